What follows belongs to an exercise in optimizing a design on an open flow for small area, a short achievable clock period and few clock cycles; a production flow would make more cautious choices. Where RTL was checked, it was by simulation tests only, not by an equivalence proof against the original. Order is by start time. A run may have started before the one above it ended, and the first run may already hold edits. Not every run is shown, and edits may drop behaviour that the tests do not exercise. Only the layout flow was run in runs 2 to 5, 7, 8, 17 to 19 and 21; the RTL was not checked for function there. No activity file was given, so power comes from the tool's default toggle rates.

### run.sh
#!/bin/bash
# synth_recipe.tcl (not shown) runs the flow's synth.tcl, then flattens the netlist and writes it again
# the make line also repeats each setting of config.mk as NAME=value (left out here)
make -C /OpenROAD-flow-scripts/flow DESIGN_CONFIG=/design/flow/config.mk WORK_HOME=/design/flow/orfs CLKGATE_MAP_FILE= SYNTH_SCRIPT=/design/flow/synth_recipe.tcl finish
### constraint.sdc
create_clock -name core_clock -period 10.0 [get_ports {clk}]
set_input_delay 2.0000 -clock core_clock [delete_from_list [all_inputs] [get_ports {clk}]]
set_output_delay 2.0000 -clock core_clock [all_outputs]
set_load 0.01 [all_outputs]
### design.v
module psiframe_pkt #(
  parameter NSLOT = 16                
) (
  input  wire        clk,
  input  wire        rst,             
  input  wire        cmd_valid,
  input  wire [63:0] cmd,
  output wire        cmd_ready,
  output wire        ev_valid,
  output wire [9:0]  ev,
  output wire [41:0] ev_pcr,
  input  wire        ev_ready,
  output wire        idle,
  output wire [63:0] st
);
  localparam [1:0] M_IDLE = 2'd0, M_PKT = 2'd2, M_FAULT = 2'd3;
  localparam [3:0] F_FIELD = 4'd2, F_SEQ = 4'd3, F_DUP = 4'd4, F_NOTFOUND = 4'd5,
                   F_OPCODE = 4'd6, F_FULL = 4'd7;
  localparam [7:0] OP_NOP = 8'h00, OP_ABORT = 8'h01, OP_CC_ADD = 8'h20,
                   OP_CC_DROP = 8'h21, OP_LD_PCR = 8'h22, OP_PKT_OPEN = 8'h23,
                   OP_PL_BYTE = 8'h24, OP_PL_FILL = 8'h25;
  localparam [41:0] PCR_LIMIT  = 42'h25800000000;        
  localparam [63:0] ABORT_WORD = 64'h0100000000000000;
  localparam [7:0] MK_PE_NONE = 8'h01, MK_PE_PCR = 8'h02, MK_AB = 8'h03;
  reg [1:0]  mode;
  reg [3:0]  fault;
  reg [41:0] pcr;
  reg        pcrv;
  reg [32:0] pcr_base;     
  reg [8:0]  pcr_ext;      
  reg [3:0]  pkslot;       
  reg [7:0]  pkleft;
  reg        pkpcrv;
  reg [41:0] pkpcr;
  reg             rv  [0:NSLOT-1];
  reg [12:0]      rpid[0:NSLOT-1];
  reg [3:0]       rcc [0:NSLOT-1];
  localparam [1:0] S_READY = 2'd0, S_EMIT = 2'd1, S_DIV = 2'd2;
  localparam [1:0] E_OPEN = 2'd0, E_BYTE = 2'd1, E_FILL = 2'd2, E_MARK = 2'd3;
  reg [1:0]  state;
  reg [1:0]  ekind;        
  reg [7:0]  bi;           
  reg [7:0]  hlen;         
  reg [7:0]  hb1, hb2, hb3;    
  reg [7:0]  aflen, afflags;
  reg        hpcr;         
  reg        close_after;  
  reg        bump;         
  reg [7:0]  pbyte;        
  reg [7:0]  mk_code;
  reg        mk_pcrv;
  reg [41:0] mk_pcr;
  reg [41:0] div_q;
  reg [8:0]  div_rem;
  reg [5:0]  div_cnt;
  wire [7:0]  op   = cmd[63:56];
  wire [12:0] pid  = cmd[12:0];
  wire        pusi = cmd[13];
  wire        tp   = cmd[14];
  wire        rai  = cmd[15];
  wire        pcrf = cmd[16];
  wire [7:0]  np   = cmd[31:24];
  wire [41:0] cpcr = cmd[41:0];
  reg known, rsv;
  always @(*) begin
    known = 1'b1;
    rsv   = 1'b0;
    case (op)
      OP_NOP, OP_ABORT, OP_PL_FILL: rsv = |cmd[55:0];
      OP_CC_ADD, OP_CC_DROP:        rsv = |cmd[55:13];
      OP_LD_PCR:                    rsv = |cmd[55:42];
      OP_PKT_OPEN:                  rsv = (|cmd[55:32]) | (|cmd[23:17]);
      OP_PL_BYTE:                   rsv = |cmd[55:8];
      default:                      known = 1'b0;
    endcase
  end
  reg       hit, has_free;
  reg [3:0] hit_slot, free_slot;
  integer i;
  always @(*) begin
    hit = 1'b0;
    hit_slot = 4'd0;
    has_free = 1'b0;
    free_slot = 4'd0;
    for (i = NSLOT - 1; i >= 0; i = i - 1) begin
      if (rv[i] && rpid[i] == pid) begin
        hit = 1'b1;
        hit_slot = i[3:0];
      end
      if (!rv[i]) begin
        has_free = 1'b1;
        free_slot = i[3:0];
      end
    end
  end
  wire [7:0] afmin   = pcrf ? 8'd8 : (rai ? 8'd2 : 8'd0);
  wire [7:0] afsz    = 8'd184 - np;
  reg [3:0] fcode;
  always @(*) begin
    fcode = 4'd0;
    if (!known)                                   fcode = F_OPCODE;
    else if (rsv)                                 fcode = F_FIELD;
    else case (op)
      OP_NOP, OP_ABORT: ;
      OP_CC_ADD:
        if (mode != M_IDLE)                       fcode = F_SEQ;
        else if (hit)                             fcode = F_DUP;
        else if (!has_free)                       fcode = F_FULL;
      OP_CC_DROP:
        if (mode != M_IDLE)                       fcode = F_SEQ;
        else if (!hit)                            fcode = F_NOTFOUND;
      OP_LD_PCR:
        if (mode != M_IDLE)                       fcode = F_SEQ;
        else if (cpcr >= PCR_LIMIT)               fcode = F_FIELD;
      OP_PKT_OPEN:
        if (mode != M_IDLE)                       fcode = F_SEQ;
        else if (np > 8'd184)                     fcode = F_FIELD;
        else if (afsz < afmin)                    fcode = F_FIELD;
        else if (pusi && np == 8'd0)              fcode = F_FIELD;
        else if (!hit)                            fcode = F_NOTFOUND;
        else if (pcrf && !pcrv)                   fcode = F_SEQ;
      default:                                     
        if (mode != M_PKT)                        fcode = F_SEQ;
    endcase
  end
  wire [47:0] pcr_field = {pcr_base, 6'b111111, pcr_ext};
  wire [9:0] div_t    = {div_rem, div_q[41]};
  wire       div_ge   = div_t >= 10'd300;
  wire [9:0] div_tsub = div_t - 10'd300;
  wire [8:0] div_nrem = div_ge ? div_tsub[8:0] : div_t[8:0];
  reg [7:0] open_byte;
  always @(*) begin
    case (bi)
      8'd0: open_byte = 8'h47;
      8'd1: open_byte = hb1;
      8'd2: open_byte = hb2;
      8'd3: open_byte = hb3;
      8'd4: open_byte = aflen;
      8'd5: open_byte = afflags;
      default:
        if (hpcr && bi <= 8'd11)
          case (bi)
            8'd6:    open_byte = pcr_field[47:40];
            8'd7:    open_byte = pcr_field[39:32];
            8'd8:    open_byte = pcr_field[31:24];
            8'd9:    open_byte = pcr_field[23:16];
            8'd10:   open_byte = pcr_field[15:8];
            default: open_byte = pcr_field[7:0];
          endcase
        else
          open_byte = 8'hFF;
    endcase
  end
  wire emitting = state == S_EMIT;
  reg [9:0] ev_r;
  always @(*) begin
    case (ekind)
      E_OPEN:  ev_r = {2'b01, open_byte};
      E_BYTE:  ev_r = {2'b01, pbyte};
      E_FILL:  ev_r = {2'b01, 8'hFF};
      default: ev_r = {2'b10, mk_code};
    endcase
  end
  assign cmd_ready = state == S_READY;
  assign idle      = state == S_READY;
  assign ev_valid  = emitting;
  assign ev        = emitting ? ev_r : 10'd0;
  assign ev_pcr    = (emitting && ekind == E_MARK && mk_pcrv) ? mk_pcr : 42'd0;
  assign st = {32'hFFFFFFFF, 1'b0, pkleft, 12'd0, 3'd0, pcrv, 1'b0, fault, mode};
  wire accept = cmd_ready && cmd_valid;
  wire [3:0] ccf = (np != 8'd0) ? rcc[hit_slot] : rcc[hit_slot] - 4'd1;
  wire [1:0] afc = {afsz != 8'd0, np != 8'd0};
  integer j;
  always @(posedge clk) begin
    if (rst) begin
      mode        <= M_IDLE;
      fault       <= 4'd0;
      pcrv        <= 1'b0;
      pkslot      <= 4'd0;
      pkleft      <= 8'd0;
      pkpcrv      <= 1'b0;
      pkpcr       <= 42'd0;
      state       <= S_READY;
      div_q       <= 42'd0;
      div_rem     <= 9'd0;
      div_cnt     <= 6'd0;
      ekind       <= E_OPEN;
      bi          <= 8'd0;
      hlen        <= 8'd0;
      hb1         <= 8'd0;
      hb2         <= 8'd0;
      hb3         <= 8'd0;
      aflen       <= 8'd0;
      afflags     <= 8'd0;
      hpcr        <= 1'b0;
      close_after <= 1'b0;
      bump        <= 1'b0;
      pbyte       <= 8'd0;
      mk_code     <= 8'd0;
      mk_pcrv     <= 1'b0;
      mk_pcr      <= 42'd0;
      for (j = 0; j < NSLOT; j = j + 1)
        rv[j] <= 1'b0;
    end else if (state == S_READY) begin
      if (accept) begin
        if (mode == M_FAULT) begin
          if (cmd == ABORT_WORD) begin
            mode    <= M_IDLE;
            fault   <= 4'd0;
            pcrv    <= 1'b0;
            pkslot  <= 4'd0;
            pkleft  <= 8'd0;
            pkpcrv  <= 1'b0;
            pkpcr   <= 42'd0;
            mk_code <= MK_AB;
            mk_pcrv <= 1'b0;
            ekind   <= E_MARK;
            state   <= S_EMIT;
          end
        end else if (fcode != 4'd0) begin
          mode  <= M_FAULT;
          fault <= fcode;
        end else begin
          case (op)
            OP_ABORT: begin
              if (mode != M_IDLE) begin
                mk_code <= MK_AB;
                mk_pcrv <= 1'b0;
                ekind   <= E_MARK;
                state   <= S_EMIT;
              end
              mode   <= M_IDLE;
              pcrv   <= 1'b0;
              pkslot <= 4'd0;
              pkleft <= 8'd0;
              pkpcrv <= 1'b0;
              pkpcr  <= 42'd0;
            end
            OP_CC_ADD: begin
              rv[free_slot]   <= 1'b1;
              rpid[free_slot] <= pid;
              rcc[free_slot]  <= 4'd0;
            end
            OP_CC_DROP: begin
              rv[hit_slot] <= 1'b0;
            end
            OP_LD_PCR: begin
              pcr     <= cpcr;
              pcrv    <= 1'b1;
              div_q   <= cpcr;
              div_rem <= 9'd0;
              div_cnt <= 6'd42;
              state   <= S_DIV;
            end
            OP_PKT_OPEN: begin
              hb1     <= {1'b0, pusi, tp, pid[12:8]};
              hb2     <= pid[7:0];
              hb3     <= {2'b00, afc, ccf};
              hlen    <= 8'd4 + afsz;
              aflen   <= afsz - 8'd1;
              afflags <= {1'b0, rai, 1'b0, pcrf, 4'b0000};
              hpcr    <= pcrf;
              bi      <= 8'd0;
              ekind   <= E_OPEN;
              state   <= S_EMIT;
              if (pcrf)
                pcrv <= 1'b0;
              pkpcrv  <= pcrf;
              pkpcr   <= pcrf ? pcr : 42'd0;
              pkslot  <= hit_slot;
              if (np != 8'd0) begin
                mode        <= M_PKT;
                pkleft      <= np;
                close_after <= 1'b0;
              end else begin
                close_after <= 1'b1;
                bump        <= 1'b0;
              end
            end
            OP_PL_BYTE: begin
              pbyte       <= cmd[7:0];
              ekind       <= E_BYTE;
              state       <= S_EMIT;
              close_after <= pkleft == 8'd1;
              bump        <= 1'b1;
            end
            OP_PL_FILL: begin
              bi          <= pkleft;
              ekind       <= E_FILL;
              state       <= S_EMIT;
              close_after <= 1'b1;
              bump        <= 1'b1;
            end
            default: ;                           
          endcase
        end
      end
    end else if (state == S_DIV) begin
      div_q   <= {div_q[40:0], div_ge};
      div_rem <= div_nrem;
      div_cnt <= div_cnt - 6'd1;
      if (div_cnt == 6'd1) begin
        pcr_base <= {div_q[31:0], div_ge};
        pcr_ext  <= div_nrem;
        state    <= S_READY;
      end
    end else if (ev_ready) begin
      case (ekind)
        E_OPEN: begin
          if (bi == hlen - 8'd1) begin
            if (close_after) begin
              mk_code <= pkpcrv ? MK_PE_PCR : MK_PE_NONE;
              mk_pcrv <= pkpcrv;
              mk_pcr  <= pkpcr;
              ekind <= E_MARK;
            end else
              state <= S_READY;
          end else
            bi <= bi + 8'd1;
        end
        E_BYTE: begin
          pkleft <= pkleft - 8'd1;
          if (close_after) begin
            mk_code <= pkpcrv ? MK_PE_PCR : MK_PE_NONE;
            mk_pcrv <= pkpcrv;
            mk_pcr  <= pkpcr;
            ekind <= E_MARK;
          end else
            state <= S_READY;
        end
        E_FILL: begin
          pkleft <= pkleft - 8'd1;
          bi     <= bi - 8'd1;
          if (bi == 8'd1) begin
            mk_code <= pkpcrv ? MK_PE_PCR : MK_PE_NONE;
            mk_pcrv <= pkpcrv;
            mk_pcr  <= pkpcr;
            ekind <= E_MARK;
          end
        end
        default: begin                           
          state <= S_READY;
          if (mk_code != MK_AB) begin
            if (bump)
              rcc[pkslot] <= rcc[pkslot] + 4'd1;
            mode   <= M_IDLE;
            pkslot <= 4'd0;
            pkleft <= 8'd0;
            pkpcrv <= 1'b0;
            pkpcr  <= 42'd0;
          end
        end
      endcase
    end
  end
endmodule
### config.mk
export PLATFORM = sky130hd
export DESIGN_NAME = psiframe_pkt
export DESIGN_NICKNAME = psiframe_pkt
export VERILOG_FILES = /design/flow/design.v
export SDC_FILE = /design/flow/constraint.sdc
export NUM_CORES = 4
export LEC_CHECK = 0
export CAP_MARGIN = 20
export CORE_MARGIN = 2
export CORE_UTILIZATION = 40
export SLEW_MARGIN = 20
==> flow_metrics.env, run 1 <==
export IMPL_vdd_drop_max_uv=165
export IMPL_critical_path_slowest_cell="nor2_1"
export IMPL_cts_tree="built"
export IMPL_busiest_layer="met2"
export IMPL_grt_remaining_overflow=0
export IMPL_syn2layout_area_growth_pct=14.4
export IMPL_use_met2_pct=36.5
export IMPL_clkTransAtPathRegs_ns=0.06
export IMPL_path_cells="clkdlybuf4s50_1 -> inv_1 -> ha_1 -> nand2b_1 -> or4_1 -> nor3_4 -> nand3_1 -> a311oi_2 -> o211ai_2 -> nor3_1 -> nand3_1 -> or3_1 -> or3_1 -> nor2_1"
export IMPL_antenna_found_initial=0
export IMPL_cp_max_fo=13
export IMPL_clockBufferDepth=3
export IMPL_die_height_microns=273
export IMPL_dpl_cell_count=3659
export IMPL_grt_pass1_vias=20600
export IMPL_clock_root_buffer="clkbuf_16"
export IMPL_hpwl_microns=58500
export IMPL_skew_ns=0.0228
export IMPL_wirelength_microns=84300
export IMPL_tns_ns=0
export IMPL_crit_path_max_incr_delay_ns=0.88
export IMPL_cellLeakagePower_nw=11.3
export IMPL_ys_seq_elements=600
export IMPL_post_synth_top_area_fraction_pct=38.7
export IMPL_fin_cells=3784
export IMPL_grt_max_degree=99
export IMPL_numCtsBuffers=67
export IMPL_final_setup_viol_count=0
export IMPL_yosys_top_cells_area="edfxtp_1 (39%), dfxtp_1 (16%), xnor2_1 (7.2%)"
export IMPL_final_nets=2873
export IMPL_final_hold_violation_count=0
export IMPL_ys_seq_area_share_pct=54.5
export IMPL_vias_per_cell=5.72
export IMPL_yosysWarnings=1
export IMPL_rsz0062_at_grt="no"
export IMPL_p_total_mw=5.35
export IMPL_syn_avg_cell_area_sq_um=10.7
export IMPL_synthTopCellsByCount="edfxtp_1 (372), nand2_1 (295), xnor2_1 (237)"
export IMPL_fin_util_pct=46.3
export IMPL_ios=187
export IMPL_drive_gt1_share_pct=8.82
export IMPL_worstHoldPathType="register to register"
export IMPL_io_buffer_count=136
export IMPL_wl_per_cell_microns=22.3
export IMPL_drt_iter0_markers=2367
export IMPL_rows=98
export IMPL_ys_flop_type="edfxtp_1"
export IMPL_slew_violations=0
export IMPL_synth_async_reset_ratio_pct=0
export IMPL_start_util_pct=40.4
export IMPL_timing_fmax_ghz=0.140
export IMPL_yosysUniqueCellTypes=84
export IMPL_antenna_left=0
export IMPL_dieWidth_microns=273
export IMPL_status="complete, no violations"
export IMPL_antennaDiodeCount=0
export IMPL_cap_violations=0
export IMPL_endpoint_kind="register"
export IMPL_core_area_sq_um=71500
export IMPL_clock_latency_ns=0.61
export IMPL_crit_path_start_kind="input port"
export IMPL_drc_errors=0
export IMPL_synth_top_cell_by_area="edfxtp_1"
export IMPL_arrival_ns=7.37
export IMPL_period_share_pct=71.5
export IMPL_crit_type="input port to register"
export IMPL_cts_resized=0
export IMPL_holdWs_ns=0.458
export IMPL_die_area_sq_um=74400
export IMPL_finalCriticalPeriod_ns=7.15
export IMPL_htreeDepth=3
export IMPL_relSlewSlack_pct=25.6
export IMPL_yosysMostFrequentCell="edfxtp_1"
export IMPL_drtPass1Iterations=6
export IMPL_dr_total_vias=21700
export IMPL_critPathRequiredTime_ns=10.22
export IMPL_cts_hold_buf=0
export IMPL_grt_use_met1_pct=29.6
export IMPL_tightestPinTransition_ns=1.11
export IMPL_gp_congestion=0.959
export IMPL_synthesis_area_sq_um=28900
export IMPL_cts_sinks=600
export IMPL_power_density_nw_per_um2=162
export IMPL_track_usage_pct=22.2
export IMPL_fill_cells=6534
export IMPL_cts_setup_buffers=0
export IMPL_synth_edf_count=372
export IMPL_synthesis_instances=2690
export IMPL_use_met3_pct=3.24
export IMPL_grt_pass1_wl_microns=127000
-- layout by cell type, fill, tap and decap left out, drive strengths merged, types with 69 or more instances in the layout --
cell and count:
nor2 235, nand3 82, nand2 295, edfxtp 372, mux2i 69, clkdlybuf4s50 122, clkbuf 88, a21oi 110
xnor2 237, dfxtp 228, nand4 103, o21ai 97, buf 70
-- stage by stage --
step	setup WS [ns]	instance area, sq um
6_report	2.85	33100
5_1_grt	2.54	33100
4_1_cts	2.89	33000
3_5_place_dp	2.30	30800
3_3_place_gp	2.41	30800
2_1_floorplan	3.02	29100
-- sequential cells by signal, indices dropped and copies added, names as in the netlist, 6 cells and up, named ones only --
register,flops
rpid,208
rcc,64
div_q,42
mk_pcr,42
pcr,42
pkpcr,42
pcr_base,33
rv,16
div_rem,9
pcr_ext,9
aflen,8
bi,8
hb2,8
hlen,8
pbyte,8
pkleft,8
hb1,7
div_cnt,6
hb3,6
-- worst paths after layout --
path / cells past startpoint / start / endpoint / slack [ns]
worst max-delay path: 14 / cmd[24] / rpid[2][0] / 2.85
worst min-delay path: 2 / pkpcr[28] / pkpcr[28] / 0.46
worst max register to register: 13 / rpid[6][10] / rpid[2][0] / 4.79
worst min register to register: 2 / pkpcr[28] / pkpcr[28] / 0.46
-- power by group --
part / internal [mW] / total (mW) / switching (mW) / leakage [nW]
registers: 2.62 / 2.63 / 0.0103 / 5.37
clock network: 1.46 / 2.48 / 1.02 / 1.09
logic: 0.0803 / 0.242 / 0.162 / 4.80
total: 4.16 / 5.35 / 1.19 / 11.3
-- per-layer routing --
| metal | vias up | share of wire (%) |
|---|---|---|
| li1 | 9979 | - |
| met1 | 10700 | 42 |
| met2 | 830 | 48 |
| met3 | 160 | 6.0 |
| met4 | 0 | 3.6 |
| met5 | - | 0 |
-- cell type report --
type                            count  area [sq um]  share of cell area [%]
Clock buffer                       88          1870                    5.65
Clock inverter                     36           337                    1.02
Inverter                           46           173                   0.522
Multi-Input combinational cell   1872         12000                    36.4
Sequential cell                   600         15700                    47.6
Tap cell                          950          1190                    3.59
Timing Repair Buffer              192          1720                    5.20
-- cells by family (layout without fill, tap and decap cells) --
kind of cell    after synthesis  after routing  share of synthesized area (%)
compound gates              463            463                           10.9
buf+inv                     266            362                           4.77
other cells                   2             50                         0.0260
mux                          96             96                           4.38
fa+ha+maj                    27             27                           1.16
flops                       600            600                           54.5
xor+xnor                    251            251                           7.61
simple gates                985            985                           16.7
-- worst max-delay path: cells and delay by family --
kind                     cells  cell delay, ns
AO/OA/AOI/OAI                2            0.52
AND/OR/NAND/NOR              9            3.83
adder cells (fa/ha/maj)      1            0.23
buffers and inverters        2            0.78
Testbench counts, summed over its fixed seeds: cycles 414,689.
==> inputs of run 2 (changes only) <==
==> design.v (replaced) <==
module psiframe_pkt (
  input  wire        clk,
  input  wire        rst,             
  input  wire        cmd_valid,
  input  wire [63:0] cmd,
  output wire        cmd_ready,
  output wire        ev_valid,
  output wire [9:0]  ev,
  output wire [41:0] ev_pcr,
  input  wire        ev_ready,
  output wire        idle,
  output wire [63:0] st
);
  localparam [1:0] M_IDLE = 2'd0, M_PKT = 2'd2, M_FAULT = 2'd3;
  localparam [3:0] F_FIELD = 4'd2, F_SEQ = 4'd3, F_DUP = 4'd4, F_NOTFOUND = 4'd5,
                   F_OPCODE = 4'd6, F_FULL = 4'd7;
  localparam [3:0] C_NOP = 4'b0000, C_ABORT = 4'b0001, C_ADD = 4'b1000,
                   C_DROP = 4'b1001, C_LD = 4'b1010, C_OPEN = 4'b1011,
                   C_BYTE = 4'b1100, C_FILL = 4'b1101;
  localparam [2:0] G_IDLE = 3'd0, G_OPEN = 3'd1, G_FILL = 3'd2, G_BYTE = 3'd3,
                   G_PE = 3'd4, G_AB = 3'd5;
  reg [1:0]  mode;
  reg [3:0]  fault;
  reg        pcrv;
  reg [41:0] pcr;
  reg [7:0]  pkleft;
  reg        pkpcrv;       
  reg [3:0]  pkslot;       
  reg [3:0]  ccr;          
  reg        rv  [0:15];
  reg [12:0] rpid[0:15];
  reg [3:0]  rcc [0:15];
  reg        crdy;
  reg        cv;
  reg        cunk;         
  reg [3:0]  cop;
  reg        chi;          
  reg [41:0] cf;           
  reg        J;            
  reg [2:0]  gk;
  reg [7:0]  gd;           
  reg        gpe;          
  reg        evv;
  reg [9:0]  evq;
  reg        evpep;        
  reg        idle_q;
  reg [33:0] dq;
  reg [6:0]  drem;
  reg [4:0]  dcnt;
  assign cmd_ready = crdy;
  assign ev_valid  = evv;
  assign ev        = evq;
  assign ev_pcr    = pcr;
  assign idle      = idle_q;
  assign st = {32'hFFFFFFFF, 1'b0, pkleft, 15'd0, pcrv, 1'b0, fault, mode};
  wire [7:0] iop  = cmd[63:56];
  wire       iunk = (|iop[7:6]) | (|iop[4:3]) |
                    (iop[5] ? (iop[2] & iop[1]) : (|iop[2:1]));
  wire [3:0] icop = {iop[5], iop[2:0]};
  wire is_nop   = cop == C_NOP;
  wire is_abort = cop == C_ABORT;
  wire is_add   = cop == C_ADD;
  wire is_drop  = cop == C_DROP;
  wire is_ld    = cop == C_LD;
  wire is_open  = cop == C_OPEN;
  wire is_byte  = cop == C_BYTE;
  wire is_fill  = cop == C_FILL;
  wire [12:0] pid  = cf[12:0];
  wire        pusi = cf[13];
  wire        tp   = cf[14];
  wire        rai  = cf[15];
  wire        pcrf = cf[16];
  wire [7:0]  np   = cf[31:24];
  wire g41_32 = |cf[41:32];
  wire g23_17 = |cf[23:17];
  wire g31_13 = (|cf[31:24]) | g23_17 | (|cf[16:13]);
  wire g12_8  = |cf[12:8];
  wire g7_0   = |cf[7:0];
  reg rsv;
  always @(*) begin
    case (cop)
      C_ADD, C_DROP: rsv = chi | g41_32 | g31_13;
      C_LD:          rsv = chi;
      C_OPEN:        rsv = chi | g41_32 | g23_17;
      C_BYTE:        rsv = chi | g41_32 | g31_13 | g12_8;
      default:       rsv = chi | g41_32 | g31_13 | g12_8 | g7_0;
    endcase
  end
  reg [15:0] hit, freev;
  reg        anyfree;
  integer i;
  always @(*) begin
    anyfree = 1'b0;
    for (i = 0; i < 16; i = i + 1) begin
      hit[i]   = rv[i] && rpid[i] == pid;
      freev[i] = !rv[i] && !anyfree;
      anyfree  = anyfree | !rv[i];
    end
  end
  wire anyhit = |hit;
  reg [3:0] hslot, fslot, hcc;
  always @(*) begin
    hslot = 4'd0;
    fslot = 4'd0;
    hcc   = 4'd0;
    for (i = 0; i < 16; i = i + 1) begin
      if (hit[i])   hslot = hslot | i[3:0];
      if (freev[i]) fslot = fslot | i[3:0];
      if (hit[i])   hcc   = hcc | rcc[i];
    end
  end
  wire np0      = np == 8'd0;
  wire fielderr = (np > 8'd184) | (pcrf & (np > 8'd176)) | (rai & (np > 8'd182)) |
                  (pusi & np0);
  wire pcrge    = cf[41:33] >= 9'd300;
  wire midle    = mode == M_IDLE;
  reg [3:0] fcode;
  always @(*) begin
    fcode = 4'd0;
    if (cunk)                                  fcode = F_OPCODE;
    else if (rsv)                              fcode = F_FIELD;
    else case (cop)
      C_ADD:
        if (!midle)                            fcode = F_SEQ;
        else if (anyhit)                       fcode = F_DUP;
        else if (!anyfree)                     fcode = F_FULL;
      C_DROP:
        if (!midle)                            fcode = F_SEQ;
        else if (!anyhit)                      fcode = F_NOTFOUND;
      C_LD:
        if (!midle)                            fcode = F_SEQ;
        else if (pcrge)                        fcode = F_FIELD;
      C_OPEN:
        if (!midle)                            fcode = F_SEQ;
        else if (fielderr)                     fcode = F_FIELD;
        else if (!anyhit)                      fcode = F_NOTFOUND;
        else if (pcrf && !pcrv)                fcode = F_SEQ;
      C_BYTE, C_FILL:
        if (mode != M_PKT)                     fcode = F_SEQ;
      default: ;
    endcase
  end
  wire fm    = mode == M_FAULT;
  wire go    = cv & J;
  wire abw   = !cunk & is_abort & !rsv;           
  wire ok    = !fm & (fcode == 4'd0);
  wire xg    = go & ok;                            
  wire do_ab = go & (fm ? abw : (ok & is_abort));  
  wire last_byte = pkleft == 8'd1;
  wire x_open = xg & is_open;
  wire x_byte = xg & is_byte;
  wire x_fill = xg & is_fill;
  wire x_add  = xg & is_add;
  wire x_drop = xg & is_drop;
  wire x_ld   = xg & is_ld;
  wire x_close = x_fill | (x_byte & last_byte);  
  reg [2:0] eg_k;
  reg [7:0] eg_d;
  reg       eg_pe;
  always @(*) begin
    eg_k  = gk;
    eg_d  = gd;
    eg_pe = gpe;
    if (go) begin
      eg_k  = G_IDLE;
      eg_d  = 8'd0;
      eg_pe = 1'b0;
      if (do_ab && (fm || !midle))
        eg_k = G_AB;
      else if (x_open)
        eg_k = G_OPEN;
      else if (x_fill)
        eg_k = G_FILL;
      else if (x_byte) begin
        eg_k  = G_BYTE;
        eg_d  = cf[7:0];
        eg_pe = last_byte;
      end
    end
  end
  wire [7:0] dt1  = {drem, dq[33]};
  wire       dq1  = dt1 >= 8'd75;
  wire [6:0] dr1  = dq1 ? dt1 - 8'd75 : dt1[6:0];
  wire [7:0] dt0  = {dr1, dq[32]};
  wire       dq0  = dt0 >= 8'd75;
  wire [6:0] drem0 = dq0 ? dt0 - 8'd75 : dt0[6:0];
  wire [32:0] base = dq[32:0];
  wire [8:0]  ext  = {drem, pcr[1:0]};
  wire [47:0] pcr_field = {base, 6'b111111, ext};
  wire        ddone = dcnt == 5'd0;
  wire [3:0] ccf  = np0 ? ccr - 4'd1 : ccr;
  wire [7:0] aflen = 8'd183 - np;
  reg  [7:0] open_byte;
  reg        open_wait;
  always @(*) begin
    open_wait = 1'b0;
    case (eg_d)
      8'd0: open_byte = 8'h47;
      8'd1: open_byte = {1'b0, pusi, tp, pid[12:8]};
      8'd2: open_byte = pid[7:0];
      8'd3: open_byte = {2'b00, np != 8'd184, !np0, ccf};
      8'd4: open_byte = aflen;
      8'd5: open_byte = {1'b0, rai, 1'b0, pcrf, 4'b0000};
      8'd6: begin open_byte = pcrf ? pcr_field[47:40] : 8'hFF; open_wait = pcrf & !ddone; end
      8'd7: open_byte = pcrf ? pcr_field[39:32] : 8'hFF;
      8'd8: open_byte = pcrf ? pcr_field[31:24] : 8'hFF;
      8'd9: open_byte = pcrf ? pcr_field[23:16] : 8'hFF;
      8'd10: open_byte = pcrf ? pcr_field[15:8] : 8'hFF;
      8'd11: open_byte = pcrf ? pcr_field[7:0] : 8'hFF;
      default: open_byte = 8'hFF;
    endcase
  end
  wire open_last = (eg_d + np) == 8'd187;
  reg [9:0] cur;
  reg       has;
  always @(*) begin
    has = eg_k != G_IDLE;
    case (eg_k)
      G_OPEN: begin cur = {2'b01, open_byte}; has = !open_wait; end
      G_FILL: cur = {2'b01, 8'hFF};
      G_BYTE: cur = {2'b01, eg_d};
      G_PE:   cur = {2'b10, 6'd0, pkpcrv, !pkpcrv};
      default: cur = {2'b10, 8'h03};
    endcase
  end
  wire ofree = !evv | ev_ready;
  wire adv   = ofree & has;                         
  reg [2:0] n_k;
  reg [7:0] n_d;
  reg       n_pe;
  reg       open_done;
  always @(*) begin
    n_k  = eg_k;
    n_d  = eg_d;
    n_pe = eg_pe;
    open_done = 1'b0;
    if (adv) begin
      case (eg_k)
        G_OPEN:
          if (open_last) begin
            n_k = np0 ? G_PE : G_IDLE;
            open_done = 1'b1;
          end else
            n_d = eg_d + 8'd1;
        G_FILL: if (last_byte) n_k = G_PE;
        G_BYTE: n_k = eg_pe ? G_PE : G_IDLE;
        default: n_k = G_IDLE;
      endcase
    end
  end
  wire n_evv   = ofree ? has : evv;
  wire n_evpep = ofree ? (has && eg_k == G_PE && pkpcrv) : evpep;
  wire n_J     = (n_k == G_IDLE) && !n_evpep;
  wire n_cv    = crdy ? cmd_valid : (go ? x_open : (cv & !open_done));
  wire n_open  = crdy ? (icop == C_OPEN) : (cop == C_OPEN);
  wire n_crdy  = !n_cv | (n_J & !n_open);
  integer j;
  always @(posedge clk) begin
    if (crdy) begin
      cunk <= iunk;
      cop  <= icop;
      chi  <= |cmd[55:42];
      cf   <= cmd[41:0];
    end
    gk  <= n_k;
    gd  <= n_d;
    gpe <= n_pe;
    if (ofree) evq <= cur;
    if (x_ld) begin
      dq   <= cf[35:2];
      drem <= {1'b0, cf[41:36]};
      dcnt <= 5'd17;
    end else if (!ddone) begin
      dq   <= {dq[31:0], dq1, dq0};
      drem <= drem0;
      dcnt <= dcnt - 5'd1;
    end
    if (do_ab) begin
      mode   <= M_IDLE;
      fault  <= 4'd0;
      pcrv   <= 1'b0;
      pkleft <= 8'd0;
    end else if (go && !fm && !ok) begin
      mode  <= M_FAULT;
      fault <= fcode;
    end
    if (x_ld) begin
      pcr  <= cf;
      pcrv <= 1'b1;
    end
    if (x_open) begin
      if (pcrf) pcrv <= 1'b0;
      pkpcrv <= pcrf;
      pkslot <= hslot;
      ccr    <= hcc;
      if (!np0) begin
        mode   <= M_PKT;
        pkleft <= np;
      end
    end
    if (x_byte | (adv && eg_k == G_FILL))
      pkleft <= pkleft - 8'd1;
    if (x_close)
      mode <= M_IDLE;
    for (j = 0; j < 16; j = j + 1) begin
      if (x_add && freev[j]) begin
        rpid[j] <= pid;
        rcc[j]  <= 4'd0;
      end
      if (x_close && pkslot == j[3:0])
        rcc[j] <= ccr + 4'd1;
    end
    if (rst) begin
      mode   <= M_IDLE;
      fault  <= 4'd0;
      pcrv   <= 1'b0;
      pkleft <= 8'd0;
      crdy   <= 1'b1;
      cv     <= 1'b0;
      J      <= 1'b1;
      gk     <= G_IDLE;
      evv    <= 1'b0;
      evpep  <= 1'b0;
      idle_q <= 1'b1;
      dcnt   <= 5'd0;
      for (j = 0; j < 16; j = j + 1)
        rv[j] <= 1'b0;
    end else begin
      crdy   <= n_crdy;
      cv     <= n_cv;
      J      <= n_J;
      evv    <= n_evv;
      evpep  <= n_evpep;
      idle_q <= !n_cv && n_k == G_IDLE && !n_evv;
      for (j = 0; j < 16; j = j + 1) begin
        if (x_add && freev[j]) rv[j] <= 1'b1;
        if (x_drop && hit[j])  rv[j] <= 1'b0;
      end
    end
  end
endmodule
==> flow_metrics.env, run 2 <==
export IMPL_ios=187
export IMPL_final_cell_mix="edfxtp_1 (421), xnor2_1 (231), clkdlybuf4s50_1 (136)"
export IMPL_relSlewSlack_pct=25.7
export IMPL_endpoint_kind="register"
export IMPL_synthesis_area_sq_um=22700
export IMPL_synth_simple_area_share_pct=13.7
export IMPL_cts_setup_buffers=0
export IMPL_holdWs_ns=0.450
export IMPL_final_hold_violation_count=0
export IMPL_ys_seq_elements=475
export IMPL_clkTransAtPathRegs_ns=0.06
export IMPL_final_setup_viol_count=0
export IMPL_synth_compound_area_share_pct=8.82
export IMPL_skew_ns=0.0448
export IMPL_cp_max_fo=24
export IMPL_crit_path_start_kind="register"
export IMPL_crit_family="simple AND/OR/NAND/NOR gates"
export IMPL_cap_violations=0
export IMPL_vdd_drop_max_uv=139
export IMPL_critPathLaunch="cf[8]"
export IMPL_reg2reg_depth=21
export IMPL_top_register="rpid"
export IMPL_drtPass1Iterations=8
export IMPL_status="complete, no violations"
export IMPL_die_area_sq_um=58600
export IMPL_fin_util_pct=46.9
export IMPL_cts_tree="built"
export IMPL_path_cells="buf_4 -> xnor2_1 -> nand4_1 -> nor4_4 -> nor4_1 -> nand4_1 -> nand3_2 -> o21a_1 -> o31ai_1 -> ha_1 -> a221oi_1 -> xnor2_1 -> nor3_1 -> a31oi_1 -> or4_1 -> nor2b_1 -> mux2_2 -> o2111ai_1 -> and3b_1 -> o31ai_1 -> o41ai_1"
export IMPL_worst_path_buf_inv=1
export IMPL_start_util_pct=40.3
export IMPL_antenna_found_initial=0
export IMPL_ys_flop_type="edfxtp_1"
export IMPL_core_area_sq_um=56300
export IMPL_design_area_sq_um=26400
export IMPL_htreeDepth=2
export IMPL_syn_avg_cell_area_sq_um=12.6
export IMPL_synthesis_instances=1806
export IMPL_synthAdderAreaFrac_pct=1.41
export IMPL_timing_fmax_ghz=0.150
export IMPL_largest_reg_flops=208
export IMPL_dieWidth_microns=242
export IMPL_crit_path_end="crdy"
export IMPL_slew_violations=0
export IMPL_rows=87
export IMPL_post_synth_top_area_fraction_pct=55.7
export IMPL_drt_iter0_markers=1654
export IMPL_pwr_share_clk_pct=36.4
export IMPL_grt_max_degree=45
export IMPL_critical_path_slowest_cell="edfxtp_1"
export IMPL_synth_top_cell_by_area="edfxtp_1"
export IMPL_rsz0062_at_grt="no"
export IMPL_cts_hold_buf=0
export IMPL_drive_gt1_share_pct=8.65
export IMPL_crit_type="register to register"
export IMPL_crit_path_max_incr_delay_ns=0.77
export IMPL_clock_root_buffer="clkbuf_16"
export IMPL_yosysUniqueCellTypes=83
export IMPL_yosysWarnings=4
export IMPL_grt_pass1_vias=15500
export IMPL_grt_remaining_overflow=0
export IMPL_final_nets=2054
export IMPL_path_depth=21
export IMPL_critPathRequiredTime_ns=10.43
export IMPL_holdCritStartpoint="cf[7]"
export IMPL_synth_edf_count=421
export IMPL_cellLeakagePower_nw=8.22
export IMPL_r2r_start="cf[8]"
export IMPL_synth_async_reset_ratio_pct=0
export IMPL_wirelength_microns=64400
export IMPL_synth_mux_area_share_pct=1.96
export IMPL_wl_per_cell_microns=23.4
export IMPL_dpl_cell_area_sq_um=24800
export IMPL_vias_per_cell=5.69
export IMPL_dr_total_vias=15700
export IMPL_cts_sinks=475
export IMPL_clock_latency_ns=0.60
export IMPL_antenna_left=0
export IMPL_synth_xor_area_share_pct=9.38
export IMPL_ys_seq_area_share_pct=60.5
export IMPL_fill_cells=5062
export IMPL_finalCriticalPeriod_ns=6.66
export IMPL_rr_endpoint="crdy"
export IMPL_track_usage_pct=21.6
export IMPL_synth_comb_area_leader="simple AND/OR/NAND/NOR gates"
export IMPL_power_density_nw_per_um2=187
export IMPL_syn2layout_area_growth_pct=16.3
export IMPL_combPwrFrac_pct=13.5
export IMPL_die_height_microns=242
export IMPL_antennaDiodeCount=0
export IMPL_net_switching_power_mw=1.29
export IMPL_r2r_slack_ns=3.34
export IMPL_tightestPinTransition_ns=1.11
export IMPL_clockBufferDepth=3
export IMPL_cts_resized=0
export IMPL_period_share_pct=66.6
export IMPL_seq_power_share_pct=50.0
export IMPL_p_sw_share_pct=26.0
export IMPL_grt_pass1_wl_microns=97100
export IMPL_drc_errors=0
export IMPL_yosysMostFrequentCell="edfxtp_1"
export IMPL_yosys_top_cells_area="edfxtp_1 (56%), xnor2_1 (9.0%), dfxtp_1 (4.8%)"
export IMPL_layout_top_registers="rpid: 208 flops, rcc: 64 flops"
export IMPL_tns_ns=0
export IMPL_internal_power_mw=3.66
export IMPL_numCtsBuffers=50
export IMPL_final_common_cell="edfxtp_1"
export IMPL_synthTopCellsByCount="edfxtp_1 (421), xnor2_1 (232), nor2_1 (139)"
export IMPL_hpwl_microns=44600
export IMPL_io_buffer_count=136
export IMPL_gp_congestion=0.966
export IMPL_arrival_ns=7.09
export IMPL_worstHoldPathType="register to register"
run 2: power groups by stage:
stage	Clock [mW]	Sequential (mW)	Combinational, mW
2_1_floorplan	0	2.46	0.492
4_1_cts	1.83	2.47	0.668
3_5_place_dp	0	2.51	0.662
5_1_grt	1.90	2.49	0.745
3_3_place_gp	0	2.51	0.647
6_report	1.80	2.47	0.668
run 2: stage by stage:
stage	setup WS [ns]	std cells	power, mW
floorplan	3.89	1854	2.96
global placement	3.46	2663	3.16
detailed placement	3.44	2663	3.17
CTS	3.38	2753	4.97
global route	2.83	2755	5.13
finish	3.34	2755	4.94
run 2: kinds of logic after synthesis:
kind of cell | count (synthesis)
simple gates | 570
flops | 475
compound gates | 282
xor+xnor | 243
buf+inv | 169
mux | 40
fa+ha+maj | 25
other cells | 2
run 2: routing by layer:
layer	share of wire [%]	vias to the layer above	GRT usage, %
li1	-	7032	-
met1	43	7784	29.4
met2	47	726	35.0
met3	7.5	131	3.63
met4	3.1	0	7.66
met5	0	-	0
run 2: cell type report:
class	instances	area (sq um)	share of cell area (%)
Tap cell	756	946	3.58
Multi-Input combinational cell	1210	8300	31.5
Clock buffer	70	1350	5.10
Timing Repair Buffer	180	1700	6.42
Clock inverter	20	215	0.815
Inverter	44	165	0.626
Sequential cell	475	13700	52.0
run 2: how the worst min path moves through the flow:
stage	to	cells past startpoint	slack, ns
2_1_floorplan	gpe	1	0.44
3_3_place_gp	pcr[7]	0	0.43
3_5_place_dp	pcr[3]	0	0.44
4_1_cts	pcr[7]	0	0.45
5_1_grt	pcr[7]	0	0.46
6_report	pcr[7]	0	0.45
==> inputs of run 3 (changes only) <==
--- a/design.v
+++ b/design.v
@@ -27,7 +27,11 @@
   reg        pkpcrv;       
-  reg [3:0]  pkslot;       
+  reg        pkopen;       
+  reg        wpend;        
   reg [3:0]  ccr;          
-  reg        rv  [0:15];
-  reg [12:0] rpid[0:15];
-  reg [3:0]  rcc [0:15];
+  reg [3:0]  pos;          
+  reg        found;
+  reg [2:0]  sc;           
+  reg        rv[0:15];
+  reg [12:0] rp[0:15];
+  reg [3:0]  rc[0:15];
   reg        crdy;
@@ -59,3 +63,5 @@
   wire [3:0] icop = {iop[5], iop[2:0]};
-  wire is_nop   = cop == C_NOP;
+  function holds(input [3:0] c);
+    holds = c == C_ABORT || c == C_ADD || c == C_DROP || c == C_OPEN;
+  endfunction
   wire is_abort = cop == C_ABORT;
@@ -88,24 +94,24 @@
   end
-  reg [15:0] hit, freev;
-  reg        anyfree;
+  reg       m_any;
+  reg [3:0] m_pos, m_cc;
   integer i;
   always @(*) begin
-    anyfree = 1'b0;
-    for (i = 0; i < 16; i = i + 1) begin
-      hit[i]   = rv[i] && rpid[i] == pid;
-      freev[i] = !rv[i] && !anyfree;
-      anyfree  = anyfree | !rv[i];
-    end
+    m_any = 1'b0;
+    m_pos = 4'd0;
+    m_cc  = 4'd0;
+    for (i = 0; i < 4; i = i + 1)
+      if (rv[4*i] && rp[4*i] == pid) begin
+        m_any = 1'b1;
+        m_pos = m_pos | (4*i + 1);
+        m_cc  = m_cc | rc[4*i];
+      end
   end
-  wire anyhit = |hit;
-  reg [3:0] hslot, fslot, hcc;
+  wire sfree     = !pkopen && !wpend;
+  wire searching = (sc != 3'd0) && sfree;
+  wire sdone     = sc == 3'd0;
+  reg anyfree;
   always @(*) begin
-    hslot = 4'd0;
-    fslot = 4'd0;
-    hcc   = 4'd0;
-    for (i = 0; i < 16; i = i + 1) begin
-      if (hit[i])   hslot = hslot | i[3:0];
-      if (freev[i]) fslot = fslot | i[3:0];
-      if (hit[i])   hcc   = hcc | rcc[i];
-    end
+    anyfree = 1'b0;
+    for (i = 0; i < 16; i = i + 1)
+      anyfree = anyfree | !rv[i];
   end
@@ -116,2 +122,3 @@
   wire midle    = mode == M_IDLE;
+  wire fm       = mode == M_FAULT;
   reg [3:0] fcode;
@@ -124,3 +131,3 @@
         if (!midle)                            fcode = F_SEQ;
-        else if (anyhit)                       fcode = F_DUP;
+        else if (found)                        fcode = F_DUP;
         else if (!anyfree)                     fcode = F_FULL;
@@ -128,3 +135,3 @@
         if (!midle)                            fcode = F_SEQ;
-        else if (!anyhit)                      fcode = F_NOTFOUND;
+        else if (!found)                       fcode = F_NOTFOUND;
       C_LD:
@@ -135,3 +142,3 @@
         else if (fielderr)                     fcode = F_FIELD;
-        else if (!anyhit)                      fcode = F_NOTFOUND;
+        else if (!found)                       fcode = F_NOTFOUND;
         else if (pcrf && !pcrv)                fcode = F_SEQ;
@@ -142,6 +149,20 @@
   end
-  wire fm    = mode == M_FAULT;
-  wire go    = cv & J;
   wire abw   = !cunk & is_abort & !rsv;           
   wire ok    = !fm & (fcode == 4'd0);
+  wire pos15 = pos == 4'd15;
+  reg rdy;
+  always @(*) begin
+    rdy = 1'b1;
+    if (fm)
+      rdy = !abw | !pkopen | pos15;
+    else if (!cunk && !rsv && midle && (is_add || is_drop || is_open) && !sdone)
+      rdy = 1'b0;
+    else if (ok && is_add)
+      rdy = !rv[15];
+    else if (ok && is_drop)
+      rdy = pos15;
+    else if (ok && is_abort)
+      rdy = !pkopen | pos15;
+  end
+  wire go    = cv & J & rdy;
   wire xg    = go & ok;                            
@@ -149,8 +170,8 @@
   wire last_byte = pkleft == 8'd1;
-  wire x_open = xg & is_open;
-  wire x_byte = xg & is_byte;
-  wire x_fill = xg & is_fill;
-  wire x_add  = xg & is_add;
-  wire x_drop = xg & is_drop;
-  wire x_ld   = xg & is_ld;
+  wire x_open  = xg & is_open;
+  wire x_byte  = xg & is_byte;
+  wire x_fill  = xg & is_fill;
+  wire x_add   = xg & is_add;
+  wire x_drop  = xg & is_drop;
+  wire x_ld    = xg & is_ld;
   wire x_close = x_fill | (x_byte & last_byte);  
@@ -196,15 +217,15 @@
     open_wait = 1'b0;
-    case (eg_d)
-      8'd0: open_byte = 8'h47;
-      8'd1: open_byte = {1'b0, pusi, tp, pid[12:8]};
-      8'd2: open_byte = pid[7:0];
-      8'd3: open_byte = {2'b00, np != 8'd184, !np0, ccf};
-      8'd4: open_byte = aflen;
-      8'd5: open_byte = {1'b0, rai, 1'b0, pcrf, 4'b0000};
-      8'd6: begin open_byte = pcrf ? pcr_field[47:40] : 8'hFF; open_wait = pcrf & !ddone; end
-      8'd7: open_byte = pcrf ? pcr_field[39:32] : 8'hFF;
-      8'd8: open_byte = pcrf ? pcr_field[31:24] : 8'hFF;
-      8'd9: open_byte = pcrf ? pcr_field[23:16] : 8'hFF;
-      8'd10: open_byte = pcrf ? pcr_field[15:8] : 8'hFF;
-      8'd11: open_byte = pcrf ? pcr_field[7:0] : 8'hFF;
+    case (eg_d[3:0])
+      4'd0: open_byte = 8'h47;
+      4'd1: open_byte = {1'b0, pusi, tp, pid[12:8]};
+      4'd2: open_byte = pid[7:0];
+      4'd3: open_byte = {2'b00, np != 8'd184, !np0, ccf};
+      4'd4: open_byte = aflen;
+      4'd5: open_byte = {1'b0, rai, 1'b0, pcrf, 4'b0000};
+      4'd6: begin open_byte = pcrf ? pcr_field[47:40] : 8'hFF; open_wait = pcrf & !ddone; end
+      4'd7: open_byte = pcrf ? pcr_field[39:32] : 8'hFF;
+      4'd8: open_byte = pcrf ? pcr_field[31:24] : 8'hFF;
+      4'd9: open_byte = pcrf ? pcr_field[23:16] : 8'hFF;
+      4'd10: open_byte = pcrf ? pcr_field[15:8] : 8'hFF;
+      4'd11: open_byte = pcrf ? pcr_field[7:0] : 8'hFF;
       default: open_byte = 8'hFF;
@@ -212,3 +233,3 @@
   end
-  wire open_last = (eg_d + np) == 8'd187;
+  wire open_last = go ? (np == 8'd187) : (pkleft == 8'd0);
   reg [9:0] cur;
@@ -242,3 +263,3 @@
             open_done = 1'b1;
-          end else
+          end else if (eg_d[3:0] != 4'd12)
             n_d = eg_d + 8'd1;
@@ -254,4 +275,9 @@
   wire n_cv    = crdy ? cmd_valid : (go ? x_open : (cv & !open_done));
-  wire n_open  = crdy ? (icop == C_OPEN) : (cop == C_OPEN);
-  wire n_crdy  = !n_cv | (n_J & !n_open);
+  wire n_hold  = crdy ? holds(icop) : holds(cop);
+  wire n_crdy  = !n_cv | (n_J & !n_hold);
+  wire addw = x_add;                                
+  wire dropw = x_drop;                              
+  wire restore = do_ab & pkopen;
+  wire ccw  = pos15 & (wpend | restore);
+  wire [3:0] ccwv = restore ? ccr : ccr + 4'd1;
   integer j;
@@ -264,2 +290,23 @@
     end
+    for (j = 1; j < 16; j = j + 1) begin
+      rv[j] <= rv[j-1] & !rst;
+      rp[j] <= rp[j-1];
+      rc[j] <= rc[j-1];
+    end
+    rv[0] <= !rst & ((rv[15] & !dropw) | addw);
+    rp[0] <= addw ? pid : rp[15];
+    rc[0] <= addw ? 4'd0 : (ccw ? ccwv : rc[15]);
+    if (crdy)
+      sc <= 3'd4;
+    else if (searching)
+      sc <= sc - 3'd1;
+    if (searching && m_any) begin
+      pos <= m_pos;
+      ccr <= m_cc;
+    end else
+      pos <= pos + 4'd1;
+    if (crdy)
+      found <= 1'b0;
+    else if (searching && m_any)
+      found <= 1'b1;
     gk  <= n_k;
@@ -277,2 +324,4 @@
     end
+    if (pos15)
+      wpend <= 1'b0;                                
     if (do_ab) begin
@@ -282,2 +331,4 @@
       pkleft <= 8'd0;
+      pkopen <= 1'b0;
+      wpend  <= 1'b0;
     end else if (go && !fm && !ok) begin
@@ -293,8 +344,13 @@
       pkpcrv <= pcrf;
-      pkslot <= hslot;
-      ccr    <= hcc;
-      if (!np0) begin
-        mode   <= M_PKT;
+      pkopen <= !np0;
+      wpend  <= !np0;
+      pkleft <= 8'd187 - np;
+      if (!np0)
+        mode <= M_PKT;
+    end
+    if (adv && eg_k == G_OPEN) begin
+      if (open_last)
         pkleft <= np;
-      end
+      else
+        pkleft <= (go ? 8'd187 - np : pkleft) - 8'd1;
     end
@@ -302,11 +358,5 @@
       pkleft <= pkleft - 8'd1;
-    if (x_close)
-      mode <= M_IDLE;
-    for (j = 0; j < 16; j = j + 1) begin
-      if (x_add && freev[j]) begin
-        rpid[j] <= pid;
-        rcc[j]  <= 4'd0;
-      end
-      if (x_close && pkslot == j[3:0])
-        rcc[j] <= ccr + 4'd1;
+    if (x_close) begin
+      mode   <= M_IDLE;
+      pkopen <= 1'b0;
     end
@@ -317,2 +367,4 @@
       pkleft <= 8'd0;
+      pkopen <= 1'b0;
+      wpend  <= 1'b0;
       crdy   <= 1'b1;
@@ -325,4 +377,3 @@
       dcnt   <= 5'd0;
-      for (j = 0; j < 16; j = j + 1)
-        rv[j] <= 1'b0;
+      sc     <= 3'd0;
     end else begin
@@ -334,6 +385,2 @@
       idle_q <= !n_cv && n_k == G_IDLE && !n_evv;
-      for (j = 0; j < 16; j = j + 1) begin
-        if (x_add && freev[j]) rv[j] <= 1'b1;
-        if (x_drop && hit[j])  rv[j] <= 1'b0;
-      end
     end
--- a/config.mk
+++ b/config.mk
@@ -10,2 +10,3 @@
 export CORE_UTILIZATION = 40
+export SETUP_SLACK_MARGIN = 5
 export SLEW_MARGIN = 20
==> flow_metrics.env, run 3 <==
export IMPL_status="complete, no violations"
export IMPL_tns_ns=0
export IMPL_post_synth_top_area_fraction_pct=38.4
export IMPL_synth_async_reset_ratio_pct=0
export IMPL_clockBufferDepth=3
export IMPL_top_register="rp"
export IMPL_holdWs_ns=0.319
export IMPL_worstHoldPathType="register to register"
export IMPL_slew_violations=0
export IMPL_clock_latency_ns=0.59
export IMPL_final_common_cell="dfxtp_1"
export IMPL_relSlewSlack_pct=36.3
export IMPL_track_usage_pct=20.0
export IMPL_drc_errors=0
export IMPL_grt_pass1_vias=11500
export IMPL_synthTopCellsByCount="dfxtp_1 (336), nand2_1 (176), edfxtp_1 (145)"
export IMPL_dr_total_vias=11800
export IMPL_cellLeakagePower_nw=8.05
export IMPL_tightestPinTransition_ns=0.955
export IMPL_endpoint_kind="register"
export IMPL_cts_tree="built"
export IMPL_r2r_start="cf[34]"
export IMPL_synth_top_cell_by_area="dfxtp_1"
export IMPL_power_density_nw_per_um2=253
export IMPL_crit_type="register to register"
export IMPL_syn2layout_area_growth_pct=22.8
export IMPL_r2r_slack_ns=5.06
export IMPL_yosysWarnings=4
export IMPL_antennaDiodeCount=0
export IMPL_wirelength_microns=45600
export IMPL_io_buffer_count=136
export IMPL_timing_fmax_ghz=0.203
export IMPL_clkTransAtPathRegs_ns=0.06
export IMPL_grt_max_degree=49
export IMPL_yosysUniqueCellTypes=105
export IMPL_drt_iter0_markers=931
export IMPL_numCtsBuffers=48
export IMPL_drive_gt1_share_pct=14.4
export IMPL_reg2reg_depth=13
export IMPL_yosysMostFrequentCell="dfxtp_1"
export IMPL_synth_edf_count=145
export IMPL_ys_seq_elements=481
export IMPL_final_nets=1771
export IMPL_hold_depth=0
export IMPL_dieWidth_microns=213
export IMPL_gp_congestion=0.870
export IMPL_crit_top_cell="buf_4"
export IMPL_synthesis_instances=1501
export IMPL_final_cell_mix="dfxtp_1 (335), nand2_1 (174), edfxtp_1 (145)"
export IMPL_critical_path_slowest_cell="or4b_1"
export IMPL_wl_per_cell_microns=19.8
export IMPL_die_height_microns=213
export IMPL_largest_reg_flops=208
export IMPL_crit_path_max_incr_delay_ns=0.62
export IMPL_yosys_top_cells_area="dfxtp_1 (38%), edfxtp_1 (25%), nand2_1 (3.8%)"
export IMPL_cts_hold_buf=0
export IMPL_hpwl_microns=31000
export IMPL_finalCriticalPeriod_ns=4.94
export IMPL_cap_violations=0
export IMPL_ys_seq_area_share_pct=63.3
export IMPL_start_util_pct=40.5
export IMPL_hold_end="rp[12][2]"
export IMPL_ios=187
export IMPL_grt_remaining_overflow=0
export IMPL_multi_input_area_sq_um=6050
export IMPL_syn_avg_cell_area_sq_um=11.7
export IMPL_fill_cells=3859
export IMPL_skew_ns=0.0210
export IMPL_layout_top_registers="rp: 208 flops, rc: 64 flops"
export IMPL_crit_path_start_kind="register"
export IMPL_grt_pass1_wl_microns=69100
export IMPL_drtPass1Iterations=6
export IMPL_synthesis_area_sq_um=17500
export IMPL_path_cells="nor4_2 -> nand4_1 -> o31a_1 -> or4_4 -> buf_4 -> or4b_1 -> o32ai_4 -> nor2_1 -> buf_4 -> nand2_1 -> o221ai_2 -> and3_1 -> a221oi_1"
export IMPL_cts_sinks=481
export IMPL_arrival_ns=5.31
export IMPL_critPathRequiredTime_ns=10.37
export IMPL_rsz0062_at_grt="yes"
export IMPL_antenna_left=0
export IMPL_final_hold_violation_count=0
export IMPL_rr_endpoint="evq[2]"
export IMPL_clock_root_buffer="clkbuf_16"
export IMPL_vias_per_cell=5.13
export IMPL_core_area_sq_um=43200
export IMPL_die_area_sq_um=45400
export IMPL_period_share_pct=49.4
export IMPL_regArea_sq_um=11100
export IMPL_vdd_drop_max_uv=161
export IMPL_final_setup_viol_count=0
export IMPL_cp_max_fo=25
export IMPL_holdCritStartpoint="rp[11][2]"
export IMPL_htreeDepth=2
export IMPL_antenna_found_initial=1
export IMPL_ys_flop_type="dfxtp_1"
export IMPL_rows=76
## run 3: changes by cell type in the layout (fill, tap and decap cells not counted), moves of 24 or more
cell,previous run,this run
dfxtp_1,53,335
edfxtp_1,421,145
xnor2_1,231,65
nand4_1,98,23
nand2_1,117,174
nor2_1,125,81
mux2_1,32,0
a221oi_1,37,6
nor4_1,47,23
## run 3: worst max-delay path by stage
| stage | startpoint | endpoint | slack, ns |
|---|---|---|---|
| after floorplan | cf[26] | crdy | 5.00 |
| after global placement | cf[27] | evq[2] | 3.73 |
| after detailed placement | cf[27] | evq[2] | 3.53 |
| after CTS | cf[27] | evq[2] | 4.96 |
| after global routing | cf[28] | evq[6] | 4.95 |
| final | cf[34] | evq[2] | 5.06 |
## run 3: critical path: cells and delay by family, from the launching register on
family | cells | cell delay (ns)
and+or+nand+nor | 7 | 2.56
AOI/OAI and AO/OA | 4 | 1.30
DFF | 1 | 0.42
buffers and inverters | 2 | 0.43
## run 3: timing repair
action / CTS / global route
setup buffers: 22 / 20
pin swaps: 7 / 18
gates resized for setup: 24 / 32
cloned: 1 / 0
setup endpoints to repair: 38 / 73
## run 3: cell families after synthesis
group / count (synthesis) / synth area share (%)
multiplexers: 29 / 1.82
AO/OA/AOI/OAI: 251 / 9.93
other: 2 / 0.0429
flip-flops: 481 / 63.3
buffers and inverters: 154 / 5.05
adder cells (fa/ha/maj): 23 / 1.63
XOR/XNOR: 98 / 4.90
AND/OR/NAND/NOR: 463 / 13.3
## run 3: routing by layer
layer,share of wire (%),vias up,wire length [microns],global-route usage [%]
met5,0.024,-,11,0
met4,3.1,2,1420,7.18
met3,5.9,91,2670,3.24
met2,46,402,21200,32.6
met1,45,5752,20300,27.0
li1,-,5583,-,-
## run 3: report_power, final
| part | switching [mW] | internal [mW] | total [mW] |
|---|---|---|---|
| registers | 0.155 | 2.26 | 2.41 |
| clock network | 0.770 | 1.05 | 1.82 |
| logic | 0.714 | 0.494 | 1.21 |
| total | 1.64 | 3.80 | 5.44 |
## run 3: stage by stage
step	setup slack, ns	utilization, %	power, mW	cell area, sq um	instances
global route	4.95	49.8	5.69	21500	2306
finish	5.06	49.8	5.44	21500	2306
floorplan	5.00	-	3.18	17700	1549
global placement	3.73	44.5	3.54	19200	2173
detailed placement	3.53	44.5	3.55	19200	2173
CTS	4.96	49.1	5.43	21200	2286
## run 3: cell type report
cell class | count | share of cell area [%]
inverter | 34 | 0.594
tap | 585 | 3.41
multi-input combinational | 915 | 28.2
clock inverter | 19 | 1.07
sequential | 481 | 51.6
clock buffer | 71 | 6.57
timing repair buffer | 201 | 8.63
==> inputs of run 4 (changes only) <==
--- a/design.v
+++ b/design.v
@@ -24,3 +24,2 @@
   reg        pcrv;
-  reg [41:0] pcr;
   reg [7:0]  pkleft;
@@ -40,3 +39,4 @@
   reg [3:0]  cop;
-  reg        chi;          
+  reg        crsv;         
+  reg        cfe;          
   reg [41:0] cf;           
@@ -52,3 +52,5 @@
   reg [6:0]  drem;
-  reg [4:0]  dcnt;
+  reg [1:0]  p10;          
+  reg [4:0]  dcnt;         
+  reg        dinv;         
   assign cmd_ready = crdy;
@@ -56,3 +58,3 @@
   assign ev        = evq;
-  assign ev_pcr    = pcr;
+  assign ev_pcr    = {drem[5:0], dq, p10};
   assign idle      = idle_q;
@@ -63,2 +65,18 @@
   wire [3:0] icop = {iop[5], iop[2:0]};
+  wire ia = |cmd[55:42], ib = |cmd[41:32], ic = |cmd[31:24], id = |cmd[23:17],
+       ie = |cmd[16:13], ih = |cmd[12:8], ig = |cmd[7:0];
+  reg irsv;
+  always @(*) begin
+    case (icop)
+      C_ADD, C_DROP: irsv = ia | ib | ic | id | ie;
+      C_LD:          irsv = ia;
+      C_OPEN:        irsv = ia | ib | id;
+      C_BYTE:        irsv = ia | ib | ic | id | ie | ih;
+      default:       irsv = ia | ib | ic | id | ie | ih | ig;
+    endcase
+  end
+  wire [7:0] inp  = cmd[31:24];
+  wire ife = (icop == C_LD) ? (cmd[41:33] >= 9'd300) :
+             ((inp > 8'd184) | (cmd[16] & (inp > 8'd176)) | (cmd[15] & (inp > 8'd182)) |
+              (cmd[13] & (inp == 8'd0)));
   function holds(input [3:0] c);
@@ -79,17 +97,3 @@
   wire [7:0]  np   = cf[31:24];
-  wire g41_32 = |cf[41:32];
-  wire g23_17 = |cf[23:17];
-  wire g31_13 = (|cf[31:24]) | g23_17 | (|cf[16:13]);
-  wire g12_8  = |cf[12:8];
-  wire g7_0   = |cf[7:0];
-  reg rsv;
-  always @(*) begin
-    case (cop)
-      C_ADD, C_DROP: rsv = chi | g41_32 | g31_13;
-      C_LD:          rsv = chi;
-      C_OPEN:        rsv = chi | g41_32 | g23_17;
-      C_BYTE:        rsv = chi | g41_32 | g31_13 | g12_8;
-      default:       rsv = chi | g41_32 | g31_13 | g12_8 | g7_0;
-    endcase
-  end
+  wire rsv = crsv;
   reg       m_any;
@@ -118,5 +122,2 @@
   wire np0      = np == 8'd0;
-  wire fielderr = (np > 8'd184) | (pcrf & (np > 8'd176)) | (rai & (np > 8'd182)) |
-                  (pusi & np0);
-  wire pcrge    = cf[41:33] >= 9'd300;
   wire midle    = mode == M_IDLE;
@@ -138,6 +139,6 @@
         if (!midle)                            fcode = F_SEQ;
-        else if (pcrge)                        fcode = F_FIELD;
+        else if (cfe)                          fcode = F_FIELD;
       C_OPEN:
         if (!midle)                            fcode = F_SEQ;
-        else if (fielderr)                     fcode = F_FIELD;
+        else if (cfe)                          fcode = F_FIELD;
         else if (!found)                       fcode = F_NOTFOUND;
@@ -177,26 +178,2 @@
   wire x_close = x_fill | (x_byte & last_byte);  
-  reg [2:0] eg_k;
-  reg [7:0] eg_d;
-  reg       eg_pe;
-  always @(*) begin
-    eg_k  = gk;
-    eg_d  = gd;
-    eg_pe = gpe;
-    if (go) begin
-      eg_k  = G_IDLE;
-      eg_d  = 8'd0;
-      eg_pe = 1'b0;
-      if (do_ab && (fm || !midle))
-        eg_k = G_AB;
-      else if (x_open)
-        eg_k = G_OPEN;
-      else if (x_fill)
-        eg_k = G_FILL;
-      else if (x_byte) begin
-        eg_k  = G_BYTE;
-        eg_d  = cf[7:0];
-        eg_pe = last_byte;
-      end
-    end
-  end
   wire [7:0] dt1  = {drem, dq[33]};
@@ -207,6 +184,9 @@
   wire [6:0] drem0 = dq0 ? dt0 - 8'd75 : dt0[6:0];
+  wire [7:0] ut0  = {1'b0, drem} + (dq[0] ? 8'd75 : 8'd0);
+  wire [7:0] ut1  = {1'b0, ut0[7:1]} + (dq[1] ? 8'd75 : 8'd0);
   wire [32:0] base = dq[32:0];
-  wire [8:0]  ext  = {drem, pcr[1:0]};
+  wire [8:0]  ext  = {drem, p10};
   wire [47:0] pcr_field = {base, 6'b111111, ext};
   wire        ddone = dcnt == 5'd0;
+  wire        dfwd  = ddone & !dinv;                
   wire [3:0] ccf  = np0 ? ccr - 4'd1 : ccr;
@@ -217,3 +197,3 @@
     open_wait = 1'b0;
-    case (eg_d[3:0])
+    case (gd[3:0])
       4'd0: open_byte = 8'h47;
@@ -224,3 +204,3 @@
       4'd5: open_byte = {1'b0, rai, 1'b0, pcrf, 4'b0000};
-      4'd6: begin open_byte = pcrf ? pcr_field[47:40] : 8'hFF; open_wait = pcrf & !ddone; end
+      4'd6: begin open_byte = pcrf ? pcr_field[47:40] : 8'hFF; open_wait = pcrf & !dfwd; end
       4'd7: open_byte = pcrf ? pcr_field[39:32] : 8'hFF;
@@ -233,44 +213,64 @@
   end
-  wire open_last = go ? (np == 8'd187) : (pkleft == 8'd0);
-  reg [9:0] cur;
-  reg       has;
+  wire open_last = pkleft == 8'd0;
+  reg [9:0] c_cur;
+  reg       c_has;
   always @(*) begin
-    has = eg_k != G_IDLE;
-    case (eg_k)
-      G_OPEN: begin cur = {2'b01, open_byte}; has = !open_wait; end
-      G_FILL: cur = {2'b01, 8'hFF};
-      G_BYTE: cur = {2'b01, eg_d};
-      G_PE:   cur = {2'b10, 6'd0, pkpcrv, !pkpcrv};
-      default: cur = {2'b10, 8'h03};
+    c_has = gk != G_IDLE;
+    case (gk)
+      G_OPEN: begin c_cur = {2'b01, open_byte}; c_has = !open_wait; end
+      G_FILL: c_cur = {2'b01, 8'hFF};
+      G_BYTE: c_cur = {2'b01, gd};
+      G_PE:   c_cur = {2'b10, 6'd0, pkpcrv, !pkpcrv};
+      default: c_cur = {2'b10, 8'h03};
     endcase
   end
-  wire ofree = !evv | ev_ready;
-  wire adv   = ofree & has;                         
-  reg [2:0] n_k;
-  reg [7:0] n_d;
-  reg       n_pe;
+  reg [2:0] c_k;
+  reg [7:0] c_d;
   reg       open_done;
   always @(*) begin
-    n_k  = eg_k;
-    n_d  = eg_d;
-    n_pe = eg_pe;
+    c_k = G_IDLE;
+    c_d = gd;
     open_done = 1'b0;
-    if (adv) begin
-      case (eg_k)
-        G_OPEN:
-          if (open_last) begin
-            n_k = np0 ? G_PE : G_IDLE;
-            open_done = 1'b1;
-          end else if (eg_d[3:0] != 4'd12)
-            n_d = eg_d + 8'd1;
-        G_FILL: if (last_byte) n_k = G_PE;
-        G_BYTE: n_k = eg_pe ? G_PE : G_IDLE;
-        default: n_k = G_IDLE;
-      endcase
+    case (gk)
+      G_OPEN:
+        if (open_last) begin
+          c_k = np0 ? G_PE : G_IDLE;
+          open_done = 1'b1;
+        end else begin
+          c_k = G_OPEN;
+          if (gd[3:0] != 4'd12) c_d = gd + 8'd1;
+        end
+      G_FILL: c_k = last_byte ? G_PE : G_FILL;
+      G_BYTE: c_k = gpe ? G_PE : G_IDLE;
+      default: c_k = G_IDLE;
+    endcase
+  end
+  reg [2:0] s_k, s_k1;
+  reg [9:0] s_cur;
+  always @(*) begin
+    s_k   = G_IDLE;
+    s_cur = {2'b10, 8'h03};
+    if (fm || is_abort)
+      s_k = (fm ? abw : (ok & !midle)) ? G_AB : G_IDLE;
+    else if (ok) begin
+      if (is_open) begin s_k = G_OPEN; s_cur = {2'b01, 8'h47}; end
+      if (is_fill) begin s_k = G_FILL; s_cur = {2'b01, 8'hFF}; end
+      if (is_byte) begin s_k = G_BYTE; s_cur = {2'b01, cf[7:0]}; end
     end
+    s_k1 = G_IDLE;
+    if (s_k == G_OPEN) s_k1 = G_OPEN;
+    if (s_k == G_FILL || s_k == G_BYTE) s_k1 = last_byte ? G_PE : (s_k == G_FILL ? G_FILL : G_IDLE);
   end
-  wire n_evv   = ofree ? has : evv;
-  wire n_evpep = ofree ? (has && eg_k == G_PE && pkpcrv) : evpep;
+  wire ofree = !evv | ev_ready;
+  wire adv   = ofree & (go ? (s_k != G_IDLE) : c_has);  
+  wire [2:0] n_k  = go ? (ofree ? s_k1 : s_k) : (adv ? c_k : gk);
+  wire [7:0] n_d  = go ? ((ofree || s_k != G_BYTE) ? {7'd0, ofree} : cf[7:0])
+                       : (adv ? c_d : gd);
+  wire       n_pe = go ? last_byte : gpe;
+  wire [9:0] cur  = go ? s_cur : c_cur;
+  wire       c_adv = !go & ofree & c_has;         
+  wire n_evv   = ofree ? (go ? (s_k != G_IDLE) : c_has) : evv;
+  wire n_evpep = ofree ? (!go && c_has && gk == G_PE && pkpcrv) : evpep;
   wire n_J     = (n_k == G_IDLE) && !n_evpep;
-  wire n_cv    = crdy ? cmd_valid : (go ? x_open : (cv & !open_done));
+  wire n_cv    = crdy ? cmd_valid : (go ? x_open : (cv & !(c_adv & open_done)));
   wire n_hold  = crdy ? holds(icop) : holds(cop);
@@ -287,3 +287,4 @@
       cop  <= icop;
-      chi  <= |cmd[55:42];
+      crsv <= irsv;
+      cfe  <= ife;
       cf   <= cmd[41:0];
@@ -318,6 +319,16 @@
       drem <= {1'b0, cf[41:36]};
+      p10  <= cf[1:0];
       dcnt <= 5'd17;
+      dinv <= 1'b0;
+    end else if (c_adv && gk == G_OPEN && gd[3:0] == 4'd11 && pcrf) begin
+      dcnt <= 5'd17;                                
+      dinv <= 1'b1;
     end else if (!ddone) begin
-      dq   <= {dq[31:0], dq1, dq0};
-      drem <= drem0;
+      if (dinv) begin
+        dq   <= {ut1[0], ut0[0], dq[33:2]};
+        drem <= ut1[7:1];
+      end else begin
+        dq   <= {dq[31:0], dq1, dq0};
+        drem <= drem0;
+      end
       dcnt <= dcnt - 5'd1;
@@ -337,6 +348,4 @@
     end
-    if (x_ld) begin
-      pcr  <= cf;
+    if (x_ld)
       pcrv <= 1'b1;
-    end
     if (x_open) begin
@@ -346,3 +355,3 @@
       wpend  <= !np0;
-      pkleft <= 8'd187 - np;
+      pkleft <= ofree ? 8'd186 - np : 8'd187 - np;
       if (!np0)
@@ -350,9 +359,5 @@
     end
-    if (adv && eg_k == G_OPEN) begin
-      if (open_last)
-        pkleft <= np;
-      else
-        pkleft <= (go ? 8'd187 - np : pkleft) - 8'd1;
-    end
-    if (x_byte | (adv && eg_k == G_FILL))
+    if (c_adv && gk == G_OPEN)
+      pkleft <= open_last ? np : pkleft - 8'd1;
+    if (x_byte | (x_fill & ofree) | (c_adv && gk == G_FILL))
       pkleft <= pkleft - 8'd1;
@@ -377,2 +382,3 @@
       dcnt   <= 5'd0;
+      dinv   <= 1'b0;
       sc     <= 3'd0;
==> flow/run.sh (new file) <==
#!/bin/bash
# Own layout flow: the standard synthesis unchanged, then the standard
# layout (standard.sh) with two extra make settings:
#  - BUFFER_PORTS_ARGS: every input and output port still gets its buffer, but
#    a plain sky130_fd_sc_hd__buf_2 instead of the delay buffer picked by default.
# Each tool's full output stays in this folder: make's output in flow_*.log,
# and ORFS's per-step logs under orfs/logs/.
set -uo pipefail
MARGIN=$(cat flow/margin.txt 2>/dev/null || echo 6)
bash standard.sh synth > flow_synth.log 2>&1 || { tail -50 flow_synth.log; exit 1; }
bash standard.sh "SETUP_SLACK_MARGIN=$MARGIN" \
  "BUFFER_PORTS_ARGS=-buffer_cell sky130_fd_sc_hd__buf_2" finish > flow_layout.log 2>&1 \
  || { tail -50 flow_layout.log; exit 1; }
tail -5 flow_layout.log
==> flow/margin.txt (new file) <==
6.5
==> standard.sh (new file) <==
#!/bin/bash
# synth_recipe.tcl (not shown) runs the flow's synth.tcl, then flattens the netlist and writes it again
# the make line also repeats each setting of config.mk as NAME=value (left out here)
make -C /OpenROAD-flow-scripts/flow DESIGN_CONFIG=/design/flow/config.mk WORK_HOME=/design/flow/orfs CLKGATE_MAP_FILE= SYNTH_SCRIPT=/design/flow/synth_recipe.tcl "${@:-finish}"
--- a/config.mk
+++ b/config.mk
@@ -9,4 +9,3 @@
 export CORE_MARGIN = 2
-export CORE_UTILIZATION = 40
-export SETUP_SLACK_MARGIN = 5
+export CORE_UTILIZATION = 65
 export SLEW_MARGIN = 20
removed: run.sh
==> flow_metrics.env, run 4 <==
export IMPL_status="complete, no violations"
export IMPL_antenna_found_initial=1
export IMPL_endpoint_kind="output pin"
export IMPL_start_util_pct=66.5
export IMPL_dpl_cell_count=1909
export IMPL_grt_pass1_wl_microns=66500
export IMPL_skew_ns=0.0333
export IMPL_synth_comb_area_leader="simple AND/OR/NAND/NOR gates"
export IMPL_drive_gt1_share_pct=16.9
export IMPL_synth_edf_count=115
export IMPL_synthesis_instances=1517
export IMPL_hold_depth=0
export IMPL_dr_total_vias=12000
export IMPL_top_register="rp"
export IMPL_cts_tree="built"
export IMPL_numCtsBuffers=41
export IMPL_htreeDepth=2
export IMPL_drc_errors=0
export IMPL_crit_type="register to output pin"
export IMPL_dpl_cell_area_sq_um=17500
export IMPL_die_area_sq_um=27200
export IMPL_wirelength_microns=44100
export IMPL_clock_latency_ns=0.55
export IMPL_antennaDiodeCount=0
export IMPL_final_cell_mix="dfxtp_1 (326), buf_2 (136), nand2_1 (118)"
export IMPL_dieWidth_microns=165
export IMPL_hpwl_microns=28900
export IMPL_holdWs_ns=0.318
export IMPL_path_cells="buf_2"
export IMPL_clock_root_buffer="clkbuf_16"
export IMPL_ys_seq_area_share_pct=59.5
export IMPL_crit_family="flip-flops"
export IMPL_cellLeakagePower_nw=7.47
export IMPL_cp_max_fo=13
export IMPL_yosysMostFrequentCell="dfxtp_1"
export IMPL_clockBufferDepth=3
export IMPL_arrival_ns=1.47
export IMPL_slew_violations=0
export IMPL_yosysWarnings=4
export IMPL_antenna_left=0
export IMPL_ys_flop_type="dfxtp_1"
export IMPL_design_area_sq_um=19100
export IMPL_reg2reg_depth=11
export IMPL_synthTopCellsByCount="dfxtp_1 (328), nand2_1 (120), edfxtp_1 (115)"
export IMPL_post_synth_top_area_fraction_pct=39.0
export IMPL_syn2layout_area_growth_pct=13.4
export IMPL_crit_path_start_kind="register"
export IMPL_syn_avg_cell_area_sq_um=11.1
export IMPL_tns_ns=0
export IMPL_power_density_nw_per_um2=261
export IMPL_yosys_top_cells_area="dfxtp_1 (39%), edfxtp_1 (21%), xnor2_1 (3.4%)"
export IMPL_timing_fmax_ghz=0.288
export IMPL_final_common_cell="dfxtp_1"
export IMPL_critical_path_slowest_cell="edfxtp_1"
export IMPL_yosysUniqueCellTypes=85
export IMPL_synth_compound_area_share_pct=11.2
export IMPL_worst_path_buf_inv=1
export IMPL_holdCritStartpoint="rp[9][8]"
export IMPL_fin_cells=2002
export IMPL_rows=58
export IMPL_grt_remaining_overflow=0
export IMPL_grt_max_degree=46
export IMPL_largest_reg_flops=208
export IMPL_r2r_start="mode[0]"
export IMPL_synth_top_cell_by_area="dfxtp_1"
export IMPL_synth_async_reset_ratio_pct=0
export IMPL_rsz0062_at_grt="yes"
export IMPL_crit_path_max_incr_delay_ns=0.70
export IMPL_hold_end="rp[10][8]"
export IMPL_track_usage_pct=32.4
export IMPL_ys_seq_elements=443
export IMPL_ios=187
export IMPL_clkTransAtPathRegs_ns=0.07
export IMPL_final_setup_viol_count=0
export IMPL_wl_per_cell_microns=22.1
export IMPL_rr_endpoint="drem[3]"
export IMPL_relSlewSlack_pct=37.8
export IMPL_p_total_mw=4.98
export IMPL_synthAdderAreaFrac_pct=2.44
export IMPL_synth_simple_area_share_pct=12.6
export IMPL_period_share_pct=34.7
export IMPL_cts_sinks=443
export IMPL_synthesis_area_sq_um=16800
export IMPL_tightestPinTransition_ns=0.926
export IMPL_grt_pass1_vias=11600
export IMPL_gp_congestion=0.946
export IMPL_cap_violations=0
export IMPL_critPathRequiredTime_ns=8.00
export IMPL_drtPass1Iterations=5
export IMPL_cts_hold_buf=0
export IMPL_worstHoldPathType="register to register"
export IMPL_io_buffer_count=136
export IMPL_final_nets=1739
export IMPL_r2r_slack_ns=6.65
export IMPL_layout_top_registers="rp: 208 flops, rc: 64 flops, cf: 42 flops"
export IMPL_synth_mux_area_share_pct=3.69
export IMPL_final_hold_violation_count=0
export IMPL_synth_xor_area_share_pct=5.20
export IMPL_drt_iter0_markers=1355
export IMPL_core_area_sq_um=25300
export IMPL_die_height_microns=165
export IMPL_finalCriticalPeriod_ns=3.47
export IMPL_vias_per_cell=6.00
export IMPL_vdd_drop_max_uv=211
-- run 4: worst max path at each step --
stage / startpoint / end / slack, ns / cells past startpoint
after global placement: cop[0] / drem[2] / 5.63 / 10
after CTS: drem[4] / ev_pcr[40] / 6.50 / 1
after detailed placement: cop[0] / drem[3] / 5.47 / 10
after floorplan: ev_ready / idle_q / 6.50 / 10
final: drem[2] / ev_pcr[38] / 6.53 / 1
after global routing: drem[2] / drem[1] / 6.41 / 11
-- run 4: power breakdown --
part | internal (mW) | switching [mW] | total, mW
logic | 0.473 | 0.629 | 1.10
clock network | 0.902 | 0.675 | 1.58
registers | 2.05 | 0.257 | 2.31
-- run 4: cells by family after synthesis --
| kind of cell | after synthesis |
|---|---|
| and+or+nand+nor | 419 |
| adders and majority gates | 32 |
| muxes | 60 |
| xor gates and xnor gates | 100 |
| buffers and inverters | 165 |
| AOI/OAI and AO/OA | 296 |
| DFF | 443 |
| other | 2 |
-- run 4: metal layers --
metal / wire length (microns) / GRT usage, %
met2: 21200 / 53.9
met4: 1370 / 11.1
met5: 0 / 0
met1: 18300 / 44.0
met3: 3300 / 4.29
-- run 4: cell type report --
type,count,area (sq um)
clock inverters,9,125
fillers,1732,6240
flip-flops and latches,443,10000
clock buffers,65,1260
well taps,330,413
multi-input cells,957,6210
repair buffers,163,900
inverters,33,140
repair inverters,2,13.8
-- run 4: repair_timing --
| item | CTS | global route |
|---|---|---|
| resized for setup | 9 | 13 |
| setup buffers | 5 | 12 |
| endpoints found under the setup margin | 118 | 84 |
| gates cloned | 2 | 0 |
-- run 4: stage by stage --
stage	utilization [%]	setup slack, ns
after floorplan	-	6.50
after global placement	68.9	5.63
after detailed placement	69.0	5.47
after CTS	74.8	6.50
after global routing	75.4	6.41
final	75.4	6.53
==> inputs of run 5 (changes only) <==
==> run.sh (new file) <==
#!/bin/bash
# synth_recipe.tcl (not shown) runs the flow's synth.tcl, then flattens the netlist and writes it again
# the make line also repeats each setting of config.mk as NAME=value (left out here)
make -C /OpenROAD-flow-scripts/flow DESIGN_CONFIG=/design/flow/config.mk WORK_HOME=/design/flow/orfs CLKGATE_MAP_FILE= SYNTH_SCRIPT=/design/flow/synth_recipe.tcl finish
--- a/config.mk
+++ b/config.mk
@@ -10,2 +10,5 @@
 export CORE_UTILIZATION = 65
+export CTS_BUF_LIST = sky130_fd_sc_hd__clkbuf_8
+export CTS_CLUSTER_SIZE = 20
+export SETUP_SLACK_MARGIN = 5
 export SLEW_MARGIN = 20
removed: flow/run.sh
removed: flow/margin.txt
removed: standard.sh
==> flow_metrics.env, run 5 <==
export IMPL_fill_cells=1643
export IMPL_crit_type="register to register"
export IMPL_design_area_sq_um=19500
export IMPL_syn_avg_cell_area_sq_um=11.1
export IMPL_core_area_sq_um=25300
export IMPL_vias_per_cell=5.99
export IMPL_track_usage_pct=33.2
export IMPL_synth_edf_count=115
export IMPL_clock_root_buffer="clkbuf_8"
export IMPL_grt_pass1_vias=11800
export IMPL_top_register="rp"
export IMPL_slew_violations=0
export IMPL_regArea_sq_um=10000
export IMPL_wl_met1_microns=18300
export IMPL_htreeDepth=3
export IMPL_skew_ns=0.0295
export IMPL_drive_gt1_share_pct=8.45
export IMPL_net_switching_power_mw=1.61
export IMPL_worst_slack_ns=5.62
export IMPL_ys_seq_area_share_pct=59.5
export IMPL_drt_iter0_markers=1399
export IMPL_power_density_nw_per_um2=257
export IMPL_synthesis_instances=1517
export IMPL_vdd_drop_max_uv=244
export IMPL_dieWidth_microns=165
export IMPL_rows=58
export IMPL_multi_input_area_sq_um=6120
export IMPL_yosysUniqueCellTypes=85
export IMPL_pwr_share_clk_pct=30.7
export IMPL_cts_hold_buf=0
export IMPL_numCtsBuffers=68
export IMPL_tightestPinTransition_ns=1.17
export IMPL_seq_power_share_pct=45.9
export IMPL_cts_setup_buffers=0
export IMPL_synth_top_cell_by_area="dfxtp_1"
export IMPL_start_util_pct=66.5
export IMPL_relSlewSlack_pct=21.3
export IMPL_cp_max_fo=75
export IMPL_clkTransAtPathRegs_ns=0.07
export IMPL_combPwrFrac_pct=23.4
export IMPL_ys_seq_elements=443
export IMPL_ys_flop_type="dfxtp_1"
export IMPL_synthesis_area_sq_um=16800
export IMPL_grt_remaining_overflow=0
export IMPL_critPathRequiredTime_ns=10.35
export IMPL_endpoint_kind="register"
export IMPL_cap_violations=0
export IMPL_top_layer_used="met4"
export IMPL_syn2layout_area_growth_pct=15.9
export IMPL_arrival_ns=4.73
export IMPL_io_buffer_count=136
export IMPL_crit_path_start_kind="register"
export IMPL_grt_max_degree=76
export IMPL_p_sw_share_pct=32.1
export IMPL_yosysWarnings=4
export IMPL_cts_sinks=443
export IMPL_internal_power_mw=3.41
export IMPL_dr_total_vias=12200
export IMPL_final_hold_violation_count=0
export IMPL_final_setup_viol_count=0
export IMPL_clock_latency_ns=0.61
export IMPL_p_total_mw=5.02
export IMPL_ios=187
export IMPL_die_height_microns=165
export IMPL_dr_wl_met2_microns=21500
export IMPL_die_area_sq_um=27200
export IMPL_layout_top_registers="rp: 208 flops, rc: 64 flops, cf: 42 flops"
export IMPL_yosysMostFrequentCell="dfxtp_1"
export IMPL_post_synth_top_area_fraction_pct=39.0
export IMPL_timing_fmax_ghz=0.229
export IMPL_status="complete, no violations"
export IMPL_drtPass1Iterations=6
export IMPL_final_cell_mix="dfxtp_1 (326), clkdlybuf4s50_1 (136), nand2_1 (120)"
export IMPL_dp_worst_setup_slack_ns=5.46
export IMPL_final_common_cell="dfxtp_1"
export IMPL_clockBufferDepth=3
export IMPL_cellLeakagePower_nw=7.44
export IMPL_synth_async_reset_ratio_pct=0
export IMPL_grt_pass1_wl_microns=68100
export IMPL_gp_congestion=0.967
export IMPL_hpwl_microns=29200
export IMPL_yosys_top_cells_area="dfxtp_1 (39%), edfxtp_1 (21%), xnor2_1 (3.4%)"
export IMPL_wl_per_cell_microns=21.9
export IMPL_drc_errors=0
export IMPL_largest_reg_flops=208
export IMPL_finalCriticalPeriod_ns=4.38
export IMPL_antennaDiodeCount=0
export IMPL_period_share_pct=43.8
export IMPL_wirelength_microns=44500
export IMPL_cts_resized=0
export IMPL_tns_ns=0
export IMPL_antenna_found_initial=1
export IMPL_wl_met3_microns=3400
export IMPL_cts_tree="built"
export IMPL_worstHoldPathType="register to register"
export IMPL_final_nets=1748
export IMPL_dpl_cell_area_sq_um=18100
export IMPL_rsz0062_at_grt="no"
export IMPL_synthTopCellsByCount="dfxtp_1 (328), nand2_1 (120), edfxtp_1 (115)"
export IMPL_antenna_left=0
export IMPL_r2r_slack_ns=5.62
==> run 5: cell type report <==
cell class / instances / area share (%)
flip-flops and latches: 443 / 51.3
multi-input cells: 957 / 31.3
repair buffers: 147 / 7.40
clock buffers: 77 / 5.43
well taps: 330 / 2.12
clock inverters: 47 / 1.74
inverters: 33 / 0.641
==> run 5: cell families (layout without fill, tap and decap cells) <==
logic type	count (synthesis)	after routing	synth area share (%)
fa+ha+maj	32	32	2.44
compound gates	296	296	11.2
mux	60	60	3.69
buf+inv	165	304	5.22
simple gates	419	419	12.6
flops	443	443	59.5
xor+xnor	100	100	5.20
other cells	2	50	0.0446
==> run 5: power by group through the flow <==
stage / Combinational, mW / Sequential [mW] / Clock, mW
global route: 1.29 / 2.31 / 1.63
CTS: 1.17 / 2.30 / 1.56
floorplan: 0.799 / 2.23 / 0
global placement: 1.12 / 2.33 / 0
finish: 1.17 / 2.31 / 1.54
detailed placement: 1.16 / 2.33 / 0
==> run 5: path summary, 6_finish.rpt <==
path | depth (start not counted) | startpoint | to
setup / recovery | 10 | cop[0] | drem[2]
hold / removal | 0 | rc[9][3] | rc[10][3]
setup reg to reg | 10 | cop[0] | drem[2]
hold reg to reg | 0 | rc[9][3] | rc[10][3]
==> run 5: worst max-delay path: stages (launching register included) <==
cell and delay (ns):
edfxtp_1 0.69, and4b_1 0.33, o311a_1 0.30, a2111oi_1 0.40
and2_1 0.40, nand3_4 0.20, nor2_4 0.26, nand4b_4 0.33
clkinv_2 0.76, a21oi_1 0.12, a32o_1 0.30
==> run 5: layer usage <==
layer	vias to the layer above	track usage [%]
met1	5882	44.5
met4	0	12.2
met3	98	5.75
met5	-	0
met2	640	54.7
li1	5558	-
==> run 5: through the flow <==
| stage | utilization, % | hold slack [ns] | instances |
|---|---|---|---|
| floorplan | - | 0.310 | 1565 |
| global placement | 71.5 | 0.310 | 1910 |
| detailed placement | 71.5 | 0.312 | 1910 |
| CTS | 77.1 | 0.307 | 2034 |
| global route | 77.1 | 0.311 | 2034 |
| finish | 77.1 | 0.318 | 2034 |
==> inputs of run 6 (changes only) <==
--- a/design.v
+++ b/design.v
@@ -178,2 +178,26 @@
   wire x_close = x_fill | (x_byte & last_byte);  
+  reg [2:0] eg_k;
+  reg [7:0] eg_d;
+  reg       eg_pe;
+  always @(*) begin
+    eg_k  = gk;
+    eg_d  = gd;
+    eg_pe = gpe;
+    if (go) begin
+      eg_k  = G_IDLE;
+      eg_d  = 8'd0;
+      eg_pe = 1'b0;
+      if (do_ab && (fm || !midle))
+        eg_k = G_AB;
+      else if (x_open)
+        eg_k = G_OPEN;
+      else if (x_fill)
+        eg_k = G_FILL;
+      else if (x_byte) begin
+        eg_k  = G_BYTE;
+        eg_d  = cf[7:0];
+        eg_pe = last_byte;
+      end
+    end
+  end
   wire [7:0] dt1  = {drem, dq[33]};
@@ -197,3 +221,3 @@
     open_wait = 1'b0;
-    case (gd[3:0])
+    case (eg_d[3:0])
       4'd0: open_byte = 8'h47;
@@ -213,64 +237,44 @@
   end
-  wire open_last = pkleft == 8'd0;
-  reg [9:0] c_cur;
-  reg       c_has;
+  wire open_last = go ? (np == 8'd187) : (pkleft == 8'd0);
+  reg [9:0] cur;
+  reg       has;
   always @(*) begin
-    c_has = gk != G_IDLE;
-    case (gk)
-      G_OPEN: begin c_cur = {2'b01, open_byte}; c_has = !open_wait; end
-      G_FILL: c_cur = {2'b01, 8'hFF};
-      G_BYTE: c_cur = {2'b01, gd};
-      G_PE:   c_cur = {2'b10, 6'd0, pkpcrv, !pkpcrv};
-      default: c_cur = {2'b10, 8'h03};
+    has = eg_k != G_IDLE;
+    case (eg_k)
+      G_OPEN: begin cur = {2'b01, open_byte}; has = !open_wait; end
+      G_FILL: cur = {2'b01, 8'hFF};
+      G_BYTE: cur = {2'b01, eg_d};
+      G_PE:   cur = {2'b10, 6'd0, pkpcrv, !pkpcrv};
+      default: cur = {2'b10, 8'h03};
     endcase
   end
-  reg [2:0] c_k;
-  reg [7:0] c_d;
+  wire ofree = !evv | ev_ready;
+  wire adv   = ofree & has;                         
+  reg [2:0] n_k;
+  reg [7:0] n_d;
+  reg       n_pe;
   reg       open_done;
   always @(*) begin
-    c_k = G_IDLE;
-    c_d = gd;
+    n_k  = eg_k;
+    n_d  = eg_d;
+    n_pe = eg_pe;
     open_done = 1'b0;
-    case (gk)
-      G_OPEN:
-        if (open_last) begin
-          c_k = np0 ? G_PE : G_IDLE;
-          open_done = 1'b1;
-        end else begin
-          c_k = G_OPEN;
-          if (gd[3:0] != 4'd12) c_d = gd + 8'd1;
-        end
-      G_FILL: c_k = last_byte ? G_PE : G_FILL;
-      G_BYTE: c_k = gpe ? G_PE : G_IDLE;
-      default: c_k = G_IDLE;
-    endcase
-  end
-  reg [2:0] s_k, s_k1;
-  reg [9:0] s_cur;
-  always @(*) begin
-    s_k   = G_IDLE;
-    s_cur = {2'b10, 8'h03};
-    if (fm || is_abort)
-      s_k = (fm ? abw : (ok & !midle)) ? G_AB : G_IDLE;
-    else if (ok) begin
-      if (is_open) begin s_k = G_OPEN; s_cur = {2'b01, 8'h47}; end
-      if (is_fill) begin s_k = G_FILL; s_cur = {2'b01, 8'hFF}; end
-      if (is_byte) begin s_k = G_BYTE; s_cur = {2'b01, cf[7:0]}; end
-    end
-    s_k1 = G_IDLE;
-    if (s_k == G_OPEN) s_k1 = G_OPEN;
-    if (s_k == G_FILL || s_k == G_BYTE) s_k1 = last_byte ? G_PE : (s_k == G_FILL ? G_FILL : G_IDLE);
+    if (adv) begin
+      case (eg_k)
+        G_OPEN:
+          if (open_last) begin
+            n_k = np0 ? G_PE : G_IDLE;
+            open_done = 1'b1;
+          end else if (eg_d[3:0] != 4'd12)
+            n_d = eg_d + 8'd1;
+        G_FILL: if (last_byte) n_k = G_PE;
+        G_BYTE: n_k = eg_pe ? G_PE : G_IDLE;
+        default: n_k = G_IDLE;
+      endcase
+    end
   end
-  wire ofree = !evv | ev_ready;
-  wire adv   = ofree & (go ? (s_k != G_IDLE) : c_has);  
-  wire [2:0] n_k  = go ? (ofree ? s_k1 : s_k) : (adv ? c_k : gk);
-  wire [7:0] n_d  = go ? ((ofree || s_k != G_BYTE) ? {7'd0, ofree} : cf[7:0])
-                       : (adv ? c_d : gd);
-  wire       n_pe = go ? last_byte : gpe;
-  wire [9:0] cur  = go ? s_cur : c_cur;
-  wire       c_adv = !go & ofree & c_has;         
-  wire n_evv   = ofree ? (go ? (s_k != G_IDLE) : c_has) : evv;
-  wire n_evpep = ofree ? (!go && c_has && gk == G_PE && pkpcrv) : evpep;
+  wire n_evv   = ofree ? has : evv;
+  wire n_evpep = ofree ? (has && eg_k == G_PE && pkpcrv) : evpep;
   wire n_J     = (n_k == G_IDLE) && !n_evpep;
-  wire n_cv    = crdy ? cmd_valid : (go ? x_open : (cv & !(c_adv & open_done)));
+  wire n_cv    = crdy ? cmd_valid : (go ? x_open : (cv & !open_done));
   wire n_hold  = crdy ? holds(icop) : holds(cop);
@@ -322,3 +326,3 @@
       dinv <= 1'b0;
-    end else if (c_adv && gk == G_OPEN && gd[3:0] == 4'd11 && pcrf) begin
+    end else if (adv && eg_k == G_OPEN && eg_d[3:0] == 4'd11 && pcrf) begin
       dcnt <= 5'd17;                                
@@ -355,3 +359,3 @@
       wpend  <= !np0;
-      pkleft <= ofree ? 8'd186 - np : 8'd187 - np;
+      pkleft <= 8'd187 - np;
       if (!np0)
@@ -359,5 +363,9 @@
     end
-    if (c_adv && gk == G_OPEN)
-      pkleft <= open_last ? np : pkleft - 8'd1;
-    if (x_byte | (x_fill & ofree) | (c_adv && gk == G_FILL))
+    if (adv && eg_k == G_OPEN) begin
+      if (open_last)
+        pkleft <= np;
+      else
+        pkleft <= (go ? 8'd187 - np : pkleft) - 8'd1;
+    end
+    if (x_byte | (adv && eg_k == G_FILL))
       pkleft <= pkleft - 8'd1;
--- a/config.mk
+++ b/config.mk
@@ -10,4 +10,2 @@
 export CORE_UTILIZATION = 65
-export CTS_BUF_LIST = sky130_fd_sc_hd__clkbuf_8
-export CTS_CLUSTER_SIZE = 20
 export SETUP_SLACK_MARGIN = 5
==> flow_metrics.env, run 6 <==
export IMPL_antenna_found_initial=1
export IMPL_internal_power_mw=3.77
export IMPL_antennaDiodeCount=0
export IMPL_top_layer_used="met5"
export IMPL_status="complete, no violations"
export IMPL_fill_cells=1655
export IMPL_top_register="rp"
export IMPL_ys_seq_elements=443
export IMPL_vdd_drop_max_uv=337
export IMPL_clkTransAtPathRegs_ns=0.06
export IMPL_synthesis_area_sq_um=17000
export IMPL_gp_congestion=0.936
export IMPL_cts_sinks=443
export IMPL_largest_reg_flops=208
export IMPL_yosysWarnings=4
export IMPL_period_share_pct=47.2
export IMPL_final_setup_viol_count=0
export IMPL_final_hold_violation_count=0
export IMPL_endpoint_kind="register"
export IMPL_syn2layout_area_growth_pct=17.2
export IMPL_yosysMostFrequentCell="dfxtp_1"
export IMPL_wl_met1_microns=19000
export IMPL_die_area_sq_um=27400
export IMPL_drtPass1Iterations=6
export IMPL_layout_top_registers="rp: 208 flops, rc: 64 flops, cf: 42 flops"
export IMPL_grt_max_degree=78
export IMPL_ios=187
export IMPL_drive_gt1_share_pct=7.39
export IMPL_clock_root_buffer="clkbuf_16"
export IMPL_hold_end="rp[6][6]"
export IMPL_track_usage_pct=33.5
export IMPL_dr_wl_met2_microns=21200
export IMPL_rr_endpoint="evq[6]"
export IMPL_power_density_nw_per_um2=281
export IMPL_vias_per_cell=6.15
export IMPL_synthesis_instances=1556
export IMPL_synth_top_cell_by_area="dfxtp_1"
export IMPL_post_synth_top_area_fraction_pct=39.7
export IMPL_seq_power_share_pct=43.2
export IMPL_ys_seq_area_share_pct=58.4
export IMPL_antenna_left=0
export IMPL_grt_remaining_overflow=0
export IMPL_hpwl_microns=31300
export IMPL_finalCriticalPeriod_ns=4.72
export IMPL_final_cell_mix="dfxtp_1 (335), clkdlybuf4s50_1 (136), nand2_1 (116)"
export IMPL_holdCritStartpoint="rp[5][6]"
export IMPL_die_height_microns=166
export IMPL_clockBufferDepth=3
export IMPL_grt_pass1_wl_microns=71500
export IMPL_start_util_pct=65.8
export IMPL_core_area_sq_um=25800
export IMPL_crit_type="register to register"
export IMPL_timing_fmax_ghz=0.212
export IMPL_yosys_top_cells_area="dfxtp_1 (40%), edfxtp_1 (19%), xnor2_1 (3.9%)"
export IMPL_arrival_ns=4.94
export IMPL_cap_violations=0
export IMPL_cts_hold_buf=0
export IMPL_dr_total_vias=12500
export IMPL_final_common_cell="dfxtp_1"
export IMPL_drc_errors=0
export IMPL_combPwrFrac_pct=26.6
export IMPL_synth_edf_count=106
export IMPL_htreeDepth=2
export IMPL_final_nets=1770
export IMPL_skew_ns=0.0643
export IMPL_io_buffer_count=136
export IMPL_cts_tree="built"
export IMPL_ys_flop_type="dfxtp_1"
export IMPL_pwr_share_clk_pct=30.1
export IMPL_tns_ns=0
export IMPL_wl_met3_microns=4660
export IMPL_holdWs_ns=0.321
export IMPL_wl_per_cell_microns=22.9
export IMPL_grt_pass1_vias=12300
export IMPL_synthTopCellsByCount="dfxtp_1 (337), nand2_1 (116), a21oi_1 (106), edfxtp_1 (106), nor2_1 (106)"
export IMPL_rows=59
export IMPL_syn_avg_cell_area_sq_um=10.9
export IMPL_cp_max_fo=27
export IMPL_critPathRequiredTime_ns=10.22
export IMPL_tightestPinTransition_ns=1.24
export IMPL_drt_iter0_markers=1590
export IMPL_synth_async_reset_ratio_pct=0
export IMPL_fin_util_pct=77.0
export IMPL_reg2reg_depth=15
export IMPL_worstHoldPathType="register to register"
export IMPL_hold_depth=0
export IMPL_r2r_slack_ns=5.28
export IMPL_crit_path_start_kind="register"
export IMPL_relSlewSlack_pct=16.2
export IMPL_p_sw_share_pct=32.6
export IMPL_net_switching_power_mw=1.83
export IMPL_rsz0062_at_grt="no"
export IMPL_wirelength_microns=46800
export IMPL_yosysUniqueCellTypes=87
export IMPL_slew_violations=0
export IMPL_dieWidth_microns=166
export IMPL_r2r_start="cop[1]"
export IMPL_cellLeakagePower_nw=7.46
export IMPL_clock_latency_ns=0.57
export IMPL_numCtsBuffers=42
run 6: cell count changes in the layout (fill, tap and decap cells not counted), moves of 10 or more:
| cell | previous run | this run |
|---|---|---|
| a21oi_1 | 65 | 106 |
| nand3_1 | 28 | 41 |
| or3_1 | 6 | 16 |
| clkbuf_8 | 77 | 5 |
| clkbuf_16 | 0 | 42 |
| inv_1 | 55 | 36 |
| nor2_1 | 89 | 106 |
| o21ai_0 | 90 | 47 |
run 6: critical path, stage by stage, from the launching register on:
cell	delay (ns)
edfxtp_1	0.55
or3b_1	0.45
nor4_2	0.34
nand2_1	0.17
o21ai_4	0.41
nor4_4	0.14
and2_1	0.25
a22oi_2	0.28
inv_1	0.18
ha_1	0.23
buf_4	0.23
nor2_1	0.21
or3_1	0.23
a21oi_1	0.12
nor4_1	0.37
o21ai_0	0.23
run 6: worst max-delay path by stage:
stage          cells past startpoint    from         to  slack, ns
6_report                          15  cop[1]     evq[6]       5.28
4_1_cts                           13  cop[2]  pkleft[2]       5.03
3_5_place_dp                      12  cop[0]      dq[0]       3.92
2_1_floorplan                     15  cop[2]      dq[0]       5.69
3_3_place_gp                      12  cop[1]      dq[6]       4.04
5_1_grt                           15  cop[1]     evq[6]       5.02
run 6: final cells by class:
class	instances	area, sq um	share of cell area [%]
inverters	37	139	0.698
multi-input cells	993	6440	32.3
repair buffers	154	1500	7.52
clock inverters	27	345	1.73
flip-flops and latches	443	9930	49.9
clock buffers	51	1130	5.70
well taps	335	419	2.11
run 6: logic make-up (layout without fill, tap and decap cells):
logic type	Yosys count	count (layout)	synth area share (%)
AO/OA/AOI/OAI	318	318	12.7
XOR/XNOR	110	110	5.67
adder cells (fa/ha/maj)	32	32	2.43
buffers and inverters	170	269	5.28
flip-flops	443	443	58.4
multiplexers	57	57	3.40
other	2	50	0.0442
AND/OR/NAND/NOR	424	426	12.1
run 6: per-stage QoR:
stage                     setup slack (ns)  total power [mW]  instance area (sq um)  cells
after floorplan                       5.69              3.31                  17200   1604
after global placement                4.04              3.82                  18300   1957
after detailed placement              3.92              3.87                  18300   1957
after CTS                             5.03              5.57                  19900   2038
after global routing                  5.02              5.81                  19900   2040
final                                 5.28              5.60                  19900   2040
run 6: power groups by stage:
stage | sequential, mW | combinational [mW] | clock, mW
2_1_floorplan | 2.32 | 0.988 | 0
3_3_place_gp | 2.44 | 1.38 | 0
3_5_place_dp | 2.45 | 1.43 | 0
4_1_cts | 2.41 | 1.46 | 1.70
5_1_grt | 2.43 | 1.61 | 1.76
6_report | 2.42 | 1.49 | 1.69
run 6: what timing repair did:
item / 4_1_cts / 5_1_grt
gates resized for setup: 7 / 7
setup endpoints to repair: 78 / 73
setup buffers: 2 / 1
cloned: 1 / 1
pin swaps: 1 / 1
run 6: metal layers:
| metal | GRT usage [%] | vias up |
|---|---|---|
| met5 | 0 | - |
| met4 | 13.7 | 2 |
| met3 | 7.10 | 149 |
| met2 | 52.1 | 729 |
| met1 | 46.2 | 5986 |
| li1 | - | 5673 |
Testbench counts for the RTL of run 6, summed over its fixed seeds: cycles 232,333.
==> inputs of run 7 (changes only) <==
--- a/design.v
+++ b/design.v
@@ -41,3 +41,3 @@
   reg        cfe;          
-  reg [41:0] cf;           
+  reg [31:0] cf;           
   reg        J;            
@@ -178,26 +178,2 @@
   wire x_close = x_fill | (x_byte & last_byte);  
-  reg [2:0] eg_k;
-  reg [7:0] eg_d;
-  reg       eg_pe;
-  always @(*) begin
-    eg_k  = gk;
-    eg_d  = gd;
-    eg_pe = gpe;
-    if (go) begin
-      eg_k  = G_IDLE;
-      eg_d  = 8'd0;
-      eg_pe = 1'b0;
-      if (do_ab && (fm || !midle))
-        eg_k = G_AB;
-      else if (x_open)
-        eg_k = G_OPEN;
-      else if (x_fill)
-        eg_k = G_FILL;
-      else if (x_byte) begin
-        eg_k  = G_BYTE;
-        eg_d  = cf[7:0];
-        eg_pe = last_byte;
-      end
-    end
-  end
   wire [7:0] dt1  = {drem, dq[33]};
@@ -221,3 +197,3 @@
     open_wait = 1'b0;
-    case (eg_d[3:0])
+    case (gd[3:0])
       4'd0: open_byte = 8'h47;
@@ -237,46 +213,72 @@
   end
-  wire open_last = go ? (np == 8'd187) : (pkleft == 8'd0);
-  reg [9:0] cur;
-  reg       has;
+  wire open_last = pkleft == 8'd0;
+  reg [9:0] c_cur;
+  reg       c_has;
   always @(*) begin
-    has = eg_k != G_IDLE;
-    case (eg_k)
-      G_OPEN: begin cur = {2'b01, open_byte}; has = !open_wait; end
-      G_FILL: cur = {2'b01, 8'hFF};
-      G_BYTE: cur = {2'b01, eg_d};
-      G_PE:   cur = {2'b10, 6'd0, pkpcrv, !pkpcrv};
-      default: cur = {2'b10, 8'h03};
+    c_has = gk != G_IDLE;
+    case (gk)
+      G_OPEN: begin c_cur = {2'b01, open_byte}; c_has = !open_wait; end
+      G_FILL: c_cur = {2'b01, 8'hFF};
+      G_BYTE: c_cur = {2'b01, gd};
+      G_PE:   c_cur = {2'b10, 6'd0, pkpcrv, !pkpcrv};
+      default: c_cur = {2'b10, 8'h03};
     endcase
   end
-  wire ofree = !evv | ev_ready;
-  wire adv   = ofree & has;                         
-  reg [2:0] n_k;
-  reg [7:0] n_d;
-  reg       n_pe;
+  reg [2:0] c_k;
+  reg [7:0] c_d;
   reg       open_done;
   always @(*) begin
-    n_k  = eg_k;
-    n_d  = eg_d;
-    n_pe = eg_pe;
+    c_k = G_IDLE;
+    c_d = gd;
     open_done = 1'b0;
-    if (adv) begin
-      case (eg_k)
-        G_OPEN:
-          if (open_last) begin
-            n_k = np0 ? G_PE : G_IDLE;
-            open_done = 1'b1;
-          end else if (eg_d[3:0] != 4'd12)
-            n_d = eg_d + 8'd1;
-        G_FILL: if (last_byte) n_k = G_PE;
-        G_BYTE: n_k = eg_pe ? G_PE : G_IDLE;
-        default: n_k = G_IDLE;
-      endcase
+    case (gk)
+      G_OPEN:
+        if (open_last) begin
+          c_k = np0 ? G_PE : G_IDLE;
+          open_done = 1'b1;
+        end else begin
+          c_k = G_OPEN;
+          if (gd[3:0] != 4'd12) c_d = gd + 8'd1;
+        end
+      G_FILL: c_k = last_byte ? G_PE : G_FILL;
+      G_BYTE: c_k = gpe ? G_PE : G_IDLE;
+      default: c_k = G_IDLE;
+    endcase
+  end
+  reg [2:0] s_k, s_k1;
+  reg [9:0] s_cur;
+  always @(*) begin
+    s_k   = G_IDLE;
+    s_cur = {2'b10, 8'h03};
+    if (fm || is_abort)
+      s_k = (fm ? abw : (ok & !midle)) ? G_AB : G_IDLE;
+    else if (ok) begin
+      if (is_open) begin s_k = G_OPEN; s_cur = {2'b01, 8'h47}; end
+      if (is_fill) begin s_k = G_FILL; s_cur = {2'b01, 8'hFF}; end
+      if (is_byte) begin s_k = G_BYTE; s_cur = {2'b01, cf[7:0]}; end
     end
+    s_k1 = G_IDLE;
+    if (s_k == G_OPEN) s_k1 = G_OPEN;
+    if (s_k == G_FILL || s_k == G_BYTE) s_k1 = last_byte ? G_PE : (s_k == G_FILL ? G_FILL : G_IDLE);
   end
-  wire n_evv   = ofree ? has : evv;
-  wire n_evpep = ofree ? (has && eg_k == G_PE && pkpcrv) : evpep;
-  wire n_J     = (n_k == G_IDLE) && !n_evpep;
-  wire n_cv    = crdy ? cmd_valid : (go ? x_open : (cv & !open_done));
+  wire ofree = !evv | ev_ready;
+  wire adv   = ofree & (go ? (s_k != G_IDLE) : c_has);  
+  wire [2:0] n_k  = go ? (ofree ? s_k1 : s_k) : (adv ? c_k : gk);
+  wire [7:0] n_d  = go ? ((ofree || s_k != G_BYTE) ? {7'd0, ofree} : cf[7:0])
+                       : (adv ? c_d : gd);
+  wire       n_pe = go ? last_byte : gpe;
+  wire [9:0] cur  = go ? s_cur : c_cur;
+  wire       c_adv = !go & ofree & c_has;         
+  wire n_evv   = ofree ? (go ? (s_k != G_IDLE) : c_has) : evv;
+  wire n_evpep = ofree ? (!go && c_has && gk == G_PE && pkpcrv) : evpep;
+  wire n_J     = n_k == G_IDLE;
+  wire n_cv    = crdy ? cmd_valid : (go ? x_open : (cv & !(c_adv & open_done)));
   wire n_hold  = crdy ? holds(icop) : holds(cop);
-  wire n_crdy  = !n_cv | (n_J & !n_hold);
+  wire [3:0] n_cop = crdy ? icop : cop;
+  wire n_pkpcrv = x_open ? pcrf : pkpcrv;
+  wire n_pep   = n_evpep |
+                 (n_pkpcrv & ((n_k == G_FILL) | (n_k == G_PE) | ((n_k == G_BYTE) & n_pe) |
+                              (n_cv & (mode == M_PKT) & (n_cop == C_FILL ||
+                                       (n_cop == C_BYTE && pkleft <= 8'd2)))));
+  wire n_crdy  = (!n_cv | (n_J & !n_hold)) & !n_pep;
   wire addw = x_add;                                
@@ -293,3 +295,3 @@
       cfe  <= ife;
-      cf   <= cmd[41:0];
+      cf   <= cmd[31:0];
     end
@@ -320,9 +322,12 @@
     if (ofree) evq <= cur;
-    if (x_ld) begin
-      dq   <= cf[35:2];
-      drem <= {1'b0, cf[41:36]};
-      p10  <= cf[1:0];
+    if (crdy && cmd_valid && iop == 8'h22) begin
+      dq   <= cmd[35:2];                            
+      drem <= {1'b0, cmd[41:36]};
+      p10  <= cmd[1:0];
+      dcnt <= 5'd0;
+      dinv <= 1'b1;
+    end else if (x_ld) begin
       dcnt <= 5'd17;
       dinv <= 1'b0;
-    end else if (adv && eg_k == G_OPEN && eg_d[3:0] == 4'd11 && pcrf) begin
+    end else if (c_adv && gk == G_OPEN && gd[3:0] == 4'd11 && pcrf) begin
       dcnt <= 5'd17;                                
@@ -359,3 +364,3 @@
       wpend  <= !np0;
-      pkleft <= 8'd187 - np;
+      pkleft <= ofree ? 8'd186 - np : 8'd187 - np;
       if (!np0)
@@ -363,9 +368,5 @@
     end
-    if (adv && eg_k == G_OPEN) begin
-      if (open_last)
-        pkleft <= np;
-      else
-        pkleft <= (go ? 8'd187 - np : pkleft) - 8'd1;
-    end
-    if (x_byte | (adv && eg_k == G_FILL))
+    if (c_adv && gk == G_OPEN)
+      pkleft <= open_last ? np : pkleft - 8'd1;
+    if (x_byte | (x_fill & ofree) | (c_adv && gk == G_FILL))
       pkleft <= pkleft - 8'd1;
==> flow/run.sh (new file) <==
#!/bin/bash
# Own layout flow: the standard synthesis unchanged (standard.sh synth),
# then the standard layout (standard.sh) with extra make settings:
#  - BUFFER_PORTS_ARGS: every input and output port still gets its buffer, but
#    a plain sky130_fd_sc_hd__buf_2 instead of the delay buffer picked by default;
#  - CTS_ARGS: ORFS's own clock-tree options, without the dummy loads that CTS
#    adds to even out its leaf buffers' loads.
# Each tool's full output stays in this folder: make's output in flow_*.log,
# and ORFS's per-step logs under orfs/logs/.
set -uo pipefail
MARGIN=$(cat flow/margin.txt 2>/dev/null || echo 6.5)
bash standard.sh synth > flow_synth.log 2>&1 || { tail -50 flow_synth.log; exit 1; }
bash standard.sh "SETUP_SLACK_MARGIN=$MARGIN" \
  "BUFFER_PORTS_ARGS=-buffer_cell sky130_fd_sc_hd__buf_2" \
  "CTS_ARGS=-sink_clustering_enable -repair_clock_nets -dont_use_dummy_load" \
  finish > flow_layout.log 2>&1 || { tail -50 flow_layout.log; exit 1; }
tail -5 flow_layout.log
==> flow/margin.txt (new file) <==
6.5
==> standard.sh (new file) <==
#!/bin/bash
# synth_recipe.tcl (not shown) runs the flow's synth.tcl, then flattens the netlist and writes it again
# the make line also repeats each setting of config.mk as NAME=value (left out here)
make -C /OpenROAD-flow-scripts/flow DESIGN_CONFIG=/design/flow/config.mk WORK_HOME=/design/flow/orfs CLKGATE_MAP_FILE= SYNTH_SCRIPT=/design/flow/synth_recipe.tcl "${@:-finish}"
--- a/config.mk
+++ b/config.mk
@@ -10,3 +10,2 @@
 export CORE_UTILIZATION = 65
-export SETUP_SLACK_MARGIN = 5
 export SLEW_MARGIN = 20
removed: run.sh
==> flow_metrics.env, run 7 <==
export IMPL_layout_top_registers="rp: 208 flops, rc: 64 flops, dq: 34 flops"
export IMPL_relSlewSlack_pct=31.2
export IMPL_timing_fmax_ghz=0.286
export IMPL_antenna_found_initial=0
export IMPL_dr_total_vias=12200
export IMPL_holdWs_ns=0.275
export IMPL_grt_remaining_overflow=0
export IMPL_final_cell_mix="dfxtp_1 (330), buf_2 (136), nand2_1 (127)"
export IMPL_worst_path_buf_inv=1
export IMPL_yosysUniqueCellTypes=96
export IMPL_syn_avg_cell_area_sq_um=10.8
export IMPL_final_hold_violation_count=0
export IMPL_critical_path_slowest_cell="or4_1"
export IMPL_top_register="rp"
export IMPL_worst_slack_ns=6.51
export IMPL_crit_type="input port to register"
export IMPL_drive_gt1_share_pct=16.6
export IMPL_tightestPinTransition_ns=1.02
export IMPL_power_density_nw_per_um2=250
export IMPL_clock_root_buffer="clkbuf_16"
export IMPL_ys_seq_elements=426
export IMPL_synthesis_instances=1555
export IMPL_io_buffer_count=136
export IMPL_syn2layout_area_growth_pct=11.5
export IMPL_cts_sinks=426
export IMPL_drtPass1Iterations=5
export IMPL_status="complete, no violations"
export IMPL_antennaDiodeCount=0
export IMPL_post_synth_top_area_fraction_pct=39.9
export IMPL_rows=58
export IMPL_clock_latency_ns=0.55
export IMPL_track_usage_pct=31.3
export IMPL_fin_util_pct=74.0
export IMPL_vdd_drop_max_uv=319
export IMPL_drt_iter0_markers=1238
export IMPL_cap_violations=0
export IMPL_path_cells="buf_2 -> or4_1 -> nor2_2 -> nand2_1 -> nor3_4 -> o221ai_1"
export IMPL_slew_violations=0
export IMPL_ys_seq_area_share_pct=56.3
export IMPL_vias_per_cell=6.07
export IMPL_crit_path_max_incr_delay_ns=0.59
export IMPL_cellLeakagePower_nw=7.18
export IMPL_cts_tree="built"
export IMPL_design_area_sq_um=18700
export IMPL_synthTopCellsByCount="dfxtp_1 (334), nand2_1 (131), edfxtp_1 (92)"
export IMPL_final_common_cell="dfxtp_1"
export IMPL_finalCriticalPeriod_ns=3.49
export IMPL_final_setup_viol_count=0
export IMPL_synth_edf_count=92
export IMPL_synth_top_cell_by_area="dfxtp_1"
export IMPL_period_share_pct=34.9
export IMPL_crit_family="simple AND/OR/NAND/NOR gates"
export IMPL_numCtsBuffers=41
export IMPL_yosys_top_cells_area="dfxtp_1 (40%), edfxtp_1 (16%), xnor2_1 (3.2%)"
export IMPL_wirelength_microns=42900
export IMPL_dp_worst_setup_slack_ns=5.07
export IMPL_grt_max_degree=73
export IMPL_core_area_sq_um=25300
export IMPL_grt_pass1_vias=11400
export IMPL_final_nets=1774
export IMPL_wl_per_cell_microns=21.4
export IMPL_htreeDepth=2
export IMPL_tns_ns=0
export IMPL_yosysWarnings=4
export IMPL_antenna_left=0
export IMPL_skew_ns=0.0603
export IMPL_ys_flop_type="dfxtp_1"
export IMPL_largest_reg_flops=208
export IMPL_ios=187
export IMPL_drc_errors=0
export IMPL_cp_max_fo=4
export IMPL_dpl_cell_area_sq_um=17400
export IMPL_critPathRequiredTime_ns=10.19
export IMPL_start_util_pct=66.4
export IMPL_dieWidth_microns=165
export IMPL_die_area_sq_um=27100
export IMPL_endpoint_kind="register"
export IMPL_grt_pass1_wl_microns=64900
export IMPL_gp_congestion=0.962
export IMPL_hpwl_microns=29600
export IMPL_rsz0062_at_grt="yes"
export IMPL_synth_async_reset_ratio_pct=0
export IMPL_dpl_cell_count=1946
export IMPL_p_total_mw=4.68
export IMPL_clockBufferDepth=3
export IMPL_worstHoldPathType="register to register"
export IMPL_arrival_ns=3.68
export IMPL_die_height_microns=165
export IMPL_yosysMostFrequentCell="dfxtp_1"
export IMPL_crit_path_start_kind="input port"
export IMPL_clkTransAtPathRegs_ns=0.06
export IMPL_fin_cells=2001
export IMPL_synthesis_area_sq_um=16800
[run 7: repair_timing]
item | 4_1_cts | 5_1_grt
pin swaps | 1 | 8
setup endpoints to repair | 113 | 79
gates cloned | 1 | 1
hold endpoints to repair | 0 | 0
setup buffers | 5 | 7
resized for setup | 13 | 19
hold buffers | 0 | 0
[run 7: cells by family after synthesis]
| group | share of synthesized area (%) |
|---|---|
| AOI/OAI and AO/OA | 12.8 |
| xor gates and xnor gates | 5.17 |
| adders and majority gates | 2.67 |
| buffers and inverters | 5.44 |
| DFF | 56.3 |
| muxes | 3.84 |
| other | 0.0448 |
| and+or+nand+nor | 13.6 |
[run 7: final timing paths]
path                            depth (start not counted)  startpoint        end  slack (ns)
worst max-delay path                                    6     cmd[24]       crsv        6.51
worst max register to register                         12      dq[33]    drem[0]        6.56
worst min register to register                          0   rp[1][12]  rp[2][12]        0.27
worst min-delay path                                    0   rp[1][12]  rp[2][12]        0.27
[run 7: worst reg2reg max path: stages, from the launching register on]
cell and delay, ns:
edfxtp_1 0.44, ha_2 0.21, o21a_2 0.22, o31a_1 0.34, or3_1 0.33, and2_1 0.19
ha_1 0.22, a31oi_2 0.16, nand2_2 0.11, a2111oi_4 0.36, nor2_2 0.12, xor2_1 0.16
a221o_1 0.32
[run 7: layout make-up]
cell class | instances | area (sq um)
Multi-Input combinational cell | 1002 | 6770
Tap cell | 330 | 413
Fill cell | 1766 | 6560
Inverter | 40 | 154
Clock buffer | 41 | 1030
Timing Repair inverter | 1 | 5.00
Sequential cell | 426 | 9450
Timing Repair Buffer | 161 | 880
[run 7: routing by layer]
metal | global-route usage [%] | vias to the layer above | share of wire [%]
met3 | 5.45 | 96 | 8.1
met1 | 43.4 | 5822 | 42
li1 | - | 5663 | -
met4 | 10.9 | 0 | 3.5
met5 | 0 | - | 0
met2 | 49.9 | 573 | 46
[run 7: where the power goes]
part	internal (mW)	switching (mW)	total, mW
sequential	1.96	0.238	2.20
combinational	0.510	0.671	1.18
clock	0.719	0.577	1.30
total	3.19	1.49	4.68
==> inputs of run 8 (changes only) <==
--- a/flow/run.sh
+++ b/flow/run.sh
@@ -14,3 +14,3 @@
   "BUFFER_PORTS_ARGS=-buffer_cell sky130_fd_sc_hd__buf_2" \
-  "CTS_ARGS=-sink_clustering_enable -repair_clock_nets -dont_use_dummy_load" \
+  "CTS_ARGS=-sink_clustering_enable -repair_clock_nets -dont_use_dummy_load -sink_clustering_size 30 -sink_clustering_max_diameter 100" \
   finish > flow_layout.log 2>&1 || { tail -50 flow_layout.log; exit 1; }
==> flow_metrics.env, run 8 <==
export IMPL_rsz0062_at_grt="yes"
export IMPL_p_sw_share_pct=33.3
export IMPL_final_nets=1752
export IMPL_path_cells="buf_2 -> nor4_1 -> nand2_1 -> nor3_2 -> o221ai_1"
export IMPL_cap_violations=0
export IMPL_clkTransAtPathRegs_ns=0.10
export IMPL_worst_path_buf_inv=1
export IMPL_timing_fmax_ghz=0.278
export IMPL_synth_top_cell_by_area="dfxtp_1"
export IMPL_cts_sinks=426
export IMPL_yosysUniqueCellTypes=96
export IMPL_final_setup_viol_count=0
export IMPL_cts_tree="built"
export IMPL_core_area_sq_um=25300
export IMPL_holdCritStartpoint="rp[13][7]"
export IMPL_top_register="rp"
export IMPL_crit_type="input port to register"
export IMPL_dieWidth_microns=165
export IMPL_synth_async_reset_ratio_pct=0
export IMPL_power_density_nw_per_um2=231
export IMPL_drc_errors=0
export IMPL_internal_power_mw=2.79
export IMPL_gp_congestion=0.962
export IMPL_crit_path_start_kind="input port"
export IMPL_syn_avg_cell_area_sq_um=10.8
export IMPL_antenna_left=0
export IMPL_vdd_drop_max_uv=319
export IMPL_hold_depth=0
export IMPL_rows=58
export IMPL_clock_root_buffer="clkbuf_16"
export IMPL_yosysMostFrequentCell="dfxtp_1"
export IMPL_drt_iter0_markers=1343
export IMPL_skew_ns=0.0422
export IMPL_pwr_share_clk_pct=19.4
export IMPL_final_hold_violation_count=0
export IMPL_critPathRequiredTime_ns=10.23
export IMPL_start_util_pct=66.4
export IMPL_numCtsBuffers=18
export IMPL_yosysWarnings=4
export IMPL_crit_path_max_incr_delay_ns=0.78
export IMPL_cellLeakagePower_nw=6.91
export IMPL_ys_flop_type="dfxtp_1"
export IMPL_antennaDiodeCount=0
export IMPL_endpoint_kind="register"
export IMPL_track_usage_pct=30.2
export IMPL_finalCriticalPeriod_ns=3.59
export IMPL_drtPass1Iterations=6
export IMPL_syn2layout_area_growth_pct=8.21
export IMPL_antenna_found_initial=0
export IMPL_ys_seq_area_share_pct=56.3
export IMPL_arrival_ns=3.83
export IMPL_tns_ns=0
export IMPL_largest_reg_flops=208
export IMPL_hold_end="rp[14][7]"
export IMPL_synthTopCellsByCount="dfxtp_1 (334), nand2_1 (131), edfxtp_1 (92)"
export IMPL_combPwrFrac_pct=28.0
export IMPL_final_cell_mix="dfxtp_1 (329), buf_2 (136), nand2_1 (127)"
export IMPL_cp_max_fo=4
export IMPL_clock_latency_ns=0.53
export IMPL_crit_family="simple AND/OR/NAND/NOR gates"
export IMPL_net_switching_power_mw=1.40
export IMPL_worstHoldPathType="register to register"
export IMPL_layout_top_registers="rp: 208 flops, rc: 64 flops, dq: 34 flops"
export IMPL_grt_max_degree=73
export IMPL_clockBufferDepth=3
export IMPL_yosys_top_cells_area="dfxtp_1 (40%), edfxtp_1 (16%), xnor2_1 (3.2%)"
export IMPL_post_synth_top_area_fraction_pct=39.9
export IMPL_ios=187
export IMPL_htreeDepth=1
export IMPL_r2r_slack_ns=6.54
export IMPL_relSlewSlack_pct=21.5
export IMPL_fin_util_pct=71.8
export IMPL_synthesis_area_sq_um=16800
export IMPL_r2r_start="dq[33]"
export IMPL_final_common_cell="dfxtp_1"
export IMPL_vias_per_cell=6.06
export IMPL_reg2reg_depth=12
export IMPL_drive_gt1_share_pct=15.5
export IMPL_io_buffer_count=136
export IMPL_fin_cells=1979
export IMPL_grt_remaining_overflow=0
export IMPL_wirelength_microns=41900
export IMPL_dp_worst_setup_slack_ns=5.07
export IMPL_slew_violations=0
export IMPL_rr_endpoint="drem[0]"
export IMPL_synthesis_instances=1555
export IMPL_die_height_microns=165
export IMPL_wl_per_cell_microns=21.2
export IMPL_tightestPinTransition_ns=1.17
export IMPL_worst_slack_ns=6.41
export IMPL_ys_seq_elements=426
export IMPL_critical_path_slowest_cell="nor4_1"
export IMPL_die_area_sq_um=27100
export IMPL_synth_edf_count=92
export IMPL_grt_pass1_wl_microns=62400
export IMPL_seq_power_share_pct=52.5
export IMPL_grt_pass1_vias=10900
export IMPL_period_share_pct=35.9
export IMPL_dpl_cell_count=1946
export IMPL_dr_total_vias=12000
export IMPL_hpwl_microns=29600
export IMPL_status="complete, no violations"
==> run 8: cell counts after synthesis <==
No cell type changed its count.
==> run 8: cell type report <==
class                           instances  area [sq um]
Clock buffer                           18           450
Timing Repair Buffer                  162           912
Tap cell                              330           413
Fill cell                            1843          7110
Multi-Input combinational cell       1002          6760
Sequential cell                       426          9460
Timing Repair inverter                  1          5.00
Inverter                               40           154
==> run 8: repair_timing <==
action                     in CTS  in global routing
setup buffers                   5                  7
pin swaps                       2                  8
hold buffers                    0                  0
hold endpoints to repair        0                  0
cloned                          1                  2
resized for setup              14                 19
setup endpoints to repair     113                 75
==> run 8: metal layers <==
layer	vias to the layer above	GRT usage, %	part of all wire, %
met5	-	0	0
met4	0	10.9	3.8
met3	83	4.55	8.0
met2	546	46.7	45
met1	5740	43.2	43
li1	5617	-	-
==> run 8: cells by family (layout without fill, tap and decap cells) <==
| logic type | count (synthesis) | after routing | share of synthesized area (%) |
|---|---|---|---|
| other cells | 2 | 50 | 0.0448 |
| compound gates | 317 | 317 | 12.8 |
| xor+xnor | 99 | 99 | 5.17 |
| flops | 426 | 426 | 56.3 |
| simple gates | 438 | 439 | 13.6 |
| buf+inv | 176 | 221 | 5.44 |
| mux | 62 | 62 | 3.84 |
| fa+ha+maj | 35 | 35 | 2.67 |
==> run 8: through the flow <==
step | instance area (sq um) | power, mW | hold WS, ns
2_1_floorplan | 17000 | 2.97 | 0.310
3_3_place_gp | 17400 | 3.29 | 0.310
3_5_place_dp | 17400 | 3.32 | 0.312
4_1_cts | 18000 | 4.13 | 0.296
5_1_grt | 18100 | 4.37 | 0.308
6_report | 18100 | 4.19 | 0.313
==> run 8: worst register-to-register path, delay by kind of cell, from the launching register on <==
family / cells / cell delay, ns
AOI/OAI and AO/OA: 5 / 1.41
xor gates and xnor gates: 1 / 0.16
adders and majority gates: 2 / 0.43
DFF: 1 / 0.46
and+or+nand+nor: 4 / 0.75
==> run 8: worst max path at each step <==
| stage | from | end | slack [ns] | depth (start not counted) |
|---|---|---|---|---|
| floorplan | cmd[61] | p10[0] | 6.52 | 7 |
| global placement | cmd[61] | drem[0] | 5.16 | 9 |
| detailed placement | cmd[59] | drem[0] | 5.07 | 7 |
| CTS | dq[33] | drem[0] | 6.35 | 12 |
| global route | dq[33] | drem[0] | 6.44 | 12 |
| finish | cmd[13] | crsv | 6.41 | 5 |
==> run 8: power by group through the flow <==
stage	registers [mW]	clock network (mW)	logic (mW)
global placement	2.23	0	1.06
floorplan	2.14	0	0.830
detailed placement	2.23	0	1.09
global route	2.21	0.873	1.28
finish	2.20	0.814	1.17
CTS	2.19	0.822	1.12
==> inputs of run 9 (changes only) <==
--- a/design.v
+++ b/design.v
@@ -50,6 +50,6 @@
   reg        idle_q;
-  reg [33:0] dq;
+  reg [32:0] dq;
   reg [6:0]  drem;
   reg [1:0]  p10;          
-  reg [4:0]  dcnt;         
+  reg [5:0]  dcnt;         
   reg        dinv;         
@@ -58,3 +58,3 @@
   assign ev        = evq;
-  assign ev_pcr    = {drem[5:0], dq, p10};
+  assign ev_pcr    = {drem, dq, p10};
   assign idle      = idle_q;
@@ -178,10 +178,7 @@
   wire x_close = x_fill | (x_byte & last_byte);  
-  wire [7:0] dt1  = {drem, dq[33]};
-  wire       dq1  = dt1 >= 8'd75;
-  wire [6:0] dr1  = dq1 ? dt1 - 8'd75 : dt1[6:0];
-  wire [7:0] dt0  = {dr1, dq[32]};
-  wire       dq0  = dt0 >= 8'd75;
-  wire [6:0] drem0 = dq0 ? dt0 - 8'd75 : dt0[6:0];
-  wire [7:0] ut0  = {1'b0, drem} + (dq[0] ? 8'd75 : 8'd0);
-  wire [7:0] ut1  = {1'b0, ut0[7:1]} + (dq[1] ? 8'd75 : 8'd0);
+  wire [7:0] dt   = {drem, dq[32]};
+  wire       dqb  = dt >= 8'd75;
+  wire [7:0] dts  = dt - 8'd75;
+  wire [6:0] dr   = dqb ? dts[6:0] : dt[6:0];
+  wire [7:0] ut   = {1'b0, drem} + (dq[0] ? 8'd75 : 8'd0);
   wire [32:0] base = dq[32:0];
@@ -189,3 +186,3 @@
   wire [47:0] pcr_field = {base, 6'b111111, ext};
-  wire        ddone = dcnt == 5'd0;
+  wire        ddone = dcnt == 6'd0;
   wire        dfwd  = ddone & !dinv;                
@@ -323,12 +320,9 @@
     if (crdy && cmd_valid && iop == 8'h22) begin
-      dq   <= cmd[35:2];                            
-      drem <= {1'b0, cmd[41:36]};
+      dq   <= cmd[34:2];                            
+      drem <= cmd[41:35];
       p10  <= cmd[1:0];
-      dcnt <= 5'd0;
-      dinv <= 1'b1;
-    end else if (x_ld) begin
-      dcnt <= 5'd17;
+      dcnt <= 6'd33;
       dinv <= 1'b0;
     end else if (c_adv && gk == G_OPEN && gd[3:0] == 4'd11 && pcrf) begin
-      dcnt <= 5'd17;                                
+      dcnt <= 6'd33;                                
       dinv <= 1'b1;
@@ -336,9 +330,9 @@
       if (dinv) begin
-        dq   <= {ut1[0], ut0[0], dq[33:2]};
-        drem <= ut1[7:1];
+        dq   <= {ut[0], dq[32:1]};
+        drem <= ut[7:1];
       end else begin
-        dq   <= {dq[31:0], dq1, dq0};
-        drem <= drem0;
+        dq   <= {dq[31:0], dqb};
+        drem <= dr;
       end
-      dcnt <= dcnt - 5'd1;
+      dcnt <= dcnt - 6'd1;
     end
@@ -390,3 +384,3 @@
       idle_q <= 1'b1;
-      dcnt   <= 5'd0;
+      dcnt   <= 6'd0;
       dinv   <= 1'b0;
--- a/flow/run.sh
+++ b/flow/run.sh
@@ -14,3 +14,3 @@
   "BUFFER_PORTS_ARGS=-buffer_cell sky130_fd_sc_hd__buf_2" \
-  "CTS_ARGS=-sink_clustering_enable -repair_clock_nets -dont_use_dummy_load -sink_clustering_size 30 -sink_clustering_max_diameter 100" \
+  "CTS_ARGS=-sink_clustering_enable -repair_clock_nets -dont_use_dummy_load" \
   finish > flow_layout.log 2>&1 || { tail -50 flow_layout.log; exit 1; }
==> flow/margin.txt (replaced) <==
6.6
--- a/config.mk
+++ b/config.mk
@@ -9,3 +9,3 @@
 export CORE_MARGIN = 2
-export CORE_UTILIZATION = 65
+export CORE_UTILIZATION = 75
 export SLEW_MARGIN = 20
==> flow_metrics.env, run 9 <==
export IMPL_status="complete, no violations"
export IMPL_crit_family="simple AND/OR/NAND/NOR gates"
export IMPL_dieWidth_microns=150
export IMPL_antenna_left=0
export IMPL_tightestPinTransition_ns=1.14
export IMPL_timing_fmax_ghz=0.287
export IMPL_r2r_start="rv[8]"
export IMPL_drt_iter0_markers=1439
export IMPL_ys_flop_type="dfxtp_1"
export IMPL_ios=187
export IMPL_die_area_sq_um=22400
export IMPL_slew_violations=0
export IMPL_p_total_mw=4.19
export IMPL_path_cells="nand4_1 -> nor4_2 -> a21oi_1 -> nand4_1 -> and3_1 -> a21oi_1 -> nor2_1 -> nor2_1 -> a211oi_1"
export IMPL_final_common_cell="dfxtp_1"
export IMPL_net_switching_power_mw=1.24
export IMPL_seq_power_share_pct=51.5
export IMPL_synth_async_reset_ratio_pct=0
export IMPL_critPathLaunch="rv[8]"
export IMPL_wl_per_cell_microns=24.0
export IMPL_yosysMostFrequentCell="dfxtp_1"
export IMPL_internal_power_mw=2.95
export IMPL_final_cell_mix="dfxtp_1 (330), buf_2 (136), nand2_1 (106)"
export IMPL_arrival_ns=3.89
export IMPL_finalCriticalPeriod_ns=3.48
export IMPL_p_sw_share_pct=29.6
export IMPL_cap_violations=0
export IMPL_clock_latency_ns=0.55
export IMPL_synthesis_area_sq_um=15900
export IMPL_crit_path_start_kind="register"
export IMPL_io_buffer_count=136
export IMPL_hpwl_microns=27200
export IMPL_grt_max_degree=75
export IMPL_critPathRequiredTime_ns=10.41
export IMPL_rows=53
export IMPL_post_synth_top_area_fraction_pct=42.0
export IMPL_clockBufferDepth=3
export IMPL_worst_path_buf_inv=0
export IMPL_cts_sinks=426
export IMPL_combPwrFrac_pct=18.0
export IMPL_endpoint_kind="register"
export IMPL_wirelength_microns=44500
export IMPL_htreeDepth=2
export IMPL_holdWs_ns=0.293
export IMPL_worstHoldPathType="register to register"
export IMPL_grt_remaining_overflow=0
export IMPL_final_nets=1679
export IMPL_skew_ns=0.0559
export IMPL_dp_worst_setup_slack_ns=5.07
export IMPL_syn2layout_area_growth_pct=12.2
export IMPL_synth_edf_count=92
export IMPL_synth_top_cell_by_area="dfxtp_1"
export IMPL_yosysUniqueCellTypes=82
export IMPL_syn_avg_cell_area_sq_um=10.9
export IMPL_yosys_top_cells_area="dfxtp_1 (42%), edfxtp_1 (17%), xnor2_1 (3.2%)"
export IMPL_synthTopCellsByCount="dfxtp_1 (334), nand2_1 (106), nor2_1 (96)"
export IMPL_layout_top_registers="rp: 208 flops, rc: 64 flops, dq: 33 flops"
export IMPL_grt_pass1_wl_microns=65900
export IMPL_antennaDiodeCount=0
export IMPL_grt_pass1_vias=11600
export IMPL_clock_root_buffer="clkbuf_16"
export IMPL_top_register="rp"
export IMPL_crit_type="register to register"
export IMPL_ys_seq_area_share_pct=59.4
export IMPL_rsz0062_at_grt="no"
export IMPL_core_area_sq_um=20900
export IMPL_die_height_microns=150
export IMPL_start_util_pct=76.1
export IMPL_worst_slack_ns=6.52
export IMPL_yosysWarnings=4
export IMPL_drtPass1Iterations=9
export IMPL_period_share_pct=34.8
export IMPL_drc_errors=0
export IMPL_vdd_drop_max_uv=200
export IMPL_holdCritStartpoint="rp[5][7]"
export IMPL_largest_reg_flops=208
export IMPL_clkTransAtPathRegs_ns=0.07
export IMPL_critical_path_slowest_cell="nor4_2"
export IMPL_crit_path_max_incr_delay_ns=0.64
export IMPL_cp_max_fo=7
export IMPL_relSlewSlack_pct=23.3
export IMPL_gp_congestion=0.967
export IMPL_tns_ns=0
export IMPL_power_density_nw_per_um2=235
export IMPL_antenna_found_initial=2
export IMPL_track_usage_pct=38.6
export IMPL_numCtsBuffers=39
export IMPL_final_hold_violation_count=0
export IMPL_drive_gt1_share_pct=16.7
export IMPL_final_setup_viol_count=0
export IMPL_pwr_share_clk_pct=30.4
export IMPL_cellLeakagePower_nw=6.98
export IMPL_synthesis_instances=1454
export IMPL_ys_seq_elements=426
export IMPL_cts_tree="built"
export IMPL_vias_per_cell=6.54
export IMPL_dr_total_vias=12100
run 9: metal layers:
layer,GRT usage (%),wire [microns],vias up
li1,-,-,5289
met1,50.7,16500,5753
met2,62.2,20900,893
met3,7.29,4490,211
met4,18.6,2600,2
met5,0,13,-
run 9: final timing paths:
check | to | slack [ns] | cells after the start
worst max-delay path | rc[0][1] | 6.52 | 9
worst min-delay path | rp[6][7] | 0.29 | 0
worst max register to register | rc[0][1] | 6.52 | 9
worst min register to register | rp[6][7] | 0.29 | 0
run 9: area by class of cell:
| type | instances | area (sq um) |
|---|---|---|
| Clock buffer | 39 | 976 |
| Sequential cell | 426 | 9450 |
| Fill cell | 1018 | 3040 |
| Timing Repair Buffer | 164 | 906 |
| Timing Repair inverter | 1 | 8.76 |
| Inverter | 33 | 144 |
| Tap cell | 275 | 344 |
| Multi-Input combinational cell | 920 | 6020 |
run 9: metrics by stage:
stage                     util, %  instances  instance area (sq um)
after floorplan                 -       1502                  16100
after global placement       79.4       1803                  16600
after detailed placement     79.4       1803                  16600
after CTS                    84.5       1845                  17700
after global routing         85.5       1858                  17900
final                        85.5       1858                  17900
run 9: kinds of logic after synthesis:
family                     count (synthesis)  share of synthesized area (%)
buffers and inverters                    156                           4.99
xor gates and xnor gates                  91                           5.01
other                                      2                         0.0472
adders and majority gates                 28                           2.22
DFF                                      426                           59.4
and+or+nand+nor                          411                           13.3
muxes                                     60                           3.93
AOI/OAI and AO/OA                        280                           11.1
run 9: repair_timing:
| action | in CTS | in global routing |
|---|---|---|
| hold buffers | 0 | 0 |
| gates cloned | 0 | 1 |
| pin swaps | 1 | 5 |
| resized for setup | 19 | 20 |
| setup endpoints to repair | 133 | 90 |
| setup buffers | 3 | 12 |
run 9: power groups by stage:
stage	registers, mW	clock network, mW	logic, mW
final	2.16	1.27	0.756
after floorplan	2.13	0	0.484
after global routing	2.17	1.34	0.827
after CTS	2.15	1.27	0.730
after global placement	2.18	0	0.683
after detailed placement	2.18	0	0.712
Testbench counts for the RTL of run 9, summed over its fixed seeds: cycles 233,424.
==> inputs of run 10 (changes only) <==
==> flow/margin.txt (replaced) <==
6.5
--- a/config.mk
+++ b/config.mk
@@ -9,3 +9,3 @@
 export CORE_MARGIN = 2
-export CORE_UTILIZATION = 75
+export CORE_UTILIZATION = 65
 export SLEW_MARGIN = 20
==> flow_metrics.env, run 10 <==
export IMPL_antenna_found_initial=0
export IMPL_crit_path_start_kind="register"
export IMPL_reg2reg_depth=11
export IMPL_wl_per_cell_microns=20.1
export IMPL_period_share_pct=34.4
export IMPL_cts_hold_buf=0
export IMPL_finalCriticalPeriod_ns=3.44
export IMPL_path_cells="inv_1 -> ha_1 -> nand2b_1 -> or4_1 -> or4_4 -> a311oi_2 -> a221oi_2 -> a21oi_4 -> mux2i_1 -> and3_1 -> a2111oi_2"
export IMPL_grt_max_degree=75
export IMPL_crit_type="register to register"
export IMPL_drive_gt1_share_pct=15.8
export IMPL_tns_ns=0
export IMPL_dr_total_vias=11100
export IMPL_tightestPinTransition_ns=1.01
export IMPL_synth_async_reset_ratio_pct=0
export IMPL_yosysUniqueCellTypes=82
export IMPL_worst_path_buf_inv=1
export IMPL_die_height_microns=160
export IMPL_dp_worst_setup_slack_ns=5.11
export IMPL_ys_seq_area_share_pct=59.4
export IMPL_cap_violations=0
export IMPL_final_nets=1674
export IMPL_skew_ns=0.0637
export IMPL_gp_congestion=0.925
export IMPL_final_hold_violation_count=0
export IMPL_antennaDiodeCount=0
export IMPL_p_sw_share_pct=28.8
export IMPL_start_util_pct=65.8
export IMPL_clkTransAtPathRegs_ns=0.06
export IMPL_largest_reg_flops=208
export IMPL_status="complete, no violations"
export IMPL_drtPass1Iterations=6
export IMPL_cellLeakagePower_nw=6.93
export IMPL_cts_tree="built"
export IMPL_critPathRequiredTime_ns=10.39
export IMPL_clock_latency_ns=0.55
export IMPL_crit_family="simple AND/OR/NAND/NOR gates"
export IMPL_track_usage_pct=29.5
export IMPL_grt_remaining_overflow=0
export IMPL_final_common_cell="dfxtp_1"
export IMPL_syn_avg_cell_area_sq_um=10.9
export IMPL_clockBufferDepth=3
export IMPL_r2r_slack_ns=6.56
export IMPL_relSlewSlack_pct=31.9
export IMPL_synth_top_cell_by_area="dfxtp_1"
export IMPL_net_switching_power_mw=1.21
export IMPL_fill_cells=1719
export IMPL_synthesis_instances=1454
export IMPL_vias_per_cell=5.84
export IMPL_yosys_top_cells_area="dfxtp_1 (42%), edfxtp_1 (17%), xnor2_1 (3.2%)"
export IMPL_worstHoldPathType="register to register"
export IMPL_power_density_nw_per_um2=234
export IMPL_rr_endpoint="crdy"
export IMPL_drc_errors=0
export IMPL_arrival_ns=3.83
export IMPL_r2r_start="cf[24]"
export IMPL_synthesis_area_sq_um=15900
export IMPL_vdd_drop_max_uv=168
export IMPL_layout_top_registers="rp: 208 flops, rc: 64 flops, dq: 33 flops"
export IMPL_synthTopCellsByCount="dfxtp_1 (334), nand2_1 (106), nor2_1 (96)"
export IMPL_seq_power_share_pct=51.6
export IMPL_top_register="rp"
export IMPL_critical_path_slowest_cell="or4_1"
export IMPL_die_area_sq_um=25700
export IMPL_post_synth_top_area_fraction_pct=42.0
export IMPL_ys_flop_type="dfxtp_1"
export IMPL_synth_edf_count=92
export IMPL_yosysMostFrequentCell="dfxtp_1"
export IMPL_holdCritStartpoint="rp[5][11]"
export IMPL_yosysWarnings=4
export IMPL_core_area_sq_um=24200
export IMPL_internal_power_mw=2.98
export IMPL_hpwl_microns=26100
export IMPL_drt_iter0_markers=994
export IMPL_ys_seq_elements=426
export IMPL_dieWidth_microns=160
export IMPL_multi_input_area_sq_um=5970
export IMPL_wirelength_microns=38300
export IMPL_final_cell_mix="dfxtp_1 (330), buf_2 (136), nand2_1 (106)"
export IMPL_final_setup_viol_count=0
export IMPL_critPathLaunch="cf[24]"
export IMPL_ios=187
export IMPL_cp_max_fo=8
export IMPL_hold_end="rp[6][11]"
export IMPL_combPwrFrac_pct=17.4
export IMPL_hold_depth=0
export IMPL_syn2layout_area_growth_pct=12.2
export IMPL_rsz0062_at_grt="yes"
export IMPL_rows=57
export IMPL_htreeDepth=2
export IMPL_endpoint_kind="register"
export IMPL_pwr_share_clk_pct=31.0
export IMPL_path_depth=11
export IMPL_numCtsBuffers=41
export IMPL_grt_pass1_vias=10700
export IMPL_regArea_sq_um=9450
export IMPL_slew_violations=0
export IMPL_grt_pass1_wl_microns=59300
export IMPL_crit_path_max_incr_delay_ns=0.70
export IMPL_timing_fmax_ghz=0.291
export IMPL_cts_sinks=426
export IMPL_clock_root_buffer="clkbuf_16"
export IMPL_antenna_left=0
export IMPL_worst_slack_ns=6.56
export IMPL_io_buffer_count=136
[run 10: final cells by class]
| cell class | instances | area share (%) |
|---|---|---|
| Sequential cell | 426 | 53.0 |
| Clock buffer | 41 | 5.75 |
| Timing Repair Buffer | 158 | 4.78 |
| Multi-Input combinational cell | 920 | 33.4 |
| Inverter | 33 | 0.778 |
| Tap cell | 324 | 2.27 |
[run 10: per-layer routing]
metal | vias to the layer above | global-route usage, % | part of all wire, % | wire [microns]
li1 | 5263 | - | - | -
met1 | 5276 | 40.6 | 43 | 16500
met2 | 486 | 48.2 | 47 | 17900
met3 | 77 | 4.24 | 7.0 | 2680
met4 | 0 | 10.1 | 3.1 | 1170
met5 | - | 0 | 0 | 0
[run 10: kinds of logic (layout without fill, tap and decap cells)]
family                   Yosys count  in the layout  synth area share (%)
AND/OR/NAND/NOR                  411            411                  13.3
XOR/XNOR                          91             91                  5.01
multiplexers                      60             60                  3.93
other                              2             50                0.0472
adder cells (fa/ha/maj)           28             28                  2.22
flip-flops                       426            426                  59.4
buffers and inverters            156            232                  4.99
AO/OA/AOI/OAI                    280            280                  11.1
[run 10: how the worst max path moves through the flow]
stage	slack [ns]	endpoint
6_report	6.56	crdy
2_1_floorplan	6.29	dq[0]
5_1_grt	6.36	crdy
3_3_place_gp	5.24	dq[25]
4_1_cts	6.50	crdy
3_5_place_dp	5.11	dq[5]
[run 10: metrics by stage]
| stage | cell area (sq um) | cells | hold slack [ns] | util [%] | total power [mW] |
|---|---|---|---|---|---|
| 3_3_place_gp | 16700 | 1853 | 0.310 | 68.9 | 2.87 |
| 3_5_place_dp | 16700 | 1853 | 0.312 | 68.9 | 2.89 |
| 6_report | 17800 | 1902 | 0.287 | 73.8 | 4.18 |
| 4_1_cts | 17800 | 1897 | 0.294 | 73.4 | 4.18 |
| 5_1_grt | 17800 | 1902 | 0.293 | 73.8 | 4.35 |
| 2_1_floorplan | 16100 | 1502 | 0.310 | - | 2.61 |
[run 10: power groups by stage]
stage / sequential (mW) / clock [mW] / combinational, mW
6_report: 2.16 / 1.30 / 0.727
5_1_grt: 2.17 / 1.37 / 0.807
4_1_cts: 2.15 / 1.31 / 0.717
3_5_place_dp: 2.19 / 0 / 0.708
3_3_place_gp: 2.18 / 0 / 0.691
2_1_floorplan: 2.13 / 0 / 0.484
[run 10: repair_timing]
| item | 4_1_cts | 5_1_grt |
|---|---|---|
| setup buffers | 3 | 5 |
| resized for setup | 13 | 12 |
| endpoints found under the setup margin | 117 | 80 |
| gates cloned | 0 | 0 |
| pin swaps | 1 | 2 |
==> inputs of run 11 (changes only) <==
--- a/flow/run.sh
+++ b/flow/run.sh
@@ -5,3 +5,3 @@
 #    a plain sky130_fd_sc_hd__buf_2 instead of the delay buffer picked by default;
-#  - CTS_ARGS: ORFS's own clock-tree options, without the dummy loads that CTS
+#  - CTS_ARGS: ORFS's own clock-tree options with clkbuf_8 buffers, without the dummy loads that CTS
 #    adds to even out its leaf buffers' loads.
@@ -14,3 +14,3 @@
   "BUFFER_PORTS_ARGS=-buffer_cell sky130_fd_sc_hd__buf_2" \
-  "CTS_ARGS=-sink_clustering_enable -repair_clock_nets -dont_use_dummy_load" \
+  "CTS_ARGS=-sink_clustering_enable -repair_clock_nets -dont_use_dummy_load -buf_list sky130_fd_sc_hd__clkbuf_8" \
   finish > flow_layout.log 2>&1 || { tail -50 flow_layout.log; exit 1; }
==> flow_metrics.env, run 11 <==
export IMPL_wl_per_cell_microns=19.6
export IMPL_internal_power_mw=2.85
export IMPL_final_nets=1697
export IMPL_worstHoldPathType="register to register"
export IMPL_net_switching_power_mw=1.20
export IMPL_antenna_left=0
export IMPL_timing_fmax_ghz=0.287
export IMPL_clockBufferDepth=3
export IMPL_drt_iter0_markers=949
export IMPL_slew_violations=0
export IMPL_grt_pass1_wl_microns=59100
export IMPL_yosysWarnings=4
export IMPL_cts_tree="built"
export IMPL_skew_ns=0.0746
export IMPL_dr_total_vias=11200
export IMPL_rows=57
export IMPL_die_height_microns=160
export IMPL_grt_pass1_vias=10900
export IMPL_top_register="rp"
export IMPL_clock_latency_ns=0.60
export IMPL_pwr_share_clk_pct=28.9
export IMPL_wirelength_microns=37800
export IMPL_dpl_cell_area_sq_um=16700
export IMPL_rsz0062_at_grt="yes"
export IMPL_hpwl_microns=26100
export IMPL_numCtsBuffers=67
export IMPL_tightestPinTransition_ns=1.09
export IMPL_post_synth_top_area_fraction_pct=42.0
export IMPL_drive_gt1_share_pct=16.9
export IMPL_combPwrFrac_pct=17.8
export IMPL_holdWs_ns=0.273
export IMPL_antennaDiodeCount=0
export IMPL_ys_seq_area_share_pct=59.4
export IMPL_vdd_drop_max_uv=166
export IMPL_final_setup_viol_count=0
export IMPL_worst_slack_ns=6.52
export IMPL_crit_type="input port to register"
export IMPL_synthesis_instances=1454
export IMPL_drtPass1Iterations=5
export IMPL_final_common_cell="dfxtp_1"
export IMPL_cts_sinks=426
export IMPL_htreeDepth=3
export IMPL_gp_congestion=0.925
export IMPL_grt_remaining_overflow=0
export IMPL_arrival_ns=3.72
export IMPL_syn_avg_cell_area_sq_um=10.9
export IMPL_yosys_top_cells_area="dfxtp_1 (42%), edfxtp_1 (17%), xnor2_1 (3.2%)"
export IMPL_ios=187
export IMPL_final_hold_violation_count=0
export IMPL_p_total_mw=4.05
export IMPL_yosysMostFrequentCell="dfxtp_1"
export IMPL_endpoint_kind="register"
export IMPL_dieWidth_microns=160
export IMPL_grt_max_degree=75
export IMPL_cp_max_fo=4
export IMPL_p_sw_share_pct=29.7
export IMPL_cts_hold_buf=0
export IMPL_crit_path_max_incr_delay_ns=0.56
export IMPL_final_cell_mix="dfxtp_1 (330), buf_2 (136), nand2_1 (106)"
export IMPL_largest_reg_flops=208
export IMPL_period_share_pct=34.8
export IMPL_synthTopCellsByCount="dfxtp_1 (334), nand2_1 (106), nor2_1 (96)"
export IMPL_synth_top_cell_by_area="dfxtp_1"
export IMPL_io_buffer_count=136
export IMPL_start_util_pct=65.8
export IMPL_crit_path_start_kind="input port"
export IMPL_synthesis_area_sq_um=15900
export IMPL_antenna_found_initial=0
export IMPL_clock_root_buffer="clkbuf_8"
export IMPL_synth_async_reset_ratio_pct=0
export IMPL_track_usage_pct=29.4
export IMPL_path_cells="buf_2 -> or4_1 -> nor2_2 -> nand2_1 -> nor3_1 -> o221ai_1"
export IMPL_finalCriticalPeriod_ns=3.48
export IMPL_cellLeakagePower_nw=6.91
export IMPL_layout_top_registers="rp: 208 flops, rc: 64 flops, dq: 33 flops"
export IMPL_syn2layout_area_growth_pct=11.4
export IMPL_ys_seq_elements=426
export IMPL_cap_violations=0
export IMPL_status="complete, no violations"
export IMPL_vias_per_cell=5.81
export IMPL_tns_ns=0
export IMPL_design_area_sq_um=17700
export IMPL_power_density_nw_per_um2=229
export IMPL_ys_flop_type="dfxtp_1"
export IMPL_worst_path_buf_inv=1
export IMPL_drc_errors=0
export IMPL_core_area_sq_um=24200
export IMPL_seq_power_share_pct=53.3
export IMPL_relSlewSlack_pct=26.9
export IMPL_die_area_sq_um=25700
export IMPL_clkTransAtPathRegs_ns=0.05
export IMPL_dp_worst_setup_slack_ns=5.11
export IMPL_critPathRequiredTime_ns=10.24
export IMPL_critical_path_slowest_cell="or4_1"
export IMPL_yosysUniqueCellTypes=82
export IMPL_synth_edf_count=92
export IMPL_crit_family="simple AND/OR/NAND/NOR gates"
## run 11: area by class of cell
class | count | area [sq um]
Sequential cell | 426 | 9450
Multi-Input combinational cell | 920 | 5960
Fill cell | 1742 | 6460
Timing Repair Buffer | 155 | 831
Inverter | 33 | 143
Tap cell | 324 | 405
Clock buffer | 67 | 922
## run 11: cell families after synthesis
family | count (synthesis) | synth area share [%]
simple gates | 411 | 13.3
flops | 426 | 59.4
other cells | 2 | 0.0472
fa+ha+maj | 28 | 2.22
buf+inv | 156 | 4.99
compound gates | 280 | 11.1
mux | 60 | 3.93
xor+xnor | 91 | 5.01
## run 11: metal layers
metal / vias up / share of wire, % / track usage (%)
li1: 5301 / - / -
met2: 496 / 46 / 46.4
met4: 0 / 3.9 / 12.2
met1: 5306 / 43 / 40.2
met3: 89 / 7.2 / 5.58
met5: - / 0 / 0
## run 11: per-stage QoR
step           utilization [%]  std cells
3_5_place_dp              68.9       1853
3_3_place_gp              68.9       1853
6_report                  73.3       1925
2_1_floorplan                -       1502
5_1_grt                   73.3       1925
4_1_cts                   73.0       1924
## run 11: what timing repair did
item                       4_1_cts  5_1_grt
gates resized for setup          9       12
setup endpoints to repair      112       73
gates cloned                     0        0
setup buffers                    4        1
pin swaps                        1        1
## run 11: final timing paths
check	from	end	slack, ns	depth (start not counted)
hold reg to reg	rp[5][2]	rp[6][2]	0.27	0
setup reg to reg	cf[24]	crdy	6.60	11
hold / removal	rp[5][2]	rp[6][2]	0.27	0
setup / recovery	cmd[24]	crsv	6.52	6
## run 11: power groups by stage
stage	clock network, mW	logic (mW)	registers [mW]
final	1.17	0.720	2.16
after global routing	1.26	0.801	2.17
after CTS	1.19	0.713	2.15
after detailed placement	0	0.708	2.19
after global placement	0	0.691	2.18
after floorplan	0	0.484	2.13
==> inputs of run 12 (changes only) <==
--- a/config.mk
+++ b/config.mk
@@ -9,3 +9,3 @@
 export CORE_MARGIN = 2
-export CORE_UTILIZATION = 65
+export CORE_UTILIZATION = 55
 export SLEW_MARGIN = 20
==> flow_metrics.env, run 12 <==
export IMPL_finalCriticalPeriod_ns=3.43
export IMPL_arrival_ns=1.43
export IMPL_antenna_found_initial=0
export IMPL_drc_errors=0
export IMPL_skew_ns=0.0849
export IMPL_combPwrFrac_pct=17.9
export IMPL_grt_remaining_overflow=0
export IMPL_p_sw_share_pct=29.6
export IMPL_htreeDepth=3
export IMPL_timing_fmax_ghz=0.292
export IMPL_antennaDiodeCount=0
export IMPL_path_cells="clkbuf_8 -> buf_2"
export IMPL_vdd_drop_max_uv=148
export IMPL_final_hold_violation_count=0
export IMPL_top_register="rp"
export IMPL_largest_reg_flops=208
export IMPL_period_share_pct=34.3
export IMPL_worst_path_buf_inv=2
export IMPL_tightestPinTransition_ns=1.08
export IMPL_critical_path_slowest_cell="clkbuf_8"
export IMPL_die_area_sq_um=30300
export IMPL_clock_latency_ns=0.60
export IMPL_crit_type="register to output pin"
export IMPL_ys_seq_elements=426
export IMPL_ys_seq_area_share_pct=59.4
export IMPL_fin_util_pct=62.2
export IMPL_layout_top_registers="rp: 208 flops, rc: 64 flops, dq: 33 flops"
export IMPL_worstHoldPathType="register to register"
export IMPL_cts_tree="built"
export IMPL_yosys_top_cells_area="dfxtp_1 (42%), edfxtp_1 (17%), xnor2_1 (3.2%)"
export IMPL_ios=187
export IMPL_antenna_left=0
export IMPL_synthesis_area_sq_um=15900
export IMPL_pwr_share_clk_pct=28.6
export IMPL_wirelength_microns=38700
export IMPL_numCtsBuffers=67
export IMPL_endpoint_kind="output pin"
export IMPL_crit_path_max_incr_delay_ns=0.36
export IMPL_syn_avg_cell_area_sq_um=10.9
export IMPL_yosysMostFrequentCell="dfxtp_1"
export IMPL_status="complete, no violations"
export IMPL_rsz0062_at_grt="yes"
export IMPL_dr_total_vias=11100
export IMPL_core_area_sq_um=28600
export IMPL_final_setup_viol_count=0
export IMPL_yosysWarnings=4
export IMPL_clockBufferDepth=3
export IMPL_cellLeakagePower_nw=6.90
export IMPL_clkTransAtPathRegs_ns=0.06
export IMPL_power_density_nw_per_um2=227
export IMPL_cp_max_fo=43
export IMPL_net_switching_power_mw=1.20
export IMPL_slew_violations=0
export IMPL_synth_async_reset_ratio_pct=0
export IMPL_final_common_cell="dfxtp_1"
export IMPL_final_cell_mix="dfxtp_1 (329), buf_2 (136), nand2_1 (106)"
export IMPL_post_synth_top_area_fraction_pct=42.0
export IMPL_cts_hold_buf=0
export IMPL_track_usage_pct=25.6
export IMPL_io_buffer_count=136
export IMPL_hpwl_microns=27200
export IMPL_critPathRequiredTime_ns=8.00
export IMPL_dieWidth_microns=174
export IMPL_final_nets=1695
export IMPL_fill_cells=2416
export IMPL_drt_iter0_markers=925
export IMPL_ys_flop_type="dfxtp_1"
export IMPL_wl_per_cell_microns=19.5
export IMPL_yosysUniqueCellTypes=82
export IMPL_grt_pass1_wl_microns=60700
export IMPL_synthTopCellsByCount="dfxtp_1 (334), nand2_1 (106), nor2_1 (96)"
export IMPL_grt_max_degree=75
export IMPL_synth_top_cell_by_area="dfxtp_1"
export IMPL_seq_power_share_pct=53.5
export IMPL_drtPass1Iterations=5
export IMPL_relSlewSlack_pct=27.6
export IMPL_r2r_slack_ns=6.63
export IMPL_drive_gt1_share_pct=17.0
export IMPL_vias_per_cell=5.59
export IMPL_rows=62
export IMPL_cap_violations=0
export IMPL_syn2layout_area_growth_pct=11.9
export IMPL_tns_ns=0
export IMPL_synthesis_instances=1454
export IMPL_internal_power_mw=2.85
export IMPL_synth_edf_count=92
export IMPL_grt_pass1_vias=10700
export IMPL_start_util_pct=55.6
export IMPL_crit_path_start_kind="register"
export IMPL_crit_family="buffers and inverters"
export IMPL_die_height_microns=174
export IMPL_cts_sinks=426
export IMPL_clock_root_buffer="clkbuf_8"
export IMPL_gp_congestion=0.893
==> run 12: cell counts after synthesis <==
Identical to the previous run, type by type.
==> run 12: metal layers <==
metal | GRT usage (%) | share of wire, %
met5 | 0 | 0
met4 | 9.98 | 3.6
met3 | 4.88 | 6.1
met2 | 39.3 | 44
met1 | 35.9 | 46
==> run 12: cells by family after synthesis <==
family / after synthesis / synth area share [%]
AO/OA/AOI/OAI: 280 / 11.1
adder cells (fa/ha/maj): 28 / 2.22
flip-flops: 426 / 59.4
XOR/XNOR: 91 / 5.01
other: 2 / 0.0472
multiplexers: 60 / 3.93
AND/OR/NAND/NOR: 411 / 13.3
buffers and inverters: 156 / 4.99
==> run 12: per-stage QoR <==
step,std cells,power [mW],instance area (sq um),setup slack [ns],hold slack [ns]
final,1983,4.04,17800,6.57,0.262
after global routing,1983,4.26,17800,6.44,0.270
after CTS,1982,4.07,17700,6.50,0.259
after detailed placement,1911,2.91,16700,5.00,0.312
after global placement,1911,2.90,16700,5.13,0.310
after floorplan,1502,2.61,16100,6.29,0.310
==> run 12: path summary, 6_finish.rpt <==
kind | depth (start not counted) | from | end
worst max-delay path | 2 | crdy | cmd_ready
worst min-delay path | 0 | rp[10][0] | rp[11][0]
worst max register to register | 10 | mode[0] | crdy
worst min register to register | 0 | rp[10][0] | rp[11][0]
==> run 12: final cells by class <==
| cell class | count | area (sq um) | area share (%) |
|---|---|---|---|
| Clock buffer | 67 | 922 | 5.18 |
| Multi-Input combinational cell | 920 | 5980 | 33.6 |
| Tap cell | 384 | 480 | 2.70 |
| Sequential cell | 426 | 9460 | 53.1 |
| Inverter | 33 | 143 | 0.801 |
| Timing Repair Buffer | 153 | 818 | 4.60 |
==> run 12: worst register-to-register path: stages, from the launching register on <==
cell and delay (ns):
dfxtp_1 0.40, and2_1 0.26, or4_1 0.47, o32ai_1 0.24
nand4_1 0.36, and2_1 0.32, buf_4 0.23, o211a_2 0.19
nor4b_4 0.33, nand2_1 0.10, a2111oi_2 0.35
==> run 12: repair_timing <==
| action | 4_1_cts | 5_1_grt |
|---|---|---|
| gates cloned | 0 | 0 |
| gates resized for setup | 12 | 14 |
| pin swaps | 1 | 0 |
| setup endpoints to repair | 132 | 85 |
| setup buffers | 4 | 1 |
| hold endpoints to repair | 0 | 0 |
==> run 12: power groups by stage <==
stage	clock (mW)	sequential, mW	combinational [mW]
floorplan	0	2.13	0.484
global placement	0	2.20	0.699
detailed placement	0	2.19	0.713
CTS	1.19	2.16	0.720
global route	1.27	2.18	0.809
finish	1.16	2.16	0.724
==> inputs of run 13 (changes only) <==
==> flow/margin.txt (replaced) <==
6.85
==> flow_metrics.env, run 13 <==
export IMPL_final_nets=1788
export IMPL_clkTransAtPathRegs_ns=0.05
export IMPL_core_area_sq_um=28600
export IMPL_vdd_drop_max_uv=152
export IMPL_cts_sinks=426
export IMPL_r2r_slack_ns=6.90
export IMPL_drc_errors=0
export IMPL_yosysWarnings=4
export IMPL_clockBufferDepth=3
export IMPL_io_buffer_count=136
export IMPL_synth_top_cell_by_area="dfxtp_1"
export IMPL_layout_top_registers="rp: 208 flops, rc: 64 flops, dq: 33 flops"
export IMPL_grt_max_degree=75
export IMPL_syn2layout_area_growth_pct=18.4
export IMPL_wirelength_microns=41600
export IMPL_endpoint_kind="register"
export IMPL_critPathLaunch="ev_ready"
export IMPL_synthesis_instances=1454
export IMPL_slew_violations=0
export IMPL_synth_async_reset_ratio_pct=0
export IMPL_final_cell_mix="dfxtp_1 (319), buf_2 (131), nand2_1 (104)"
export IMPL_rsz0062_at_grt="yes"
export IMPL_crit_type="input port to register"
export IMPL_arrival_ns=3.64
export IMPL_ys_seq_elements=426
export IMPL_crit_path_start_kind="input port"
export IMPL_vias_per_cell=5.64
export IMPL_ys_seq_area_share_pct=59.4
export IMPL_crit_path_end="pkleft[1]"
export IMPL_cts_tree="built"
export IMPL_skew_ns=0.0703
export IMPL_syn_avg_cell_area_sq_um=10.9
export IMPL_wl_per_cell_microns=20.0
export IMPL_yosysMostFrequentCell="dfxtp_1"
export IMPL_die_height_microns=174
export IMPL_gp_congestion=0.918
export IMPL_rr_endpoint="crdy"
export IMPL_clock_root_buffer="clkbuf_8"
export IMPL_r2r_start="cf[26]"
export IMPL_synthesis_area_sq_um=15900
export IMPL_clock_latency_ns=0.59
export IMPL_post_synth_top_area_fraction_pct=42.0
export IMPL_drtPass1Iterations=5
export IMPL_ys_flop_type="dfxtp_1"
export IMPL_design_area_sq_um=18800
export IMPL_die_area_sq_um=30300
export IMPL_worstHoldPathType="register to register"
export IMPL_cp_max_fo=8
export IMPL_reg2reg_depth=11
export IMPL_tightestPinTransition_ns=0.801
export IMPL_final_hold_violation_count=0
export IMPL_cellLeakagePower_nw=7.42
export IMPL_numCtsBuffers=68
export IMPL_relSlewSlack_pct=46.2
export IMPL_antenna_found_initial=1
export IMPL_rows=62
export IMPL_worst_slack_ns=6.75
export IMPL_finalCriticalPeriod_ns=3.25
export IMPL_final_setup_viol_count=0
export IMPL_cap_violations=0
export IMPL_htreeDepth=3
export IMPL_power_density_nw_per_um2=231
export IMPL_yosys_top_cells_area="dfxtp_1 (42%), edfxtp_1 (17%), xnor2_1 (3.2%)"
export IMPL_dieWidth_microns=174
export IMPL_dr_total_vias=11700
export IMPL_dp_worst_setup_slack_ns=5.08
export IMPL_grt_pass1_wl_microns=63500
export IMPL_hpwl_microns=27300
export IMPL_yosysUniqueCellTypes=82
export IMPL_antenna_left=0
export IMPL_drive_gt1_share_pct=24.2
export IMPL_timing_fmax_ghz=0.308
export IMPL_ios=187
export IMPL_status="complete, no violations"
export IMPL_dpl_cell_area_sq_um=16800
export IMPL_synthTopCellsByCount="dfxtp_1 (334), nand2_1 (106), nor2_1 (96)"
export IMPL_critPathRequiredTime_ns=10.39
export IMPL_p_total_mw=4.35
export IMPL_synth_edf_count=92
export IMPL_grt_pass1_vias=11200
export IMPL_final_common_cell="dfxtp_1"
export IMPL_period_share_pct=32.5
export IMPL_start_util_pct=55.6
export IMPL_top_register="rp"
export IMPL_grt_remaining_overflow=0
export IMPL_tns_ns=0
export IMPL_largest_reg_flops=208
export IMPL_track_usage_pct=26.9
export IMPL_drt_iter0_markers=1019
[run 13: changes by cell type in the layout (fill, tap and decap cells not counted), moves of 4 or more]
cell / previous run / this run
buf_2: 136 / 131
a21oi_1: 75 / 70
dfxtp_2: 4 / 11
buf_4: 15 / 99
nor4_2: 3 / 7
buf_6: 1 / 10
nor4_1: 26 / 21
dfxtp_1: 329 / 319
o21ai_0: 87 / 51
o21ai_1: 0 / 35
nor2_1: 95 / 89
a21oi_2: 1 / 6
[run 13: logic make-up (layout without fill, tap and decap cells)]
group	count (synthesis)	after routing	share of synthesized area (%)
flip-flops	426	426	59.4
AND/OR/NAND/NOR	411	411	13.3
AO/OA/AOI/OAI	280	280	11.1
buffers and inverters	156	346	4.99
XOR/XNOR	91	91	5.01
multiplexers	60	60	3.93
adder cells (fa/ha/maj)	28	28	2.22
other	2	51	0.0472
[run 13: critical path, stage by stage]
cell,delay (ns)
buf_6,0.07
nor2b_4,0.05
inv_8,0.07
o311ai_4,0.13
buf_4,0.20
or4_4,0.44
o2bb2ai_4,0.19
nor4_4,0.09
a221oi_1,0.32
nor2_1,0.06
[run 13: worst min path at each step]
stage                          from         to  slack, ns  cells after the start
after global placement     rp[5][0]   rp[6][0]       0.31                      0
final                     rp[2][10]  rp[3][10]       0.27                      0
after floorplan            rc[9][0]  rc[10][0]       0.31                      0
after CTS                 rp[11][1]  rp[12][1]       0.26                      0
after global routing      rp[11][1]  rp[12][1]       0.27                      0
after detailed placement   rc[2][3]   rc[3][3]       0.31                      0
[run 13: power breakdown]
group | switching (mW) | internal [mW]
sequential | 0.124 | 1.95
clock | 0.575 | 0.600
combinational | 0.599 | 0.494
total | 1.30 | 3.05
[run 13: area by class of cell]
cell class | instances | area (sq um)
clock buffers | 68 | 936
repair inverters | 1 | 6.26
fillers | 2339 | 9790
diodes | 1 | 2.50
flip-flops and latches | 426 | 9480
well taps | 384 | 480
multi-input cells | 920 | 6180
repair buffers | 244 | 1610
inverters | 33 | 144
[run 13: layer usage]
metal	GRT usage, %	wire length [microns]
met1	36.7	17900
met3	4.88	3110
met4	11.4	1650
met2	42.5	18900
met5	0	0
[run 13: what timing repair did]
| item | in CTS | in global routing |
|---|---|---|
| gates cloned | 2 | 1 |
| gates resized for setup | 56 | 34 |
| setup buffers | 74 | 16 |
| endpoints found under the hold margin | 0 | 0 |
| hold buffers | 0 | 0 |
| setup endpoints to repair | 202 | 131 |
| pin swaps | 14 | 15 |
[run 13: through the flow]
stage          util, %  instances  hold WS [ns]
2_1_floorplan        -       1502         0.310
3_3_place_gp      58.7       1915         0.310
3_5_place_dp      58.7       1915         0.312
4_1_cts           64.8       2059         0.259
5_1_grt           65.8       2077         0.271
6_report          65.8       2077         0.268
==> inputs of run 14 (changes only) <==
==> flow/margin.txt (replaced) <==
7.0
==> flow_metrics.env, run 14 <==
export IMPL_status="complete, no violations"
export IMPL_crit_top_cell="buf_6"
export IMPL_final_hold_violation_count=0
export IMPL_drc_errors=0
export IMPL_worstHoldPathType="register to register"
export IMPL_design_area_sq_um=19800
export IMPL_final_common_cell="dfxtp_1"
export IMPL_power_density_nw_per_um2=235
export IMPL_numCtsBuffers=68
export IMPL_relSlewSlack_pct=47.9
export IMPL_syn2layout_area_growth_pct=24.5
export IMPL_synth_top_cell_by_area="dfxtp_1"
export IMPL_grt_max_degree=71
export IMPL_rsz0062_at_grt="yes"
export IMPL_crit_path_max_incr_delay_ns=0.32
export IMPL_vdd_drop_max_uv=158
export IMPL_ys_seq_elements=426
export IMPL_crit_path_start_kind="input port"
export IMPL_skew_ns=0.0789
export IMPL_gp_congestion=0.898
export IMPL_endpoint_kind="register"
export IMPL_io_buffer_count=136
export IMPL_htreeDepth=3
export IMPL_tightestPinTransition_ns=0.775
export IMPL_rows=62
export IMPL_cts_sinks=426
export IMPL_cp_max_fo=4
export IMPL_vias_per_cell=5.71
export IMPL_start_util_pct=55.6
export IMPL_grt_remaining_overflow=0
export IMPL_ys_seq_area_share_pct=59.4
export IMPL_slew_violations=0
export IMPL_synthesis_instances=1454
export IMPL_yosysMostFrequentCell="dfxtp_1"
export IMPL_drt_iter0_markers=1027
export IMPL_cap_violations=0
export IMPL_die_height_microns=174
export IMPL_final_cell_mix="dfxtp_1 (315), buf_4 (119), buf_2 (116)"
export IMPL_drtPass1Iterations=5
export IMPL_grt_pass1_wl_microns=66400
export IMPL_core_area_sq_um=28600
export IMPL_drive_gt1_share_pct=27.6
export IMPL_top_register="rp"
export IMPL_dp_worst_setup_slack_ns=5.41
export IMPL_layout_top_registers="rp: 208 flops, rc: 64 flops, dq: 33 flops"
export IMPL_ys_flop_type="dfxtp_1"
export IMPL_antenna_left=0
export IMPL_worst_slack_ns=6.77
export IMPL_dr_total_vias=12100
export IMPL_final_nets=1835
export IMPL_yosys_top_cells_area="dfxtp_1 (42%), edfxtp_1 (17%), xnor2_1 (3.2%)"
export IMPL_fin_cells=2123
export IMPL_cellLeakagePower_nw=7.83
export IMPL_finalCriticalPeriod_ns=3.23
export IMPL_tns_ns=0
export IMPL_antennaDiodeCount=0
export IMPL_cts_tree="built"
export IMPL_critPathRequiredTime_ns=10.41
export IMPL_arrival_ns=3.64
export IMPL_synthesis_area_sq_um=15900
export IMPL_syn_avg_cell_area_sq_um=10.9
export IMPL_ios=187
export IMPL_dpl_cell_count=1916
export IMPL_timing_fmax_ghz=0.309
export IMPL_grt_pass1_vias=11600
export IMPL_path_cells="buf_6 -> nor2b_4 -> inv_8 -> o311ai_4 -> buf_6 -> a221oi_4 -> a21oi_4 -> mux2i_1 -> and3_1 -> a2111oi_2"
export IMPL_synthTopCellsByCount="dfxtp_1 (334), nand2_1 (106), nor2_1 (96)"
export IMPL_fill_cells=2194
export IMPL_crit_type="input port to register"
export IMPL_clock_latency_ns=0.59
export IMPL_clock_root_buffer="clkbuf_8"
export IMPL_die_area_sq_um=30300
export IMPL_post_synth_top_area_fraction_pct=42.0
export IMPL_synth_edf_count=92
export IMPL_clkTransAtPathRegs_ns=0.06
export IMPL_final_setup_viol_count=0
export IMPL_period_share_pct=32.3
export IMPL_dieWidth_microns=174
export IMPL_synth_async_reset_ratio_pct=0
export IMPL_hpwl_microns=27700
export IMPL_wl_per_cell_microns=20.9
export IMPL_yosysWarnings=4
export IMPL_largest_reg_flops=208
export IMPL_dpl_cell_area_sq_um=16800
export IMPL_antenna_found_initial=0
export IMPL_track_usage_pct=28.4
export IMPL_yosysUniqueCellTypes=82
export IMPL_clockBufferDepth=3
export IMPL_wirelength_microns=44300
export IMPL_critical_path_slowest_cell="a2111oi_2"
==> run 14: power breakdown <==
group / internal (mW) / total (mW) / switching (mW)
clock network: 0.601 / 1.18 / 0.577
logic: 0.702 / 1.40 / 0.694
registers: 1.95 / 2.08 / 0.127
total: 3.25 / 4.65 / 1.40
==> run 14: area by class of cell <==
cell class,instances,area [sq um],area share [%]
Sequential cell,426,9510,48.0
Multi-Input combinational cell,920,6370,32.2
Timing Repair Buffer,291,2360,11.9
Clock buffer,68,936,4.73
Tap cell,384,480,2.43
Inverter,33,144,0.727
Timing Repair inverter,1,6.26,0.0316
==> run 14: routing by layer <==
layer,vias up,GRT usage (%),wire length [microns],part of all wire (%)
li1,5580,-,-,-
met1,5817,38.6,19000,43
met2,591,45.3,20100,45
met3,130,4.55,3240,7.3
met4,0,12.2,1970,4.4
met5,-,0,0,0
==> run 14: repair_timing <==
action / in CTS / in global routing
cloned: 9 / 5
setup buffers: 101 / 24
hold buffers: 0 / 0
endpoints found under the hold margin: 0 / 0
resized for setup: 122 / 49
pin swaps: 25 / 18
endpoints found under the setup margin: 220 / 196
==> run 14: metrics by stage <==
stage	utilization (%)	total power, mW	hold slack (ns)
finish	69.2	4.65	0.259
global route	69.2	4.85	0.258
CTS	67.3	4.57	0.251
detailed placement	58.9	2.94	0.312
global placement	58.9	2.93	0.310
floorplan	-	2.64	0.310
==> run 14: cell families after synthesis <==
group,share of synthesized area (%)
xor+xnor,5.01
mux,3.93
compound gates,11.1
other cells,0.0472
simple gates,13.3
fa+ha+maj,2.22
buf+inv,4.99
flops,59.4
==> run 14: worst max-delay path, delay by kind of cell <==
family	cells	cell delay [ns]
AOI/OAI and AO/OA	4	0.74
buffers and inverters	3	0.34
muxes	1	0.13
and+or+nand+nor	2	0.42
==> run 14: path summary, 6_finish.rpt <==
kind | start | to | slack [ns] | depth (start not counted)
max | ev_ready | crdy | 6.77 | 10
min | rp[11][0] | rp[12][0] | 0.26 | 0
max reg2reg | cf[27] | crdy | 6.85 | 11
min reg2reg | rp[11][0] | rp[12][0] | 0.26 | 0
==> inputs of run 15 (changes only) <==
==> flow/margin.txt (replaced) <==
6.75
==> flow_metrics.env, run 15 <==
export IMPL_status="complete, no violations"
export IMPL_die_area_sq_um=30300
export IMPL_dieWidth_microns=174
export IMPL_crit_type="input port to register"
export IMPL_final_hold_violation_count=0
export IMPL_fin_cells=2033
export IMPL_hpwl_microns=27300
export IMPL_synthTopCellsByCount="dfxtp_1 (334), nand2_1 (106), nor2_1 (96)"
export IMPL_crit_path_start_kind="input port"
export IMPL_grt_pass1_wl_microns=62100
export IMPL_synth_edf_count=92
export IMPL_clockBufferDepth=3
export IMPL_drt_iter0_markers=855
export IMPL_numCtsBuffers=66
export IMPL_syn2layout_area_growth_pct=15.4
export IMPL_cp_max_fo=8
export IMPL_ys_seq_elements=426
export IMPL_wirelength_microns=40200
export IMPL_vias_per_cell=5.62
export IMPL_finalCriticalPeriod_ns=3.38
export IMPL_dpl_cell_count=1914
export IMPL_dpl_cell_area_sq_um=16800
export IMPL_final_common_cell="dfxtp_1"
export IMPL_syn_avg_cell_area_sq_um=10.9
export IMPL_wl_per_cell_microns=19.8
export IMPL_timing_fmax_ghz=0.296
export IMPL_antennaDiodeCount=0
export IMPL_power_density_nw_per_um2=226
export IMPL_slew_violations=0
export IMPL_cts_tree="built"
export IMPL_cellLeakagePower_nw=7.19
export IMPL_ios=187
export IMPL_start_util_pct=55.6
export IMPL_relSlewSlack_pct=34.5
export IMPL_crit_path_max_incr_delay_ns=0.54
export IMPL_dr_total_vias=11400
export IMPL_clock_latency_ns=0.60
export IMPL_tightestPinTransition_ns=0.974
export IMPL_path_cells="buf_6 -> nor2b_4 -> inv_8 -> o311ai_4 -> buf_4 -> or4_4 -> o2bb2ai_4 -> nor4_4 -> buf_6 -> buf_4 -> a21oi_2 -> a21oi_2"
export IMPL_drive_gt1_share_pct=21.2
export IMPL_post_synth_top_area_fraction_pct=42.0
export IMPL_ys_flop_type="dfxtp_1"
export IMPL_cap_violations=0
export IMPL_die_height_microns=174
export IMPL_grt_pass1_vias=11000
export IMPL_io_buffer_count=136
export IMPL_endpoint_kind="register"
export IMPL_arrival_ns=3.80
export IMPL_grt_remaining_overflow=0
export IMPL_final_nets=1745
export IMPL_yosysWarnings=4
export IMPL_skew_ns=0.106
export IMPL_yosys_top_cells_area="dfxtp_1 (42%), edfxtp_1 (17%), xnor2_1 (3.2%)"
export IMPL_fill_cells=2391
export IMPL_critical_path_slowest_cell="or4_4"
export IMPL_top_register="rp"
export IMPL_synthesis_area_sq_um=15900
export IMPL_vdd_drop_max_uv=152
export IMPL_ys_seq_area_share_pct=59.4
export IMPL_synth_async_reset_ratio_pct=0
export IMPL_drtPass1Iterations=7
export IMPL_grt_max_degree=75
export IMPL_design_area_sq_um=18400
export IMPL_yosysMostFrequentCell="dfxtp_1"
export IMPL_core_area_sq_um=28600
export IMPL_synth_top_cell_by_area="dfxtp_1"
export IMPL_p_total_mw=4.15
export IMPL_largest_reg_flops=208
export IMPL_cts_sinks=426
export IMPL_rsz0062_at_grt="yes"
export IMPL_yosysUniqueCellTypes=82
export IMPL_clock_root_buffer="clkbuf_8"
export IMPL_drc_errors=0
export IMPL_tns_ns=0
export IMPL_antenna_found_initial=0
export IMPL_layout_top_registers="rp: 208 flops, rc: 64 flops, dq: 33 flops"
export IMPL_antenna_left=0
export IMPL_worstHoldPathType="register to register"
export IMPL_rows=62
export IMPL_synthesis_instances=1454
export IMPL_critPathRequiredTime_ns=10.42
export IMPL_gp_congestion=0.906
export IMPL_final_setup_viol_count=0
export IMPL_period_share_pct=33.8
export IMPL_htreeDepth=3
export IMPL_track_usage_pct=26.5
export IMPL_clkTransAtPathRegs_ns=0.06
export IMPL_final_cell_mix="dfxtp_1 (327), buf_2 (135), nand2_1 (106)"
-- run 15: cell count changes in the layout (fill, tap and decap cells not counted), sizes merged --
cell / before / now
buf: 287 / 202
clkbuf: 71 / 67
bufbuf: 1 / 0
-- run 15: final timing paths --
kind	start	end	slack [ns]	depth (start not counted)
hold / removal	rp[7][0]	rp[8][0]	0.27	0
setup reg to reg	cf[26]	crdy	6.76	11
setup / recovery	ev_ready	pkleft[0]	6.62	12
hold reg to reg	rp[7][0]	rp[8][0]	0.27	0
-- run 15: area by class of cell --
type | instances | area (sq um) | area share [%]
well taps | 384 | 480 | 2.62
repair inverters | 1 | 6.26 | 0.0341
flip-flops and latches | 426 | 9460 | 51.5
repair buffers | 203 | 1250 | 6.79
clock buffers | 66 | 908 | 4.95
inverters | 33 | 139 | 0.756
multi-input cells | 920 | 6120 | 33.3
-- run 15: worst max-delay path, delay by kind of cell --
| kind | cells | cell delay, ns |
|---|---|---|
| AOI/OAI and AO/OA | 4 | 0.52 |
| and+or+nand+nor | 3 | 0.66 |
| buffers and inverters | 5 | 0.60 |
-- run 15: routing by layer --
layer / track usage [%] / vias to the layer above / part of all wire (%)
met3: 5.12 / 94 / 6.3
li1: - / 5396 / -
met1: 36.2 / 5492 / 45
met5: 0 / - / 0
met2: 41.9 / 443 / 45
met4: 10.3 / 0 / 3.7
-- run 15: cells by family (layout without fill, tap and decap cells) --
family / Yosys count / in the layout / share of synthesized area (%)
XOR/XNOR: 91 / 91 / 5.01
other: 2 / 50 / 0.0472
AO/OA/AOI/OAI: 280 / 280 / 11.1
adder cells (fa/ha/maj): 28 / 28 / 2.22
buffers and inverters: 156 / 303 / 4.99
multiplexers: 60 / 60 / 3.93
AND/OR/NAND/NOR: 411 / 411 / 13.3
flip-flops: 426 / 426 / 59.4
-- run 15: timing repair --
action | CTS | global route
endpoints found under the setup margin | 154 | 94
cloned | 1 | 1
setup buffers | 31 | 20
hold buffers | 0 | 0
pin swaps | 7 | 13
gates resized for setup | 31 | 33
-- run 15: per-stage QoR --
step / hold slack, ns / setup WS [ns] / utilization (%)
5_1_grt: 0.275 / 6.57 / 64.2
3_3_place_gp: 0.310 / 5.10 / 58.6
2_1_floorplan: 0.310 / 6.29 / -
4_1_cts: 0.269 / 6.75 / 63.0
3_5_place_dp: 0.312 / 4.96 / 58.6
6_report: 0.273 / 6.62 / 64.2
-- run 15: power by group --
part / total [mW] / switching (mW) / internal (mW)
Clock: 1.16 / 0.572 / 0.583
Combinational: 0.886 / 0.508 / 0.378
Sequential: 2.11 / 0.157 / 1.95
Total: 4.15 / 1.24 / 2.92
==> inputs of run 16 (changes only) <==
--- a/config.mk
+++ b/config.mk
@@ -9,3 +9,3 @@
 export CORE_MARGIN = 2
-export CORE_UTILIZATION = 55
+export CORE_UTILIZATION = 65
 export SLEW_MARGIN = 20
==> flow_metrics.env, run 16 <==
export IMPL_tightestPinTransition_ns=0.973
export IMPL_cts_sinks=426
export IMPL_rows=57
export IMPL_wl_per_cell_microns=20.2
export IMPL_numCtsBuffers=67
export IMPL_die_area_sq_um=25700
export IMPL_wirelength_microns=39700
export IMPL_ios=187
export IMPL_final_cell_mix="dfxtp_1 (328), buf_2 (136), nand2_1 (106)"
export IMPL_gp_congestion=0.935
export IMPL_drt_iter0_markers=1128
export IMPL_clock_root_buffer="clkbuf_8"
export IMPL_clkTransAtPathRegs_ns=0.06
export IMPL_ys_seq_area_share_pct=59.4
export IMPL_worstHoldPathType="register to register"
export IMPL_start_util_pct=65.8
export IMPL_synth_async_reset_ratio_pct=0
export IMPL_fin_util_pct=75.4
export IMPL_clockBufferDepth=3
export IMPL_final_hold_violation_count=0
export IMPL_syn2layout_area_growth_pct=14.6
export IMPL_status="complete, no violations"
export IMPL_cts_tree="built"
export IMPL_antenna_found_initial=0
export IMPL_grt_pass1_vias=11300
export IMPL_rsz0062_at_grt="yes"
export IMPL_dp_worst_setup_slack_ns=5.11
export IMPL_dpl_cell_area_sq_um=16700
export IMPL_timing_fmax_ghz=0.309
export IMPL_grt_remaining_overflow=0
export IMPL_final_setup_viol_count=0
export IMPL_ys_flop_type="dfxtp_1"
export IMPL_die_height_microns=160
export IMPL_layout_top_registers="rp: 208 flops, rc: 64 flops, dq: 33 flops"
export IMPL_finalCriticalPeriod_ns=3.24
export IMPL_yosys_top_cells_area="dfxtp_1 (42%), edfxtp_1 (17%), xnor2_1 (3.2%)"
export IMPL_r2r_start="pkleft[2]"
export IMPL_synthesis_instances=1454
export IMPL_critPathRequiredTime_ns=10.42
export IMPL_power_density_nw_per_um2=226
export IMPL_dr_total_vias=11600
export IMPL_cap_violations=0
export IMPL_yosysMostFrequentCell="dfxtp_1"
export IMPL_yosysWarnings=4
export IMPL_relSlewSlack_pct=34.6
export IMPL_core_area_sq_um=24200
export IMPL_io_buffer_count=136
export IMPL_endpoint_kind="register"
export IMPL_crit_type="register to register"
export IMPL_ys_seq_elements=426
export IMPL_vdd_drop_max_uv=193
export IMPL_synthesis_area_sq_um=15900
export IMPL_syn_avg_cell_area_sq_um=10.9
export IMPL_holdWs_ns=0.284
export IMPL_final_common_cell="dfxtp_1"
export IMPL_grt_max_degree=75
export IMPL_cellLeakagePower_nw=7.14
export IMPL_antenna_left=0
export IMPL_slew_violations=0
export IMPL_top_register="rp"
export IMPL_synth_top_cell_by_area="dfxtp_1"
export IMPL_skew_ns=0.0668
export IMPL_holdCritStartpoint="rc[1][2]"
export IMPL_vias_per_cell=5.91
export IMPL_htreeDepth=3
export IMPL_track_usage_pct=30.6
export IMPL_hpwl_microns=26500
export IMPL_fill_cells=1688
export IMPL_critPathLaunch="pkleft[2]"
export IMPL_cp_max_fo=7
export IMPL_crit_path_start_kind="register"
export IMPL_synthTopCellsByCount="dfxtp_1 (334), nand2_1 (106), nor2_1 (96)"
export IMPL_post_synth_top_area_fraction_pct=42.0
export IMPL_final_nets=1735
export IMPL_antennaDiodeCount=0
export IMPL_period_share_pct=32.4
export IMPL_grt_pass1_wl_microns=61500
export IMPL_dieWidth_microns=160
export IMPL_tns_ns=0
export IMPL_worst_slack_ns=6.76
export IMPL_design_area_sq_um=18200
export IMPL_drtPass1Iterations=6
export IMPL_clock_latency_ns=0.58
export IMPL_drc_errors=0
export IMPL_drive_gt1_share_pct=20.7
export IMPL_largest_reg_flops=208
export IMPL_cts_hold_buf=0
export IMPL_synth_edf_count=92
export IMPL_yosysUniqueCellTypes=82
export IMPL_arrival_ns=3.66
run 16: cell counts after synthesis:
No cell type changed its count.
run 16: cell families (layout without fill, tap and decap cells):
group | Yosys count | after routing | synth area share [%]
and+or+nand+nor | 411 | 412 | 13.3
xor gates and xnor gates | 91 | 91 | 5.01
buffers and inverters | 156 | 292 | 4.99
AOI/OAI and AO/OA | 280 | 280 | 11.1
other | 2 | 50 | 0.0472
DFF | 426 | 426 | 59.4
muxes | 60 | 60 | 3.93
adders and majority gates | 28 | 28 | 2.22
run 16: path summary, 6_finish.rpt:
path | to | slack (ns) | cells past startpoint
max | crdy | 6.76 | 9
min | rc[2][2] | 0.28 | 0
max reg2reg | crdy | 6.76 | 9
min reg2reg | rc[2][2] | 0.28 | 0
run 16: final cells by class:
| cell class | instances | area (sq um) | share of cell area [%] |
|---|---|---|---|
| well taps | 324 | 405 | 2.22 |
| clock buffers | 67 | 922 | 5.06 |
| repair inverters | 1 | 6.26 | 0.0343 |
| repair buffers | 191 | 1150 | 6.32 |
| flip-flops and latches | 426 | 9460 | 51.9 |
| inverters | 33 | 139 | 0.762 |
| multi-input cells | 921 | 6140 | 33.7 |
run 16: worst max-delay path: stages, from the launching register on:
cell	delay [ns]
dfxtp_1	0.37
or3_1	0.43
nand4bb_1	0.50
or4_4	0.59
a311oi_4	0.36
a221oi_4	0.07
a21oi_4	0.22
mux2i_1	0.11
and3_4	0.19
a2111oi_4	0.30
run 16: where the power goes:
part	total (mW)	internal (mW)	switching (mW)	leakage, nW
Combinational	0.836	0.348	0.488	3.02
Sequential	2.12	1.95	0.168	3.64
Clock	1.17	0.592	0.577	0.482
Total	4.13	2.89	1.23	7.14
run 16: per-stage QoR:
| step | power, mW | std cells |
|---|---|---|
| after floorplan | 2.62 | 1502 |
| after global placement | 2.88 | 1852 |
| after detailed placement | 2.91 | 1852 |
| after CTS | 4.12 | 1952 |
| after global routing | 4.30 | 1963 |
| final | 4.13 | 1963 |
run 16: repair_timing:
| action | 4_1_cts | 5_1_grt |
|---|---|---|
| gates cloned | 3 | 0 |
| setup buffers | 30 | 11 |
| hold endpoints to repair | 0 | 0 |
| endpoints found under the setup margin | 156 | 85 |
| resized for setup | 30 | 30 |
| pin swaps | 7 | 7 |
run 16: metal layers:
metal  GRT usage, %  vias to the layer above  share of wire [%]
li1               -                     5376                  -
met1           41.2                     5562                 42
met2           49.4                      564                 47
met3           5.24                       95                7.6
met4           12.8                        0                3.5
met5              0                        -                  0
==> inputs of run 17 (changes only) <==
--- a/design.v
+++ b/design.v
@@ -43,2 +43,4 @@
   reg        J;            
+  reg        addq;         
+  reg        dropq;        
   reg [2:0]  gk;
@@ -161,5 +163,5 @@
     else if (ok && is_add)
-      rdy = !rv[15];
+      rdy = addq & !rv[15];
     else if (ok && is_drop)
-      rdy = pos15;
+      rdy = dropq & pos15;
     else if (ok && is_abort)
@@ -174,4 +176,4 @@
   wire x_fill  = xg & is_fill;
-  wire x_add   = xg & is_add;
-  wire x_drop  = xg & is_drop;
+  wire x_add   = cv & J & addq & !rv[15];
+  wire x_drop  = cv & J & dropq & pos15;
   wire x_ld    = xg & is_ld;
@@ -274,6 +276,5 @@
   wire [3:0] n_cop = crdy ? icop : cop;
-  wire n_pkpcrv = x_open ? pcrf : pkpcrv;
+  wire n_pkpcrv = pkpcrv | (is_open & pcrf);       
   wire n_pep   = n_evpep |
-                 (n_pkpcrv & ((n_k == G_FILL) | (n_k == G_PE) | ((n_k == G_BYTE) & n_pe) |
-                              (n_cv & (mode == M_PKT) & (n_cop == C_FILL ||
+                 (n_pkpcrv & (!n_J | (n_cv & (mode == M_PKT) & (n_cop == C_FILL ||
                                        (n_cop == C_BYTE && pkleft <= 8'd2)))));
@@ -378,2 +379,4 @@
       crdy   <= 1'b1;
+      addq   <= 1'b0;
+      dropq  <= 1'b0;
       cv     <= 1'b0;
@@ -389,2 +392,4 @@
       crdy   <= n_crdy;
+      addq   <= cv & is_add & sdone & ok & !x_add;
+      dropq  <= cv & is_drop & sdone & ok & !x_drop;
       cv     <= n_cv;
==> flow_metrics.env, run 17 <==
export IMPL_clock_root_buffer="clkbuf_8"
export IMPL_tightestPinTransition_ns=0.961
export IMPL_clkTransAtPathRegs_ns=0.06
export IMPL_synthesis_area_sq_um=16200
export IMPL_cts_tree="built"
export IMPL_cts_sinks=428
export IMPL_cap_violations=0
export IMPL_synth_edf_count=94
export IMPL_antenna_left=0
export IMPL_rr_endpoint="dq[0]"
export IMPL_cts_hold_buf=0
export IMPL_critical_path_slowest_cell="a31o_2"
export IMPL_dieWidth_microns=162
export IMPL_hold_depth=0
export IMPL_start_util_pct=66.5
export IMPL_top_register="rp"
export IMPL_skew_ns=0.0681
export IMPL_grt_max_degree=74
export IMPL_layout_top_registers="rp: 208 flops, rc: 64 flops, dq: 33 flops"
export IMPL_die_area_sq_um=26200
export IMPL_syn2layout_area_growth_pct=13.1
export IMPL_status="complete, no violations"
export IMPL_final_common_cell="dfxtp_1"
export IMPL_cp_max_fo=40
export IMPL_die_height_microns=162
export IMPL_vias_per_cell=6.06
export IMPL_dp_worst_setup_slack_ns=4.95
export IMPL_worst_path_buf_inv=3
export IMPL_reg2reg_depth=7
export IMPL_yosysMostFrequentCell="dfxtp_1"
export IMPL_synth_simple_area_share_pct=13.7
export IMPL_final_setup_viol_count=0
export IMPL_htreeDepth=3
export IMPL_worst_slack_ns=6.76
export IMPL_clockBufferDepth=3
export IMPL_crit_family="compound AO/OA/AOI/OAI gates"
export IMPL_period_share_pct=32.4
export IMPL_syn_avg_cell_area_sq_um=10.7
export IMPL_ys_flop_type="dfxtp_1"
export IMPL_timing_fmax_ghz=0.309
export IMPL_crit_path_start_kind="input port"
export IMPL_drt_iter0_markers=1407
export IMPL_crit_path_max_incr_delay_ns=0.28
export IMPL_hold_end="rc[3][0]"
export IMPL_ys_seq_elements=428
export IMPL_vdd_drop_max_uv=161
export IMPL_antennaDiodeCount=0
export IMPL_endpoint_kind="register"
export IMPL_cellLeakagePower_nw=7.11
export IMPL_synthesis_instances=1510
export IMPL_hpwl_microns=27700
export IMPL_critPathRequiredTime_ns=10.20
export IMPL_r2r_slack_ns=6.81
export IMPL_core_area_sq_um=24400
export IMPL_grt_pass1_vias=11700
export IMPL_final_hold_violation_count=0
export IMPL_synth_mux_area_share_pct=2.63
export IMPL_rsz0062_at_grt="yes"
export IMPL_relSlewSlack_pct=36.0
export IMPL_synth_async_reset_ratio_pct=0
export IMPL_arrival_ns=3.44
export IMPL_grt_pass1_wl_microns=64800
export IMPL_wirelength_microns=41400
export IMPL_gp_congestion=0.930
export IMPL_final_nets=1779
export IMPL_synth_compound_area_share_pct=12.7
export IMPL_path_cells="buf_8 -> nor2b_4 -> clkinvlp_4 -> o211ai_1 -> buf_4 -> a21oi_4 -> a31o_2 -> nand2_8"
export IMPL_drive_gt1_share_pct=18.3
export IMPL_worstHoldPathType="register to register"
export IMPL_slew_violations=0
export IMPL_post_synth_top_area_fraction_pct=41.2
export IMPL_rows=57
export IMPL_clock_latency_ns=0.57
export IMPL_synthTopCellsByCount="dfxtp_1 (334), nand2_1 (144), edfxtp_1 (94)"
export IMPL_final_cell_mix="dfxtp_1 (328), nand2_1 (143), buf_2 (135)"
export IMPL_drtPass1Iterations=5
export IMPL_ys_seq_area_share_pct=58.7
export IMPL_dr_total_vias=12200
export IMPL_r2r_start="crsv"
export IMPL_yosysWarnings=4
export IMPL_synth_xor_area_share_pct=4.81
export IMPL_track_usage_pct=31.8
export IMPL_design_area_sq_um=18300
export IMPL_numCtsBuffers=66
export IMPL_yosysUniqueCellTypes=95
export IMPL_wl_per_cell_microns=20.6
export IMPL_dpl_cell_area_sq_um=16900
export IMPL_synth_top_cell_by_area="dfxtp_1"
export IMPL_holdCritStartpoint="rc[2][0]"
export IMPL_ios=187
export IMPL_synthAdderAreaFrac_pct=2.10
export IMPL_yosys_top_cells_area="dfxtp_1 (41%), edfxtp_1 (17%), xnor2_1 (3.3%)"
export IMPL_antenna_found_initial=0
export IMPL_largest_reg_flops=208
export IMPL_synth_comb_area_leader="simple AND/OR/NAND/NOR gates"
export IMPL_finalCriticalPeriod_ns=3.24
export IMPL_crit_type="input port to register"
export IMPL_io_buffer_count=136
export IMPL_grt_remaining_overflow=0
export IMPL_power_density_nw_per_um2=224
export IMPL_tns_ns=0
export IMPL_drc_errors=0
==> run 17: how the worst max path moves through the flow <==
stage | slack, ns | cells after the start | endpoint | from
2_1_floorplan | 6.50 | 6 | pkleft[5] | ev_ready
3_3_place_gp | 5.09 | 6 | dcnt[1] | cmd[59]
3_5_place_dp | 4.95 | 5 | dq[5] | cmd[59]
4_1_cts | 6.70 | 9 | pkleft[5] | ev_ready
5_1_grt | 6.73 | 10 | pkleft[2] | ev_ready
6_report | 6.76 | 8 | dq[0] | ev_ready
==> run 17: layout make-up <==
cell class	instances	area (sq um)
Sequential cell	428	9520
Inverter	40	166
Timing Repair inverter	1	5.00
Multi-Input combinational cell	960	6160
Tap cell	324	405
Timing Repair Buffer	189	1180
Fill cell	1694	6050
Clock buffer	66	908
==> run 17: routing by layer <==
layer	share of wire, %	wire length [microns]	track usage (%)	vias to the layer above
met2	46	18900	50.4	699
met3	8.1	3360	4.78	124
met5	0	0	0	-
met4	3.8	1590	13.2	0
met1	42	17600	44.1	5753
li1	-	-	-	5590
==> run 17: logic make-up (layout without fill, tap and decap cells) <==
| group | count (synthesis) | in the layout |
|---|---|---|
| mux | 42 | 42 |
| fa+ha+maj | 27 | 27 |
| flops | 428 | 428 |
| compound gates | 312 | 312 |
| xor+xnor | 89 | 89 |
| other cells | 2 | 50 |
| buf+inv | 170 | 296 |
| simple gates | 440 | 440 |
==> run 17: per-stage QoR <==
step	cells	hold WS, ns	power [mW]	util [%]
6_report	2008	0.305	4.12	75.2
4_1_cts	1995	0.305	4.10	74.5
3_5_place_dp	1901	0.312	2.91	69.4
2_1_floorplan	1558	0.310	2.63	-
3_3_place_gp	1901	0.310	2.89	69.4
5_1_grt	2008	0.304	4.29	75.2
==> run 17: where the power goes <==
group	switching [mW]	total, mW	internal, mW	leakage [nW]
sequential	0.161	2.12	1.96	3.66
clock	0.576	1.16	0.583	0.475
combinational	0.494	0.838	0.344	2.98
==> run 17: repair_timing <==
item                       4_1_cts  5_1_grt
pin swaps                       10       10
setup endpoints to repair      138      119
cloned                           3        0
resized for setup               17       17
setup buffers                   25       13
==> inputs of run 18 (changes only) <==
--- a/design.v
+++ b/design.v
@@ -57,2 +57,3 @@
   reg        dinv;         
+  reg        invgo;        
   assign cmd_ready = crdy;
@@ -326,3 +327,3 @@
       dinv <= 1'b0;
-    end else if (c_adv && gk == G_OPEN && gd[3:0] == 4'd11 && pcrf) begin
+    end else if (invgo) begin
       dcnt <= 6'd33;                                
@@ -339,2 +340,3 @@
     end
+    invgo <= c_adv && gk == G_OPEN && gd[3:0] == 4'd11 && pcrf;
     if (pos15)
==> flow_metrics.env, run 18 <==
export IMPL_hpwl_microns=27800
export IMPL_dpl_cell_count=1866
export IMPL_fin_cells=1980
export IMPL_wl_per_cell_microns=21.6
export IMPL_regArea_sq_um=9550
export IMPL_clockBufferDepth=3
export IMPL_yosysUniqueCellTypes=85
export IMPL_worst_slack_ns=6.71
export IMPL_drive_gt1_share_pct=20.5
export IMPL_gp_congestion=0.947
export IMPL_path_cells="buf_6 -> nor2b_4 -> buf_12 -> nor3_4 -> a22oi_2 -> buf_6 -> or3_4 -> nor2_4 -> a211oi_4 -> o211a_1 -> a41o_1"
export IMPL_synthesis_area_sq_um=16100
export IMPL_clock_latency_ns=0.59
export IMPL_critPathRequiredTime_ns=10.41
export IMPL_layout_top_registers="rp: 208 flops, rc: 64 flops, dq: 33 flops"
export IMPL_largest_reg_flops=208
export IMPL_crit_top_cell="buf_6"
export IMPL_pwr_share_clk_pct=26.7
export IMPL_yosys_top_cells_area="dfxtp_1 (42%), edfxtp_1 (18%), a21oi_1 (3.3%)"
export IMPL_wl_met1_microns=17700
export IMPL_grt_pass1_wl_microns=64800
export IMPL_start_util_pct=66.2
export IMPL_ys_seq_elements=429
export IMPL_drc_errors=0
export IMPL_seq_power_share_pct=49.8
export IMPL_post_synth_top_area_fraction_pct=41.6
export IMPL_tns_ns=0
export IMPL_synthesis_instances=1479
export IMPL_skew_ns=0.0771
export IMPL_final_hold_violation_count=0
export IMPL_multi_input_area_sq_um=6160
export IMPL_relSlewSlack_pct=35.8
export IMPL_crit_type="input port to register"
export IMPL_finalCriticalPeriod_ns=3.29
export IMPL_dr_wl_met2_microns=19500
export IMPL_yosysWarnings=4
export IMPL_core_area_sq_um=24300
export IMPL_rsz0062_at_grt="yes"
export IMPL_period_share_pct=32.9
export IMPL_wirelength_microns=42800
export IMPL_ys_seq_area_share_pct=59.2
export IMPL_final_cell_mix="dfxtp_1 (326), buf_2 (135), nor2_1 (110)"
export IMPL_rows=57
export IMPL_grt_pass1_vias=11500
export IMPL_synth_xor_area_share_pct=5.06
export IMPL_vdd_drop_max_uv=204
export IMPL_drtPass1Iterations=6
export IMPL_crit_path_start_kind="input port"
export IMPL_synth_comb_area_leader="simple AND/OR/NAND/NOR gates"
export IMPL_synth_compound_area_share_pct=12.3
export IMPL_die_height_microns=161
export IMPL_clock_root_buffer="clkbuf_8"
export IMPL_vias_per_cell=6.09
export IMPL_synth_simple_area_share_pct=12.5
export IMPL_p_sw_share_pct=31.3
export IMPL_worst_path_buf_inv=3
export IMPL_cts_sinks=429
export IMPL_crit_path_max_incr_delay_ns=0.38
export IMPL_critical_path_slowest_cell="or3_4"
export IMPL_synth_async_reset_ratio_pct=0
export IMPL_crit_family="simple AND/OR/NAND/NOR gates"
export IMPL_antenna_found_initial=1
export IMPL_ios=187
export IMPL_cellLeakagePower_nw=7.26
export IMPL_slew_violations=0
export IMPL_final_setup_viol_count=0
export IMPL_synth_edf_count=94
export IMPL_final_common_cell="dfxtp_1"
export IMPL_cts_tree="built"
export IMPL_io_buffer_count=136
export IMPL_top_layer_used="met4"
export IMPL_dpl_cell_area_sq_um=16800
export IMPL_synth_mux_area_share_pct=3.56
export IMPL_dieWidth_microns=161
export IMPL_die_area_sq_um=26000
export IMPL_tightestPinTransition_ns=0.951
export IMPL_track_usage_pct=32.2
export IMPL_cp_max_fo=5
export IMPL_synth_top_cell_by_area="dfxtp_1"
export IMPL_numCtsBuffers=66
export IMPL_endpoint_kind="register"
export IMPL_net_switching_power_mw=1.37
export IMPL_dp_worst_setup_slack_ns=5.51
export IMPL_power_density_nw_per_um2=237
export IMPL_combPwrFrac_pct=23.5
export IMPL_fill_cells=1612
export IMPL_wl_met3_microns=3590
export IMPL_drt_iter0_markers=1124
export IMPL_timing_fmax_ghz=0.304
export IMPL_cap_violations=0
export IMPL_clkTransAtPathRegs_ns=0.06
export IMPL_cts_hold_buf=0
export IMPL_grt_remaining_overflow=0
export IMPL_design_area_sq_um=18400
export IMPL_internal_power_mw=3.01
export IMPL_syn2layout_area_growth_pct=14.4
export IMPL_grt_max_degree=49
export IMPL_syn_avg_cell_area_sq_um=10.9
export IMPL_final_nets=1750
export IMPL_synthTopCellsByCount="dfxtp_1 (335), nor2_1 (115), a21oi_1 (106)"
export IMPL_status="complete, no violations"
export IMPL_top_register="rp"
export IMPL_antenna_left=0
export IMPL_synthAdderAreaFrac_pct=2.11
export IMPL_htreeDepth=3
export IMPL_arrival_ns=3.70
export IMPL_ys_flop_type="dfxtp_1"
export IMPL_yosysMostFrequentCell="dfxtp_1"
export IMPL_worstHoldPathType="register to register"
export IMPL_dr_total_vias=12100
-- run 18: worst paths after layout --
check | endpoint | depth (start not counted) | slack (ns) | from
worst max-delay path | idle_q | 11 | 6.71 | ev_ready
worst min-delay path | rp[14][12] | 0 | 0.27 | rp[13][12]
worst max register to register | gd[7] | 10 | 6.81 | cop[0]
worst min register to register | rp[14][12] | 0 | 0.27 | rp[13][12]
-- run 18: worst reg2reg max path, stage by stage (launching register included) --
cell     delay [ns]
dfxtp_4        0.51
nor2_1         0.15
mux2_2         0.29
a31oi_1        0.29
nand4_1        0.20
buf_4          0.19
o31ai_4        0.23
buf_6          0.28
inv_4          0.20
and3_1         0.32
a22o_1         0.27
-- run 18: layer usage --
layer  track usage, %  up-vias
li1                 -     5458
met1             44.1     5765
met3             6.73      151
met2             49.6      679
met5                0        -
met4             14.8        0
-- run 18: per-stage QoR --
stage                     hold slack (ns)  power (mW)  utilization [%]
after floorplan                     0.310        2.76                -
after global placement              0.310        3.06             69.3
after detailed placement            0.312        3.09             69.3
after CTS                           0.262        4.32             74.5
after global routing                0.269        4.56             75.8
final                               0.272        4.37             75.8
-- run 18: area by class of cell --
cell class              count  share of cell area (%)
clock buffers              66                    4.93
repair inverters            1                  0.0272
inverters                  32                   0.747
diodes                      1                  0.0136
well taps                 324                    2.20
repair buffers            192                    6.86
flip-flops and latches    429                    51.8
multi-input cells         935                    33.4
-- run 18: kinds of logic after synthesis --
group                      Yosys count
other                                2
buffers and inverters              163
and+or+nand+nor                    406
adders and majority gates           27
AOI/OAI and AO/OA                  304
DFF                                429
xor gates and xnor gates            93
muxes                               55
-- run 18: power groups by stage --
stage | clock network (mW) | registers, mW | logic (mW)
6_report | 1.17 | 2.18 | 1.03
3_5_place_dp | 0 | 2.25 | 0.832
2_1_floorplan | 0 | 2.17 | 0.590
3_3_place_gp | 0 | 2.25 | 0.811
4_1_cts | 1.19 | 2.18 | 0.951
5_1_grt | 1.26 | 2.19 | 1.11
-- run 18: repair_timing --
item / CTS / global route
setup buffers: 21 / 20
resized for setup: 25 / 26
cloned: 4 / 1
pin swaps: 8 / 15
endpoints found under the setup margin: 118 / 82
==> inputs of run 19 (changes only) <==
==> flow/margin.txt (replaced) <==
6.85
==> flow_metrics.env, run 19 <==
export IMPL_tightestPinTransition_ns=0.925
export IMPL_synth_simple_area_share_pct=12.5
export IMPL_skew_ns=0.0653
export IMPL_cts_hold_buf=0
export IMPL_cts_tree="built"
export IMPL_synth_compound_area_share_pct=12.3
export IMPL_finalCriticalPeriod_ns=3.30
export IMPL_yosysWarnings=4
export IMPL_timing_fmax_ghz=0.303
export IMPL_hpwl_microns=27900
export IMPL_worstHoldPathType="register to register"
export IMPL_die_height_microns=161
export IMPL_antenna_left=0
export IMPL_final_nets=1783
export IMPL_slew_violations=0
export IMPL_yosys_top_cells_area="dfxtp_1 (42%), edfxtp_1 (18%), a21oi_1 (3.3%)"
export IMPL_dr_total_vias=12100
export IMPL_dp_worst_setup_slack_ns=5.56
export IMPL_clockBufferDepth=3
export IMPL_relSlewSlack_pct=38.3
export IMPL_syn2layout_area_growth_pct=16.3
export IMPL_top_register="rp"
export IMPL_ys_seq_area_share_pct=59.2
export IMPL_start_util_pct=66.2
export IMPL_critical_path_slowest_cell="or3_1"
export IMPL_rsz0062_at_grt="yes"
export IMPL_status="complete, no violations"
export IMPL_track_usage_pct=32.2
export IMPL_die_area_sq_um=26000
export IMPL_fill_cells=1625
export IMPL_worst_slack_ns=6.70
export IMPL_final_hold_violation_count=0
export IMPL_cp_max_fo=5
export IMPL_cts_sinks=429
export IMPL_r2r_start="mode[1]"
export IMPL_largest_reg_flops=208
export IMPL_synthesis_area_sq_um=16100
export IMPL_critPathLaunch="ev_ready"
export IMPL_yosysUniqueCellTypes=85
export IMPL_final_cell_mix="dfxtp_1 (319), buf_2 (132), nor2_1 (108)"
export IMPL_period_share_pct=33.0
export IMPL_antenna_found_initial=2
export IMPL_path_cells="buf_6 -> nor2b_4 -> clkinvlp_4 -> nand3_4 -> a2bb2oi_4 -> o32a_1 -> o21ai_2 -> or3_1 -> a31oi_1"
export IMPL_clock_latency_ns=0.58
export IMPL_numCtsBuffers=68
export IMPL_dieWidth_microns=161
export IMPL_drc_errors=0
export IMPL_yosysMostFrequentCell="dfxtp_1"
export IMPL_final_setup_viol_count=0
export IMPL_crit_path_start_kind="input port"
export IMPL_wirelength_microns=43200
export IMPL_syn_avg_cell_area_sq_um=10.9
export IMPL_synth_xor_area_share_pct=5.06
export IMPL_ys_seq_elements=429
export IMPL_drive_gt1_share_pct=22.9
export IMPL_synth_edf_count=94
export IMPL_core_area_sq_um=24300
export IMPL_synthAdderAreaFrac_pct=2.11
export IMPL_ys_flop_type="dfxtp_1"
export IMPL_clkTransAtPathRegs_ns=0.06
export IMPL_endpoint_kind="register"
export IMPL_synth_async_reset_ratio_pct=0
export IMPL_post_synth_top_area_fraction_pct=41.6
export IMPL_grt_pass1_wl_microns=64600
export IMPL_p_total_mw=4.49
export IMPL_htreeDepth=3
export IMPL_grt_max_degree=49
export IMPL_cap_violations=0
export IMPL_final_common_cell="dfxtp_1"
export IMPL_arrival_ns=3.76
export IMPL_crit_type="input port to register"
export IMPL_layout_top_registers="rp: 208 flops, rc: 64 flops, dq: 33 flops"
export IMPL_synth_mux_area_share_pct=3.56
export IMPL_holdWs_ns=0.285
export IMPL_design_area_sq_um=18700
export IMPL_power_density_nw_per_um2=240
export IMPL_synthTopCellsByCount="dfxtp_1 (335), nor2_1 (115), a21oi_1 (106)"
export IMPL_ios=187
export IMPL_synth_comb_area_leader="simple AND/OR/NAND/NOR gates"
export IMPL_wl_per_cell_microns=21.4
export IMPL_synth_top_cell_by_area="dfxtp_1"
export IMPL_tns_ns=0
export IMPL_rows=57
export IMPL_vias_per_cell=6.00
export IMPL_critPathRequiredTime_ns=10.46
export IMPL_holdCritStartpoint="rp[7][5]"
export IMPL_io_buffer_count=136
export IMPL_gp_congestion=0.932
export IMPL_crit_path_max_incr_delay_ns=0.33
export IMPL_drt_iter0_markers=1257
export IMPL_dpl_cell_area_sq_um=16900
export IMPL_clock_root_buffer="clkbuf_8"
export IMPL_grt_remaining_overflow=0
export IMPL_vdd_drop_max_uv=217
export IMPL_synthesis_instances=1479
export IMPL_cellLeakagePower_nw=7.43
export IMPL_drtPass1Iterations=7
export IMPL_grt_pass1_vias=11600
-- run 19: cell counts after synthesis --
No cell type changed its count.
-- run 19: worst paths after layout --
kind | end | slack (ns) | cells after the start
hold reg to reg | rp[8][5] | 0.28 | 0
setup / recovery | pkleft[6] | 6.70 | 9
setup reg to reg | gd[2] | 6.92 | 9
hold / removal | rp[8][5] | 0.28 | 0
-- run 19: logic make-up (layout without fill, tap and decap cells) --
logic type	Yosys count	count (layout)
AO/OA/AOI/OAI	304	304
XOR/XNOR	93	93
adder cells (fa/ha/maj)	27	27
buffers and inverters	163	324
flip-flops	429	429
multiplexers	55	55
other	2	51
AND/OR/NAND/NOR	406	406
-- run 19: cell type report --
| cell class | instances | area, sq um | area share (%) |
|---|---|---|---|
| diodes | 1 | 2.50 | 0.0134 |
| clock buffers | 68 | 936 | 5.00 |
| inverters | 32 | 139 | 0.742 |
| multi-input cells | 935 | 6190 | 33.1 |
| flip-flops and latches | 429 | 9560 | 51.1 |
| well taps | 324 | 405 | 2.17 |
| repair buffers | 223 | 1490 | 7.94 |
| repair inverters | 1 | 5.00 | 0.0267 |
-- run 19: metal layers --
metal	vias up	GRT usage [%]	share of wire, %
met5	-	0	0.030
met4	2	14.7	4.3
met3	132	7.22	9.3
met2	680	50.0	46
met1	5731	43.4	41
li1	5530	-	-
-- run 19: through the flow --
step / cells / utilization (%)
global placement: 1867 / 69.3
floorplan: 1527 / -
global route: 2012 / 77.0
finish: 2013 / 77.0
CTS: 1994 / 75.9
detailed placement: 1867 / 69.3
-- run 19: report_power, final --
group	internal, mW	total [mW]	leakage (nW)	switching, mW
Combinational	0.509	1.17	3.28	0.657
Clock	0.601	1.19	0.489	0.589
Sequential	1.98	2.14	3.66	0.154
Total	3.09	4.49	7.43	1.40
-- run 19: repair_timing --
action / CTS / global route
pin swaps: 9 / 10
gates resized for setup: 44 / 30
setup buffers: 56 / 16
gates cloned: 3 / 2
endpoints found under the setup margin: 162 / 130
-- run 19: critical path: cells and delay by family --
family | cells | cell delay, ns
buf+inv | 2 | 0.29
compound gates | 4 | 0.74
simple gates | 3 | 0.72
==> inputs of run 20 (changes only) <==
--- a/design.v
+++ b/design.v
@@ -43,4 +43,2 @@
   reg        J;            
-  reg        addq;         
-  reg        dropq;        
   reg [2:0]  gk;
@@ -57,3 +55,2 @@
   reg        dinv;         
-  reg        invgo;        
   assign cmd_ready = crdy;
@@ -164,5 +161,5 @@
     else if (ok && is_add)
-      rdy = addq & !rv[15];
+      rdy = !rv[15];
     else if (ok && is_drop)
-      rdy = dropq & pos15;
+      rdy = pos15;
     else if (ok && is_abort)
@@ -177,4 +174,4 @@
   wire x_fill  = xg & is_fill;
-  wire x_add   = cv & J & addq & !rv[15];
-  wire x_drop  = cv & J & dropq & pos15;
+  wire x_add   = xg & is_add;
+  wire x_drop  = xg & is_drop;
   wire x_ld    = xg & is_ld;
@@ -277,5 +274,6 @@
   wire [3:0] n_cop = crdy ? icop : cop;
-  wire n_pkpcrv = pkpcrv | (is_open & pcrf);       
+  wire n_pkpcrv = x_open ? pcrf : pkpcrv;
   wire n_pep   = n_evpep |
-                 (n_pkpcrv & (!n_J | (n_cv & (mode == M_PKT) & (n_cop == C_FILL ||
+                 (n_pkpcrv & ((n_k == G_FILL) | (n_k == G_PE) | ((n_k == G_BYTE) & n_pe) |
+                              (n_cv & (mode == M_PKT) & (n_cop == C_FILL ||
                                        (n_cop == C_BYTE && pkleft <= 8'd2)))));
@@ -327,3 +325,3 @@
       dinv <= 1'b0;
-    end else if (invgo) begin
+    end else if (c_adv && gk == G_OPEN && gd[3:0] == 4'd11 && pcrf) begin
       dcnt <= 6'd33;                                
@@ -340,3 +338,2 @@
     end
-    invgo <= c_adv && gk == G_OPEN && gd[3:0] == 4'd11 && pcrf;
     if (pos15)
@@ -381,4 +378,2 @@
       crdy   <= 1'b1;
-      addq   <= 1'b0;
-      dropq  <= 1'b0;
       cv     <= 1'b0;
@@ -394,4 +389,2 @@
       crdy   <= n_crdy;
-      addq   <= cv & is_add & sdone & ok & !x_add;
-      dropq  <= cv & is_drop & sdone & ok & !x_drop;
       cv     <= n_cv;
--- a/flow/run.sh
+++ b/flow/run.sh
@@ -5,2 +5,4 @@
 #    a plain sky130_fd_sc_hd__buf_2 instead of the delay buffer picked by default;
+#  - SKIP_REPAIR_TIE_FANOUT: the constant outputs share their tie cells
+#    instead of getting one tie cell each;
 #  - CTS_ARGS: ORFS's own clock-tree options with clkbuf_8 buffers, without the dummy loads that CTS
@@ -14,2 +16,3 @@
   "BUFFER_PORTS_ARGS=-buffer_cell sky130_fd_sc_hd__buf_2" \
+  SKIP_REPAIR_TIE_FANOUT=1 \
   "CTS_ARGS=-sink_clustering_enable -repair_clock_nets -dont_use_dummy_load -buf_list sky130_fd_sc_hd__clkbuf_8" \
==> flow/margin.txt (replaced) <==
6.75
==> flow_metrics.env, run 20 <==
export IMPL_final_cell_mix="dfxtp_1 (325), buf_2 (136), nand2_1 (106)"
export IMPL_worst_slack_ns=6.69
export IMPL_rows=57
export IMPL_cts_hold_buf=0
export IMPL_relSlewSlack_pct=25.7
export IMPL_io_buffer_count=136
export IMPL_vias_per_cell=5.93
export IMPL_tns_ns=0
export IMPL_cts_sinks=426
export IMPL_finalCriticalPeriod_ns=3.31
export IMPL_drive_gt1_share_pct=21.0
export IMPL_regArea_sq_um=9470
export IMPL_layout_top_registers="rp: 208 flops, rc: 64 flops, dq: 33 flops"
export IMPL_ys_seq_elements=426
export IMPL_grt_pass1_wl_microns=60400
export IMPL_ys_seq_area_share_pct=59.4
export IMPL_antenna_left=0
export IMPL_crit_path_max_incr_delay_ns=0.34
export IMPL_yosysMostFrequentCell="dfxtp_1"
export IMPL_p_total_mw=4.07
export IMPL_die_height_microns=160
export IMPL_synth_async_reset_ratio_pct=0
export IMPL_clockBufferDepth=3
export IMPL_syn2layout_area_growth_pct=12.9
export IMPL_critical_path_slowest_cell="nor4b_4"
export IMPL_start_util_pct=65.8
export IMPL_fin_cells=1917
export IMPL_tightestPinTransition_ns=1.11
export IMPL_post_synth_top_area_fraction_pct=42.0
export IMPL_drt_iter0_markers=1127
export IMPL_cellLeakagePower_nw=6.99
export IMPL_numCtsBuffers=60
export IMPL_final_hold_violation_count=0
export IMPL_die_area_sq_um=25700
export IMPL_synth_top_cell_by_area="dfxtp_1"
export IMPL_holdWs_ns=0.259
export IMPL_cts_tree="built"
export IMPL_fill_cells=1658
export IMPL_grt_max_degree=75
export IMPL_gp_congestion=0.908
export IMPL_dieWidth_microns=160
export IMPL_reg2reg_depth=11
export IMPL_timing_fmax_ghz=0.302
export IMPL_hpwl_microns=26200
export IMPL_yosysUniqueCellTypes=82
export IMPL_antenna_found_initial=1
export IMPL_crit_type="input port to register"
export IMPL_clock_root_buffer="clkbuf_8"
export IMPL_ys_flop_type="dfxtp_1"
export IMPL_clock_latency_ns=0.62
export IMPL_design_area_sq_um=18000
export IMPL_cp_max_fo=4
export IMPL_dr_total_vias=11400
export IMPL_wirelength_microns=39100
export IMPL_wl_per_cell_microns=20.4
export IMPL_rsz0062_at_grt="yes"
export IMPL_syn_avg_cell_area_sq_um=10.9
export IMPL_synth_edf_count=92
export IMPL_skew_ns=0.0744
export IMPL_ios=187
export IMPL_worstHoldPathType="register to register"
export IMPL_drtPass1Iterations=6
export IMPL_grt_pass1_vias=11000
export IMPL_multi_input_area_sq_um=5870
export IMPL_dpl_cell_area_sq_um=16500
export IMPL_synthesis_area_sq_um=15900
export IMPL_clkTransAtPathRegs_ns=0.06
export IMPL_antennaDiodeCount=0
export IMPL_endpoint_kind="register"
export IMPL_yosysWarnings=4
export IMPL_final_nets=1689
export IMPL_critPathRequiredTime_ns=10.45
export IMPL_synthesis_instances=1454
export IMPL_fin_util_pct=74.3
export IMPL_yosys_top_cells_area="dfxtp_1 (42%), edfxtp_1 (17%), xnor2_1 (3.2%)"
export IMPL_power_density_nw_per_um2=226
export IMPL_cap_violations=0
export IMPL_final_setup_viol_count=0
export IMPL_htreeDepth=2
export IMPL_core_area_sq_um=24200
export IMPL_final_common_cell="dfxtp_1"
export IMPL_drc_errors=0
export IMPL_hold_depth=0
export IMPL_status="complete, no violations"
export IMPL_top_register="rp"
export IMPL_slew_violations=0
export IMPL_largest_reg_flops=208
export IMPL_synthTopCellsByCount="dfxtp_1 (334), nand2_1 (106), nor2_1 (96)"
export IMPL_period_share_pct=33.1
export IMPL_vdd_drop_max_uv=210
export IMPL_dp_worst_setup_slack_ns=5.08
export IMPL_crit_path_start_kind="input port"
export IMPL_dpl_cell_count=1805
export IMPL_arrival_ns=3.75
export IMPL_grt_remaining_overflow=0
export IMPL_path_cells="buf_2 -> nor2b_4 -> clkinv_8 -> o311ai_4 -> a311oi_2 -> a221oi_2 -> a21oi_4 -> nor4b_4 -> nand2_1 -> a2111oi_2"
export IMPL_track_usage_pct=30.0
==> run 20: power breakdown <==
group          switching (mW)  total [mW]  internal, mW
Sequential              0.158        2.11          1.95
Combinational           0.505       0.880         0.375
Clock                   0.548        1.08         0.527
==> run 20: final timing paths <==
check | startpoint | endpoint | slack, ns
max | ev_ready | crdy | 6.69
min | rp[2][6] | rp[3][6] | 0.26
max reg2reg | cop[0] | crdy | 6.81
min reg2reg | rp[2][6] | rp[3][6] | 0.26
==> run 20: per-layer routing <==
metal | vias to the layer above | global-route usage [%] | wire length [microns]
met4 | 2 | 11.6 | 1590
li1 | 5349 | - | -
met1 | 5448 | 40.7 | 16700
met5 | - | 0 | 7
met3 | 97 | 5.53 | 2860
met2 | 481 | 48.1 | 17900
==> run 20: worst max-delay path, delay by kind of cell <==
kind / cells / cell delay [ns]
AND/OR/NAND/NOR: 3 / 0.66
AO/OA/AOI/OAI: 5 / 0.88
buffers and inverters: 2 / 0.20
==> run 20: final cells by class <==
class	instances	share of cell area (%)
multi-input cells	872	32.7
clock buffers	60	4.60
repair inverters	1	0.0488
well taps	324	2.26
inverters	33	0.801
repair buffers	201	6.94
flip-flops and latches	426	52.7
==> run 20: cells by family (layout without fill, tap and decap cells) <==
family          after synthesis  in the layout  share of synthesized area (%)
mux                          60             60                           3.93
buf+inv                     156            295                           4.99
flops                       426            426                           59.4
compound gates              280            280                           11.1
fa+ha+maj                    28             28                           2.22
xor+xnor                     91             91                           5.01
simple gates                411            411                           13.3
other cells                   2              2                         0.0472
==> run 20: what timing repair did <==
| item | in CTS | in global routing |
|---|---|---|
| pin swaps | 3 | 8 |
| endpoints found under the setup margin | 163 | 99 |
| cloned | 2 | 1 |
| gates resized for setup | 28 | 22 |
| endpoints found under the hold margin | 0 | 0 |
| setup buffers | 23 | 26 |
Testbench counts for the RTL of run 20, summed over its fixed seeds: cycles 233,424.
==> inputs of run 21 (changes only) <==
--- a/design.v
+++ b/design.v
@@ -43,2 +43,4 @@
   reg        J;            
+  reg        addq;         
+  reg        dropq;        
   reg [2:0]  gk;
@@ -55,2 +57,3 @@
   reg        dinv;         
+  reg        invgo;        
   assign cmd_ready = crdy;
@@ -161,5 +164,5 @@
     else if (ok && is_add)
-      rdy = !rv[15];
+      rdy = addq & !rv[15];
     else if (ok && is_drop)
-      rdy = pos15;
+      rdy = dropq & pos15;
     else if (ok && is_abort)
@@ -174,4 +177,4 @@
   wire x_fill  = xg & is_fill;
-  wire x_add   = xg & is_add;
-  wire x_drop  = xg & is_drop;
+  wire x_add   = cv & J & addq & !rv[15];
+  wire x_drop  = cv & J & dropq & pos15;
   wire x_ld    = xg & is_ld;
@@ -274,6 +277,5 @@
   wire [3:0] n_cop = crdy ? icop : cop;
-  wire n_pkpcrv = x_open ? pcrf : pkpcrv;
+  wire n_pkpcrv = pkpcrv | (is_open & pcrf);       
   wire n_pep   = n_evpep |
-                 (n_pkpcrv & ((n_k == G_FILL) | (n_k == G_PE) | ((n_k == G_BYTE) & n_pe) |
-                              (n_cv & (mode == M_PKT) & (n_cop == C_FILL ||
+                 (n_pkpcrv & (!n_J | (n_cv & (mode == M_PKT) & (n_cop == C_FILL ||
                                        (n_cop == C_BYTE && pkleft <= 8'd2)))));
@@ -325,3 +327,3 @@
       dinv <= 1'b0;
-    end else if (c_adv && gk == G_OPEN && gd[3:0] == 4'd11 && pcrf) begin
+    end else if (invgo) begin
       dcnt <= 6'd33;                                
@@ -338,2 +340,3 @@
     end
+    invgo <= c_adv && gk == G_OPEN && gd[3:0] == 4'd11 && pcrf;
     if (pos15)
@@ -378,2 +381,4 @@
       crdy   <= 1'b1;
+      addq   <= 1'b0;
+      dropq  <= 1'b0;
       cv     <= 1'b0;
@@ -389,2 +394,4 @@
       crdy   <= n_crdy;
+      addq   <= cv & is_add & sdone & ok & !x_add;
+      dropq  <= cv & is_drop & sdone & ok & !x_drop;
       cv     <= n_cv;
==> flow_metrics.env, run 21 <==
export IMPL_numCtsBuffers=67
export IMPL_cellLeakagePower_nw=7.03
export IMPL_fin_util_pct=74.6
export IMPL_endpoint_kind="register"
export IMPL_timing_fmax_ghz=0.302
export IMPL_die_area_sq_um=26000
export IMPL_synthTopCellsByCount="dfxtp_1 (335), nor2_1 (115), a21oi_1 (106)"
export IMPL_holdCritStartpoint="rp[2][5]"
export IMPL_clock_latency_ns=0.60
export IMPL_die_height_microns=161
export IMPL_yosysMostFrequentCell="dfxtp_1"
export IMPL_finalCriticalPeriod_ns=3.32
export IMPL_wl_per_cell_microns=21.8
export IMPL_clkTransAtPathRegs_ns=0.06
export IMPL_final_common_cell="dfxtp_1"
export IMPL_p_total_mw=4.33
export IMPL_tns_ns=0
export IMPL_relSlewSlack_pct=26.6
export IMPL_r2r_slack_ns=6.84
export IMPL_hold_end="rp[3][5]"
export IMPL_yosys_top_cells_area="dfxtp_1 (42%), edfxtp_1 (18%), a21oi_1 (3.3%)"
export IMPL_cts_hold_buf=0
export IMPL_cap_violations=0
export IMPL_status="complete, no violations"
export IMPL_final_cell_mix="dfxtp_1 (327), buf_2 (135), nor2_1 (110)"
export IMPL_busiest_layer="met2"
export IMPL_dieWidth_microns=161
export IMPL_rr_endpoint="gd[2]"
export IMPL_synth_edf_count=94
export IMPL_htreeDepth=3
export IMPL_top_register="rp"
export IMPL_worst_slack_ns=6.68
export IMPL_multi_input_area_sq_um=6010
export IMPL_rows=57
export IMPL_r2r_start="cop[2]"
export IMPL_cts_tree="built"
export IMPL_rsz0062_at_grt="yes"
export IMPL_vdd_drop_max_uv=249
export IMPL_drt_iter0_markers=1132
export IMPL_track_usage_pct=31.6
export IMPL_hpwl_microns=27700
export IMPL_power_density_nw_per_um2=238
export IMPL_vias_per_cell=6.08
export IMPL_combPwrFrac_pct=22.1
export IMPL_critPathRequiredTime_ns=10.25
export IMPL_use_met3_pct=5.26
export IMPL_clock_root_buffer="clkbuf_8"
export IMPL_post_synth_top_area_fraction_pct=41.6
export IMPL_reg2reg_depth=9
export IMPL_regArea_sq_um=9540
export IMPL_start_util_pct=66.2
export IMPL_dr_total_vias=11700
export IMPL_grt_max_degree=79
export IMPL_fill_cells=1608
export IMPL_grt_use_met1_pct=42.9
export IMPL_cts_sinks=429
export IMPL_internal_power_mw=2.98
export IMPL_pwr_share_clk_pct=27.2
export IMPL_synth_top_cell_by_area="dfxtp_1"
export IMPL_drc_errors=0
export IMPL_crit_type="input port to register"
export IMPL_yosysUniqueCellTypes=85
export IMPL_gp_congestion=0.938
export IMPL_worstHoldPathType="register to register"
export IMPL_arrival_ns=3.56
export IMPL_ys_seq_elements=429
export IMPL_final_hold_violation_count=0
export IMPL_p_sw_share_pct=31.0
export IMPL_largest_reg_flops=208
export IMPL_clockBufferDepth=3
export IMPL_synthesis_area_sq_um=16100
export IMPL_tightestPinTransition_ns=1.09
export IMPL_drtPass1Iterations=7
export IMPL_net_switching_power_mw=1.34
export IMPL_crit_path_start_kind="input port"
export IMPL_wirelength_microns=41900
export IMPL_dp_worst_setup_slack_ns=5.56
export IMPL_slew_violations=0
export IMPL_period_share_pct=33.2
export IMPL_antennaDiodeCount=0
export IMPL_core_area_sq_um=24300
export IMPL_seq_power_share_pct=50.7
export IMPL_grt_remaining_overflow=0
export IMPL_final_nets=1696
export IMPL_syn2layout_area_growth_pct=12.7
export IMPL_syn_avg_cell_area_sq_um=10.9
export IMPL_layout_top_registers="rp: 208 flops, rc: 64 flops, dq: 33 flops"
export IMPL_synthesis_instances=1479
export IMPL_cp_max_fo=3
export IMPL_antenna_found_initial=0
export IMPL_antenna_left=0
export IMPL_use_met2_pct=51.4
export IMPL_synth_async_reset_ratio_pct=0
export IMPL_ys_seq_area_share_pct=59.2
export IMPL_grt_pass1_wl_microns=63600
export IMPL_holdWs_ns=0.278
export IMPL_drive_gt1_share_pct=20.9
export IMPL_hold_depth=0
export IMPL_ys_flop_type="dfxtp_1"
export IMPL_skew_ns=0.0754
export IMPL_final_setup_viol_count=0
export IMPL_ios=187
export IMPL_grt_pass1_vias=11300
export IMPL_io_buffer_count=136
export IMPL_yosysWarnings=4
## run 21: changes by cell type in the layout (fill, tap and decap cells not counted), moves of 7 or more
cell	before	now
o21ai_0	70	50
nand2_1	106	85
a22o_1	3	10
a21oi_1	73	105
buf_6	1	11
mux2_1	13	0
buf_4	60	36
nor2_1	92	110
clkbuf_8	60	67
mux2_2	7	18
o21ai_1	17	6
nand3_1	25	32
## run 21: cell families (layout without fill, tap and decap cells)
group           count (synthesis)  in the layout  share of synthesized area (%)
compound gates                304            304                           12.3
xor+xnor                       93             93                           5.06
fa+ha+maj                      27             27                           2.11
buf+inv                       163            285                           5.19
flops                         429            429                           59.2
mux                            55             55                           3.56
other cells                     2              2                         0.0466
simple gates                  406            406                           12.5
## run 21: what timing repair did
action                     CTS  global route
pin swaps                    8            19
setup endpoints to repair  111            39
setup buffers               21            17
gates cloned                 1             2
resized for setup           31            24
## run 21: worst max-delay path by stage
stage	start	to	slack, ns	depth (start not counted)
6_report	cmd[4]	crsv	6.68	5
5_1_grt	ev_ready	pkleft[6]	6.66	12
4_1_cts	cmd[61]	dcnt[3]	6.70	9
3_5_place_dp	ev_ready	pkleft[4]	5.56	9
3_3_place_gp	ev_ready	pkleft[2]	5.64	9
2_1_floorplan	cmd[59]	dq[0]	6.45	5
## run 21: critical path, stage by stage
cell and delay, ns:
buf_2 0.12, nor4_1 0.93, a22oi_1 0.26, nor2_1 0.14, o221ai_1 0.11
## run 21: layout make-up
type                    instances  area share (%)
clock buffers                  67            5.08
repair buffers                185            6.20
repair inverters                1          0.0276
multi-input cells             887            33.1
well taps                     324            2.23
inverters                      32           0.758
flip-flops and latches        429            52.6
## run 21: power by group through the flow
stage | clock (mW) | sequential (mW) | combinational, mW
after floorplan | 0 | 2.17 | 0.590
after detailed placement | 0 | 2.26 | 0.824
after CTS | 1.20 | 2.19 | 0.915
final | 1.18 | 2.19 | 0.956
after global routing | 1.28 | 2.20 | 1.04
after global placement | 0 | 2.26 | 0.810
## run 21: through the flow
step	instances	area [sq um]
2_1_floorplan	1479	16200
3_3_place_gp	1816	16700
3_5_place_dp	1816	16700
4_1_cts	1905	17900
5_1_grt	1925	18100
6_report	1925	18100
## run 21: layer usage
metal | wire [microns] | vias to the layer above
met1 | 17600 | 5605
li1 | - | 5400
met4 | 1500 | 0
met2 | 19600 | 580
met5 | 0 | -
met3 | 3240 | 111
==> inputs of run 22 (changes only) <==
--- a/design.v
+++ b/design.v
@@ -43,4 +43,2 @@
   reg        J;            
-  reg        addq;         
-  reg        dropq;        
   reg [2:0]  gk;
@@ -57,3 +55,2 @@
   reg        dinv;         
-  reg        invgo;        
   assign cmd_ready = crdy;
@@ -164,5 +161,5 @@
     else if (ok && is_add)
-      rdy = addq & !rv[15];
+      rdy = !rv[15];
     else if (ok && is_drop)
-      rdy = dropq & pos15;
+      rdy = pos15;
     else if (ok && is_abort)
@@ -177,4 +174,4 @@
   wire x_fill  = xg & is_fill;
-  wire x_add   = cv & J & addq & !rv[15];
-  wire x_drop  = cv & J & dropq & pos15;
+  wire x_add   = xg & is_add;
+  wire x_drop  = xg & is_drop;
   wire x_ld    = xg & is_ld;
@@ -277,5 +274,6 @@
   wire [3:0] n_cop = crdy ? icop : cop;
-  wire n_pkpcrv = pkpcrv | (is_open & pcrf);       
+  wire n_pkpcrv = x_open ? pcrf : pkpcrv;
   wire n_pep   = n_evpep |
-                 (n_pkpcrv & (!n_J | (n_cv & (mode == M_PKT) & (n_cop == C_FILL ||
+                 (n_pkpcrv & ((n_k == G_FILL) | (n_k == G_PE) | ((n_k == G_BYTE) & n_pe) |
+                              (n_cv & (mode == M_PKT) & (n_cop == C_FILL ||
                                        (n_cop == C_BYTE && pkleft <= 8'd2)))));
@@ -327,3 +325,3 @@
       dinv <= 1'b0;
-    end else if (invgo) begin
+    end else if (c_adv && gk == G_OPEN && gd[3:0] == 4'd11 && pcrf) begin
       dcnt <= 6'd33;                                
@@ -340,3 +338,2 @@
     end
-    invgo <= c_adv && gk == G_OPEN && gd[3:0] == 4'd11 && pcrf;
     if (pos15)
@@ -381,4 +378,2 @@
       crdy   <= 1'b1;
-      addq   <= 1'b0;
-      dropq  <= 1'b0;
       cv     <= 1'b0;
@@ -394,4 +389,2 @@
       crdy   <= n_crdy;
-      addq   <= cv & is_add & sdone & ok & !x_add;
-      dropq  <= cv & is_drop & sdone & ok & !x_drop;
       cv     <= n_cv;
--- a/flow/run.sh
+++ b/flow/run.sh
@@ -5,4 +5,2 @@
 #    a plain sky130_fd_sc_hd__buf_2 instead of the delay buffer picked by default;
-#  - SKIP_REPAIR_TIE_FANOUT: the constant outputs share their tie cells
-#    instead of getting one tie cell each;
 #  - CTS_ARGS: ORFS's own clock-tree options with clkbuf_8 buffers, without the dummy loads that CTS
@@ -16,3 +14,2 @@
   "BUFFER_PORTS_ARGS=-buffer_cell sky130_fd_sc_hd__buf_2" \
-  SKIP_REPAIR_TIE_FANOUT=1 \
   "CTS_ARGS=-sink_clustering_enable -repair_clock_nets -dont_use_dummy_load -buf_list sky130_fd_sc_hd__clkbuf_8" \
==> flow/margin.txt (replaced) <==
7.0
--- a/config.mk
+++ b/config.mk
@@ -11 +11,2 @@
 export SLEW_MARGIN = 20
+export TNS_END_PERCENT = 0
==> flow_metrics.env, run 22 <==
export IMPL_grt_remaining_overflow=0
export IMPL_cts_hold_buf=0
export IMPL_cellLeakagePower_nw=7.09
export IMPL_die_area_sq_um=25700
export IMPL_numCtsBuffers=61
export IMPL_ios=187
export IMPL_drive_gt1_share_pct=19.4
export IMPL_p_sw_share_pct=29.6
export IMPL_antennaDiodeCount=0
export IMPL_net_switching_power_mw=1.19
export IMPL_antenna_left=0
export IMPL_grt_pass1_vias=10900
export IMPL_wirelength_microns=38500
export IMPL_internal_power_mw=2.83
export IMPL_r2r_slack_ns=6.79
export IMPL_holdWs_ns=0.268
export IMPL_largest_reg_flops=208
export IMPL_synthTopCellsByCount="dfxtp_1 (334), nand2_1 (106), nor2_1 (96)"
export IMPL_slew_violations=0
export IMPL_critPathRequiredTime_ns=10.38
export IMPL_synthesis_area_sq_um=15900
export IMPL_synthesis_instances=1454
export IMPL_tightestPinTransition_ns=1.06
export IMPL_design_area_sq_um=18000
export IMPL_pwr_share_clk_pct=27.1
export IMPL_combPwrFrac_pct=20.4
export IMPL_grt_max_degree=75
export IMPL_finalCriticalPeriod_ns=3.29
export IMPL_rsz0062_at_grt="yes"
export IMPL_final_hold_violation_count=0
export IMPL_drc_errors=0
export IMPL_syn_avg_cell_area_sq_um=10.9
export IMPL_synth_edf_count=92
export IMPL_track_usage_pct=29.7
export IMPL_crit_path_start_kind="input port"
export IMPL_final_nets=1729
export IMPL_dpl_cell_area_sq_um=16600
export IMPL_skew_ns=0.0922
export IMPL_fin_util_pct=74.6
export IMPL_period_share_pct=32.9
export IMPL_wl_per_cell_microns=19.7
export IMPL_critical_path_slowest_cell="or4_4"
export IMPL_dieWidth_microns=160
export IMPL_clkTransAtPathRegs_ns=0.06
export IMPL_rows=57
export IMPL_syn2layout_area_growth_pct=13.4
export IMPL_fill_cells=1669
export IMPL_power_density_nw_per_um2=223
export IMPL_timing_fmax_ghz=0.304
export IMPL_die_height_microns=160
export IMPL_clock_latency_ns=0.62
export IMPL_ys_seq_elements=426
export IMPL_yosysWarnings=4
export IMPL_clock_root_buffer="clkbuf_8"
export IMPL_layout_top_registers="rp: 208 flops, rc: 64 flops, dq: 33 flops"
export IMPL_start_util_pct=65.8
export IMPL_synth_top_cell_by_area="dfxtp_1"
export IMPL_post_synth_top_area_fraction_pct=42.0
export IMPL_crit_top_cell="buf_6"
export IMPL_arrival_ns=3.68
export IMPL_crit_path_max_incr_delay_ns=0.59
export IMPL_final_cell_mix="dfxtp_1 (328), buf_2 (135), nand2_1 (105)"
export IMPL_antenna_found_initial=0
export IMPL_yosysUniqueCellTypes=82
export IMPL_drt_iter0_markers=1279
export IMPL_clockBufferDepth=3
export IMPL_cap_violations=0
export IMPL_yosysMostFrequentCell="dfxtp_1"
export IMPL_p_total_mw=4.02
export IMPL_htreeDepth=2
export IMPL_dr_total_vias=11400
export IMPL_cts_sinks=426
export IMPL_worstHoldPathType="register to register"
export IMPL_relSlewSlack_pct=28.9
export IMPL_final_setup_viol_count=0
export IMPL_synth_async_reset_ratio_pct=0
export IMPL_seq_power_share_pct=52.5
export IMPL_grt_pass1_wl_microns=60100
export IMPL_final_common_cell="dfxtp_1"
export IMPL_endpoint_kind="register"
export IMPL_crit_type="input port to register"
export IMPL_vdd_drop_max_uv=176
export IMPL_core_area_sq_um=24200
export IMPL_yosys_top_cells_area="dfxtp_1 (42%), edfxtp_1 (17%), xnor2_1 (3.2%)"
export IMPL_ys_seq_area_share_pct=59.4
export IMPL_status="complete, no violations"
export IMPL_hpwl_microns=26100
export IMPL_cts_tree="built"
export IMPL_vias_per_cell=5.81
export IMPL_cp_max_fo=7
export IMPL_io_buffer_count=136
export IMPL_drtPass1Iterations=7
export IMPL_tns_ns=0
export IMPL_gp_congestion=0.921
export IMPL_top_register="rp"
export IMPL_ys_flop_type="dfxtp_1"
export IMPL_path_cells="buf_6 -> nor2b_4 -> inv_8 -> o311ai_4 -> or4_4 -> o2bb2ai_4 -> nor4_4 -> buf_6 -> a221oi_1 -> nor2_1"
==> run 22: changes by cell type after synthesis, sizes merged, moves of 5 or more <==
cell,change
a211oi,+6
a21oi,-29
a22o,-7
clkbuf,-6
nand2,+21
nand3,-7
nor2,-19
nor4,+8
o21ai,+30
o22ai,-6
or4,+5
==> run 22: per-layer routing <==
layer | vias up | wire [microns] | track usage (%)
li1 | 5370 | - | -
met1 | 5367 | 16600 | 41.0
met2 | 561 | 17800 | 47.7
met3 | 80 | 2930 | 4.86
met4 | 0 | 1240 | 10.9
met5 | - | 0 | 0
==> run 22: worst max-delay path, delay by kind of cell <==
kind,cells,cell delay [ns]
AOI/OAI and AO/OA,3,0.60
buffers and inverters,3,0.29
and+or+nand+nor,4,0.77
==> run 22: stage by stage <==
step / instances / setup WS (ns)
6_report: 1957 / 6.71
5_1_grt: 1957 / 6.68
4_1_cts: 1938 / 6.73
3_5_place_dp: 1853 / 5.09
3_3_place_gp: 1853 / 5.22
2_1_floorplan: 1502 / 6.29
==> run 22: layout make-up <==
type	count	area (sq um)	area share [%]
timing repair inverter	1	6.26	0.0347
clock buffer	61	840	4.65
inverter	33	148	0.818
multi-input combinational	920	6010	33.3
tap	324	405	2.25
sequential	426	9460	52.4
timing repair buffer	192	1170	6.48
==> run 22: kinds of logic (layout without fill, tap and decap cells) <==
| family | Yosys count | in the layout | synth area share, % |
|---|---|---|---|
| AND/OR/NAND/NOR | 411 | 411 | 13.3 |
| adder cells (fa/ha/maj) | 28 | 28 | 2.22 |
| buffers and inverters | 156 | 287 | 4.99 |
| XOR/XNOR | 91 | 91 | 5.01 |
| flip-flops | 426 | 426 | 59.4 |
| multiplexers | 60 | 60 | 3.93 |
| other | 2 | 50 | 0.0472 |
| AO/OA/AOI/OAI | 280 | 280 | 11.1 |
==> run 22: path summary, 6_finish.rpt <==
path | start | cells after the start | end
worst max-delay path | ev_ready | 10 | pkleft[1]
worst min-delay path | rp[11][7] | 0 | rp[12][7]
worst max register to register | cf[27] | 12 | evq[3]
worst min register to register | rp[11][7] | 0 | rp[12][7]
==> run 22: repair_timing <==
action	in CTS	in global routing
setup endpoints to repair	220	210
setup buffers	22	19
gates cloned	2	0
pin swaps	3	9
gates resized for setup	32	16
==> run 22: power by group through the flow <==
| stage | clock (mW) | combinational, mW | sequential (mW) |
|---|---|---|---|
| 2_1_floorplan | 0 | 0.483 | 2.13 |
| 5_1_grt | 1.18 | 0.906 | 2.12 |
| 3_3_place_gp | 0 | 0.693 | 2.18 |
| 3_5_place_dp | 0 | 0.706 | 2.18 |
| 6_report | 1.09 | 0.822 | 2.11 |
| 4_1_cts | 1.11 | 0.804 | 2.11 |
Testbench counts for the RTL of run 22, summed over its fixed seeds: cycles 233,424.
==> inputs of run 23 (changes only) <==
==> flow/margin.txt (replaced) <==
6.85
==> flow_metrics.env, run 23 <==
export IMPL_net_switching_power_mw=1.19
export IMPL_crit_path_start_kind="input port"
export IMPL_worstHoldPathType="register to register"
export IMPL_internal_power_mw=2.83
export IMPL_synth_xor_area_share_pct=5.01
export IMPL_yosysUniqueCellTypes=82
export IMPL_relSlewSlack_pct=27.8
export IMPL_wirelength_microns=38500
export IMPL_antenna_found_initial=0
export IMPL_grt_pass1_vias=10900
export IMPL_reg2reg_depth=9
export IMPL_clock_root_buffer="clkbuf_8"
export IMPL_vias_per_cell=5.84
export IMPL_dr_total_vias=11400
export IMPL_clock_latency_ns=0.62
export IMPL_dieWidth_microns=160
export IMPL_endpoint_kind="register"
export IMPL_drive_gt1_share_pct=19.5
export IMPL_slew_violations=0
export IMPL_synth_top_cell_by_area="dfxtp_1"
export IMPL_hold_depth=0
export IMPL_hpwl_microns=26100
export IMPL_finalCriticalPeriod_ns=3.30
export IMPL_pwr_share_clk_pct=27.1
export IMPL_core_area_sq_um=24200
export IMPL_cellLeakagePower_nw=7.10
export IMPL_syn2layout_area_growth_pct=13.7
export IMPL_grt_pass1_wl_microns=60100
export IMPL_final_nets=1731
export IMPL_top_register="rp"
export IMPL_grt_remaining_overflow=0
export IMPL_drt_iter0_markers=1163
export IMPL_tns_ns=0
export IMPL_crit_type="input port to register"
export IMPL_final_common_cell="dfxtp_1"
export IMPL_grt_max_degree=75
export IMPL_cts_hold_buf=0
export IMPL_final_hold_violation_count=0
export IMPL_synthesis_instances=1454
export IMPL_synth_async_reset_ratio_pct=0
export IMPL_cap_violations=0
export IMPL_combPwrFrac_pct=20.4
export IMPL_vdd_drop_max_uv=176
export IMPL_status="complete, no violations"
export IMPL_largest_reg_flops=208
export IMPL_tightestPinTransition_ns=1.07
export IMPL_yosysMostFrequentCell="dfxtp_1"
export IMPL_post_synth_top_area_fraction_pct=42.0
export IMPL_period_share_pct=33.0
export IMPL_ios=187
export IMPL_clkTransAtPathRegs_ns=0.06
export IMPL_ys_seq_elements=426
export IMPL_ys_flop_type="dfxtp_1"
export IMPL_p_sw_share_pct=29.6
export IMPL_start_util_pct=65.8
export IMPL_final_setup_viol_count=0
export IMPL_synth_simple_area_share_pct=13.3
export IMPL_rsz0062_at_grt="yes"
export IMPL_wl_per_cell_microns=19.7
export IMPL_cts_tree="built"
export IMPL_synthesis_area_sq_um=15900
export IMPL_synth_compound_area_share_pct=11.1
export IMPL_syn_avg_cell_area_sq_um=10.9
export IMPL_skew_ns=0.0914
export IMPL_numCtsBuffers=61
export IMPL_antennaDiodeCount=0
export IMPL_io_buffer_count=136
export IMPL_layout_top_registers="rp: 208 flops, rc: 64 flops, dq: 33 flops"
export IMPL_timing_fmax_ghz=0.303
export IMPL_critPathRequiredTime_ns=10.38
export IMPL_die_area_sq_um=25700
export IMPL_clockBufferDepth=3
export IMPL_synth_edf_count=92
export IMPL_synthTopCellsByCount="dfxtp_1 (334), nand2_1 (106), nor2_1 (96)"
export IMPL_track_usage_pct=29.7
export IMPL_die_height_microns=160
export IMPL_synth_mux_area_share_pct=3.93
export IMPL_fin_util_pct=74.8
export IMPL_seq_power_share_pct=52.4
export IMPL_arrival_ns=3.68
export IMPL_ys_seq_area_share_pct=59.4
export IMPL_antenna_left=0
export IMPL_drtPass1Iterations=8
export IMPL_gp_congestion=0.921
export IMPL_synthAdderAreaFrac_pct=2.22
export IMPL_yosysWarnings=4
export IMPL_cts_sinks=426
export IMPL_cp_max_fo=7
export IMPL_synth_comb_area_leader="simple AND/OR/NAND/NOR gates"
export IMPL_yosys_top_cells_area="dfxtp_1 (42%), edfxtp_1 (17%), xnor2_1 (3.2%)"
export IMPL_power_density_nw_per_um2=223
export IMPL_rows=57
export IMPL_htreeDepth=2
export IMPL_drc_errors=0
export IMPL_final_cell_mix="dfxtp_1 (329), buf_2 (135), nand2_1 (105)"
[run 23: cell counts after synthesis]
No cell type changed its count.
[run 23: timing repair]
action	CTS	global route
setup endpoints to repair	191	173
setup buffers	22	21
gates cloned	2	0
gates resized for setup	29	22
pin swaps	3	9
[run 23: cells by family after synthesis]
| kind of cell | after synthesis |
|---|---|
| flip-flops | 426 |
| XOR/XNOR | 91 |
| AND/OR/NAND/NOR | 411 |
| adder cells (fa/ha/maj) | 28 |
| other | 2 |
| multiplexers | 60 |
| AO/OA/AOI/OAI | 280 |
| buffers and inverters | 156 |
[run 23: power by group through the flow]
stage	clock network (mW)	logic (mW)	registers [mW]
2_1_floorplan	0	0.483	2.13
3_3_place_gp	0	0.693	2.18
3_5_place_dp	0	0.706	2.18
4_1_cts	1.11	0.804	2.11
5_1_grt	1.18	0.908	2.12
6_report	1.09	0.823	2.11
[run 23: worst paths after layout]
path,to,slack (ns),from
worst min register to register,rp[12][7],0.27,rp[11][7]
worst min-delay path,rp[12][7],0.27,rp[11][7]
worst max register to register,evq[3],6.79,cop[2]
worst max-delay path,pkleft[1],6.70,ev_ready
[run 23: layer usage]
layer,part of all wire (%),track usage [%],vias to the layer above
met5,0,0,-
met3,7.5,4.86,81
met4,3.1,10.9,0
li1,-,-,5384
met1,43,40.9,5390
met2,46,47.7,586
[run 23: stage by stage]
step | setup WS, ns | hold WS [ns] | cell area [sq um] | instances | power, mW
4_1_cts | 6.72 | 0.268 | 17800 | 1938 | 4.02
2_1_floorplan | 6.29 | 0.310 | 16100 | 1502 | 2.61
3_3_place_gp | 5.22 | 0.310 | 16600 | 1853 | 2.88
6_report | 6.70 | 0.267 | 18100 | 1959 | 4.03
3_5_place_dp | 5.09 | 0.312 | 16600 | 1853 | 2.89
5_1_grt | 6.68 | 0.265 | 18100 | 1959 | 4.21
[run 23: final cells by class]
type	instances	area, sq um
clock buffers	61	840
repair buffers	194	1190
inverters	33	148
well taps	324	405
flip-flops and latches	426	9460
fillers	1664	6100
repair inverters	1	6.26
multi-input cells	920	6040
[run 23: worst max-delay path, cell delays in order]
cell and delay (ns):
buf_6 0.07, nor2b_4 0.05, inv_8 0.07, o311ai_4 0.13, or4_4 0.59, o2bb2ai_4 0.18
nor4_4 0.07, buf_6 0.15, a221oi_1 0.29, nor2_1 0.06

[what the ideal ports hide]
In the flow no input, the clock included, has a driving cell. The finished layouts below were timed again as built, in two steps. Step 1 (the two cells are an assumption about what drives the block):
set clk [get_ports {clk}]
set_driving_cell -lib_cell sky130_fd_sc_hd__clkbuf_16 $clk
set_driving_cell -lib_cell sky130_fd_sc_hd__buf_2 [delete_from_list [all_inputs] $clk]
Step 2 also shifts input and output timing later by t, the mid clock arrival at the registers, as if the neighbouring blocks saw the same clock. Three values: ideal, step 1, step 2; two values: the first two.
| run | t (ns) | setup slack, ns | worst setup path after step 2 |
|---|---|---|---|
| run 1 | 0.661 | 2.852 / 2.873 / 2.212 | input to register |
| run 2 | 0.642 | 3.341 / 3.341 / 3.341 | register to register |
| run 3 | 0.631 | 5.065 / 5.065 / 5.065 | register to register |
| run 4 | 0.587 | 6.526 / 6.478 / 6.025 | input to register |
| run 5 | 0.647 | 5.624 / 5.624 / 5.407 | input to register |
| run 6 | 0.594 | 5.281 / 5.281 / 4.863 | input to register |
| run 7 | 0.572 | 6.510 / 6.506 / 5.969 | input to register |
| run 8 | 0.567 | 6.405 / 6.441 / 5.874 | input to register |
| run 9 | 0.564 | 6.521 / 6.521 / 6.070 | input to register |
| run 10 | 0.568 | 6.561 / 6.542 / 6.085 | input to register |
| run 11 | 0.602 | 6.520 / 6.506 / 5.942 | input to register |
| run 12 | 0.598 | 6.571 / 6.524 / 6.013 | input to register |
| run 13 | 0.595 | 6.753 / 6.752 / 6.167 | input to register |
| run 14 | 0.607 | 6.769 / 6.747 / 6.185 | input to register |
| run 15 | 0.593 | 6.620 / 6.626 / 6.034 | input to register |
| run 16 | 0.596 | 6.759 / 6.736 / 6.198 | input to register |
| run 17 | 0.585 | 6.762 / 6.730 / 6.179 | input to register |
| run 18 | 0.603 | 6.712 / 6.719 / 6.117 | input to register |
| run 19 | 0.595 | 6.702 / 6.717 / 6.122 | input to register |
| run 20 | 0.622 | 6.693 / 6.720 / 6.098 | input to register |
| run 21 | 0.612 | 6.685 / 6.714 / 6.102 | input to register |
| run 22 | 0.621 | 6.705 / 6.709 / 6.095 | input to register |
| run 23 | 0.623 | 6.699 / 6.689 / 6.087 | input to register |
After both steps setup and hold are still met in every run listed. The setup slack of run 1, which loses most, moves by +0.021 ns with the drivers and by -0.640 ns with both steps.
